From an optimization exercise on the open Yosys and OpenROAD flow, aimed at small area; shortcuts taken in it are not production practice. RTL that was checked went through simulation tests only; none was proved equivalent to the original. Runs are listed by start time; runs that overlapped did not see each other's results, and the first one shown may already differ from the original design. Not every run is shown, and edits may drop behaviour that the tests do not exercise. Only the layout flow was run in runs 3 to 5 and 20; the RTL was not checked for function there. No driver is modelled on the clock port, so clocking that relies on it looks cheaper here than on a real chip.

**flow/run.sh**
```bash
#!/bin/bash
# synth_recipe.tcl (not shown) runs the flow's synth.tcl, then flattens the netlist and writes it again
# the make line also repeats each setting of config.mk as NAME=value (left out here)
make -C /OpenROAD-flow-scripts/flow DESIGN_CONFIG=/design/flow/config.mk WORK_HOME=/design/flow/orfs CLKGATE_MAP_FILE= SYNTH_SCRIPT=/design/flow/synth_recipe.tcl finish
```
**flow/constraint.sdc**
```tcl
create_clock -name core_clock -period 20.0 [get_ports {clk}]
set_input_delay 4.0000 -clock core_clock [delete_from_list [all_inputs] [get_ports {clk}]]
set_output_delay 4.0000 -clock core_clock [all_outputs]
set_load 0.01 [all_outputs]
```
**flow/design.v**
```verilog
module marlin_codec (
    input  wire        clk,
    input  wire        rst,
    input  wire        rx_valid,
    input  wire [7:0]  rx_byte,
    output reg         rx_result,
    output reg  [3:0]  rx_status,
    output reg  [1:0]  msg_kind,
    output reg  [15:0] msg_addr,
    output reg  [7:0]  msg_bytelen,
    input  wire [7:0]  msg_idx,
    output wire [15:0] msg_word,
    input  wire        tx_req_valid,
    output wire        tx_req_ready,
    input  wire [1:0]  tx_cmd,
    input  wire [15:0] tx_addr,
    input  wire [1:0]  tx_ptype,
    input  wire [31:0] tx_data,
    input  wire        tx_wide,
    input  wire        tx_signed,
    input  wire [8:0]  tx_text_len,
    output wire [7:0]  txt_idx,
    input  wire [7:0]  txt_byte,
    output wire        tx_out_valid,
    input  wire        tx_out_ready,
    output reg  [7:0]  tx_out_byte,
    output reg  [1:0]  tx_status
);
    localparam [7:0] H1     = 8'h5A;
    localparam [7:0] H2     = 8'hA5;
    localparam [7:0] C_WREG = 8'h80;
    localparam [7:0] C_RREG = 8'h81;
    localparam [7:0] C_WVAR = 8'h82;
    localparam [7:0] C_RVAR = 8'h83;
    localparam [7:0] OK0    = 8'h4F;
    localparam [7:0] OK1    = 8'h4B;
    localparam integer RX_CAP  = 70;
    localparam integer MSG_CAP = 64;
    localparam [3:0] ST_IDLE         = 4'd0;
    localparam [3:0] ST_ACCUM        = 4'd1;
    localparam [3:0] ST_NOISE        = 4'd2;
    localparam [3:0] ST_DROP_HEADER  = 4'd3;
    localparam [3:0] ST_DROP_LENGTH  = 4'd4;
    localparam [3:0] ST_ACK          = 4'd5;
    localparam [3:0] ST_DROP_FIELDS  = 4'd6;
    localparam [3:0] ST_DROP_COMMAND = 4'd7;
    localparam [3:0] ST_MSG          = 4'd8;
    localparam [1:0] K_NONE = 2'd0;
    localparam [1:0] K_RVAR = 2'd1;
    localparam [1:0] K_RREG = 2'd2;
    localparam [1:0] TS_IDLE   = 2'd0;
    localparam [1:0] TS_SENT   = 2'd1;
    localparam [1:0] TS_NOOP   = 2'd2;
    localparam [1:0] TS_REJECT = 2'd3;
    localparam [1:0] CMD_WREG = 2'd0;
    localparam [1:0] CMD_RREG = 2'd1;
    localparam [1:0] CMD_WVAR = 2'd2;
    localparam [1:0] CMD_RVAR = 2'd3;
    localparam [1:0] P_NONE = 2'd0;
    localparam [1:0] P_BYTE = 2'd1;
    localparam [1:0] P_INT  = 2'd2;
    localparam [1:0] P_TEXT = 2'd3;
    reg [8*RX_CAP-1:0] rx_buf;    
    reg [7:0]  rx_off;
    reg [15:0] msg_data [0:MSG_CAP-1];
    reg [7:0] buf_n [0:RX_CAP-1];
    integer i;
    always @* begin
        for (i = 0; i < RX_CAP; i = i + 1)
            buf_n[i] = (rx_off == i) ? rx_byte : rx_buf[8 * i +: 8];
    end
    wire [8:0] off_n  = {1'b0, rx_off} + 9'd1;
    wire [7:0] len_n  = buf_n[2];
    wire [7:0] cmd_n  = buf_n[3];
    wire [8:0] fend_n = {1'b0, len_n} + 9'd3;
    wire [7:0] rvar_bl = buf_n[6];
    wire [8:0] rvar_w  = ({1'b0, rvar_bl} + 9'd1) >> 1;
    wire [9:0] rvar_need = 10'd4 + {rvar_w, 1'b0};
    wire [7:0] rreg_bl = buf_n[5];
    wire [8:0] rreg_need = 9'd3 + {1'b0, rreg_bl};
    wire is_ack   = (len_n == 8'd3) && (buf_n[4] == OK0) && (buf_n[5] == OK1);
    wire rvar_ok  = (len_n >= 8'd4) && (rvar_need <= {2'b00, len_n});
    wire rreg_ok  = (len_n >= 8'd3) && (rreg_need <= {1'b0, len_n});
    reg [15:0] rvar_word [0:MSG_CAP-1];
    reg [15:0] rreg_word [0:MSG_CAP-1];
    integer k;
    always @* begin
        for (k = 0; k < MSG_CAP; k = k + 1) begin
            if (8 + 2 * k < RX_CAP && k < rvar_w)
                rvar_word[k] = {buf_n[7 + 2 * k], buf_n[8 + 2 * k]};
            else
                rvar_word[k] = 16'h0000;
            if (6 + k < RX_CAP && k < rreg_bl)
                rreg_word[k] = {8'h00, buf_n[6 + k]};
            else
                rreg_word[k] = 16'h0000;
        end
    end
    integer m;
    always @(posedge clk) begin
        if (rst) begin
            rx_off      <= 8'd0;
            rx_result   <= 1'b0;
            rx_status   <= ST_IDLE;
            msg_kind    <= K_NONE;
            msg_addr    <= 16'h0000;
            msg_bytelen <= 8'h00;
            rx_buf      <= {8*RX_CAP{1'b0}};
            for (m = 0; m < MSG_CAP; m = m + 1)
                msg_data[m] <= 16'h0000;
        end else if (rx_valid) begin
            rx_result   <= 1'b0;
            msg_kind    <= K_NONE;
            msg_addr    <= 16'h0000;
            msg_bytelen <= 8'h00;
            for (m = 0; m < MSG_CAP; m = m + 1)
                msg_data[m] <= 16'h0000;
            if (rx_off == 8'd0 && rx_byte != H1) begin
                rx_status <= ST_NOISE;
            end else if (off_n == 9'd3) begin
                if (buf_n[0] != H1 || buf_n[1] != H2) begin
                    rx_status <= ST_DROP_HEADER;
                    rx_off    <= 8'd0;
                    rx_buf    <= {8*RX_CAP{1'b0}};
                end else if (len_n == 8'd0 || fend_n > RX_CAP) begin
                    rx_status <= ST_DROP_LENGTH;
                    rx_off    <= 8'd0;
                    rx_buf    <= {8*RX_CAP{1'b0}};
                end else begin
                    rx_status <= ST_ACCUM;
                    rx_off    <= off_n[7:0];
                    for (m = 0; m < RX_CAP; m = m + 1)
                        rx_buf[8 * m +: 8] <= buf_n[m];
                end
            end else if (off_n >= 9'd4 && off_n == fend_n) begin
                rx_off <= 8'd0;
                rx_buf <= {8*RX_CAP{1'b0}};
                if (cmd_n == C_WREG || cmd_n == C_WVAR) begin
                    rx_status <= is_ack ? ST_ACK : ST_DROP_FIELDS;
                end else if (cmd_n == C_RVAR) begin
                    if (rvar_ok) begin
                        rx_status   <= ST_MSG;
                        rx_result   <= 1'b1;
                        msg_kind    <= K_RVAR;
                        msg_addr    <= {buf_n[4], buf_n[5]};
                        msg_bytelen <= rvar_bl;
                        for (m = 0; m < MSG_CAP; m = m + 1)
                            msg_data[m] <= rvar_word[m];
                    end else begin
                        rx_status <= ST_DROP_FIELDS;
                    end
                end else if (cmd_n == C_RREG) begin
                    if (rreg_ok) begin
                        rx_status   <= ST_MSG;
                        rx_result   <= 1'b1;
                        msg_kind    <= K_RREG;
                        msg_addr    <= {8'h00, buf_n[4]};
                        msg_bytelen <= rreg_bl;
                        for (m = 0; m < MSG_CAP; m = m + 1)
                            msg_data[m] <= rreg_word[m];
                    end else begin
                        rx_status <= ST_DROP_FIELDS;
                    end
                end else begin
                    rx_status <= ST_DROP_COMMAND;
                end
            end else begin
                rx_status <= ST_ACCUM;
                rx_off    <= off_n[7:0];
                for (m = 0; m < RX_CAP; m = m + 1)
                    rx_buf[8 * m +: 8] <= buf_n[m];
            end
        end
    end
    assign msg_word = (msg_idx < MSG_CAP) ? msg_data[msg_idx[5:0]] : 16'h0000;
    reg        tx_busy;
    reg [8:0]  tx_pos;       
    reg [8:0]  tx_last;      
    reg [7:0]  tx_len;
    reg        tx_is_wvar;
    reg [15:0] tx_addr_q;
    reg [1:0]  tx_ptype_q;
    reg [31:0] tx_data_q;
    reg        tx_long;
    assign tx_req_ready = !tx_busy;
    assign tx_out_valid = tx_busy;
    assign txt_idx      = tx_pos[7:0] - 8'd6;
    wire req_illegal = (tx_cmd == CMD_RREG) || (tx_cmd == CMD_RVAR) ||
                       (tx_cmd == CMD_WREG && tx_addr > 16'h00FF) ||
                       (tx_cmd == CMD_WREG && tx_ptype == P_TEXT) ||
                       (tx_ptype == P_TEXT && tx_text_len > 9'd252);
    wire req_noop    = (tx_ptype == P_TEXT) && (tx_text_len == 9'd0);
    wire req_long = tx_wide && (!tx_signed || !tx_data[31]) && (tx_data[31:16] != 16'h0000);
    reg [7:0] req_len;
    always @* begin
        if (tx_cmd == CMD_WREG) begin
            req_len = (tx_ptype == P_NONE) ? 8'd2 : 8'd3;
        end else begin
            case (tx_ptype)
                P_NONE:  req_len = 8'd3;
                P_BYTE:  req_len = 8'd5;
                P_INT:   req_len = req_long ? 8'd7 : 8'd5;
                default: req_len = 8'd3 + tx_text_len[7:0];
            endcase
        end
    end
    always @* begin
        case (tx_pos)
            9'd0: tx_out_byte = H1;
            9'd1: tx_out_byte = H2;
            9'd2: tx_out_byte = tx_len;
            9'd3: tx_out_byte = tx_is_wvar ? C_WVAR : C_WREG;
            9'd4: tx_out_byte = tx_is_wvar ? tx_addr_q[15:8] : tx_addr_q[7:0];
            9'd5: tx_out_byte = tx_is_wvar ? tx_addr_q[7:0] : tx_data_q[7:0];
            default: begin
                case (tx_ptype_q)
                    P_BYTE:
                        tx_out_byte = (tx_pos == 9'd6) ? tx_data_q[7:0] : 8'h00;
                    P_INT:
                        if (tx_long) begin
                            case (tx_pos)
                                9'd6:    tx_out_byte = tx_data_q[31:24];
                                9'd7:    tx_out_byte = tx_data_q[23:16];
                                9'd8:    tx_out_byte = tx_data_q[15:8];
                                default: tx_out_byte = tx_data_q[7:0];
                            endcase
                        end else begin
                            tx_out_byte = (tx_pos == 9'd6) ? tx_data_q[15:8] : tx_data_q[7:0];
                        end
                    P_TEXT:
                        tx_out_byte = txt_byte;
                    default:
                        tx_out_byte = 8'h00;
                endcase
            end
        endcase
    end
    always @(posedge clk) begin
        if (rst) begin
            tx_busy    <= 1'b0;
            tx_pos     <= 9'd0;
            tx_last    <= 9'd0;
            tx_len     <= 8'd0;
            tx_is_wvar <= 1'b0;
            tx_addr_q  <= 16'h0000;
            tx_ptype_q <= P_NONE;
            tx_data_q  <= 32'h0;
            tx_long    <= 1'b0;
            tx_status  <= TS_IDLE;
        end else if (!tx_busy) begin
            if (tx_req_valid) begin
                if (req_illegal) begin
                    tx_status <= TS_REJECT;
                end else if (req_noop) begin
                    tx_status <= TS_NOOP;
                end else begin
                    tx_busy    <= 1'b1;
                    tx_pos     <= 9'd0;
                    tx_len     <= req_len;
                    tx_last    <= {1'b0, req_len} + 9'd2;
                    tx_is_wvar <= (tx_cmd == CMD_WVAR);
                    tx_addr_q  <= tx_addr;
                    tx_ptype_q <= tx_ptype;
                    tx_data_q  <= tx_data;
                    tx_long    <= req_long;
                end
            end
        end else if (tx_out_ready) begin
            if (tx_pos == tx_last) begin
                tx_busy    <= 1'b0;
                tx_pos     <= 9'd0;
                tx_last    <= 9'd0;
                tx_len     <= 8'd0;
                tx_is_wvar <= 1'b0;
                tx_addr_q  <= 16'h0000;
                tx_ptype_q <= P_NONE;
                tx_data_q  <= 32'h0;
                tx_long    <= 1'b0;
                tx_status  <= TS_SENT;
            end else begin
                tx_pos <= tx_pos + 9'd1;
            end
        end
    end
endmodule
```
**flow/config.mk**
```make
export PLATFORM = sky130hd
export DESIGN_NAME = marlin_codec
export DESIGN_NICKNAME = marlin_codec
export VERILOG_FILES = /design/flow/design.v
export SDC_FILE = /design/flow/constraint.sdc
export NUM_CORES = 4
export LEC_CHECK = 0
export CAP_MARGIN = 20
export CORE_MARGIN = 2
export CORE_UTILIZATION = 30
export PLACE_DENSITY = 0.35
export SLEW_MARGIN = 20
```
==> summary.md, run 1 <==
| Metric | Value |
|---|---|
| CTS resizes | 0 |
| Clock transition at path regs | 60 ps |
| Distinct cells, synth | 91 |
| WL per Instance | 42.78 um |
| Dominant synthesized flop cell | dfxtp_1 |
| Initial Util | 30.10% |
| Mapped cell area | 0.07060 mm^2 |
| Yosys reg bits | 1438 |
| Initial antenna violation count | 69 |
| Largest net degree at the start of global routing | 170 |
| Detailed Place HPWL | 366700 um |
| Clk Latency, worst-skew pair | 870 ps |
| Unrepaired setup endpoints after global routing | no |
| Mux cell area share after synthesis | 7.699% |
| Post-route setup TNS | 0 ps |
| Filler Cell Count | 24410 |
| Die Wd | 489.1 um |
| IO Count | 159 |
| Slew HR | 5.122% |
| FF+latch area | 0.02879 mm^2 |
| CP Launch Type | input pin |
| Total CTS buffers | 174 |
| Vias | 71590 |
| Post-CTS Hold Buffers | 0 |
| Xor/xnor share of the synthesized area | 0.8383% |
| Port Buffers | 158 |
| Post-synth ARST share | 0% |
| Max Fclk | 0.08106 GHz |
| Final min period | 12340 ps |
| # rows | 178 |
| Synth Instances | 8332 |
| Final Hold Vio Count | 0 |
| Area leader, netlist | dfxtp_1 |
| Clk sinks | 1438 |
| DR iter-0 viols | 9103 |
| Vias in the first global route | 63550 |
| CTS root buffer | clkbuf_16 |
| WP data arrival | 8340 ps |
| CP max-delay cell | a221oi_1 |
| Largest family of logic cells by synthesized area | compound AO/OA/AOI/OAI gates |
| Max Slew Vio Count | 0 |
| Area of the multi-input gates | 0.03915 mm^2 |
| Number of synthesized flops with an enable pin | 0 |
| Final nets | 8341 |
| CTS tree | built |
| Routability cong. | 1.048 |
| # setup viols final | 0 |
| Routed wire length | 493300 um |
| Synthesized area per cell | 8.473 um^2 |
| Residual DRC count | 0 |
| Area contributors post-synth | dfxtp_1, a21oi_1, mux2i_1, o21a_1, and2_1 |
| Core ar. | 0.2345 mm^2 |
| Required time worst endpoint | 16000 ps |
| Simple-gate share of the synthesized area | 20.04% |
| Hold crit path type | reg2reg |
| Outcome | finished clean |
| Adder-cell share of the synthesized area | 0.6912% |
| First-pass GRT wire length | 636100 um |
| Die Span Y | 489.1 um |
| CTS H-Tree Depth | 4 |
| CP dominant cell by count | clkdlybuf4s50_1 |
| Buffers inserted by post-CTS timing repair | 0 |
| Share of layout cells above drive strength 1 | 9.186% |
| GRT Util Overall | 39.78% |
| Synth warnings | 5 |
| CP peak stage delay | 830 ps |
| Routed vias/inst | 6.209 |
| Area growth, synth to finish | 15.95% |
| CTS max path bufs | 3 |
| Period utilization | 61.69% |
| Post-route antenna net violation count | 0 |
| Worst Path Max Fanout | 16 |
| Worst-margin pin slew | 1422 ps |
| Setup CP Type | in2out |
| Compound-Gate Fraction of Synth Area | 25.47% |
| Die area | 0.2392 mm^2 |
| Sequential share of the synthesized area | 40.78% |
| CP Cell Sequence | clkdlybuf4s50_1 -> nand2_1 -> nor2_1 -> buf_4 -> a22o_1 -> a221oi_1 -> nand3_1 -> nor3_1 -> a21oi_1 -> clkdlybuf4s50_1 |
| Gr ovfl total | 0 |
| Max Cap Viol | 0 |
| Drt pass-1 iters | 7 |
| Yosys top cell area share | 40.78% |
| CP endpoint kind | output port |
| Post-Route Skew | 49.47 ps |
cell usage after synthesis, types with 19 or more instances:
library cell	number
o211ai_1	141
a31oi_1	27
nand2_1	700
nor2_1	393
o21a_1	449
clkbuf_1	554
o21ai_1	30
a22oi_1	233
buf_1	19
a221oi_1	107
nor3_1	57
nand2b_1	236
inv_1	72
dfxtp_1	1438
nor4_1	26
ha_1	39
o31ai_1	165
nor2b_1	27
a21oi_1	956
nand3b_1	61
a32oi_1	96
mux2i_1	435
o21ai_0	285
xnor2_1	39
xor2_1	26
nand4b_1	59
o221ai_1	38
buf_2	132
mux2_2	94
and2_1	467
nand4_1	171
nand3_1	432
a22o_1	106
flip-flops by register name (all words and copies together) (netlist names), 4 cells and up:
| register | count |
|---|---|
| msg_addr | 16 |
| msg_bytelen | 8 |
| msg_data | 760 |
| rx_buf | 560 |
| rx_off | 8 |
| rx_status | 4 |
| tx_addr_q | 16 |
| tx_data_q | 32 |
| tx_last | 8 |
| tx_len | 8 |
| tx_pos | 9 |
worst paths after layout:
check | from | to | slack [ps] | cells after the start
min reg2reg | msg_data[0][12]$_SDFFE_PP0P_ | msg_data[0][12]$_SDFFE_PP0P_ | 450 | 2
max reg2reg | rx_off[4]$_SDFFE_PP0P_ | msg_data[3][13]$_SDFFE_PP0P_ | 11260 | 25
min | msg_data[0][12]$_SDFFE_PP0P_ | msg_data[0][12]$_SDFFE_PP0P_ | 450 | 2
max | msg_idx[5] | msg_word[3] | 7660 | 10
cells by family (layout without fill, tap and decap cells):
| family | Yosys count | in the layout |
|---|---|---|
| XOR/XNOR | 66 | 66 |
| buffers and inverters | 789 | 807 |
| AO/OA/AOI/OAI | 2743 | 2743 |
| AND/OR/NAND/NOR | 2727 | 2727 |
| adder cells (fa/ha/maj) | 39 | 39 |
| multiplexers | 530 | 530 |
| other | 0 | 31 |
| flip-flops | 1438 | 1438 |
cells in the final DEF (no fill, tap or decap), types with 47 or more instances in the layout:
| cell type | Yosys | layout |
|---|---|---|
| a21oi_1 | 956 | 952 |
| a221oi_1 | 107 | 107 |
| a22o_1 | 106 | 106 |
| a22oi_1 | 233 | 233 |
| a32oi_1 | 96 | 96 |
| and2_1 | 467 | 467 |
| buf_4 | 9 | 257 |
| clkbuf_16 | 0 | 177 |
| clkbuf_8 | 0 | 47 |
| clkdlybuf4s50_1 | 0 | 148 |
| dfxtp_1 | 1438 | 1438 |
| inv_1 | 72 | 71 |
| mux2_2 | 94 | 94 |
| mux2i_1 | 435 | 424 |
| nand2_1 | 700 | 699 |
| nand2b_1 | 236 | 236 |
| nand3_1 | 432 | 429 |
| nand3b_1 | 61 | 61 |
| nand4_1 | 171 | 171 |
| nand4b_1 | 59 | 59 |
| nor2_1 | 393 | 347 |
| nor3_1 | 57 | 53 |
| o211ai_1 | 141 | 141 |
| o21a_1 | 449 | 449 |
| o21ai_0 | 285 | 279 |
| o31ai_1 | 165 | 165 |
through the flow:
step / utilization [%] / cells / cell area, um^2 / hold WS (ps) / worst slack [ps]
4_1_cts: 34.87 / 11500 / 81770 / 455.6 / 7834
2_1_floorplan: - / 8332 / 70600 / 419.9 / 10250
5_1_grt: 34.88 / 11500 / 81790 / 465.0 / 7755
3_5_place_dp: 32.32 / 11180 / 75790 / 442.1 / 7861
6_report: 34.91 / 11530 / 81860 / 451.4 / 7663
3_3_place_gp: 32.31 / 11180 / 75770 / 432.5 / 7816
critical path: cells and delay by family:
| family | cells | cell delay [ps] |
|---|---|---|
| compound gates | 3 | 1430 |
| buf+inv | 3 | 1390 |
| simple gates | 4 | 1490 |
area by class of cell:
class / count / share of cell area, %
well taps: 3150 / 4.815
inverters: 74 / 0.3485
flip-flops and latches: 1438 / 35.17
repair buffers: 417 / 4.443
clock inverters: 46 / 0.8911
multi-input cells: 6105 / 47.83
diodes: 31 / 0.09477
clock buffers: 270 / 6.412
per-layer routing:
layer	vias up	routed length, um	global-route usage (%)
met3	749	42200	8.772
met5	-	185	0
met1	36910	215400	54.50
met4	30	33080	22.75
li1	30250	-	-
met2	3660	202500	57.12
Power of run 1 is not shown: the default activity estimate is doubtful for this run.
==> run 2: changes to the inputs <==
==> flow/design.v (replaced) <==
module marlin_codec (
    input  wire        clk,
    input  wire        rst,
    input  wire        rx_valid,
    input  wire [7:0]  rx_byte,
    output wire        rx_result,
    output reg  [3:0]  rx_status,
    output wire [1:0]  msg_kind,
    output wire [15:0] msg_addr,
    output wire [7:0]  msg_bytelen,
    input  wire [7:0]  msg_idx,
    output wire [15:0] msg_word,
    input  wire        tx_req_valid,
    output wire        tx_req_ready,
    input  wire [1:0]  tx_cmd,
    input  wire [15:0] tx_addr,
    input  wire [1:0]  tx_ptype,
    input  wire [31:0] tx_data,
    input  wire        tx_wide,
    input  wire        tx_signed,
    input  wire [8:0]  tx_text_len,
    output wire [7:0]  txt_idx,
    input  wire [7:0]  txt_byte,
    output wire        tx_out_valid,
    input  wire        tx_out_ready,
    output reg  [7:0]  tx_out_byte,
    output reg  [1:0]  tx_status
);
    localparam [7:0] H1     = 8'h5A;
    localparam [7:0] H2     = 8'hA5;
    localparam [7:0] OK0    = 8'h4F;
    localparam [7:0] OK1    = 8'h4B;
    localparam [3:0] ST_IDLE         = 4'd0;
    localparam [3:0] ST_ACCUM        = 4'd1;
    localparam [3:0] ST_NOISE        = 4'd2;
    localparam [3:0] ST_DROP_HEADER  = 4'd3;
    localparam [3:0] ST_DROP_LENGTH  = 4'd4;
    localparam [3:0] ST_ACK          = 4'd5;
    localparam [3:0] ST_DROP_FIELDS  = 4'd6;
    localparam [3:0] ST_DROP_COMMAND = 4'd7;
    localparam [3:0] ST_MSG          = 4'd8;
    localparam [1:0] CL_WRITE = 2'd0;    
    localparam [1:0] CL_RVAR  = 2'd1;
    localparam [1:0] CL_RREG  = 2'd2;
    localparam [1:0] CL_OTHER = 2'd3;
    localparam [1:0] TS_IDLE   = 2'd0;
    localparam [1:0] TS_SENT   = 2'd1;
    localparam [1:0] TS_NOOP   = 2'd2;
    localparam [1:0] TS_REJECT = 2'd3;
    localparam [1:0] CMD_WREG = 2'd0;
    localparam [1:0] CMD_RREG = 2'd1;
    localparam [1:0] CMD_WVAR = 2'd2;
    localparam [1:0] CMD_RVAR = 2'd3;
    localparam [1:0] P_NONE = 2'd0;
    localparam [1:0] P_BYTE = 2'd1;
    localparam [1:0] P_INT  = 2'd2;
    localparam [1:0] P_TEXT = 2'd3;
    reg [6:0] rx_off;      
    reg       h2_ok;       
    reg [6:0] rx_len;      
    reg [1:0] rx_cls;      
    reg [7:0] rx_b4;       
    reg [7:0] rx_b5;       
    reg       fit_ok;      
    reg [7:0] store [0:63];
    wire msg_on = rx_status[3];
    wire [1:0] cls_in = (rx_byte == 8'h80 || rx_byte == 8'h82) ? CL_WRITE :
                        (rx_byte == 8'h83) ? CL_RVAR :
                        (rx_byte == 8'h81) ? CL_RREG : CL_OTHER;
    wire [1:0] cls_now = (rx_off == 7'd3) ? cls_in : rx_cls;
    wire at_end = (rx_off == {rx_len} + 7'd2);
    wire bl_rreg = (rx_cls == CL_RREG) && (rx_off == 7'd5);
    wire bl_rvar = (rx_cls == CL_RVAR) && (rx_off == 7'd6);
    wire [6:0] lim_rreg = rx_len - 7'd3;
    wire [6:0] lim_rvar = (rx_len - 7'd4) & 7'h7E;
    wire fit_now = bl_rvar ? (rx_byte <= {1'b0, lim_rvar}) : (rx_byte <= {1'b0, lim_rreg});
    wire bl_here = bl_rreg || bl_rvar;
    wire fit = bl_here ? fit_now : fit_ok;
    wire is_ack = (rx_off == 7'd5) && (rx_b4 == OK0) && (rx_byte == OK1);
    wire [6:0] q_rreg = rx_off - 7'd6;
    wire [6:0] q_rvar = rx_off - 7'd7;
    wire [5:0] widx = (rx_cls == CL_RVAR) ? {q_rvar[0], q_rvar[5:1]} : q_rreg[5:0];
    wire       wen  = rx_valid && (rx_off >= 7'd6);
    integer m;
    always @(posedge clk) begin
        for (m = 0; m < 64; m = m + 1)
            if (wen && widx == m)
                store[m] <= rx_byte;
        if (rx_valid) begin
            if (rx_off == 7'd1) h2_ok <= (rx_byte == H2);
            if (rx_off == 7'd2) rx_len <= rx_byte[6:0];
            if (rx_off == 7'd3) rx_cls <= cls_in;
            if (rx_off == 7'd4) rx_b4 <= rx_byte;
            if (rx_off == 7'd5) rx_b5 <= rx_byte;
            if (rx_off == 7'd2) fit_ok <= 1'b0;
            else if (bl_here) fit_ok <= fit_now;
        end
    end
    always @(posedge clk) begin
        if (rst) begin
            rx_off    <= 7'd0;
            rx_status <= ST_IDLE;
        end else if (rx_valid) begin
            if (rx_off == 7'd0 && rx_byte != H1) begin
                rx_status <= ST_NOISE;
            end else if (rx_off == 7'd2) begin
                if (!h2_ok) begin
                    rx_status <= ST_DROP_HEADER;
                    rx_off    <= 7'd0;
                end else if (rx_byte == 8'd0 || rx_byte > 8'd67) begin
                    rx_status <= ST_DROP_LENGTH;
                    rx_off    <= 7'd0;
                end else begin
                    rx_status <= ST_ACCUM;
                    rx_off    <= 7'd3;
                end
            end else if (rx_off >= 7'd3 && at_end) begin
                rx_off <= 7'd0;
                case (cls_now)
                    CL_WRITE: rx_status <= is_ack ? ST_ACK : ST_DROP_FIELDS;
                    CL_RVAR,
                    CL_RREG:  rx_status <= fit ? ST_MSG : ST_DROP_FIELDS;
                    default:  rx_status <= ST_DROP_COMMAND;
                endcase
            end else begin
                rx_status <= ST_ACCUM;
                rx_off    <= rx_off + 7'd1;
            end
        end
    end
    assign rx_result = msg_on;
    wire is_rvar = (rx_cls == CL_RVAR);
    assign msg_kind    = msg_on ? rx_cls : 2'd0;
    assign msg_addr    = !msg_on ? 16'h0000 : is_rvar ? {rx_b4, rx_b5} : {8'h00, rx_b4};
    wire [7:0] bl      = is_rvar ? store[63] : rx_b5;
    assign msg_bytelen = msg_on ? bl : 8'h00;
    wire [8:0] idx_cmp = is_rvar ? {msg_idx, 1'b0} : {1'b0, msg_idx};
    wire       ent_on  = msg_on && (idx_cmp < {1'b0, bl});
    wire [7:0] lo32    = store[{1'b0, msg_idx[4:0]}];
    wire [7:0] hi32    = store[{1'b1, msg_idx[4:0]}];
    wire [7:0] w_hi    = is_rvar ? lo32 : 8'h00;
    wire [7:0] w_lo    = (is_rvar || msg_idx[5]) ? hi32 : lo32;
    assign msg_word    = ent_on ? {w_hi, w_lo} : 16'h0000;
    reg        tx_busy;
    reg [8:0]  tx_pos;       
    reg [7:0]  tx_len;       
    reg        tx_is_wvar;
    reg        tx_is_text;
    reg        tx_is_byte;
    reg [15:0] tx_addr_q;
    reg [31:0] tx_data_q;
    assign tx_req_ready = !tx_busy;
    assign tx_out_valid = tx_busy;
    assign txt_idx      = tx_pos[7:0] - 8'd6;
    wire req_illegal = (tx_cmd == CMD_RREG) || (tx_cmd == CMD_RVAR) ||
                       (tx_cmd == CMD_WREG && tx_addr[15:8] != 8'h00) ||
                       (tx_cmd == CMD_WREG && tx_ptype == P_TEXT) ||
                       (tx_ptype == P_TEXT && tx_text_len > 9'd252);
    wire req_noop    = (tx_ptype == P_TEXT) && (tx_text_len == 9'd0);
    wire req_long = tx_wide && (!tx_signed || !tx_data[31]) && (tx_data[31:16] != 16'h0000);
    reg [7:0] req_len;
    always @* begin
        if (tx_cmd == CMD_WREG) begin
            req_len = (tx_ptype == P_NONE) ? 8'd2 : 8'd3;
        end else begin
            case (tx_ptype)
                P_NONE:  req_len = 8'd3;
                P_BYTE:  req_len = 8'd5;
                P_INT:   req_len = req_long ? 8'd7 : 8'd5;
                default: req_len = 8'd3 + tx_text_len[7:0];
            endcase
        end
    end
    wire tx_long = !tx_is_text && (tx_len[2:0] == 3'd7);
    always @* begin
        case (tx_pos)
            9'd0: tx_out_byte = H1;
            9'd1: tx_out_byte = H2;
            9'd2: tx_out_byte = tx_len;
            9'd3: tx_out_byte = {6'b100000, tx_is_wvar, 1'b0};
            9'd4: tx_out_byte = tx_is_wvar ? tx_addr_q[15:8] : tx_addr_q[7:0];
            9'd5: tx_out_byte = tx_is_wvar ? tx_addr_q[7:0] : tx_data_q[7:0];
            default: begin
                if (tx_is_text)
                    tx_out_byte = txt_byte;
                else if (tx_is_byte)
                    tx_out_byte = (tx_pos[0] == 1'b0) ? tx_data_q[7:0] : 8'h00;
                else if (tx_long) begin
                    case (tx_pos[1:0])
                        2'd2:    tx_out_byte = tx_data_q[31:24];
                        2'd3:    tx_out_byte = tx_data_q[23:16];
                        2'd0:    tx_out_byte = tx_data_q[15:8];
                        default: tx_out_byte = tx_data_q[7:0];
                    endcase
                end else
                    tx_out_byte = (tx_pos[0] == 1'b0) ? tx_data_q[15:8] : tx_data_q[7:0];
            end
        endcase
    end
    wire req_go = !tx_busy && tx_req_valid && !req_illegal && !req_noop;
    always @(posedge clk) begin
        if (req_go) begin
            tx_pos     <= 9'd0;
            tx_len     <= req_len;
            tx_is_wvar <= (tx_cmd == CMD_WVAR);
            tx_is_text <= (tx_ptype == P_TEXT);
            tx_is_byte <= (tx_ptype == P_BYTE);
            tx_addr_q  <= tx_addr;
            tx_data_q  <= tx_data;
        end else if (tx_busy && tx_out_ready) begin
            tx_pos <= tx_pos + 9'd1;
        end
    end
    always @(posedge clk) begin
        if (rst) begin
            tx_busy   <= 1'b0;
            tx_status <= TS_IDLE;
        end else if (!tx_busy) begin
            if (tx_req_valid) begin
                if (req_illegal)
                    tx_status <= TS_REJECT;
                else if (req_noop)
                    tx_status <= TS_NOOP;
                else
                    tx_busy <= 1'b1;
            end
        end else if (tx_out_ready && tx_pos == {1'b0, tx_len} + 9'd2) begin
            tx_busy   <= 1'b0;
            tx_status <= TS_SENT;
        end
    end
endmodule
==> run 2 against run 1 <==
Compared with the run above:
- design area fell by 60%
- maximum frequency fell by 1.1%
- sequential share of layout area rose by 21 points
- worst hold slack improved by 10 ps
- via count fell by 73%
- global-route usage fell by 15 points
- largest cell class is now sequential cells
- highest routed layer is now met4
- die area fell by 61%
- worst setup slack got worse by 140 ps
- flip-flop and latch count fell by 817
- critical path depth did not move
==> summary.md, run 2 <==
| Metric | Value |
|---|---|
| Outcome | finished clean |
| Die Wd | 305.2 um |
| CTS root buffer | clkbuf_16 |
| Post-synth ARST share | 0% |
| Setup CP Type | in2out |
| Routability cong. | 0.8708 |
| Gr ovfl total | 0 |
| Hold crit path type | reg2reg |
| Drt pass-1 iters | 6 |
| Synth warnings | 2 |
| CP Cell Sequence | clkdlybuf4s50_1 -> buf_4 -> nor2_4 -> buf_4 -> and3_1 -> a2111oi_0 -> nand4_1 -> o32ai_1 -> a211oi_1 -> clkdlybuf4s50_1 |
| Worst Path Max Fanout | 46 |
| Core ar. | 0.09001 mm^2 |
| Synth Instances | 2019 |
| Required time worst endpoint | 16000 ps |
| Synthesized area per cell | 13.48 um^2 |
| # rows | 110 |
| CP max-delay cell | o32ai_1 |
| Wl on met1 | 50390 um |
| Final Hold Vio Count | 0 |
| Post-route setup TNS | 0 ps |
| Port Buffers | 158 |
| Max Slew Vio Count | 0 |
| Share of layout cells above drive strength 1 | 12.36% |
| Top Layer Used | met4 |
| Post-Route Skew | 16.79 ps |
| CTS resizes | 0 |
| Clk sinks | 621 |
| CTS max path bufs | 3 |
| Distinct cells, synth | 82 |
| Met3 Wirelength | 6075 um |
| Sequential share of the synthesized area | 67.67% |
| Util after Layout | 36.49% |
| IO Count | 159 |
| Top-count cell post-synth | edfxtp_1 |
| Clk Latency, worst-skew pair | 640 ps |
| Met2 Wirelength | 55900 um |
| First-pass GRT wire length | 158100 um |
| WP data arrival | 8480 ps |
| # setup viols final | 0 |
| Hold EP | rx_status[0]$_SDFFE_PP0P_ |
| Unrepaired setup endpoints after global routing | no |
| CP endpoint kind | output port |
| CTS tree | built |
| Reg2reg start | rx_off[2]$_SDFFE_PP0P_ |
| Number of synthesized flops with an enable pin | 598 |
| Post-Layout Cell Count | 3466 |
| Placed instance count | 3334 |
| Filler Cell Count | 8827 |
| Final min period | 12480 ps |
| Area contributors post-synth | edfxtp_1, and3_1, nor2_1, a2111oi_0, ha_1 |
| Max Cap Viol | 0 |
| Die Span Y | 305.2 um |
| Clock transition at path regs | 60 ps |
| Worst-margin pin slew | 1206 ps |
| Routed vias/inst | 5.604 |
| Post-CTS Hold Buffers | 0 |
| Period utilization | 62.39% |
| HP Start | rx_status[0]$_SDFFE_PP0P_ |
| GRT Util Overall | 24.35% |
| Dominant synthesized flop cell | edfxtp_1 |
| Area growth, synth to finish | 20.70% |
| Max Fclk | 0.08014 GHz |
| Final nets | 2373 |
| Vias | 19420 |
| WL per Instance | 33.26 um |
| Buffers inserted by post-CTS timing repair | 0 |
| Detailed Place HPWL | 78410 um |
| Largest net degree at the start of global routing | 76 |
| Slew HR | 17.52% |
| R2r setup slk | 16010 ps |
| Max reg flops | 512 |
| Mapped cell area | 0.02722 mm^2 |
| Hold slack | 461.6 ps |
| Die area | 0.09315 mm^2 |
| R2r endpoint | store[17][4]$_DFFE_PP_ |
| Residual DRC count | 0 |
| Yosys reg bits | 621 |
| Area of the multi-input gates | 0.008267 mm^2 |
| DR iter-0 viols | 2096 |
| CTS H-Tree Depth | 3 |
| Initial antenna violation count | 9 |
| Commonest cells after routing, fill and taps aside | edfxtp_1, and3_1, clkdlybuf4s50_1 |
| Most frequent cells after synthesis | edfxtp_1, and3_1, nor2_1 |
| Biggest register | store |
| Routed wire length | 115300 um |
| Worst reg2reg path depth | 7 |
| Biggest regs | store: 512 flops, tx_data_q: 32 flops, tx_addr_q: 16 flops |
| Most common cell after layout, fill and taps aside | edfxtp_1 |
| CP Launch Type | input pin |
| Initial Util | 30.24% |
| Area leader, netlist | edfxtp_1 |
| FF+latch area | 0.01842 mm^2 |
| CP peak stage delay | 1040 ps |
| Post-route antenna net violation count | 0 |
| Yosys top cell area share | 65.98% |
| Total CTS buffers | 74 |
| Vias in the first global route | 19160 |
| Worst Hold Path Cells | 2 |
[run 2: cell types whose count changed in the layout (fill, tap and decap cells not counted), sizes merged, moves of 183 or more]
| cell | change |
|---|---|
| dfxtp | -1415 |
| a21oi | -907 |
| edfxtp | +598 |
| nand2 | -579 |
| and2 | -452 |
| o21a | -445 |
| mux2i | -424 |
| nand3 | -369 |
| o21ai | -301 |
| nor2 | -228 |
| nand2b | -225 |
| and3 | +186 |
| clkbuf | -183 |
[run 2: critical path: cells and delay by family]
kind | cells | cell delay (ps)
AO/OA/AOI/OAI | 3 | 1920
buffers and inverters | 4 | 1720
AND/OR/NAND/NOR | 3 | 780
[run 2: worst max path at each step]
| stage | startpoint | end | cells past startpoint |
|---|---|---|---|
| 6_report | msg_idx[0] | msg_word[7] | 10 |
| 3_3_place_gp | msg_idx[4] | msg_word[1] | 9 |
| 3_5_place_dp | msg_idx[4] | msg_word[1] | 9 |
| 4_1_cts | msg_idx[4] | msg_word[1] | 9 |
| 5_1_grt | msg_idx[0] | msg_word[1] | 10 |
| 2_1_floorplan | msg_idx[4] | msg_word[13] | 12 |
[run 2: kinds of logic (layout without fill, tap and decap cells)]
group	Yosys count	in the layout	synth area share, %
muxes	12	12	0.4459
and+or+nand+nor	781	781	15.47
xor gates and xnor gates	43	43	1.384
other	0	1	0
DFF	621	621	67.67
adders and majority gates	47	47	2.161
buffers and inverters	150	420	2.529
AOI/OAI and AO/OA	365	365	10.33
[run 2: routing by layer]
layer	up-vias	track usage, %
met5	-	0
met4	0	6.507
met3	149	3.397
met2	678	40.75
met1	10190	33.14
li1	8406	-
[run 2: stage by stage]
step	cell area, um^2	worst slack, ps
2_1_floorplan	27220	10030
3_3_place_gp	30550	7526
3_5_place_dp	30560	7618
4_1_cts	32830	7585
5_1_grt	32850	7459
6_report	32850	7522
[run 2: layout make-up]
class	instances	share of cell area, %
Multi-Input combinational cell	1248	25.17
Antenna cell	1	0.007618
Inverter	31	0.3542
Clock inverter	44	1.063
Clock buffer	87	5.847
Timing Repair Buffer	258	7.016
Sequential cell	621	56.07
Tap cell	1176	4.479
Power of run 2 is not shown: the default activity estimate is doubtful for this run.
==> run 3: changes to the inputs <==
==> flow/design.v (replaced) <==
module marlin_codec (
    input  wire        clk,
    input  wire        rst,
    input  wire        rx_valid,
    input  wire [7:0]  rx_byte,
    output wire        rx_result,
    output reg  [3:0]  rx_status,
    output wire [1:0]  msg_kind,
    output wire [15:0] msg_addr,
    output wire [7:0]  msg_bytelen,
    input  wire [7:0]  msg_idx,
    output wire [15:0] msg_word,
    input  wire        tx_req_valid,
    output wire        tx_req_ready,
    input  wire [1:0]  tx_cmd,
    input  wire [15:0] tx_addr,
    input  wire [1:0]  tx_ptype,
    input  wire [31:0] tx_data,
    input  wire        tx_wide,
    input  wire        tx_signed,
    input  wire [8:0]  tx_text_len,
    output wire [7:0]  txt_idx,
    input  wire [7:0]  txt_byte,
    output wire        tx_out_valid,
    input  wire        tx_out_ready,
    output reg  [7:0]  tx_out_byte,
    output reg  [1:0]  tx_status
);
    localparam [7:0] H1     = 8'h5A;
    localparam [7:0] H2     = 8'hA5;
    localparam [7:0] OK0    = 8'h4F;
    localparam [7:0] OK1    = 8'h4B;
    localparam [3:0] ST_IDLE         = 4'd0;
    localparam [3:0] ST_ACCUM        = 4'd1;
    localparam [3:0] ST_NOISE        = 4'd2;
    localparam [3:0] ST_DROP_HEADER  = 4'd3;
    localparam [3:0] ST_DROP_LENGTH  = 4'd4;
    localparam [3:0] ST_ACK          = 4'd5;
    localparam [3:0] ST_DROP_FIELDS  = 4'd6;
    localparam [3:0] ST_DROP_COMMAND = 4'd7;
    localparam [3:0] ST_MSG          = 4'd8;
    localparam [1:0] CL_WRITE = 2'd0;    
    localparam [1:0] CL_RVAR  = 2'd1;
    localparam [1:0] CL_RREG  = 2'd2;
    localparam [1:0] CL_OTHER = 2'd3;
    localparam [1:0] TS_IDLE   = 2'd0;
    localparam [1:0] TS_SENT   = 2'd1;
    localparam [1:0] TS_NOOP   = 2'd2;
    localparam [1:0] TS_REJECT = 2'd3;
    localparam [1:0] CMD_WREG = 2'd0;
    localparam [1:0] CMD_RREG = 2'd1;
    localparam [1:0] CMD_WVAR = 2'd2;
    localparam [1:0] CMD_RVAR = 2'd3;
    localparam [1:0] P_NONE = 2'd0;
    localparam [1:0] P_BYTE = 2'd1;
    localparam [1:0] P_INT  = 2'd2;
    localparam [1:0] P_TEXT = 2'd3;
    localparam [6:0] K_OFF0 = 7'd122;
    localparam [6:0] K_OFF1 = 7'd123;
    localparam [6:0] K_OFF2 = 7'd124;
    localparam [6:0] K_OFF3 = 7'd125;
    localparam [6:0] K_OFF5 = 7'd127;
    localparam [6:0] K_BAD  = 7'd64;
    reg [6:0] rx_k;
    reg [6:0] rx_kend;     
    reg [1:0] rx_cls;      
    reg [7:0] rx_b4;       
    reg [7:0] rx_b5;       
    reg [7:0] store [0:63];
    wire msg_on  = rx_status[3];
    wire is_rvar = (rx_cls == CL_RVAR);
    wire [1:0] cls_in  = (rx_byte == 8'h80 || rx_byte == 8'h82) ? CL_WRITE :
                         (rx_byte == 8'h83) ? CL_RVAR :
                         (rx_byte == 8'h81) ? CL_RREG : CL_OTHER;
    wire [1:0] cls_now = (rx_k == K_OFF3) ? cls_in : rx_cls;
    wire [7:0] bl = is_rvar ? store[63] : rx_b5;
    wire [8:0] fit_lhs = {1'b0, bl} + {8'd0, is_rvar & bl[0]};
    wire [8:0] fit_rhs = {2'b00, rx_k} + {8'd0, !is_rvar};
    wire fit = (rx_k == (is_rvar ? 7'd0 : K_OFF5)) ? (rx_byte == 8'd0) :
               (!rx_k[6] && fit_lhs <= fit_rhs);
    wire is_ack = (rx_k == K_OFF5) && (rx_b4 == OK0) && (rx_byte == OK1);
    wire [6:0] q_rvar = rx_k - 7'd1;
    wire [5:0] widx = is_rvar ? {q_rvar[0], q_rvar[5:1]} : rx_k[5:0];
    wire       wen  = rx_valid && !rx_k[6];
    integer m;
    always @(posedge clk) begin
        for (m = 0; m < 64; m = m + 1)
            if (wen && widx == m)
                store[m] <= rx_byte;
        if (rx_valid) begin
            if (rx_k == K_OFF2) rx_kend <= rx_byte[6:0] - 7'd4;
            if (rx_k == K_OFF3) rx_cls  <= cls_in;
            if (rx_k == 7'd126) rx_b4   <= rx_byte;
            if (rx_k == K_OFF5) rx_b5   <= rx_byte;
        end
    end
    always @(posedge clk) begin
        if (rst) begin
            rx_k      <= K_OFF0;
            rx_status <= ST_IDLE;
        end else if (rx_valid) begin
            if (rx_k == K_OFF0) begin
                if (rx_byte != H1) begin
                    rx_status <= ST_NOISE;
                end else begin
                    rx_status <= ST_ACCUM;
                    rx_k      <= K_OFF1;
                end
            end else if (rx_k == K_OFF1) begin
                rx_status <= ST_ACCUM;
                rx_k      <= (rx_byte == H2) ? K_OFF2 : K_BAD;
            end else if (rx_k == K_BAD) begin
                rx_status <= ST_DROP_HEADER;
                rx_k      <= K_OFF0;
            end else if (rx_k == K_OFF2) begin
                if (rx_byte == 8'd0 || rx_byte > 8'd67) begin
                    rx_status <= ST_DROP_LENGTH;
                    rx_k      <= K_OFF0;
                end else begin
                    rx_status <= ST_ACCUM;
                    rx_k      <= K_OFF3;
                end
            end else if (rx_k == rx_kend) begin
                rx_k <= K_OFF0;
                case (cls_now)
                    CL_WRITE: rx_status <= is_ack ? ST_ACK : ST_DROP_FIELDS;
                    CL_RVAR,
                    CL_RREG:  rx_status <= fit ? ST_MSG : ST_DROP_FIELDS;
                    default:  rx_status <= ST_DROP_COMMAND;
                endcase
            end else begin
                rx_status <= ST_ACCUM;
                rx_k      <= rx_k + 7'd1;
            end
        end
    end
    assign rx_result   = msg_on;
    assign msg_kind    = msg_on ? rx_cls : 2'd0;
    assign msg_addr    = !msg_on ? 16'h0000 : is_rvar ? {rx_b4, rx_b5} : {8'h00, rx_b4};
    assign msg_bytelen = msg_on ? bl : 8'h00;
    wire [8:0] idx_cmp = is_rvar ? {msg_idx, 1'b0} : {1'b0, msg_idx};
    wire       ent_on  = msg_on && (idx_cmp < {1'b0, bl});
    wire [7:0] lo32    = store[{1'b0, msg_idx[4:0]}];
    wire [7:0] hi32    = store[{1'b1, msg_idx[4:0]}];
    wire [7:0] w_hi    = is_rvar ? lo32 : 8'h00;
    wire [7:0] w_lo    = (is_rvar || msg_idx[5]) ? hi32 : lo32;
    assign msg_word    = ent_on ? {w_hi, w_lo} : 16'h0000;
    localparam [2:0] F_WREG0 = 3'd0;    
    localparam [2:0] F_WREG1 = 3'd1;    
    localparam [2:0] F_WVAR0 = 3'd2;    
    localparam [2:0] F_BYTE  = 3'd3;    
    localparam [2:0] F_SHORT = 3'd4;    
    localparam [2:0] F_LONG  = 3'd5;    
    localparam [2:0] F_TEXT  = 3'd6;    
    reg        tx_busy;
    reg [8:0]  tx_c;         
    reg [2:0]  tx_fmt;
    reg [15:0] tx_addr_q;
    reg [31:0] tx_data_q;    
    assign tx_req_ready = !tx_busy;
    assign tx_out_valid = tx_busy;
    assign txt_idx      = tx_c[7:0];
    wire req_text    = (tx_ptype == P_TEXT);
    wire req_illegal = tx_cmd[0] ||
                       (tx_cmd == CMD_WREG && (tx_addr[15:8] != 8'h00 || req_text)) ||
                       (req_text && tx_text_len > 9'd252);
    wire req_noop    = req_text && (tx_text_len == 9'd0);
    wire req_long = tx_wide && (!tx_signed || !tx_data[31]) && (tx_data[31:16] != 16'h0000);
    reg [2:0] req_fmt;
    always @* begin
        if (tx_cmd == CMD_WREG)
            req_fmt = (tx_ptype == P_NONE) ? F_WREG0 : F_WREG1;
        else
            case (tx_ptype)
                P_NONE:  req_fmt = F_WVAR0;
                P_BYTE:  req_fmt = F_BYTE;
                P_INT:   req_fmt = req_long ? F_LONG : F_SHORT;
                default: req_fmt = F_TEXT;
            endcase
    end
    wire       wvar   = (tx_fmt != F_WREG0) && (tx_fmt != F_WREG1);
    wire [7:0] tx_n   = tx_data_q[7:0];
    wire [8:0] c_inc  = tx_c + 9'd1;
    reg [7:0] tx_len;
    always @* begin
        case (tx_fmt)
            F_WREG0: tx_len = 8'd2;
            F_WREG1,
            F_WVAR0: tx_len = 8'd3;
            F_BYTE,
            F_SHORT: tx_len = 8'd5;
            F_LONG:  tx_len = 8'd7;
            default: tx_len = tx_n + 8'd3;
        endcase
    end
    reg tx_last;
    always @* begin
        case (tx_fmt)
            F_WREG0: tx_last = (tx_c == 9'h1FE);
            F_WREG1,
            F_WVAR0: tx_last = (tx_c == 9'h1FF);
            F_BYTE,
            F_SHORT: tx_last = (tx_c == 9'd1);
            F_LONG:  tx_last = (tx_c == 9'd3);
            default: tx_last = (c_inc == {1'b0, tx_n});
        endcase
    end
    always @* begin
        if (tx_c[8]) begin
            case (tx_c[2:0])
                3'd2:    tx_out_byte = H1;
                3'd3:    tx_out_byte = H2;
                3'd4:    tx_out_byte = tx_len;
                3'd5:    tx_out_byte = {6'b100000, wvar, 1'b0};
                3'd6:    tx_out_byte = wvar ? tx_addr_q[15:8] : tx_addr_q[7:0];
                default: tx_out_byte = wvar ? tx_addr_q[7:0] : tx_data_q[7:0];
            endcase
        end else begin
            case (tx_fmt)
                F_BYTE:  tx_out_byte = tx_c[0] ? 8'h00 : tx_data_q[7:0];
                F_LONG:
                    case (tx_c[1:0])
                        2'd0:    tx_out_byte = tx_data_q[31:24];
                        2'd1:    tx_out_byte = tx_data_q[23:16];
                        2'd2:    tx_out_byte = tx_data_q[15:8];
                        default: tx_out_byte = tx_data_q[7:0];
                    endcase
                F_TEXT:  tx_out_byte = txt_byte;
                default: tx_out_byte = tx_c[0] ? tx_data_q[7:0] : tx_data_q[15:8];
            endcase
        end
    end
    wire req_go = !tx_busy && tx_req_valid && !req_illegal && !req_noop;
    always @(posedge clk) begin
        if (req_go) begin
            tx_c      <= 9'h1FA;
            tx_fmt    <= req_fmt;
            tx_addr_q <= tx_addr;
            tx_data_q <= {tx_data[31:8], req_text ? tx_text_len[7:0] : tx_data[7:0]};
        end else if (tx_busy && tx_out_ready) begin
            tx_c <= c_inc;
        end
    end
    always @(posedge clk) begin
        if (rst) begin
            tx_busy   <= 1'b0;
            tx_status <= TS_IDLE;
        end else if (!tx_busy) begin
            if (tx_req_valid) begin
                if (req_illegal)
                    tx_status <= TS_REJECT;
                else if (req_noop)
                    tx_status <= TS_NOOP;
                else
                    tx_busy <= 1'b1;
            end
        end else if (tx_out_ready && tx_last) begin
            tx_busy   <= 1'b0;
            tx_status <= TS_SENT;
        end
    end
endmodule
==> flow/config.mk (replaced) <==
export PLATFORM = sky130hd
export DESIGN_NAME = marlin_codec
export DESIGN_NICKNAME = marlin_codec
export VERILOG_FILES = /design/flow/design.v
export SDC_FILE = /design/flow/constraint.sdc
export NUM_CORES = 4
export LEC_CHECK = 0
export CAP_MARGIN = 0
export CORE_MARGIN = 2
export CORE_UTILIZATION = 55
export CTS_BUF_LIST = sky130_fd_sc_hd__clkbuf_4
export PLACE_DENSITY = 0.6
export SLEW_MARGIN = 0
==> run 3 against run 2 <==
Compared with the run above:
- non-clock buffer count decreased by 29
- the layout now fails its checks (capacitance limit, slew limit)
- die area decreased by 45%
- utilization increased by 28 points
- sequential share of layout area increased by 1.8 points
- via count increased by 5.5%
- design area decreased by 4.6%
- clock-buffer cell count increased by 143
- largest cell class unchanged
- synthesized cell count increased by 0.15%
- clock skew increased by 48 ps
- worst setup slack got worse by 130 ps
- maximum frequency decreased by 0.99%
==> summary.md, run 3 <==
| Metric | Value |
|---|---|
| Post-CTS Hold Buffers | 0 |
| Area contributors post-synth | edfxtp_1, and3_1, a22oi_1, nand2_1, nor2_1 |
| CTS root buffer | clkbuf_4 |
| Sequential share of the synthesized area | 66.99% |
| R2r endpoint | store[47][1]$_DFFE_PP_ |
| Post-route setup TNS | 0 ps |
| Post-synth ARST share | 0% |
| Setup CP Type | in2out |
| Max Cap Viol | 2 |
| Yosys reg bits | 611 |
| Routed wire length | 95720 um |
| CP Cell Sequence | clkdlybuf4s50_1 -> buf_4 -> or2_1 -> nor2_1 -> buf_4 -> a2111oi_0 -> nand3_1 -> o32ai_1 -> a22oi_1 -> nor3b_1 -> clkdlybuf4s50_1 |
| CP peak stage delay | 910 ps |
| IO Count | 159 |
| Core ar. | 0.04875 mm^2 |
| CP max-delay cell | a2111oi_0 |
| Commonest cells after routing, fill and taps aside | edfxtp_1, clkbuf_4, nand2_1 |
| Yosys top cell area share | 65.29% |
| Mapped cell area | 0.02704 mm^2 |
| Top-count cell post-synth | edfxtp_1 |
| Most frequent cells after synthesis | edfxtp_1, nand2_1, nor2_1 |
| Area leader, netlist | edfxtp_1 |
| Total CTS buffers | 160 |
| Die Span Y | 225.7 um |
| Final Hold Vio Count | 0 |
| Layout check failures | capacitance limit, slew limit |
| # setup viols final | 0 |
| Number of synthesized flops with an enable pin | 588 |
| Clk sinks | 611 |
| Initial antenna violation count | 2 |
| Max Slew Vio Count | 9 |
| CP Depth | 11 |
| Max reg flops | 512 |
| First-pass GRT wire length | 135700 um |
| Outcome | complete, but fails checks |
| CTS max path bufs | 3 |
| WL per Instance | 31.26 um |
| Synthesized area per cell | 13.38 um^2 |
| Distinct cells, synth | 90 |
| Final min period | 12600 ps |
| FF+latch area | 0.01812 mm^2 |
| Port Buffers | 158 |
| Routed vias/inst | 6.689 |
| Routability cong. | 0.9272 |
| Kind of cell adding the most delay to the critical path | compound AO/OA/AOI/OAI gates |
| Biggest register | store |
| Hold crit path type | reg2reg |
| Crit path capture | msg_word[4] |
| DR iter-0 viols | 3065 |
| R2r setup slk | 15650 ps |
| Die area | 0.05096 mm^2 |
| Required time worst endpoint | 16000 ps |
| Gr ovfl total | 0 |
| Drt pass-1 iters | 9 |
| Detailed Place HPWL | 61280 um |
| Vias | 20480 |
| Residual DRC count | 0 |
| Max Fclk | 0.07935 GHz |
| Reg2reg start | rx_cls[1]$_DFFE_PP_ |
| Clk Latency, worst-skew pair | 1070 ps |
| CP Launch Type | input pin |
| Crit path from | msg_idx[4] |
| CTS H-Tree Depth | 4 |
| Biggest regs | store: 512 flops, tx_data_q: 32 flops, tx_addr_q: 16 flops |
| CTS tree | built |
| Area of the multi-input gates | 0.008214 mm^2 |
| CP bufs+invs | 4 |
| Most common cell after layout, fill and taps aside | edfxtp_1 |
| Unrepaired setup endpoints after global routing | no |
| Period utilization | 63.01% |
| Buffers inserted by post-CTS timing repair | 0 |
| WP data arrival | 8600 ps |
| Area growth, synth to finish | 15.83% |
| Clock transition at path regs | 70 ps |
| CTS resizes | 0 |
| Final nets | 2408 |
| # rows | 81 |
| GRT Util Overall | 37.95% |
| Worst-margin pin slew | 1508 ps |
| Vias in the first global route | 19610 |
| Synth warnings | 2 |
| Die Wd | 225.7 um |
| Synth Instances | 2022 |
| Slew HR | -0.9146% |
| Dominant synthesized flop cell | edfxtp_1 |
| Filler Cell Count | 3784 |
| Post-route antenna net violation count | 0 |
| Post-Route Skew | 65.08 ps |
| Worst reg2reg path depth | 6 |
| Initial Util | 55.48% |
| Share of layout cells above drive strength 1 | 15.97% |
| Worst Path Max Fanout | 28 |
| Largest net degree at the start of global routing | 74 |
| CP endpoint kind | output port |
-- run 3: cell count changes after synthesis, moves of 12 or more --
cell,delta
o21ai_0,+16
nor2_1,-17
nand4_1,-18
a22oi_1,+20
and3_1,-79
nand2_1,+40
nand2b_1,+13
mux2i_1,+16
nand3b_1,-13
mux2_2,+16
buf_2,+16
ha_1,-12
a22o_1,+25
a2111oi_0,-33
-- run 3: cell families after synthesis --
| logic type | synth area share [%] |
|---|---|
| muxes | 1.749 |
| xor gates and xnor gates | 1.587 |
| AOI/OAI and AO/OA | 11.58 |
| and+or+nand+nor | 13.66 |
| DFF | 66.99 |
| adders and majority gates | 1.619 |
| buffers and inverters | 2.808 |
-- run 3: area by class of cell --
cell class	instances	share of cell area, %
Sequential cell	611	57.84
Multi-Input combinational cell	1248	26.22
Timing Repair Buffer	229	6.606
Clock buffer	230	5.512
Tap cell	664	2.652
Clock inverter	43	0.7509
Inverter	31	0.3715
Antenna cell	6	0.04793
-- run 3: per-stage QoR --
step | std cells | setup WS [ps] | utilization, % | area (um^2) | hold slack (ps)
floorplan | 2022 | 9674 | - | 27040 | 490.0
global placement | 2783 | 7817 | 60.20 | 29350 | 464.4
detailed placement | 2783 | 7837 | 60.20 | 29350 | 472.6
CTS | 3056 | 7836 | 64.22 | 31310 | 486.3
global route | 3058 | 7630 | 64.24 | 31320 | 494.5
finish | 3062 | 7397 | 64.26 | 31330 | 482.5
-- run 3: layer usage --
layer  vias to the layer above  track usage (%)  wire [um]
met3                       233            11.10      12600
met4                         0            16.15       3733
li1                       8557                -          -
met5                         -                0          0
met1                     10050            52.17      36720
met2                      1645            56.55      42670
-- run 3: worst min-delay path by stage --
| stage | from | to | depth (start not counted) |
|---|---|---|---|
| after floorplan | rx_status[0]$_SDFFE_PP0P_ | rx_status[0]$_SDFFE_PP0P_ | 2 |
| after global placement | rx_status[0]$_SDFFE_PP0P_ | rx_status[0]$_SDFFE_PP0P_ | 2 |
| after detailed placement | rx_status[0]$_SDFFE_PP0P_ | rx_status[0]$_SDFFE_PP0P_ | 2 |
| after CTS | rx_status[0]$_SDFFE_PP0P_ | rx_status[0]$_SDFFE_PP0P_ | 2 |
| after global routing | rx_status[0]$_SDFFE_PP0P_ | rx_status[0]$_SDFFE_PP0P_ | 2 |
| final | rx_status[0]$_SDFFE_PP0P_ | rx_status[0]$_SDFFE_PP0P_ | 2 |
-- run 3: tightest hold or removal path: cells and delay by family (launching register included) --
kind | cells | cell delay [ps]
flops | 1 | 310
simple gates | 1 | 60
compound gates | 1 | 60
Power of run 3 is not shown: the default activity estimate is doubtful for this run.
==> run 4: changes to the inputs <==
--- a/flow/design.v
+++ b/flow/design.v
@@ -74,10 +74,10 @@
                          (rx_byte == 8'h81) ? CL_RREG : CL_OTHER;
     wire [1:0] cls_now = (rx_k == K_OFF3) ? cls_in : rx_cls;
     wire [7:0] bl = is_rvar ? store[63] : rx_b5;
-    wire [8:0] fit_lhs = {1'b0, bl} + {8'd0, is_rvar & bl[0]};
-    wire [8:0] fit_rhs = {2'b00, rx_k} + {8'd0, !is_rvar};
+    wire [6:0] k_inc   = rx_k + 7'd1;
+    wire [6:0] fit_lim = is_rvar ? {rx_k[6:1], 1'b0} : k_inc;
     wire fit = (rx_k == (is_rvar ? 7'd0 : K_OFF5)) ? (rx_byte == 8'd0) :
-               (!rx_k[6] && fit_lhs <= fit_rhs);
+               (!rx_k[6] && bl <= {1'b0, fit_lim});
     wire is_ack = (rx_k == K_OFF5) && (rx_b4 == OK0) && (rx_byte == OK1);
     wire [6:0] q_rvar = rx_k - 7'd1;
     wire [5:0] widx = is_rvar ? {q_rvar[0], q_rvar[5:1]} : rx_k[5:0];
@@ -130,7 +130,7 @@
                 endcase
             end else begin
                 rx_status <= ST_ACCUM;
-                rx_k      <= rx_k + 7'd1;
+                rx_k      <= k_inc;
             end
         end
     end
@@ -140,11 +140,23 @@
     assign msg_bytelen = msg_on ? bl : 8'h00;
     wire [8:0] idx_cmp = is_rvar ? {msg_idx, 1'b0} : {1'b0, msg_idx};
     wire       ent_on  = msg_on && (idx_cmp < {1'b0, bl});
-    wire [7:0] lo32    = store[{1'b0, msg_idx[4:0]}];
-    wire [7:0] hi32    = store[{1'b1, msg_idx[4:0]}];
+    reg [31:0] rsel;
+    integer r;
+    always @* for (r = 0; r < 32; r = r + 1) rsel[r] = ent_on && (msg_idx[4:0] == r);
+    wire [255:0] st_lo, st_hi;
+    genvar g;
+    generate
+        for (g = 0; g < 32; g = g + 1) begin : g_st
+            assign st_lo[8 * g +: 8] = store[g];
+            assign st_hi[8 * g +: 8] = store[32 + g];
+        end
+    endgenerate
+    wire [7:0] lo32, hi32;
+    marlin_sel32 u_sel_lo (.d(st_lo), .sel(rsel), .y(lo32));
+    marlin_sel32 u_sel_hi (.d(st_hi), .sel(rsel), .y(hi32));
     wire [7:0] w_hi    = is_rvar ? lo32 : 8'h00;
     wire [7:0] w_lo    = (is_rvar || msg_idx[5]) ? hi32 : lo32;
-    assign msg_word    = ent_on ? {w_hi, w_lo} : 16'h0000;
+    assign msg_word    = {w_hi, w_lo};
     localparam [2:0] F_WREG0 = 3'd0;    
     localparam [2:0] F_WREG1 = 3'd1;    
     localparam [2:0] F_WVAR0 = 3'd2;    
@@ -260,3 +272,15 @@
         end
     end
 endmodule
+module marlin_sel32 (
+    input  wire [255:0] d,
+    input  wire [31:0]  sel,
+    output reg  [7:0]   y
+);
+    integer i;
+    always @* begin
+        y = 8'h00;
+        for (i = 0; i < 32; i = i + 1)
+            y = y | (d[8 * i +: 8] & {8{sel[i]}});
+    end
+endmodule
==> flow/flow/run.sh (new file) <==
#!/bin/bash
# Standard ORFS layout with small port buffers and a clock tree without dummy loads.
set -euo pipefail
export BUFFER_PORTS_ARGS="-buffer_cell sky130_fd_sc_hd__buf_1"
export CTS_ARGS="-sink_clustering_enable -repair_clock_nets -dont_use_dummy_load -buf_list sky130_fd_sc_hd__clkbuf_8 -sink_clustering_size 18 -sink_clustering_max_diameter 60"
bash standard.sh > standard.log 2>&1
==> flow/standard.sh (new file) <==
#!/bin/bash
# synth_recipe.tcl (not shown) runs the flow's synth.tcl, then flattens the netlist and writes it again
# the make line also repeats each setting of config.mk as NAME=value (left out here)
make -C /OpenROAD-flow-scripts/flow DESIGN_CONFIG=/design/flow/config.mk WORK_HOME=/design/flow/orfs CLKGATE_MAP_FILE= SYNTH_SCRIPT=/design/flow/synth_recipe.tcl "${@:-finish}"
==> flow/config.mk (replaced) <==
export PLATFORM = sky130hd
export DESIGN_NAME = marlin_codec
export DESIGN_NICKNAME = marlin_codec
export VERILOG_FILES = /design/flow/design.v
export SDC_FILE = /design/flow/constraint.sdc
export NUM_CORES = 4
export LEC_CHECK = 0
export CAP_MARGIN = 20
export CORE_MARGIN = 2
export CORE_UTILIZATION = 50
export PLACE_DENSITY = 0.55
export SLEW_MARGIN = 20
export SYNTH_HIERARCHICAL = 1
removed: flow/run.sh
==> run 4 against run 3 <==
Compared with the run above:
- now clean on timing, DRC and antenna
- flip-flop and latch count unchanged
- clock-buffer cell count down 185
- critical path depth up 3
- critical path type unchanged
==> summary.md, run 4 <==
| Metric | Value |
|---|---|
| Outcome | finished clean |
| Synth Instances | 1865 |
| Commonest cells after routing, fill and taps aside | edfxtp_1, a22oi_1, buf_1 |
| Biggest register | store |
| Area growth, synth to finish | 6.700% |
| DR iter-0 viols | 2042 |
| Max Slew Vio Count | 0 |
| IO Count | 159 |
| Initial antenna violation count | 7 |
| Share of layout cells above drive strength 1 | 7.587% |
| Post-route antenna net violation count | 0 |
| Largest net degree at the start of global routing | 73 |
| # rows | 83 |
| Biggest regs | store: 512 flops, tx_data_q: 32 flops, tx_addr_q: 16 flops |
| Max Fclk | 0.08191 GHz |
| Worst-margin pin slew | 1164 ps |
| HP Start | tx_status[0]$_SDFFE_PP0P_ |
| Vias | 16940 |
| Core ar. | 0.05151 mm^2 |
| Area leader, netlist | edfxtp_1 |
| Die Wd | 232.7 um |
| Sequential share of the synthesized area | 69.30% |
| CTS root buffer | clkbuf_8 |
| CTS H-Tree Depth | 2 |
| Final Hold Vio Count | 0 |
| Vias in the first global route | 16440 |
| CTS tree | built |
| CP Cell Sequence | buf_1 -> nand2_1 -> nand2_1 -> ha_1 -> a211o_1 -> a211oi_1 -> a21oi_4 -> or3_1 -> nor3b_4 -> a22oi_1 -> nand4_1 -> or4_1 -> mux2_2 -> buf_1 |
| CP max-delay cell | nor3b_4 |
| Residual DRC count | 0 |
| Yosys reg bits | 611 |
| Yosys top cell area share | 67.54% |
| Slew HR | 21.81% |
| Total CTS buffers | 45 |
| WL per Instance | 29.62 um |
| Crit path from | msg_idx[5] |
| Synthesized area per cell | 14.02 um^2 |
| Die Span Y | 232.7 um |
| Post-CTS Hold Buffers | 0 |
| CP peak stage delay | 840 ps |
| Final nets | 2090 |
| Detailed Place HPWL | 53200 um |
| GRT Util Overall | 29.12% |
| Max reg flops | 512 |
| Routed vias/inst | 6.401 |
| Number of synthesized flops with an enable pin | 588 |
| Port Buffers | 158 |
| Kind of cell adding the most delay to the critical path | simple AND/OR/NAND/NOR gates |
| Setup CP Type | in2out |
| GR Util met3 | 5.257% |
| Met2 Usage GRT | 46.02% |
| First-pass GRT wire length | 113600 um |
| Period utilization | 61.04% |
| Drt pass-1 iters | 5 |
| CP Launch Type | input pin |
| Top-count cell post-synth | edfxtp_1 |
| Dominant synthesized flop cell | edfxtp_1 |
| Reg2reg start | rx_cls[1]$_DFFE_PP_ |
| Post-Route Skew | 99.98 ps |
| Initial Util | 50.76% |
| CTS resizes | 0 |
| Synth warnings | 9 |
| # setup viols final | 0 |
| Gr ovfl total | 0 |
| Clk sinks | 611 |
| Max Cap Viol | 0 |
| Most frequent cells after synthesis | edfxtp_1, a22oi_1, nand2_1 |
| Mapped cell area | 0.02614 mm^2 |
| Area contributors post-synth | edfxtp_1, a22oi_1, nand2_1, nand4_1, dfxtp_1 |
| WP data arrival | 8210 ps |
| Unrepaired setup endpoints after global routing | no |
| Most common cell after layout, fill and taps aside | edfxtp_1 |
| Die area | 0.05413 mm^2 |
| GR Util met1 | 41.26% |
| Clk Latency, worst-skew pair | 700 ps |
| Hold crit path type | reg2reg |
| Post-route setup TNS | 0 ps |
| Required time worst endpoint | 16000 ps |
| CTS max path bufs | 3 |
| CP endpoint kind | output port |
| Routed wire length | 78400 um |
| Buffers inserted by post-CTS timing repair | 0 |
| Routability cong. | 0.9348 |
| CP bufs+invs | 2 |
| Post-synth ARST share | 0% |
| Worst Path Max Fanout | 18 |
| Distinct cells, synth | 84 |
| GR peak layer | met2 |
| Final min period | 12210 ps |
| Clock transition at path regs | 70 ps |
-- run 4: metal layers --
metal | up-vias | share of wire, %
met5 | - | 0.020
met4 | 2 | 3.3
met3 | 129 | 7.6
met2 | 744 | 47
met1 | 8573 | 42
li1 | 7496 | -
-- run 4: worst paths after layout --
check | to | cells after the start | slack, ps
worst min register to register | tx_status[0]$_SDFFE_PP0P_ | 1 | 520
worst max register to register | store[43][6]$_DFFE_PP_ | 7 | 15870
worst min-delay path | tx_status[0]$_SDFFE_PP0P_ | 1 | 520
worst max-delay path | msg_word[6] | 14 | 7790
-- run 4: stage by stage --
stage | hold WS, ps | setup slack (ps) | area (um^2) | utilization (%) | instances
6_report | 517.5 | 7791 | 27900 | 54.16 | 2647
5_1_grt | 539.0 | 7626 | 27890 | 54.15 | 2645
4_1_cts | 517.6 | 7230 | 27880 | 54.12 | 2644
3_5_place_dp | 495.2 | 7238 | 27260 | 52.92 | 2599
3_3_place_gp | 483.9 | 7282 | 27240 | 52.88 | 2599
2_1_floorplan | 522.3 | 9132 | 26140 | - | 1865
-- run 4: cell families after synthesis --
family	count (synthesis)	share of synthesized area (%)
AO/OA/AOI/OAI	440	12.32
XOR/XNOR	43	1.441
adder cells (fa/ha/maj)	32	1.531
buffers and inverters	174	3.355
flip-flops	611	69.30
multiplexers	37	1.503
AND/OR/NAND/NOR	528	10.55
-- run 4: per-module statistics from Yosys, one instance, submodules excluded --
| module | cell area [um^2] | flip-flops and latches | copies in the design |
|---|---|---|---|
| marlin_codec | 23300 | 611 | 1 |
| marlin_sel32 | 1420 | 0 | 2 |
-- run 4: final cells by class --
class	instances	area, um^2
diodes	3	7.507
clock buffers	45	619.3
fillers	4313	23610
inverters	32	121.4
multi-input cells	1080	7289
flip-flops and latches	611	18120
well taps	680	850.8
repair buffers	196	889.6
Power of run 4 is not shown: the default activity estimate is doubtful for this run.
==> run 5: changes to the inputs <==
==> flow/flow/run.sh (replaced) <==
#!/bin/bash
# Standard ORFS layout with small port buffers and a clock tree without dummy loads.
set -euo pipefail
export BUFFER_PORTS_ARGS="-buffer_cell sky130_fd_sc_hd__buf_1"
export CTS_ARGS="-sink_clustering_enable -repair_clock_nets -dont_use_dummy_load -buf_list sky130_fd_sc_hd__clkbuf_16 -sink_clustering_size 30 -sink_clustering_max_diameter 80"
bash standard.sh > standard.log 2>&1
==> run 5 against run 4 <==
Compared with the run above:
- still clean on timing, DRC and antenna
- critical path depth unchanged
- wire length down 0.55%
- synthesized area unchanged
- non-clock buffer count up 1
- flip-flop and latch count unchanged
- sequential share of layout area down 0.38 points
- register-to-register slack better by 30 ps
- worst hold slack better by 6.5 ps
- utilization up 0.32 points
- critical endpoint unchanged
==> summary.md, run 5 <==
| Metric | Value |
|---|---|
| Outcome | finished clean |
| First-pass GRT wire length | 113000 um |
| Mapped cell area | 0.02614 mm^2 |
| CP Launch Type | input pin |
| DR iter-0 viols | 2056 |
| Biggest regs | store: 512 flops, tx_data_q: 32 flops, tx_addr_q: 16 flops |
| Post-Route Skew | 52.95 ps |
| Drt pass-1 iters | 6 |
| Biggest register | store |
| Post-CTS Hold Buffers | 0 |
| Area leader, netlist | edfxtp_1 |
| Worst-margin pin slew | 1147 ps |
| Largest net degree at the start of global routing | 73 |
| Required time worst endpoint | 16000 ps |
| WL per Instance | 29.62 um |
| HP Start | tx_status[1]$_SDFFE_PP0P_ |
| Total CTS buffers | 31 |
| Worst reg2reg path depth | 7 |
| Detailed Place HPWL | 53200 um |
| Share of layout cells above drive strength 1 | 6.971% |
| Yosys reg bits | 611 |
| Initial Util | 50.76% |
| R2r setup slk | 15900 ps |
| Worst Hold Path Cells | 2 |
| Residual DRC count | 0 |
| Synth warnings | 9 |
| CTS H-Tree Depth | 1 |
| GRT Util Overall | 28.78% |
| Yosys top cell area share | 67.54% |
| Gr ovfl total | 0 |
| Post-route antenna net violation count | 0 |
| Die Span Y | 232.7 um |
| Placed instance count | 2599 |
| Max Slew Vio Count | 0 |
| Setup CP Type | in2out |
| CTS root buffer | clkbuf_16 |
| Area growth, synth to finish | 7.332% |
| Hold crit path type | reg2reg |
| Routed wire length | 77960 um |
| Number of synthesized flops with an enable pin | 588 |
| Slew HR | 23.22% |
| Most frequent cells after synthesis | edfxtp_1, a22oi_1, nand2_1 |
| Most common cell after layout, fill and taps aside | edfxtp_1 |
| CTS max path bufs | 3 |
| Final Hold Vio Count | 0 |
| Filler Cell Count | 4290 |
| Sequential share of the synthesized area | 69.30% |
| R2r endpoint | store[43][6]$_DFFE_PP_ |
| Distinct cells, synth | 84 |
| Commonest cells after routing, fill and taps aside | edfxtp_1, a22oi_1, buf_1 |
| Period utilization | 60.96% |
| Synthesized area per cell | 14.02 um^2 |
| Post-route setup TNS | 0 ps |
| # setup viols final | 0 |
| Port Buffers | 158 |
| CTS tree | built |
| Dominant synthesized flop cell | edfxtp_1 |
| Max Fclk | 0.08202 GHz |
| Max Cap Viol | 0 |
| Clk sinks | 611 |
| Die area | 0.05413 mm^2 |
| Clock transition at path regs | 90 ps |
| Final nets | 2077 |
| Hold EP | tx_status[1]$_SDFFE_PP0P_ |
| WP data arrival | 8190 ps |
| Reg2reg start | rx_cls[1]$_DFFE_PP_ |
| Buffers inserted by post-CTS timing repair | 0 |
| IO Count | 159 |
| Post-Layout Cell Count | 2632 |
| Final min period | 12190 ps |
| # rows | 83 |
| Clk Latency, worst-skew pair | 640 ps |
| Initial antenna violation count | 6 |
| Die Wd | 232.7 um |
| Hold slack | 524.0 ps |
| Worst Path Max Fanout | 18 |
| Routability cong. | 0.9348 |
| Max reg flops | 512 |
| Synth Instances | 1865 |
| Vias in the first global route | 16300 |
| Core ar. | 0.05151 mm^2 |
| CTS resizes | 0 |
| CP endpoint kind | output port |
| Vias | 17030 |
| Unrepaired setup endpoints after global routing | no |
| Routed vias/inst | 6.471 |
| Area contributors post-synth | edfxtp_1, a22oi_1, nand2_1, nand4_1, dfxtp_1 |
| Top-count cell post-synth | edfxtp_1 |
| Post-synth ARST share | 0% |
run 5: cell counts after synthesis:
Identical to the previous run, type by type.
run 5: metrics by stage:
step,instance area (um^2),setup WS [ps],utilization (%)
after floorplan,26140,9132,-
after global placement,27240,7282,52.88
after detailed placement,27260,7238,52.92
after CTS,28030,7230,54.43
after global routing,28060,7626,54.47
final,28060,7808,54.48
run 5: worst max-delay path, cell delays in order:
cell      delay [ps]
buf_1            230
nand2_1           90
nand2_1           80
ha_1             230
a211o_1          310
a211oi_1         380
a21oi_4          280
or3_1            640
nor3b_4          820
a22oi_1          310
nand4_1          270
or4_1            180
mux2_2           180
buf_1            150
run 5: worst max-delay path by stage:
stage | start | to | cells after the start | slack [ps]
CTS | msg_idx[3] | msg_word[5] | 15 | 7230
finish | msg_idx[5] | msg_word[6] | 14 | 7810
floorplan | msg_idx[3] | msg_word[0] | 15 | 9130
detailed placement | msg_idx[3] | msg_word[5] | 15 | 7240
global route | msg_idx[3] | msg_word[5] | 15 | 7630
global placement | msg_idx[3] | msg_word[6] | 13 | 7280
run 5: layout make-up:
| type | count | area (um^2) | area share (%) |
|---|---|---|---|
| multi-input cells | 1080 | 7289 | 25.98 |
| repair buffers | 197 | 903.4 | 3.219 |
| diodes | 1 | 2.502 | 0.008918 |
| well taps | 680 | 850.8 | 3.032 |
| clock buffers | 31 | 775.7 | 2.765 |
| inverters | 32 | 121.4 | 0.4325 |
| flip-flops and latches | 611 | 18120 | 64.57 |
run 5: per-module statistics from Yosys (local to each module, per instance):
module | cells inside | area (um^2) | flops+latches
marlin_codec | 1465 | 23300 | 611
marlin_sel32 | 200 | 1420 | 0
run 5: cells by family after synthesis:
group | Yosys count | share of synthesized area [%]
AO/OA/AOI/OAI | 440 | 12.32
multiplexers | 37 | 1.503
XOR/XNOR | 43 | 1.441
adder cells (fa/ha/maj) | 32 | 1.531
AND/OR/NAND/NOR | 528 | 10.55
buffers and inverters | 174 | 3.355
flip-flops | 611 | 69.30
run 5: metal layers:
layer	routed length (um)	track usage, %	vias to the layer above	part of all wire (%)
met5	23	0	-	0.030
li1	-	-	7488	-
met1	33410	41.45	8685	43
met4	2214	8.121	4	2.8
met3	5562	4.007	102	7.1
met2	36760	45.95	753	47
Power of run 5 is not shown: the default activity estimate is doubtful for this run.
==> run 6: changes to the inputs <==
--- a/flow/design.v
+++ b/flow/design.v
@@ -275,12 +275,27 @@
 module marlin_sel32 (
     input  wire [255:0] d,
     input  wire [31:0]  sel,
-    output reg  [7:0]   y
+    output wire [7:0]   y
 );
-    integer i;
-    always @* begin
-        y = 8'h00;
-        for (i = 0; i < 32; i = i + 1)
-            y = y | (d[8 * i +: 8] & {8{sel[i]}});
-    end
+    genvar b, g;
+    generate
+        for (b = 0; b < 8; b = b + 1) begin : g_bit
+            wire [10:0] n;
+            for (g = 0; g < 10; g = g + 1) begin : g_grp
+                marlin_aoi222 u_aoi (
+                    .a0(d[8 * (3 * g) + b]),     .s0(sel[3 * g]),
+                    .a1(d[8 * (3 * g + 1) + b]), .s1(sel[3 * g + 1]),
+                    .a2(d[8 * (3 * g + 2) + b]), .s2(sel[3 * g + 2]),
+                    .y(n[g]));
+            end
+            assign n[10] = ~((d[8 * 30 + b] & sel[30]) | (d[8 * 31 + b] & sel[31]));
+            assign y[b] = ~&n;
+        end
+    endgenerate
 endmodule
+module marlin_aoi222 (
+    input  wire a0, s0, a1, s1, a2, s2,
+    output wire y
+);
+    assign y = ~((a0 & s0) | (a1 & s1) | (a2 & s2));
+endmodule
==> run 6 against run 5 <==
Compared with the run above:
- die area shrank 2.3%
- wire length down 5.9%
- synthesized area decreased by 2.3%
- critical path depth is 1 higher
- utilization rose by 0.88 points
==> summary.md, run 6 <==
| Metric | Value |
|---|---|
| Outcome | finished clean |
| CTS resizes | 0 |
| Commonest cells after routing, fill and taps aside | edfxtp_1, a222oi_1, nand2_1 |
| WL per Instance | 29.01 um |
| GRT Util Overall | 27.58% |
| Place WS | 7572 ps |
| Post-Layout Cell Count | 2529 |
| First-pass GRT wire length | 107200 um |
| Slew HR | 25.23% |
| CTS tree | built |
| Max Cap Viol | 0 |
| Die area | 0.05288 mm^2 |
| Final Hold Vio Count | 0 |
| Buffers inserted by post-CTS timing repair | 0 |
| Biggest register | store |
| # rows | 82 |
| Post-CTS Hold Buffers | 0 |
| Initial Util | 50.78% |
| Number of synthesized flops with an enable pin | 588 |
| Initial antenna violation count | 2 |
| Port Buffers | 158 |
| CP Launch Type | input pin |
| Unrepaired setup endpoints after global routing | no |
| Synth Instances | 1709 |
| # setup viols final | 0 |
| Yosys reg bits | 611 |
| Gr ovfl total | 0 |
| Biggest regs | store: 512 flops, tx_data_q: 32 flops, tx_addr_q: 16 flops |
| Die Span Y | 230.0 um |
| Largest net degree at the start of global routing | 74 |
| Hold crit path type | reg2reg |
| Dominant synthesized flop cell | edfxtp_1 |
| Sequential share of the synthesized area | 70.96% |
| Area growth, synth to finish | 9.013% |
| Max Fclk | 0.08037 GHz |
| Yosys top cell area share | 69.16% |
| Clock transition at path regs | 100 ps |
| Most common cell after layout, fill and taps aside | edfxtp_1 |
| Max Slew Vio Count | 0 |
| Core ar. | 0.05027 mm^2 |
| Area contributors post-synth | edfxtp_1, a222oi_1, nand2_1, dfxtp_1, nor2_1 |
| Period utilization | 62.21% |
| Post-route setup TNS | 0 ps |
| Synthesized area per cell | 14.94 um^2 |
| IO Count | 159 |
| Post-route antenna net violation count | 0 |
| Final min period | 12440 ps |
| Final nets | 1981 |
| Routability cong. | 0.8693 |
| CTS max path bufs | 3 |
| WP data arrival | 8440 ps |
| Most frequent cells after synthesis | edfxtp_1, a222oi_1, nand2_1 |
| Mapped cell area | 0.02553 mm^2 |
| CTS root buffer | clkbuf_16 |
| Top-count cell post-synth | edfxtp_1 |
| Drt pass-1 iters | 10 |
| Routed wire length | 73360 um |
| Distinct cells, synth | 83 |
| Clk Latency, worst-skew pair | 580 ps |
| Synth warnings | 8 |
| Share of layout cells above drive strength 1 | 8.086% |
| Residual DRC count | 0 |
| Total CTS buffers | 34 |
| CP endpoint kind | output port |
| Filler Cell Count | 4164 |
| Post-synth ARST share | 0% |
| Max reg flops | 512 |
| Setup CP Type | in2out |
| DR iter-0 viols | 2492 |
| Final worst slack | 7557 ps |
| Clk sinks | 611 |
| Required time worst endpoint | 16000 ps |
| Vias | 16440 |
| Die Wd | 230.0 um |
| Detailed Place HPWL | 49030 um |
| Routed vias/inst | 6.502 |
| Post-Route Skew | 73.00 ps |
| Worst-margin pin slew | 1121 ps |
| Area leader, netlist | edfxtp_1 |
| Vias in the first global route | 15860 |
| CTS H-Tree Depth | 2 |
| Worst Path Max Fanout | 20 |
| Placed instance count | 2491 |
-- run 6: cell types whose count changed in the layout (fill, tap and decap cells not counted), sizes merged --
cell    delta
clkbuf     +3
a22oi    -256
a222oi   +160
nand4     -32
diode      +1
a22o      +16
nand2     +16
buf        -3
-- run 6: cell families after synthesis --
logic type	after synthesis	synth area share [%]
flops	611	70.96
simple gates	512	10.49
compound gates	360	11.87
buf+inv	114	2.093
xor+xnor	43	1.475
mux	37	1.539
fa+ha+maj	32	1.568
-- run 6: area by class of cell --
cell class                      instances  area [um^2]  area share [%]
Inverter                               32        121.4          0.4361
Tap cell                              672        840.8           3.021
Multi-Input combinational cell        984         7015           25.21
Clock buffer                           34        850.8           3.057
Timing Repair Buffer                  194        880.8           3.165
Antenna cell                            2        5.005         0.01798
Sequential cell                       611        18120           65.10
-- run 6: worst paths after layout --
| path | startpoint | to | slack [ps] | cells past startpoint |
|---|---|---|---|---|
| min | tx_status[0]$_SDFFE_PP0P_ | tx_status[0]$_SDFFE_PP0P_ | 510 | 1 |
| max | msg_idx[3] | msg_word[3] | 7560 | 15 |
| max reg2reg | rx_cls[1]$_DFFE_PP_ | store[26][0]$_DFFE_PP_ | 15670 | 8 |
| min reg2reg | tx_status[0]$_SDFFE_PP0P_ | tx_status[0]$_SDFFE_PP0P_ | 510 | 1 |
-- run 6: per-module statistics from Yosys (local to each module, per instance) --
module | copies in the design | cells
marlin_aoi222 | 160 | 1
marlin_codec | 1 | 1465
marlin_sel32 | 2 | 42
-- run 6: critical path: stages --
cell      delay, ps
buf_1           750
nand2_1         100
nand2_1         110
ha_1            140
a211o_1         110
o221ai_1        140
a21oi_2         130
buf_4           280
or3_1           580
nor3_4          250
a222oi_1        500
nand4_1         310
or4_4           610
mux2_2          290
buf_1           130
-- run 6: stage by stage --
step	utilization (%)	area (um^2)	hold slack (ps)
floorplan	-	25530	522.3
global placement	53.54	26920	489.7
detailed placement	53.57	26930	485.5
CTS	55.27	27780	511.0
global route	55.36	27830	529.7
finish	55.36	27830	507.7
-- run 6: routing by layer --
layer / track usage (%) / part of all wire [%] / wire, um
met1: 39.13 / 42 / 30640
met2: 45.12 / 48 / 35320
met3: 4.179 / 8.0 / 5836
met4: 6.673 / 2.1 / 1564
met5: 0 / 0 / 0
Power of run 6 is not shown: the default activity estimate is doubtful for this run.
==> run 7: changes to the inputs <==
--- a/flow/config.mk
+++ b/flow/config.mk
@@ -7,7 +7,7 @@
 export LEC_CHECK = 0
 export CAP_MARGIN = 20
 export CORE_MARGIN = 2
-export CORE_UTILIZATION = 50
-export PLACE_DENSITY = 0.55
+export CORE_UTILIZATION = 62
+export PLACE_DENSITY = 0.68
 export SLEW_MARGIN = 20
 export SYNTH_HIERARCHICAL = 1
==> run 7 against run 6 <==
Compared with the run above:
- still clean
- utilization up 12 points
- clock skew is 15 ps lower
- worst setup slack better by 120 ps
- maximum frequency grew 1.0%
- wire length decreased by 6.4%
- critical path depth is 1 higher
- critical path type unchanged
- largest cell class unchanged
==> summary.md, run 7 <==
| Metric | Value |
|---|---|
| Drt pass-1 iters | 12 |
| Clock transition at path regs | 70 ps |
| Biggest regs | store: 512 flops, tx_data_q: 32 flops, tx_addr_q: 16 flops |
| Reg2reg start | rx_cls[1]$_DFFE_PP_ |
| CP bufs+invs | 4 |
| Worst Hold Path Cells | 1 |
| Detailed Place HPWL | 44810 um |
| Yosys reg bits | 611 |
| Post-route antenna net violation count | 0 |
| WL per Instance | 28.73 um |
| Distinct cells, synth | 83 |
| Routed wire length | 68630 um |
| Placed instance count | 2360 |
| # setup viols final | 0 |
| CTS resizes | 0 |
| Top-count cell post-synth | edfxtp_1 |
| Vias in the first global route | 15610 |
| Residual DRC count | 0 |
| Mapped cell area | 0.02553 mm^2 |
| # rows | 74 |
| Unrepaired setup endpoints after global routing | no |
| Antenna fix cells | 0 |
| Dominant synthesized flop cell | edfxtp_1 |
| Area growth, synth to finish | 7.846% |
| Initial Util | 62.67% |
| Clk Latency, worst-skew pair | 610 ps |
| Kind of cell adding the most delay to the critical path | compound AO/OA/AOI/OAI gates |
| Worst Path Max Fanout | 20 |
| CTS tree | built |
| Initial antenna violation count | 3 |
| CP peak stage delay | 820 ps |
| CP Launch Type | input pin |
| Most frequent cells after synthesis | edfxtp_1, a222oi_1, nand2_1 |
| Hold crit path type | reg2reg |
| IO Count | 159 |
| Number of synthesized flops with an enable pin | 588 |
| Post-CTS Hold Buffers | 0 |
| Routed vias/inst | 6.999 |
| CP Cell Sequence | buf_1 -> buf_4 -> nand2_1 -> nand2_1 -> ha_1 -> a211o_1 -> o221ai_1 -> a21oi_4 -> nand4b_1 -> nor2_1 -> buf_4 -> a222oi_1 -> nand4_1 -> or4_4 -> mux2_2 -> buf_1 |
| Largest net degree at the start of global routing | 74 |
| Worst-margin pin slew | 1138 ps |
| Share of layout cells above drive strength 1 | 8.078% |
| WP data arrival | 8320 ps |
| Post-synth ARST share | 0% |
| Gr ovfl total | 0 |
| Routability cong. | 0.9091 |
| Clk sinks | 611 |
| Synth Instances | 1709 |
| R2r endpoint | store[36][2]$_DFFE_PP_ |
| Vias | 16720 |
| Period utilization | 61.60% |
| Setup CP Type | in2out |
| Most common cell after layout, fill and taps aside | edfxtp_1 |
| Final nets | 1983 |
| Hold slack | 489.1 ps |
| HP Start | rx_status[2]$_SDFFE_PP0P_ |
| Util after Layout | 67.59% |
| Outcome | finished clean |
| Post-Layout Cell Count | 2389 |
| Yosys top cell area share | 69.16% |
| Buffers inserted by post-CTS timing repair | 0 |
| Die area | 0.04282 mm^2 |
| Port Buffers | 158 |
| Max reg flops | 512 |
| CP max-delay cell | a222oi_1 |
| Die Span Y | 206.9 um |
| Area contributors post-synth | edfxtp_1, a222oi_1, nand2_1, dfxtp_1, nor2_1 |
| Filler Cell Count | 2844 |
| CTS root buffer | clkbuf_16 |
| Required time worst endpoint | 16000 ps |
| Die Wd | 206.9 um |
| CTS H-Tree Depth | 1 |
| Hold EP | rx_status[2]$_SDFFE_PP0P_ |
| Post-route setup TNS | 0 ps |
| DR iter-0 viols | 2869 |
| Core ar. | 0.04074 mm^2 |
| Final min period | 12320 ps |
| Synth warnings | 8 |
| Final Hold Vio Count | 0 |
| Worst reg2reg path depth | 7 |
| Sequential share of the synthesized area | 70.96% |
| Max Fclk | 0.08117 GHz |
| Post-Route Skew | 57.66 ps |
| CP endpoint kind | output port |
| CTS max path bufs | 3 |
| Area leader, netlist | edfxtp_1 |
| R2r setup slk | 15760 ps |
| Max Cap Viol | 0 |
| Slew HR | 23.55% |
| GRT Util Overall | 31.93% |
| Synthesized area per cell | 14.94 um^2 |
| Max Slew Vio Count | 0 |
| First-pass GRT wire length | 100200 um |
| Commonest cells after routing, fill and taps aside | edfxtp_1, a222oi_1, nand2_1 |
| Total CTS buffers | 28 |
| Biggest register | store |
==> run 7: cell counts after synthesis <==
Identical to the previous run, type by type.
==> run 7: cell families after synthesis <==
group	share of synthesized area, %
fa+ha+maj	1.568
flops	70.96
mux	1.539
buf+inv	2.093
xor+xnor	1.475
simple gates	10.49
compound gates	11.87
==> run 7: stage by stage <==
step	setup WS (ps)	cell area (um^2)
final	7681	27530
after global routing	7554	27530
after CTS	7541	27520
after detailed placement	7548	26820
after global placement	7653	26800
after floorplan	8592	25530
==> run 7: final cells by class <==
| class | instances | area [um^2] | share of cell area [%] |
|---|---|---|---|
| Sequential cell | 611 | 18120 | 65.80 |
| Multi-Input combinational cell | 984 | 6995 | 25.41 |
| Timing Repair Buffer | 202 | 933.4 | 3.390 |
| Clock buffer | 28 | 700.7 | 2.545 |
| Tap cell | 532 | 665.6 | 2.418 |
| Inverter | 32 | 121.4 | 0.4408 |
==> run 7: how the worst max path moves through the flow <==
stage,slack (ps),to,cells after the start,startpoint
3_5_place_dp,7550,msg_word[0],15,msg_idx[0]
5_1_grt,7550,msg_word[0],15,msg_idx[4]
2_1_floorplan,8590,msg_word[0],13,msg_idx[3]
3_3_place_gp,7650,msg_word[0],15,msg_idx[4]
6_report,7680,msg_word[0],16,msg_idx[3]
4_1_cts,7540,msg_word[0],15,msg_idx[0]
==> run 7: modules after synthesis (local to each module, per instance) <==
| module | area (um^2) | copies in the design | flip-flops and latches | cells |
|---|---|---|---|---|
| marlin_codec | 23300 | 1 | 611 | 1465 |
| marlin_sel32 | 312.8 | 2 | 0 | 42 |
| marlin_aoi222 | 10.01 | 160 | 0 | 1 |
==> run 7: routing by layer <==
metal / track usage (%) / routed length [um]
met5: 0 / 22
met4: 8.764 / 1955
met3: 5.181 / 7356
met2: 51.62 / 32520
met1: 45.56 / 26780
==> run 7: worst register-to-register path: stages (launching register included) <==
cell and delay (ps):
edfxtp_1 470, nor2b_4 130, buf_4 520, inv_1 350
buf_4 310, o41ai_1 940, nand2_1 380, nor2_1 790
Power of run 7 is not shown: the default activity estimate is doubtful for this run.
==> run 8: changes to the inputs <==
--- a/flow/design.v
+++ b/flow/design.v
@@ -62,7 +62,6 @@
     localparam [6:0] K_OFF5 = 7'd127;
     localparam [6:0] K_BAD  = 7'd64;
     reg [6:0] rx_k;
-    reg [6:0] rx_kend;     
     reg [1:0] rx_cls;      
     reg [7:0] rx_b4;       
     reg [7:0] rx_b5;       
@@ -82,13 +81,15 @@
     wire [6:0] q_rvar = rx_k - 7'd1;
     wire [5:0] widx = is_rvar ? {q_rvar[0], q_rvar[5:1]} : rx_k[5:0];
     wire       wen  = rx_valid && !rx_k[6];
+    wire       len_wen = rx_valid && (rx_k == K_OFF2);
+    wire [7:0] len_q   = is_rvar ? store[31] : store[63];
+    wire [6:0] kend    = len_q[6:0] - 7'd4;     
     integer m;
     always @(posedge clk) begin
         for (m = 0; m < 64; m = m + 1)
-            if (wen && widx == m)
+            if ((wen && widx == m) || (len_wen && (m == 31 || m == 63)))
                 store[m] <= rx_byte;
         if (rx_valid) begin
-            if (rx_k == K_OFF2) rx_kend <= rx_byte[6:0] - 7'd4;
             if (rx_k == K_OFF3) rx_cls  <= cls_in;
             if (rx_k == 7'd126) rx_b4   <= rx_byte;
             if (rx_k == K_OFF5) rx_b5   <= rx_byte;
@@ -120,7 +121,7 @@
                     rx_status <= ST_ACCUM;
                     rx_k      <= K_OFF3;
                 end
-            end else if (rx_k == rx_kend) begin
+            end else if (rx_k == kend) begin
                 rx_k <= K_OFF0;
                 case (cls_now)
                     CL_WRITE: rx_status <= is_ack ? ST_ACK : ST_DROP_FIELDS;
@@ -217,30 +218,37 @@
             default: tx_last = (c_inc == {1'b0, tx_n});
         endcase
     end
+    wire hdr     = tx_c[8];                 
+    wire is_long = (tx_fmt == F_LONG);
+    wire is_byte = (tx_fmt == F_BYTE);
+    wire is_text = (tx_fmt == F_TEXT);
+    wire p0   = hdr && (tx_c[2:0] == 3'd2);
+    wire p1   = hdr && (tx_c[2:0] == 3'd3);
+    wire p2   = hdr && (tx_c[2:0] == 3'd4);
+    wire p3   = hdr && (tx_c[2:0] == 3'd5);
+    wire p4   = hdr && (tx_c[2:0] == 3'd6);
+    wire p5   = hdr && (tx_c[2:0] == 3'd7);
+    wire pl   = !hdr && !is_text;            
+    wire s_ah = p4 && wvar;
+    wire s_al = (p4 && !wvar) || (p5 && wvar);
+    wire s_v0 = (p5 && !wvar) ||
+                (pl && (is_byte ? !tx_c[0] : is_long ? (tx_c[1:0] == 2'd3) : tx_c[0]));
+    wire s_v1 = pl && (is_long ? (tx_c[1:0] == 2'd2) : (!is_byte && !tx_c[0]));
+    wire s_v2 = pl && is_long && (tx_c[1:0] == 2'd1);
+    wire s_v3 = pl && is_long && (tx_c[1:0] == 2'd0);
+    wire s_tx = !hdr && is_text;
     always @* begin
-        if (tx_c[8]) begin
-            case (tx_c[2:0])
-                3'd2:    tx_out_byte = H1;
-                3'd3:    tx_out_byte = H2;
-                3'd4:    tx_out_byte = tx_len;
-                3'd5:    tx_out_byte = {6'b100000, wvar, 1'b0};
-                3'd6:    tx_out_byte = wvar ? tx_addr_q[15:8] : tx_addr_q[7:0];
-                default: tx_out_byte = wvar ? tx_addr_q[7:0] : tx_data_q[7:0];
-            endcase
-        end else begin
-            case (tx_fmt)
-                F_BYTE:  tx_out_byte = tx_c[0] ? 8'h00 : tx_data_q[7:0];
-                F_LONG:
-                    case (tx_c[1:0])
-                        2'd0:    tx_out_byte = tx_data_q[31:24];
-                        2'd1:    tx_out_byte = tx_data_q[23:16];
-                        2'd2:    tx_out_byte = tx_data_q[15:8];
-                        default: tx_out_byte = tx_data_q[7:0];
-                    endcase
-                F_TEXT:  tx_out_byte = txt_byte;
-                default: tx_out_byte = tx_c[0] ? tx_data_q[7:0] : tx_data_q[15:8];
-            endcase
-        end
+        tx_out_byte = ({8{p0}}   & H1) |
+                      ({8{p1}}   & H2) |
+                      ({8{p2}}   & tx_len) |
+                      ({8{p3}}   & {6'b100000, wvar, 1'b0}) |
+                      ({8{s_ah}} & tx_addr_q[15:8]) |
+                      ({8{s_al}} & tx_addr_q[7:0]) |
+                      ({8{s_v0}} & tx_data_q[7:0]) |
+                      ({8{s_v1}} & tx_data_q[15:8]) |
+                      ({8{s_v2}} & tx_data_q[23:16]) |
+                      ({8{s_v3}} & tx_data_q[31:24]) |
+                      ({8{s_tx}} & txt_byte);
     end
     wire req_go = !tx_busy && tx_req_valid && !req_illegal && !req_noop;
     always @(posedge clk) begin
==> run 8 against run 7 <==
Compared with the run above:
- still clean on timing, DRC and antenna
- clock skew fell by 1.3 ps
- register-to-register slack lost 150 ps
- worst hold slack got worse by 1.8 ps
- sequential share of layout area up 0.45 points
- clock-buffer cell count did not move
- utilization up 0.60 points
- flip-flop and latch count fell by 7
- design area decreased by 1.8%
==> summary.md, run 8 <==
| Metric | Value |
|---|---|
| Reg2reg start | rx_cls[1]$_DFFE_PP_ |
| Max reg flops | 512 |
| Place WS | 7762 ps |
| Yosys reg bits | 604 |
| Antenna fix cells | 0 |
| Initial Util | 62.59% |
| Clk sinks | 604 |
| CTS H-Tree Depth | 1 |
| Worst Path Max Fanout | 18 |
| DR iter-0 viols | 2716 |
| Gr ovfl total | 0 |
| Final worst slack | 7750 ps |
| Worst reg2reg path depth | 9 |
| Clock transition at path regs | 80 ps |
| Vias in the first global route | 15250 |
| Area growth, synth to finish | 8.930% |
| Unrepaired setup endpoints after global routing | no |
| Port Buffers | 158 |
| GRT Util Overall | 32.99% |
| Routability cong. | 0.9245 |
| Residual DRC count | 0 |
| Initial antenna violation count | 0 |
| Largest net degree at the start of global routing | 73 |
| Total CTS buffers | 28 |
| Number of synthesized flops with an enable pin | 581 |
| Core ar. | 0.03964 mm^2 |
| Die Span Y | 204.1 um |
| Detailed Place HPWL | 47520 um |
| Final nets | 1929 |
| Post-route antenna net violation count | 0 |
| Max Slew Vio Count | 0 |
| CP endpoint kind | output port |
| Design area | 0.02703 mm^2 |
| HP Start | tx_status[0]$_SDFFE_PP0P_ |
| WL per Instance | 29.56 um |
| Max Cap Viol | 0 |
| CTS root buffer | clkbuf_16 |
| R2r endpoint | store[36][1]$_DFFE_PP_ |
| Final min period | 12250 ps |
| Sequential share of the synthesized area | 72.17% |
| Mapped cell area | 0.02481 mm^2 |
| Clk Latency, worst-skew pair | 610 ps |
| Setup CP Type | in2out |
| Hold crit path type | reg2reg |
| Area contributors post-synth | edfxtp_1, a222oi_1, nor2_1, dfxtp_1, nand2_1 |
| Synth warnings | 8 |
| Slew HR | 33.61% |
| # rows | 73 |
| Vias | 16550 |
| Die area | 0.04164 mm^2 |
| Area leader, netlist | edfxtp_1 |
| CTS tree | built |
| CTS max path bufs | 3 |
| Most common cell after layout, fill and taps aside | edfxtp_1 |
| Post-synth ARST share | 0% |
| Post-route setup TNS | 0 ps |
| Period utilization | 61.25% |
| Distinct cells, synth | 71 |
| IO Count | 159 |
| Synthesized area per cell | 15.14 um^2 |
| First-pass GRT wire length | 100300 um |
| Synth Instances | 1639 |
| Post-CTS Hold Buffers | 0 |
| Worst Hold Path Cells | 1 |
| Drt pass-1 iters | 15 |
| Commonest cells after routing, fill and taps aside | edfxtp_1, a222oi_1, buf_1 |
| Buffers inserted by post-CTS timing repair | 0 |
| CTS resizes | 0 |
| Dominant synthesized flop cell | edfxtp_1 |
| Util after Layout | 68.18% |
| # setup viols final | 0 |
| Routed vias/inst | 7.098 |
| Cell Area, Placed | 0.02627 mm^2 |
| Hold EP | tx_status[0]$_SDFFE_PP0P_ |
| Most frequent cells after synthesis | edfxtp_1, a222oi_1, nor2_1 |
| Max Fclk | 0.08163 GHz |
| Routed wire length | 68900 um |
| WP data arrival | 8250 ps |
| Biggest register | store |
| Die Wd | 204.1 um |
| Top-count cell post-synth | edfxtp_1 |
| Outcome | finished clean |
| Post-Route Skew | 56.37 ps |
| Yosys top cell area share | 70.31% |
| Required time worst endpoint | 16000 ps |
| Final Hold Vio Count | 0 |
| R2r setup slk | 15610 ps |
| CP Launch Type | input pin |
| Biggest regs | store: 512 flops, tx_data_q: 32 flops, tx_addr_q: 16 flops |
| Filler Cell Count | 2838 |
| Worst-margin pin slew | 995.8 ps |
| Share of layout cells above drive strength 1 | 7.807% |
-- run 8: changes by cell type after synthesis, sizes merged, moves of 7 or more --
| cell | delta |
|---|---|
| nand3 | +7 |
| nand2 | -36 |
| nand3b | -7 |
| nor3 | +22 |
| buf | -25 |
| a31oi | -11 |
| a221o | +11 |
| nand4 | +8 |
| edfxtp | -7 |
-- run 8: worst max-delay path by stage --
stage	endpoint	cells past startpoint	slack, ps	startpoint
final	msg_word[2]	18	7750	msg_idx[4]
after global routing	msg_word[2]	18	7530	msg_idx[4]
after CTS	msg_word[15]	15	7760	msg_idx[0]
after detailed placement	msg_word[15]	15	7760	msg_idx[0]
after global placement	msg_word[10]	16	7750	msg_idx[4]
after floorplan	msg_word[0]	14	8480	msg_idx[2]
-- run 8: final cells by class --
class                   instances  area [um^2]  area share [%]
clock buffers                  28        700.7           2.592
multi-input cells             942         6696           24.78
well taps                     525        656.9           2.430
inverters                      32        121.4          0.4490
repair buffers                200        945.9           3.500
flip-flops and latches        604        17910           66.25
-- run 8: per-layer routing --
layer | vias up | GRT usage (%) | wire [um]
met5 | - | 0 | 0
met4 | 0 | 9.239 | 2285
met3 | 119 | 4.943 | 7251
met2 | 1021 | 51.71 | 32170
met1 | 8279 | 48.91 | 27200
li1 | 7126 | - | -
-- run 8: stage by stage --
stage	hold slack (ps)	std cells
after floorplan	498.2	1639
after global placement	455.6	2300
after detailed placement	459.0	2301
after CTS	478.0	2329
after global routing	525.8	2331
final	487.3	2331
-- run 8: kinds of logic (layout without fill, tap and decap cells) --
group,Yosys count,in the layout,share of synthesized area (%)
mux,32,32,1.372
compound gates,343,343,11.68
flops,604,604,72.17
buf+inv,93,260,1.598
xor+xnor,38,38,1.341
simple gates,500,500,10.38
fa+ha+maj,29,29,1.462
-- run 8: critical path: stages --
cell      delay, ps
buf_1           510
nand2_1         100
nand2_1          90
ha_1            160
a21oi_1          50
nor2b_1         110
o21ai_0          90
nand4b_1        100
buf_4           320
inv_1           100
nand3_1         270
nor3_2           80
buf_4           230
a222oi_1        790
nand4_1         220
or4_4           540
mux2_2          320
buf_1           140
-- run 8: per-module statistics from Yosys, one instance, submodules excluded --
module	cells inside	area [um^2]	flops+latches	copies in the design
marlin_codec	1395	22590	604	1
marlin_sel32	42	312.8	0	2
marlin_aoi222	1	10.01	0	160
Power of run 8 is not shown: the default activity estimate is doubtful for this run.
==> run 9: changes to the inputs <==
--- a/flow/config.mk
+++ b/flow/config.mk
@@ -5,9 +5,9 @@
 export SDC_FILE = /design/flow/constraint.sdc
 export NUM_CORES = 4
 export LEC_CHECK = 0
-export CAP_MARGIN = 20
+export CAP_MARGIN = 10
 export CORE_MARGIN = 2
 export CORE_UTILIZATION = 62
 export PLACE_DENSITY = 0.68
-export SLEW_MARGIN = 20
+export SLEW_MARGIN = 10
 export SYNTH_HIERARCHICAL = 1
==> run 9 against run 8 <==
Compared with the run above:
- wire length rose by 0.63%
- worst setup slack got worse by 140 ps
- register-to-register slack got worse by 600 ps
- synthesized cell count did not move
- critical path type unchanged
- largest cell class unchanged
- highest routed layer unchanged
==> summary.md, run 9 <==
| Metric | Value |
|---|---|
| Final nets | 1928 |
| Required time worst endpoint | 16000 ps |
| CTS H-Tree Depth | 1 |
| Synth Instances | 1639 |
| Yosys top cell area share | 70.31% |
| # rows | 73 |
| Kind of cell adding the most delay to the critical path | simple AND/OR/NAND/NOR gates |
| Post-Route Skew | 67.84 ps |
| Distinct cells, synth | 71 |
| IO Count | 159 |
| Top-count cell post-synth | edfxtp_1 |
| Sequential share of the synthesized area | 72.17% |
| Final min period | 12390 ps |
| Post-route setup TNS | 0 ps |
| Clk sinks | 604 |
| Core ar. | 0.03964 mm^2 |
| Setup CP Type | in2out |
| Vias | 16580 |
| R2r setup slk | 15010 ps |
| HP Start | tx_status[1]$_SDFFE_PP0P_ |
| Total CTS buffers | 28 |
| Largest net degree at the start of global routing | 73 |
| CTS root buffer | clkbuf_16 |
| CP endpoint kind | output port |
| Yosys reg bits | 604 |
| Vias in the first global route | 15260 |
| Die Wd | 204.1 um |
| Clock transition at path regs | 90 ps |
| Reg2reg start | rx_cls[1]$_DFFE_PP_ |
| WL per Instance | 29.73 um |
| Max Slew Vio Count | 0 |
| Port Buffers | 158 |
| Biggest regs | store: 512 flops, tx_data_q: 32 flops, tx_addr_q: 16 flops |
| FF+latch area | 0.01791 mm^2 |
| Outcome | finished clean |
| Slew HR | 12.97% |
| Worst Path Max Fanout | 17 |
| Initial antenna violation count | 2 |
| Post-synth ARST share | 0% |
| Max Fclk | 0.08072 GHz |
| Initial Util | 62.59% |
| CP peak stage delay | 1070 ps |
| Die area | 0.04164 mm^2 |
| Mapped cell area | 0.02481 mm^2 |
| Area growth, synth to finish | 8.709% |
| CTS max path bufs | 3 |
| GRT Util Overall | 33.04% |
| Gr ovfl total | 0 |
| Clk Latency, worst-skew pair | 620 ps |
| Max reg flops | 512 |
| Synthesized area per cell | 15.14 um^2 |
| Dominant synthesized flop cell | edfxtp_1 |
| Routed vias/inst | 7.111 |
| Drt pass-1 iters | 12 |
| Detailed Place HPWL | 47490 um |
| CTS resizes | 0 |
| Die Span Y | 204.1 um |
| WP data arrival | 8390 ps |
| Hold slack | 489.0 ps |
| Most frequent cells after synthesis | edfxtp_1, a222oi_1, nor2_1 |
| Routed wire length | 69330 um |
| Hold EP | tx_status[1]$_SDFFE_PP0P_ |
| Filler Cell Count | 2802 |
| Period utilization | 61.94% |
| Post-route antenna net violation count | 0 |
| Final worst slack | 7611 ps |
| Worst reg2reg path depth | 8 |
| Area of the multi-input gates | 0.006675 mm^2 |
| CP max-delay cell | nor3_2 |
| Residual DRC count | 0 |
| Biggest register | store |
| Max Cap Viol | 0 |
| Unrepaired setup endpoints after global routing | no |
| Final Hold Vio Count | 0 |
| Worst-margin pin slew | 1298 ps |
| Routability cong. | 0.9245 |
| CTS tree | built |
| CP Cell Sequence | buf_1 -> nand2_1 -> nand2_1 -> ha_1 -> o311a_1 -> o21a_1 -> o21a_1 -> o2111a_2 -> or3_1 -> nor3_2 -> a222oi_1 -> nand4_1 -> or4_4 -> and2_1 -> buf_1 |
| Share of layout cells above drive strength 1 | 7.756% |
| Area leader, netlist | edfxtp_1 |
| # setup viols final | 0 |
| CP Launch Type | input pin |
| Buffers inserted by post-CTS timing repair | 0 |
| Number of synthesized flops with an enable pin | 581 |
| Synth warnings | 8 |
| Place WS | 7761 ps |
| Post-CTS Hold Buffers | 0 |
| First-pass GRT wire length | 100600 um |
| Worst Hold Path Cells | 2 |
| Most common cell after layout, fill and taps aside | edfxtp_1 |
| Area contributors post-synth | edfxtp_1, a222oi_1, nor2_1, dfxtp_1, nand2_1 |
| Hold crit path type | reg2reg |
| DR iter-0 viols | 2634 |
| CP bufs+invs | 2 |
| Commonest cells after routing, fill and taps aside | edfxtp_1, a222oi_1, buf_1 |
| R2r endpoint | store[36][1]$_DFFE_PP_ |
==> run 9: cell counts after synthesis <==
Identical to the previous run, type by type.
==> run 9: cells by family after synthesis <==
family / synth area share (%)
buffers and inverters: 1.598
XOR/XNOR: 1.341
AO/OA/AOI/OAI: 11.68
multiplexers: 1.372
AND/OR/NAND/NOR: 10.38
flip-flops: 72.17
adder cells (fa/ha/maj): 1.462
==> run 9: layout make-up <==
class	count	area share [%]
Antenna cell	2	0.01855
Clock buffer	28	2.598
Inverter	32	0.4453
Multi-Input combinational cell	942	24.75
Sequential cell	604	66.39
Tap cell	525	2.435
Timing Repair Buffer	199	3.368
==> run 9: routing by layer <==
| metal | up-vias | global-route usage [%] | routed length (um) | part of all wire (%) |
|---|---|---|---|---|
| met1 | 8306 | 48.58 | 27040 | 39 |
| met3 | 104 | 5.086 | 7542 | 11 |
| met4 | 0 | 9.369 | 2125 | 3.1 |
| met5 | - | 0 | 0 | 0 |
| li1 | 7112 | - | - | - |
| met2 | 1061 | 52.07 | 32630 | 47 |
==> run 9: tightest hold or removal path: stages, from the launching register on <==
cell and delay (ps):
dfxtp_1 320, o21ai_0 60, a21oi_1 60
==> run 9: per-module statistics from Yosys (local to each module, per instance) <==
module,flops+latches,cells
marlin_aoi222,0,1
marlin_sel32,0,42
marlin_codec,604,1395
==> run 9: how the worst max path moves through the flow <==
| stage | depth (start not counted) | to | start |
|---|---|---|---|
| after detailed placement | 15 | msg_word[15] | msg_idx[0] |
| after global placement | 16 | msg_word[10] | msg_idx[4] |
| final | 15 | msg_word[15] | msg_idx[0] |
| after floorplan | 14 | msg_word[0] | msg_idx[2] |
| after global routing | 15 | msg_word[15] | msg_idx[0] |
| after CTS | 15 | msg_word[15] | msg_idx[0] |
==> run 9: metrics by stage <==
step                utilization [%]  std cells  area (um^2)
floorplan                         -       1639        24810
global placement              66.18       2300        26240
detailed placement            66.20       2301        26240
CTS                           67.97       2329        26940
global route                  68.04       2331        26970
finish                        68.04       2332        26970
Power of run 9 is not shown: the default activity estimate is doubtful for this run.
==> run 10: changes to the inputs <==
==> flow/flow/run.sh (replaced) <==
#!/bin/bash
# Standard ORFS layout with small port buffers and a clock tree without dummy loads.
set -euo pipefail
export BUFFER_PORTS_ARGS="-buffer_cell sky130_fd_sc_hd__buf_1"
export CTS_ARGS="-sink_clustering_enable -repair_clock_nets -dont_use_dummy_load -buf_list sky130_fd_sc_hd__clkbuf_16 -sink_clustering_size 36 -sink_clustering_max_diameter 90"
bash standard.sh > standard.log 2>&1
==> run 10 against run 9 <==
Compared with the run above:
- synthesized cell count unchanged
- wire length down 0.51%
- worst setup slack worse by 20 ps
- design area down 0.48%
- critical endpoint is now msg_word[1]
- non-clock buffer count down 1
- global-route usage down 0.18 points
- sequential share of layout area up 0.32 points
==> summary.md, run 10 <==
| Metric | Value |
|---|---|
| Outcome | finished clean |
| Buffers inserted by post-CTS timing repair | 0 |
| First-pass GRT wire length | 100100 um |
| Vias | 16480 |
| Final Hold Vio Count | 0 |
| Routed wire length | 68980 um |
| CP max-delay cell | nor3_2 |
| CP Cell Sequence | buf_1 -> nand2_1 -> nand2_1 -> ha_1 -> o311a_1 -> o21a_1 -> o21a_1 -> o2111a_2 -> or3_1 -> nor3_2 -> a222oi_1 -> nand4_1 -> or4_4 -> mux2_2 -> buf_1 |
| Residual DRC count | 0 |
| Setup CP Type | in2out |
| R2r setup slk | 15100 ps |
| Worst Path Max Fanout | 17 |
| Initial antenna violation count | 2 |
| Post-route antenna net violation count | 0 |
| Largest net degree at the start of global routing | 73 |
| Clock transition at path regs | 90 ps |
| Max Cap Viol | 0 |
| HP Start | tx_status[1]$_SDFFE_PP0P_ |
| CTS root buffer | clkbuf_16 |
| Vias in the first global route | 15170 |
| Hold crit path type | reg2reg |
| Total CTS buffers | 23 |
| Clk Latency, worst-skew pair | 630 ps |
| Util after Layout | 67.72% |
| Area growth, synth to finish | 8.189% |
| Share of layout cells above drive strength 1 | 7.449% |
| Dominant synthesized flop cell | edfxtp_1 |
| Port Buffers | 158 |
| Final min period | 12410 ps |
| Die Span Y | 204.1 um |
| Biggest regs | store: 512 flops, tx_data_q: 32 flops, tx_addr_q: 16 flops |
| CP Launch Type | input pin |
| Max Fclk | 0.08059 GHz |
| # rows | 73 |
| Worst reg2reg path depth | 8 |
| Commonest cells after routing, fill and taps aside | edfxtp_1, a222oi_1, buf_1 |
| Biggest register | store |
| CTS H-Tree Depth | 1 |
| Routability cong. | 0.9245 |
| Distinct cells, synth | 71 |
| Crit path from | msg_idx[0] |
| Area contributors post-synth | edfxtp_1, a222oi_1, nor2_1, dfxtp_1, nand2_1 |
| Max Slew Vio Count | 0 |
| Clk sinks | 604 |
| Post-CTS Hold Buffers | 0 |
| CTS max path bufs | 3 |
| Synthesized area per cell | 15.14 um^2 |
| Period utilization | 62.04% |
| Synth warnings | 8 |
| GRT Util Overall | 32.86% |
| CTS resizes | 0 |
| Post-synth ARST share | 0% |
| Number of synthesized flops with an enable pin | 581 |
| Slew HR | 13.39% |
| Die Wd | 204.1 um |
| CP peak stage delay | 1070 ps |
| Reg2reg start | rx_cls[1]$_DFFE_PP_ |
| Yosys top cell area share | 70.31% |
| Most frequent cells after synthesis | edfxtp_1, a222oi_1, nor2_1 |
| Synth Instances | 1639 |
| Crit path capture | msg_word[1] |
| Required time worst endpoint | 16000 ps |
| Gr ovfl total | 0 |
| CP endpoint kind | output port |
| WL per Instance | 29.67 um |
| # setup viols final | 0 |
| Yosys reg bits | 604 |
| Core ar. | 0.03964 mm^2 |
| Unrepaired setup endpoints after global routing | no |
| Sequential share of the synthesized area | 72.17% |
| Drt pass-1 iters | 14 |
| Mapped cell area | 0.02481 mm^2 |
| WP data arrival | 8410 ps |
| Final nets | 1922 |
| IO Count | 159 |
| Worst-margin pin slew | 1292 ps |
| Post-Route Skew | 130.2 ps |
| DR iter-0 viols | 2635 |
| R2r endpoint | store[36][5]$_DFFE_PP_ |
| Most common cell after layout, fill and taps aside | edfxtp_1 |
| Initial Util | 62.59% |
| Die area | 0.04164 mm^2 |
| Detailed Place HPWL | 47490 um |
| Area leader, netlist | edfxtp_1 |
| Routed vias/inst | 7.089 |
| Top-count cell post-synth | edfxtp_1 |
| Max reg flops | 512 |
| CTS tree | built |
| Post-route setup TNS | 0 ps |
## run 10: cell type report
cell class	count	area (um^2)
Sequential cell	604	17910
Fill cell	2814	12800
Multi-Input combinational cell	942	6681
Timing Repair Buffer	198	900.9
Tap cell	525	656.9
Clock buffer	23	575.6
Inverter	32	120.1
Antenna cell	1	2.502
## run 10: worst min-delay path by stage
stage                           endpoint  depth (start not counted)  slack [ps]
2_1_floorplan  tx_status[1]$_SDFFE_PP0P_                          2         500
3_3_place_gp   tx_status[0]$_SDFFE_PP0P_                          1         460
3_5_place_dp   tx_status[0]$_SDFFE_PP0P_                          1         470
4_1_cts        tx_status[1]$_SDFFE_PP0P_                          2         490
5_1_grt        tx_status[0]$_SDFFE_PP0P_                          1         530
6_report       tx_status[1]$_SDFFE_PP0P_                          2         490
## run 10: critical path: cells and delay by family
family | cells | cell delay, ps
adder cells (fa/ha/maj) | 1 | 230
AO/OA/AOI/OAI | 5 | 1160
buffers and inverters | 2 | 580
AND/OR/NAND/NOR | 6 | 2200
multiplexers | 1 | 210
## run 10: logic make-up (layout without fill, tap and decap cells)
kind of cell	count (synthesis)	count (layout)	synth area share (%)
buffers and inverters	93	253	1.598
XOR/XNOR	38	38	1.341
AND/OR/NAND/NOR	500	500	10.38
multiplexers	32	32	1.372
other	0	1	0
AO/OA/AOI/OAI	343	343	11.68
adder cells (fa/ha/maj)	29	29	1.462
flip-flops	604	604	72.17
## run 10: routing by layer
layer  GRT usage, %  up-vias  part of all wire, %
li1               -     7100                    -
met1          48.83     8317                   40
met2          51.87      957                   47
met3          4.289      105                  9.8
met4          9.239        2                  2.9
met5              0        -                0.017
## run 10: metrics by stage
step / hold slack (ps) / cell area, um^2 / setup slack, ps / std cells
floorplan: 498.2 / 24810 / 8484 / 1639
global placement: 455.6 / 26240 / 7749 / 2300
detailed placement: 474.4 / 26240 / 7761 / 2301
CTS: 490.6 / 26820 / 7755 / 2324
global route: 527.6 / 26840 / 7517 / 2325
finish: 488.3 / 26840 / 7591 / 2325
## run 10: per-module statistics from Yosys, one instance, submodules excluded
| module | cells | copies in the design |
|---|---|---|
| marlin_sel32 | 42 | 2 |
| marlin_codec | 1395 | 1 |
| marlin_aoi222 | 1 | 160 |
Power of run 10 is not shown: the default activity estimate is doubtful for this run.
==> run 11: changes to the inputs <==
==> flow/flow/run.sh (replaced) <==
#!/bin/bash
# Standard ORFS layout with small port buffers and a clock tree without dummy loads.
set -euo pipefail
export BUFFER_PORTS_ARGS="-buffer_cell sky130_fd_sc_hd__buf_1"
export CTS_ARGS="-sink_clustering_enable -repair_clock_nets -dont_use_dummy_load -buf_list sky130_fd_sc_hd__clkbuf_16 -sink_clustering_size 30 -sink_clustering_max_diameter 80"
bash standard.sh > standard.log 2>&1
==> flow/config.mk (replaced) <==
export PLATFORM = sky130hd
export DESIGN_NAME = marlin_codec
export DESIGN_NICKNAME = marlin_codec
export VERILOG_FILES = /design/flow/design.v
export SDC_FILE = /design/flow/constraint.sdc
export NUM_CORES = 4
export LEC_CHECK = 0
export CAP_MARGIN = 20
export CORE_MARGIN = 2
export CORE_UTILIZATION = 66
export GPL_TIMING_DRIVEN = 0
export PLACE_DENSITY = 0.72
export SLEW_MARGIN = 20
export SYNTH_HIERARCHICAL = 1
==> run 11 against run 10 <==
Compared with the run above:
- via count grew 2.7%
- register-to-register slack improved by 750 ps
- synthesized area did not move
- first-iteration DRC count shrank 4.4%
- utilization increased by 5.7 points
- sequential share of layout area shrank 1.3 points
- non-clock buffer count rose by 69
- die area decreased by 5.9%
- synthesized cell count unchanged
- highest routed layer is now met4
==> summary.md, run 11 <==
| Metric | Value |
|---|---|
| Residual DRC count | 0 |
| CTS tree | built |
| CP dominant cell by count | buf_1 |
| Outcome | finished clean |
| Initial Util | 66.50% |
| CTS resizes | 0 |
| CTS H-Tree Depth | 1 |
| Final Hold Vio Count | 0 |
| Largest net degree at the start of global routing | 43 |
| First-pass GRT wire length | 97760 um |
| Max Slew Vio Count | 0 |
| WP data arrival | 9010 ps |
| Most common cell after layout, fill and taps aside | edfxtp_1 |
| Final nets | 1995 |
| CP peak stage delay | 650 ps |
| Post-route antenna net violation count | 0 |
| Routed vias/inst | 7.212 |
| Hold crit path type | reg2reg |
| Synthesized area per cell | 15.14 um^2 |
| Routed wire length | 67090 um |
| Die Wd | 197.9 um |
| CP max-delay cell | or4_4 |
| Number of synthesized flops with an enable pin | 581 |
| Total CTS buffers | 27 |
| Share of layout cells above drive strength 1 | 8.707% |
| GRT Util Overall | 34.17% |
| Mapped cell area | 0.02481 mm^2 |
| Area contributors post-synth | edfxtp_1, a222oi_1, nor2_1, dfxtp_1, nand2_1 |
| WL per Instance | 28.59 um |
| Die Span Y | 197.9 um |
| Most frequent cells after synthesis | edfxtp_1, a222oi_1, nor2_1 |
| Biggest regs | store: 512 flops, tx_data_q: 32 flops, tx_addr_q: 16 flops |
| Post-route setup TNS | 0 ps |
| Final min period | 13010 ps |
| Required time worst endpoint | 16000 ps |
| Slew HR | 22.36% |
| Synth warnings | 8 |
| Unrepaired setup endpoints after global routing | no |
| # setup viols final | 0 |
| IO Count | 159 |
| Yosys top cell area share | 70.31% |
| Post-synth ARST share | 0% |
| Port Buffers | 157 |
| Synth Instances | 1639 |
| # rows | 71 |
| Gr ovfl total | 0 |
| Dominant synthesized flop cell | edfxtp_1 |
| Hold slack | 470.6 ps |
| Die area | 0.03916 mm^2 |
| Area growth, synth to finish | 10.40% |
| CP Cell Sequence | buf_1 -> clkbuf_1 -> clkbuf_1 -> nand2_1 -> nand2_1 -> ha_1 -> o21a_1 -> o21a_1 -> o2111a_2 -> buf_1 -> nor2_2 -> a222oi_1 -> nand4_1 -> or4_4 -> mux2_2 -> buf_1 |
| Util after Layout | 73.42% |
| Vias | 16930 |
| Max Cap Viol | 0 |
| Clk sinks | 604 |
| Routability cong. | 0.9366 |
| Post-Route Skew | 52.89 ps |
| Vias in the first global route | 15720 |
| Initial antenna violation count | 1 |
| Period utilization | 65.04% |
| Design area | 0.02739 mm^2 |
| Clock transition at path regs | 70 ps |
| Distinct cells, synth | 71 |
| DR iter-0 viols | 2520 |
| Buffers inserted by post-CTS timing repair | 0 |
| Yosys reg bits | 604 |
| Top-count cell post-synth | edfxtp_1 |
| Core ar. | 0.03731 mm^2 |
| Clk Latency, worst-skew pair | 610 ps |
| CTS root buffer | clkbuf_16 |
| Max Fclk | 0.07688 GHz |
| Setup CP Type | in2out |
| CP endpoint kind | output port |
| CTS max path bufs | 3 |
| Drt pass-1 iters | 10 |
| Post-CTS Hold Buffers | 0 |
| Commonest cells after routing, fill and taps aside | edfxtp_1, a222oi_1, buf_1 |
| Area leader, netlist | edfxtp_1 |
| Worst-margin pin slew | 1149 ps |
| Max reg flops | 512 |
| Filler Cell Count | 2457 |
| Sequential share of the synthesized area | 72.17% |
| Biggest register | store |
| CP Launch Type | input pin |
| Cell Area, Placed | 0.02671 mm^2 |
| Worst Path Max Fanout | 16 |
| Detailed Place HPWL | 48230 um |
## run 11: cell types whose count changed in the layout (fill, tap and decap cells not counted), sizes merged
cell    delta
buf       +32
clkbuf    +41
## run 11: path summary, 6_finish.rpt
check / slack (ps) / depth (start not counted) / end / start
hold reg to reg: 470 / 1 / tx_status[0]$_SDFFE_PP0P_ / tx_status[0]$_SDFFE_PP0P_
hold / removal: 470 / 1 / tx_status[0]$_SDFFE_PP0P_ / tx_status[0]$_SDFFE_PP0P_
setup reg to reg: 15850 / 15 / rx_status[2]$_SDFFE_PP0P_ / rx_cls[1]$_DFFE_PP_
setup / recovery: 6990 / 16 / msg_word[5] / msg_idx[2]
## run 11: cell families after synthesis
logic type / share of synthesized area (%)
simple gates: 10.38
xor+xnor: 1.341
buf+inv: 1.598
compound gates: 11.68
flops: 72.17
fa+ha+maj: 1.462
mux: 1.372
## run 11: worst max-delay path, delay by kind of cell
| family | cells | cell delay, ps |
|---|---|---|
| muxes | 1 | 350 |
| adders and majority gates | 1 | 120 |
| buffers and inverters | 5 | 1750 |
| and+or+nand+nor | 5 | 1630 |
| AOI/OAI and AO/OA | 4 | 1110 |
## run 11: final cells by class
cell class	count	area [um^2]	share of cell area, %
flip-flops and latches	604	17910	65.37
multi-input cells	942	6670	24.35
repair buffers	206	1147	4.189
clock buffers	27	675.6	2.467
well taps	474	593.1	2.165
plain buffers	61	276.5	1.009
inverters	32	120.1	0.4385
diodes	1	2.502	0.009135
## run 11: routing by layer
layer  vias to the layer above  track usage (%)  routed length [um]
li1                       7265                -                   -
met1                      8430            47.36               25420
met2                      1087            55.82               32160
met3                       145            5.910                7014
met4                         0            11.31                2503
met5                         -                0                   0
## run 11: per-module statistics from Yosys (local to each module, per instance)
module | area [um^2] | cells inside | copies in the design | flip-flops and latches
marlin_codec | 22590 | 1395 | 1 | 604
marlin_sel32 | 312.8 | 42 | 2 | 0
marlin_aoi222 | 10.01 | 1 | 160 | 0
## run 11: through the flow
step,setup WS [ps],instances
global route,6680,2346
finish,6992,2347
detailed placement,7093,2319
floorplan,8484,1639
global placement,5645,2270
CTS,7106,2346
Power of run 11 is not shown: the default activity estimate is doubtful for this run.
==> run 12: changes to the inputs <==
==> flow/flow/run.sh (replaced) <==
#!/bin/bash
# Standard ORFS layout with small port buffers and a clock tree without dummy loads.
set -euo pipefail
export BUFFER_PORTS_ARGS="-buffer_cell sky130_fd_sc_hd__buf_1"
export CTS_ARGS="-sink_clustering_enable -repair_clock_nets -dont_use_dummy_load -buf_list sky130_fd_sc_hd__clkbuf_16 -sink_clustering_size 33 -sink_clustering_max_diameter 80"
bash standard.sh > standard.log 2>&1
==> flow/config.mk (replaced) <==
export PLATFORM = sky130hd
export DESIGN_NAME = marlin_codec
export DESIGN_NICKNAME = marlin_codec
export VERILOG_FILES = /design/flow/design.v
export SDC_FILE = /design/flow/constraint.sdc
export NUM_CORES = 4
export LEC_CHECK = 0
export CAP_MARGIN = 10
export CORE_MARGIN = 2
export CORE_UTILIZATION = 58
export PLACE_DENSITY = 0.65
export SLEW_MARGIN = 10
export SYNTH_HIERARCHICAL = 1
==> run 12 against run 11 <==
Compared with the run above:
- critical path depth is the same
- die area is 14% higher
- worst setup slack better by 470 ps
- via count fell by 1.7%
- design area is 1.5% lower
- highest routed layer unchanged
- critical path type unchanged
==> summary.md, run 12 <==
| Metric | Value |
|---|---|
| Outcome | finished clean |
| CTS H-Tree Depth | 1 |
| Worst Hold Path Cells | 2 |
| Final nets | 1932 |
| CP Cell Sequence | buf_1 -> nand2_1 -> nand2_1 -> ha_1 -> a21oi_1 -> nor2b_1 -> o21ai_0 -> nand4b_1 -> inv_1 -> nand3_1 -> nor4_4 -> a222oi_1 -> nand4_1 -> or4_4 -> mux2_2 -> buf_1 |
| Worst-margin pin slew | 1168 ps |
| Yosys reg bits | 604 |
| Mapped cell area | 0.02481 mm^2 |
| CP endpoint kind | output port |
| Reg2reg start | rx_cls[1]$_DFFE_PP_ |
| Hold crit path type | reg2reg |
| Port Buffers | 158 |
| Routability cong. | 0.9885 |
| Util after Layout | 64.20% |
| Max reg flops | 512 |
| Synth Instances | 1639 |
| Sequential share of the synthesized area | 72.17% |
| Clk sinks | 604 |
| Buffers inserted by post-CTS timing repair | 0 |
| Core ar. | 0.04204 mm^2 |
| # setup viols final | 0 |
| Worst Path Max Fanout | 18 |
| Most common cell after layout, fill and taps aside | edfxtp_1 |
| CTS tree | built |
| CP peak stage delay | 860 ps |
| Clk Latency, worst-skew pair | 620 ps |
| R2r endpoint | store[57][5]$_DFFE_PP_ |
| First-pass GRT wire length | 102000 um |
| Share of layout cells above drive strength 1 | 7.905% |
| Top-count cell post-synth | edfxtp_1 |
| # rows | 75 |
| Post-Layout Cell Count | 2349 |
| Post-Route Skew | 46.55 ps |
| Area contributors post-synth | edfxtp_1, a222oi_1, nor2_1, dfxtp_1, nand2_1 |
| Synth warnings | 8 |
| Detailed Place HPWL | 46980 um |
| CTS max path bufs | 3 |
| Residual DRC count | 0 |
| Crit path from | msg_idx[4] |
| Number of synthesized flops with an enable pin | 581 |
| Biggest register | store |
| Required time worst endpoint | 16000 ps |
| Final Hold Vio Count | 0 |
| Post-synth ARST share | 0% |
| Total CTS buffers | 28 |
| Synthesized area per cell | 15.14 um^2 |
| Post-CTS Hold Buffers | 0 |
| Max Slew Vio Count | 0 |
| Routed wire length | 70020 um |
| Worst reg2reg path depth | 8 |
| Yosys top cell area share | 70.31% |
| Commonest cells after routing, fill and taps aside | edfxtp_1, a222oi_1, buf_1 |
| Final min period | 12540 ps |
| R2r setup slk | 15390 ps |
| CTS root buffer | clkbuf_16 |
| Post-route antenna net violation count | 0 |
| CTS resizes | 0 |
| Distinct cells, synth | 71 |
| GRT Util Overall | 31.18% |
| Die Span Y | 210.8 um |
| Unrepaired setup endpoints after global routing | no |
| Area leader, netlist | edfxtp_1 |
| DR iter-0 viols | 2822 |
| Die Wd | 210.8 um |
| Routed vias/inst | 7.083 |
| Drt pass-1 iters | 13 |
| Most frequent cells after synthesis | edfxtp_1, a222oi_1, nor2_1 |
| Area growth, synth to finish | 8.779% |
| Gr ovfl total | 0 |
| Max Fclk | 0.07974 GHz |
| WL per Instance | 29.81 um |
| Post-route setup TNS | 0 ps |
| Dominant synthesized flop cell | edfxtp_1 |
| Setup CP Type | in2out |
| Placed instance count | 2320 |
| Die area | 0.04445 mm^2 |
| Vias in the first global route | 15340 |
| Biggest regs | store: 512 flops, tx_data_q: 32 flops, tx_addr_q: 16 flops |
| Crit path capture | msg_word[5] |
| Period utilization | 62.70% |
| Initial Util | 59.02% |
| Vias | 16640 |
| Clock transition at path regs | 80 ps |
| Initial antenna violation count | 2 |
| Slew HR | 21.87% |
| WP data arrival | 8540 ps |
| Largest net degree at the start of global routing | 72 |
| IO Count | 159 |
| Max Cap Viol | 0 |
| CP Launch Type | input pin |
| CP max-delay cell | nor4_4 |
[run 12: cell counts after synthesis]
Identical to the previous run, type by type.
[run 12: worst min path at each step]
stage,from,to,slack (ps)
after detailed placement,tx_status[0]$_SDFFE_PP0P_,tx_status[0]$_SDFFE_PP0P_,480
after global placement,tx_status[0]$_SDFFE_PP0P_,tx_status[0]$_SDFFE_PP0P_,470
final,tx_status[1]$_SDFFE_PP0P_,tx_status[1]$_SDFFE_PP0P_,480
after global routing,tx_status[1]$_SDFFE_PP0P_,tx_status[1]$_SDFFE_PP0P_,510
after CTS,tx_status[1]$_SDFFE_PP0P_,tx_status[1]$_SDFFE_PP0P_,490
after floorplan,tx_status[1]$_SDFFE_PP0P_,tx_status[1]$_SDFFE_PP0P_,500
[run 12: cell families after synthesis]
| group | count (synthesis) | share of synthesized area, % |
|---|---|---|
| AOI/OAI and AO/OA | 343 | 11.68 |
| xor gates and xnor gates | 38 | 1.341 |
| adders and majority gates | 29 | 1.462 |
| buffers and inverters | 93 | 1.598 |
| DFF | 604 | 72.17 |
| muxes | 32 | 1.372 |
| and+or+nand+nor | 500 | 10.38 |
[run 12: layout make-up]
class / instances / area, um^2
timing repair buffer: 203 / 940.9
inverter: 32 / 120.1
sequential: 604 / 17910
multi-input combinational: 942 / 6645
clock buffer: 28 / 700.7
tap: 539 / 674.4
fill: 3104 / 15050
antenna: 1 / 2.502
[run 12: through the flow]
| step | instance area (um^2) | hold WS (ps) | setup WS, ps |
|---|---|---|---|
| after global routing | 26990 | 508.4 | 7107 |
| after global placement | 26290 | 469.9 | 7624 |
| after CTS | 26990 | 488.9 | 7569 |
| after floorplan | 24810 | 498.2 | 8484 |
| final | 26990 | 483.7 | 7460 |
| after detailed placement | 26290 | 475.1 | 7572 |
[run 12: critical path: cells and delay by family]
| family | cells | cell delay, ps |
|---|---|---|
| compound gates | 3 | 580 |
| mux | 1 | 140 |
| buf+inv | 3 | 880 |
| fa+ha+maj | 1 | 230 |
| simple gates | 8 | 2680 |
[run 12: routing by layer]
layer	track usage, %	vias to the layer above	wire length (um)
met3	4.282	111	7091
met4	7.067	0	1780
met5	0	-	0
met2	48.75	1038	32710
met1	47.22	8373	28430
li1	-	7117	-
[run 12: modules after synthesis (local to each module, per instance)]
module	cells inside	flops+latches	times used
marlin_aoi222	1	0	160
marlin_codec	1395	604	1
marlin_sel32	42	0	2
Power of run 12 is not shown: the default activity estimate is doubtful for this run.
==> run 13: changes to the inputs <==
==> flow/flow/run.sh (replaced) <==
#!/bin/bash
# Standard ORFS layout with small port buffers and a clock tree without dummy loads.
set -euo pipefail
export BUFFER_PORTS_ARGS="-buffer_cell sky130_fd_sc_hd__buf_1"
export CTS_ARGS="-sink_clustering_enable -repair_clock_nets -dont_use_dummy_load -buf_list sky130_fd_sc_hd__clkbuf_16 -sink_clustering_size 30 -sink_clustering_max_diameter 80"
bash standard.sh > standard.log 2>&1
--- a/flow/config.mk
+++ b/flow/config.mk
@@ -7,7 +7,7 @@
 export LEC_CHECK = 0
 export CAP_MARGIN = 10
 export CORE_MARGIN = 2
-export CORE_UTILIZATION = 58
-export PLACE_DENSITY = 0.65
+export CORE_UTILIZATION = 62
+export PLACE_DENSITY = 0.75
 export SLEW_MARGIN = 10
 export SYNTH_HIERARCHICAL = 1
==> run 13 against run 12 <==
Compared with the run above:
- non-clock buffer count shrank 8
- via count down 0.31%
- sequential share of layout area rose by 0.20 points
- design area shrank 0.30%
- critical path depth is 1 lower
- register-to-register slack got worse by 610 ps
- synthesized cell count unchanged
- synthesized area is the same
- critical endpoint is now msg_word[6]
==> summary.md, run 13 <==
| Metric | Value |
|---|---|
| Biggest regs | store: 512 flops, tx_data_q: 32 flops, tx_addr_q: 16 flops |
| Die area | 0.04164 mm^2 |
| CP peak stage delay | 960 ps |
| R2r setup slk | 14780 ps |
| Total CTS buffers | 27 |
| Area leader, netlist | edfxtp_1 |
| WP data arrival | 8270 ps |
| CTS root buffer | clkbuf_16 |
| Synth warnings | 8 |
| Initial Util | 62.59% |
| DR iter-0 viols | 2910 |
| Reg2reg start | rx_cls[0]$_DFFE_PP_ |
| Crit path from | msg_idx[0] |
| Design area | 0.02691 mm^2 |
| Post-CTS Hold Buffers | 0 |
| Sequential share of the synthesized area | 72.17% |
| Setup CP Type | in2out |
| Area contributors post-synth | edfxtp_1, a222oi_1, nor2_1, dfxtp_1, nand2_1 |
| Mapped cell area | 0.02481 mm^2 |
| Die Wd | 204.1 um |
| Routability cong. | 0.9994 |
| Max Fclk | 0.08150 GHz |
| Clk sinks | 604 |
| R2r endpoint | store[63][3]$_DFFE_PP_ |
| IO Count | 159 |
| Most common cell after layout, fill and taps aside | edfxtp_1 |
| CTS tree | built |
| HP Start | tx_status[0]$_SDFFE_PP0P_ |
| CTS H-Tree Depth | 1 |
| Final Hold Vio Count | 0 |
| Post-Route Skew | 42.61 ps |
| Detailed Place HPWL | 46450 um |
| # rows | 73 |
| CP max-delay cell | nor3_2 |
| First-pass GRT wire length | 99440 um |
| Final min period | 12270 ps |
| Max Slew Vio Count | 0 |
| # setup viols final | 0 |
| Clock transition at path regs | 90 ps |
| Number of synthesized flops with an enable pin | 581 |
| Final nets | 1923 |
| CTS max path bufs | 3 |
| CP Launch Type | input pin |
| Max Cap Viol | 0 |
| Dominant synthesized flop cell | edfxtp_1 |
| Slew HR | 21.54% |
| Max reg flops | 512 |
| Period utilization | 61.35% |
| Worst Path Max Fanout | 17 |
| Post-synth ARST share | 0% |
| Drt pass-1 iters | 10 |
| Commonest cells after routing, fill and taps aside | edfxtp_1, a222oi_1, buf_1 |
| GRT Util Overall | 32.28% |
| CTS resizes | 0 |
| Largest net degree at the start of global routing | 73 |
| Hold crit path type | reg2reg |
| Outcome | finished clean |
| Worst-margin pin slew | 1173 ps |
| Yosys top cell area share | 70.31% |
| Distinct cells, synth | 71 |
| Cell Area, Placed | 0.02622 mm^2 |
| Core ar. | 0.03964 mm^2 |
| Port Buffers | 158 |
| Synthesized area per cell | 15.14 um^2 |
| Clk Latency, worst-skew pair | 610 ps |
| Initial antenna violation count | 1 |
| Vias | 16590 |
| Unrepaired setup endpoints after global routing | no |
| CP endpoint kind | output port |
| Worst reg2reg path depth | 6 |
| Top-count cell post-synth | edfxtp_1 |
| Vias in the first global route | 15720 |
| Hold slack | 478.0 ps |
| CP Cell Sequence | buf_1 -> nand2_1 -> nand2_1 -> ha_1 -> o311a_1 -> o21a_1 -> o21a_1 -> o2111a_2 -> or3_1 -> nor3_2 -> a222oi_1 -> nand4_1 -> or4_4 -> mux2_2 -> buf_1 |
| Routed vias/inst | 7.131 |
| Most frequent cells after synthesis | edfxtp_1, a222oi_1, nor2_1 |
| WL per Instance | 28.86 um |
| Biggest register | store |
| Buffers inserted by post-CTS timing repair | 0 |
| Routed wire length | 67130 um |
| Residual DRC count | 0 |
| Post-route antenna net violation count | 0 |
| Area growth, synth to finish | 8.452% |
| Die Span Y | 204.1 um |
| Crit path capture | msg_word[6] |
| Gr ovfl total | 0 |
| Post-route setup TNS | 0 ps |
| Synth Instances | 1639 |
| Filler Cell Count | 2748 |
| Required time worst endpoint | 16000 ps |
| Share of layout cells above drive strength 1 | 7.389% |
| Yosys reg bits | 604 |
## run 13: cell counts after synthesis
Identical to the previous run, type by type.
## run 13: layer usage
metal / up-vias / GRT usage, % / wire length, um / share of wire (%)
met3: 151 / 4.416 / 6546 / 9.8
met4: 0 / 12.73 / 3081 / 4.6
met2: 1093 / 51.04 / 31220 / 47
met5: - / 0 / 0 / 0
met1: 8225 / 46.16 / 26280 / 39
li1: 7118 / - / - / -
## run 13: worst min-delay path by stage
| stage | to | cells past startpoint |
|---|---|---|
| after CTS | tx_status[0]$_SDFFE_PP0P_ | 1 |
| after detailed placement | tx_status[0]$_SDFFE_PP0P_ | 1 |
| after global placement | tx_status[0]$_SDFFE_PP0P_ | 1 |
| after floorplan | tx_status[1]$_SDFFE_PP0P_ | 2 |
| after global routing | tx_status[0]$_SDFFE_PP0P_ | 1 |
| final | tx_status[0]$_SDFFE_PP0P_ | 1 |
## run 13: per-stage QoR
step           utilization [%]  instances  setup slack [ps]
5_1_grt                  67.88       2326              7501
4_1_cts                  67.86       2324              7808
3_5_place_dp             66.15       2297              7811
2_1_floorplan                -       1639              8484
3_3_place_gp             66.15       2297              7859
6_report                 67.88       2326              7729
## run 13: cells by family (layout without fill, tap and decap cells)
logic type / after synthesis / count (layout) / share of synthesized area, %
AO/OA/AOI/OAI: 343 / 343 / 11.68
XOR/XNOR: 38 / 38 / 1.341
adder cells (fa/ha/maj): 29 / 29 / 1.462
buffers and inverters: 93 / 254 / 1.598
flip-flops: 604 / 604 / 72.17
multiplexers: 32 / 32 / 1.372
other: 0 / 1 / 0
AND/OR/NAND/NOR: 500 / 500 / 10.38
## run 13: Yosys stat by module, one instance, submodules excluded
module,cells inside,copies in the design,cell area (um^2),flip-flops and latches
marlin_codec,1395,1,22590,604
marlin_sel32,42,2,312.8,0
marlin_aoi222,1,160,10.01,0
## run 13: area by class of cell
cell class,instances,area [um^2],share of cell area [%]
tap,525,656.9,2.441
timing repair buffer,195,880.8,3.273
multi-input combinational,942,6666,24.77
inverter,32,120.1,0.4464
sequential,604,17910,66.55
antenna,1,2.502,0.009299
clock buffer,27,675.6,2.511
## run 13: worst max-delay path, delay by kind of cell
family                   cells  cell delay (ps)
multiplexers                 1              210
buffers and inverters        2              590
adder cells (fa/ha/maj)      1              230
AO/OA/AOI/OAI                5             1140
AND/OR/NAND/NOR              6             2090
Power of run 13 is not shown: the default activity estimate is doubtful for this run.
==> run 14: changes to the inputs <==
--- a/flow/design.v
+++ b/flow/design.v
@@ -72,22 +72,21 @@
                          (rx_byte == 8'h83) ? CL_RVAR :
                          (rx_byte == 8'h81) ? CL_RREG : CL_OTHER;
     wire [1:0] cls_now = (rx_k == K_OFF3) ? cls_in : rx_cls;
-    wire [7:0] bl = is_rvar ? store[63] : rx_b5;
+    wire [7:0] bl = is_rvar ? store[32] : rx_b5;
     wire [6:0] k_inc   = rx_k + 7'd1;
     wire [6:0] fit_lim = is_rvar ? {rx_k[6:1], 1'b0} : k_inc;
     wire fit = (rx_k == (is_rvar ? 7'd0 : K_OFF5)) ? (rx_byte == 8'd0) :
                (!rx_k[6] && bl <= {1'b0, fit_lim});
     wire is_ack = (rx_k == K_OFF5) && (rx_b4 == OK0) && (rx_byte == OK1);
-    wire [6:0] q_rvar = rx_k - 7'd1;
-    wire [5:0] widx = is_rvar ? {q_rvar[0], q_rvar[5:1]} : rx_k[5:0];
+    wire [5:0] widx = is_rvar ? {k_inc[0], k_inc[5:1]} : k_inc[5:0];
     wire       wen  = rx_valid && !rx_k[6];
     wire       len_wen = rx_valid && (rx_k == K_OFF2);
-    wire [7:0] len_q   = is_rvar ? store[31] : store[63];
+    wire [7:0] len_q   = store[0];
     wire [6:0] kend    = len_q[6:0] - 7'd4;     
     integer m;
     always @(posedge clk) begin
         for (m = 0; m < 64; m = m + 1)
-            if ((wen && widx == m) || (len_wen && (m == 31 || m == 63)))
+            if ((wen && widx == m) || (len_wen && m == 0))
                 store[m] <= rx_byte;
         if (rx_valid) begin
             if (rx_k == K_OFF3) rx_cls  <= cls_in;
@@ -143,7 +142,8 @@
     wire       ent_on  = msg_on && (idx_cmp < {1'b0, bl});
     reg [31:0] rsel;
     integer r;
-    always @* for (r = 0; r < 32; r = r + 1) rsel[r] = ent_on && (msg_idx[4:0] == r);
+    always @* for (r = 0; r < 32; r = r + 1) rsel[r] = ent_on && (msg_idx[4:0] == ((r + 31) % 32));
+    wire rreg_hi = msg_idx[5] ^ (msg_idx[4:0] == 5'd31);
     wire [255:0] st_lo, st_hi;
     genvar g;
     generate
@@ -156,7 +156,7 @@
     marlin_sel32 u_sel_lo (.d(st_lo), .sel(rsel), .y(lo32));
     marlin_sel32 u_sel_hi (.d(st_hi), .sel(rsel), .y(hi32));
     wire [7:0] w_hi    = is_rvar ? lo32 : 8'h00;
-    wire [7:0] w_lo    = (is_rvar || msg_idx[5]) ? hi32 : lo32;
+    wire [7:0] w_lo    = (is_rvar || rreg_hi) ? hi32 : lo32;
     assign msg_word    = {w_hi, w_lo};
     localparam [2:0] F_WREG0 = 3'd0;    
     localparam [2:0] F_WREG1 = 3'd1;    
==> run 14 against run 13 <==
Compared with the run above:
- synthesized area down 0.62%
- clock-buffer cell count did not move
- design area is 0.67% lower
- worst setup slack got worse by 240 ps
- flip-flop and latch count stayed put
- register-to-register slack better by 1100 ps
- first-iteration DRC count increased by 4.2%
- clock skew is 5.5 ps higher
==> summary.md, run 14 <==
| Metric | Value |
|---|---|
| Worst-margin pin slew | 1340 ps |
| IO Count | 159 |
| Dominant synthesized flop cell | edfxtp_1 |
| Residual DRC count | 0 |
| Yosys top cell area share | 70.75% |
| Final Hold Vio Count | 0 |
| Synthesized area per cell | 15.37 um^2 |
| CP Launch Type | input pin |
| Die area | 0.04139 mm^2 |
| CTS root buffer | clkbuf_16 |
| Setup CP Type | in2out |
| Clk Latency, worst-skew pair | 580 ps |
| WP data arrival | 8520 ps |
| Initial antenna violation count | 1 |
| Port Buffers | 158 |
| Share of layout cells above drive strength 1 | 7.840% |
| Gr ovfl total | 0 |
| Max reg flops | 512 |
| Post-route setup TNS | 0 ps |
| Die Wd | 203.4 um |
| Post-Route Skew | 48.14 ps |
| Slew HR | 10.16% |
| Max Fclk | 0.07990 GHz |
| Most common cell after layout, fill and taps aside | edfxtp_1 |
| Routability cong. | 0.9866 |
| Drt pass-1 iters | 14 |
| Number of synthesized flops with an enable pin | 581 |
| First-pass GRT wire length | 99280 um |
| Distinct cells, synth | 75 |
| Max Cap Viol | 0 |
| Routed wire length | 67100 um |
| Area contributors post-synth | edfxtp_1, a222oi_1, nand2_1, dfxtp_1, nor2_1 |
| Synth warnings | 8 |
| Initial Util | 62.50% |
| CTS H-Tree Depth | 1 |
| Most frequent cells after synthesis | edfxtp_1, a222oi_1, nand2_1 |
| GRT Util Overall | 32.53% |
| CTS tree | built |
| CP endpoint kind | output port |
| Final nets | 1896 |
| Sequential share of the synthesized area | 72.62% |
| Detailed Place HPWL | 45030 um |
| Final min period | 12520 ps |
| # setup viols final | 0 |
| Biggest register | store |
| CTS resizes | 0 |
| # rows | 73 |
| Outcome | finished clean |
| Required time worst endpoint | 16000 ps |
| WL per Instance | 29.16 um |
| Synth Instances | 1604 |
| Area growth, synth to finish | 8.397% |
| Area leader, netlist | edfxtp_1 |
| DR iter-0 viols | 3033 |
| Post-CTS Hold Buffers | 0 |
| Buffers inserted by post-CTS timing repair | 0 |
| Clock transition at path regs | 110 ps |
| Commonest cells after routing, fill and taps aside | edfxtp_1, a222oi_1, buf_1 |
| Largest net degree at the start of global routing | 72 |
| Worst Path Max Fanout | 17 |
| Period utilization | 62.58% |
| Routed vias/inst | 7.147 |
| Top-count cell post-synth | edfxtp_1 |
| Yosys reg bits | 604 |
| Post-route antenna net violation count | 0 |
| CTS max path bufs | 3 |
| Biggest regs | store: 512 flops, tx_data_q: 32 flops, tx_addr_q: 16 flops |
| Clk sinks | 604 |
| Max Slew Vio Count | 0 |
| Vias in the first global route | 15480 |
| Mapped cell area | 0.02466 mm^2 |
| Total CTS buffers | 27 |
| Unrepaired setup endpoints after global routing | no |
| Post-synth ARST share | 0% |
| Core ar. | 0.03946 mm^2 |
| Hold crit path type | reg2reg |
| Die Span Y | 203.4 um |
| Vias | 16450 |
==> run 14: cell count changes in the layout (fill, tap and decap cells not counted), sizes merged, moves of 4 or more <==
cell | before | now
nor2 | 124 | 113
a21oi | 39 | 35
a22oi | 11 | 4
nand2b | 16 | 10
a222oi | 164 | 168
a21boi | 14 | 9
or4 | 24 | 17
nor3 | 36 | 29
mux2i | 16 | 10
nand2 | 118 | 136
a221oi | 4 | 9
nand3 | 35 | 45
nor4 | 20 | 26
==> run 14: cell type report <==
cell class	count	area [um^2]
clock buffers	27	675.6
well taps	525	656.9
diodes	3	7.507
inverters	31	116.4
repair buffers	194	873.3
multi-input cells	917	6494
fillers	2704	12730
flip-flops and latches	604	17910
==> run 14: worst paths after layout <==
path                             startpoint                        end  slack, ps  cells past startpoint
setup / recovery                 msg_idx[0]                msg_word[7]       7480                     15
hold / removal    rx_status[0]$_SDFFE_PP0P_  rx_status[0]$_SDFFE_PP0P_        470                      2
setup reg to reg       rx_k[0]$_SDFFE_PP0P_     store[62][5]$_DFFE_PP_      15900                      7
hold reg to reg   rx_status[0]$_SDFFE_PP0P_  rx_status[0]$_SDFFE_PP0P_        470                      2
==> run 14: cells by family (layout without fill, tap and decap cells) <==
logic type      Yosys count  in the layout  share of synthesized area (%)
mux                      27             27                          1.228
other cells               0              3                              0
simple gates            502            502                          10.56
compound gates          319            319                          11.13
xor+xnor                 40             40                          1.421
flops                   604            604                          72.62
fa+ha+maj                29             29                          1.471
buf+inv                  83            252                          1.568
==> run 14: per-module statistics from Yosys (local to each module, per instance) <==
module / times used / cells inside / flip-flops and latches / area [um^2]
marlin_codec: 1 / 1360 / 604 / 22430
marlin_sel32: 2 / 42 / 0 / 312.8
marlin_aoi222: 160 / 1 / 0 / 10.01
==> run 14: layer usage <==
metal,GRT usage (%),vias up,wire length [um]
met5,0,-,0
met4,13.43,0,3231
met3,5.129,152,7652
met2,51.04,1205,31240
met1,46.19,8103,24970
li1,-,6986,-
==> run 14: worst max-delay path, stage by stage <==
cell and delay [ps]:
buf_1 480, nand2_1 100, nand2_1 90, ha_1 120, o311a_1 150, o21a_1 130
o21ai_2 70, a21oi_2 880, or3_1 500, nor4_4 210, a222oi_1 520, nand4_1 310
or4_4 520, mux2_2 290, buf_1 140
==> run 14: through the flow <==
stage	setup WS (ps)	util, %	instance area [um^2]	hold slack, ps	std cells
after global routing	7235	67.73	26730	497.9	2299
after global placement	7683	66.01	26050	439.0	2271
final	7485	67.74	26730	468.0	2301
after detailed placement	7603	66.01	26050	451.8	2271
after floorplan	8722	-	24660	480.2	1604
after CTS	7557	67.72	26720	474.3	2298
Power of run 14 is not shown: the default activity estimate is doubtful for this run.
==> run 15: changes to the inputs <==
--- a/flow/config.mk
+++ b/flow/config.mk
@@ -5,9 +5,9 @@
 export SDC_FILE = /design/flow/constraint.sdc
 export NUM_CORES = 4
 export LEC_CHECK = 0
-export CAP_MARGIN = 10
+export CAP_MARGIN = 0
 export CORE_MARGIN = 2
 export CORE_UTILIZATION = 62
 export PLACE_DENSITY = 0.75
-export SLEW_MARGIN = 10
+export SLEW_MARGIN = 0
 export SYNTH_HIERARCHICAL = 1
==> run 15 against run 14 <==
Compared with the run above:
- still clean on timing, DRC and antenna
- first-iteration DRC count rose by 0.26%
- worst hold slack lost 1.7 ps
- global-route usage did not move
- flip-flop and latch count is the same
- non-clock buffer count unchanged
- via count about the same
- synthesized area did not move
- worst setup slack worse by 19 ps
==> summary.md, run 15 <==
| Metric | Value |
|---|---|
| Biggest register | store |
| Core ar. | 0.03946 mm^2 |
| Distinct cells, synth | 75 |
| CTS resizes | 0 |
| WL per Instance | 29.16 um |
| Yosys top cell area share | 70.75% |
| Required time worst endpoint | 16000 ps |
| Yosys reg bits | 604 |
| Routability cong. | 0.9866 |
| Final Hold Vio Count | 0 |
| Max Cap Viol | 0 |
| FF+latch area | 0.01791 mm^2 |
| Share of layout cells above drive strength 1 | 7.783% |
| Synthesized area per cell | 15.37 um^2 |
| Synth warnings | 8 |
| CTS H-Tree Depth | 1 |
| Initial Util | 62.50% |
| Mapped cell area | 0.02466 mm^2 |
| Most common cell after layout, fill and taps aside | edfxtp_1 |
| Top-count cell post-synth | edfxtp_1 |
| Area contributors post-synth | edfxtp_1, a222oi_1, nand2_1, dfxtp_1, nor2_1 |
| Area leader, netlist | edfxtp_1 |
| Drt pass-1 iters | 13 |
| WP data arrival | 8530 ps |
| Biggest regs | store: 512 flops, tx_data_q: 32 flops, tx_addr_q: 16 flops |
| CTS tree | built |
| Period utilization | 62.67% |
| Filler Cell Count | 2704 |
| Routed vias/inst | 7.146 |
| Clock transition at path regs | 110 ps |
| Die Span Y | 203.4 um |
| Area growth, synth to finish | 8.377% |
| Die Wd | 203.4 um |
| Worst reg2reg path depth | 7 |
| Util after Layout | 67.73% |
| Outcome | finished clean |
| R2r setup slk | 15920 ps |
| Largest net degree at the start of global routing | 72 |
| Initial antenna violation count | 1 |
| Buffers inserted by post-CTS timing repair | 0 |
| Port Buffers | 158 |
| Final nets | 1896 |
| Crit path from | msg_idx[0] |
| Worst-margin pin slew | 1395 ps |
| CTS root buffer | clkbuf_16 |
| Area of the multi-input gates | 0.006491 mm^2 |
| Gr ovfl total | 0 |
| Routed wire length | 67060 um |
| Max reg flops | 512 |
| Commonest cells after routing, fill and taps aside | edfxtp_1, a222oi_1, buf_1 |
| Synth Instances | 1604 |
| Post-synth ARST share | 0% |
| Clk sinks | 604 |
| Residual DRC count | 0 |
| Die area | 0.04139 mm^2 |
| Final min period | 12530 ps |
| Worst Path Max Fanout | 17 |
| Vias | 16440 |
| Clk Latency, worst-skew pair | 580 ps |
| Hold crit path type | reg2reg |
| # setup viols final | 0 |
| Max Slew Vio Count | 0 |
| Slew HR | 6.685% |
| Number of synthesized flops with an enable pin | 581 |
| Total CTS buffers | 27 |
| Vias in the first global route | 15480 |
| R2r endpoint | store[62][5]$_DFFE_PP_ |
| Unrepaired setup endpoints after global routing | no |
| Max Fclk | 0.07978 GHz |
| Setup CP Type | in2out |
| Reg2reg start | rx_k[0]$_SDFFE_PP0P_ |
| Post-Route Skew | 45.65 ps |
| CTS max path bufs | 3 |
| Detailed Place HPWL | 45030 um |
| Post-route antenna net violation count | 0 |
| CP endpoint kind | output port |
| IO Count | 159 |
| Post-CTS Hold Buffers | 0 |
| GRT Util Overall | 32.53% |
| Post-route setup TNS | 0 ps |
| DR iter-0 viols | 3041 |
| Dominant synthesized flop cell | edfxtp_1 |
| First-pass GRT wire length | 99280 um |
| # rows | 73 |
| CP Launch Type | input pin |
| Most frequent cells after synthesis | edfxtp_1, a222oi_1, nand2_1 |
| Sequential share of the synthesized area | 72.62% |
| Crit path capture | msg_word[2] |
run 15: cell counts after synthesis:
No cell type changed its count.
run 15: cells by family after synthesis:
group           Yosys count  share of synthesized area, %
flops                   604                         72.62
buf+inv                  83                         1.568
simple gates            502                         10.56
compound gates          319                         11.13
mux                      27                         1.228
fa+ha+maj                29                         1.471
xor+xnor                 40                         1.421
run 15: layout make-up:
class | count | area share, %
Sequential cell | 604 | 67.00
Multi-Input combinational cell | 917 | 24.29
Timing Repair Buffer | 194 | 3.268
Clock buffer | 27 | 2.528
Tap cell | 525 | 2.458
Inverter | 31 | 0.4354
Antenna cell | 2 | 0.01873
run 15: per-module statistics from Yosys, one instance, submodules excluded:
| module | flops+latches | times used | cells inside |
|---|---|---|---|
| marlin_codec | 604 | 1 | 1360 |
| marlin_sel32 | 0 | 2 | 42 |
| marlin_aoi222 | 0 | 160 | 1 |
run 15: routing by layer:
layer	track usage, %	up-vias	routed length, um
met5	0	-	0
met3	5.129	157	7848
met4	13.43	0	3253
met1	46.19	8056	24840
met2	51.04	1241	31130
li1	-	6981	-
run 15: worst min-delay path by stage:
stage,cells past startpoint,endpoint,from,slack [ps]
after floorplan,2,rx_status[2]$_SDFFE_PP0P_,rx_status[2]$_SDFFE_PP0P_,480
final,2,rx_status[0]$_SDFFE_PP0P_,rx_status[0]$_SDFFE_PP0P_,470
after CTS,2,rx_status[0]$_SDFFE_PP0P_,rx_status[0]$_SDFFE_PP0P_,470
after global routing,2,rx_status[2]$_SDFFE_PP0P_,rx_status[2]$_SDFFE_PP0P_,500
after detailed placement,2,rx_status[0]$_SDFFE_PP0P_,rx_status[0]$_SDFFE_PP0P_,450
after global placement,2,rx_status[0]$_SDFFE_PP0P_,rx_status[0]$_SDFFE_PP0P_,440
run 15: critical path, stage by stage:
cell	delay (ps)
buf_1	470
nand2_1	100
nand2_1	90
ha_1	120
o311a_1	150
o21a_1	130
o21ai_2	70
a21oi_2	900
or3_1	500
nor3_2	290
a222oi_1	470
nand4_1	240
or4_4	570
mux2_2	290
buf_1	130
run 15: stage by stage:
| step | std cells | worst slack [ps] | area, um^2 | hold slack, ps |
|---|---|---|---|---|
| after floorplan | 1604 | 8722 | 24660 | 480.2 |
| after global placement | 2271 | 7683 | 26050 | 439.0 |
| after detailed placement | 2271 | 7603 | 26050 | 451.8 |
| after CTS | 2298 | 7557 | 26720 | 474.3 |
| after global routing | 2299 | 7235 | 26720 | 497.9 |
| final | 2300 | 7466 | 26730 | 466.3 |
Power of run 15 is not shown: the default activity estimate is doubtful for this run.
==> run 16: changes to the inputs <==
==> flow/flow/run.sh (replaced) <==
#!/bin/bash
# Standard ORFS layout with small port buffers and a clock tree without dummy loads.
set -euo pipefail
export BUFFER_PORTS_ARGS="-buffer_cell sky130_fd_sc_hd__buf_1"
export REMOVE_ABC_BUFFERS=1
export CTS_ARGS="-sink_clustering_enable -repair_clock_nets -dont_use_dummy_load -buf_list sky130_fd_sc_hd__clkbuf_16 -sink_clustering_size 30 -sink_clustering_max_diameter 80"
bash standard.sh > standard.log 2>&1
--- a/flow/config.mk
+++ b/flow/config.mk
@@ -5,9 +5,9 @@
 export SDC_FILE = /design/flow/constraint.sdc
 export NUM_CORES = 4
 export LEC_CHECK = 0
-export CAP_MARGIN = 0
+export CAP_MARGIN = 10
 export CORE_MARGIN = 2
 export CORE_UTILIZATION = 62
 export PLACE_DENSITY = 0.75
-export SLEW_MARGIN = 0
+export SLEW_MARGIN = 10
 export SYNTH_HIERARCHICAL = 1
==> run 16 against run 15 <==
Compared with the run above:
- worst hold slack improved by 16 ps
- wire length down 1.5%
- die area stayed put
- global-route usage decreased by 0.44 points
- via count is 0.61% lower
- flip-flop and latch count unchanged
- design area about the same
- clock-buffer cell count is 1 lower
- worst setup slack better by 51 ps
==> summary.md, run 16 <==
| Metric | Value |
|---|---|
| Area contributors post-synth | edfxtp_1, a222oi_1, nand2_1, dfxtp_1, nor2_1 |
| Max reg flops | 512 |
| Sequential share of the synthesized area | 72.62% |
| Most frequent cells after synthesis | edfxtp_1, a222oi_1, nand2_1 |
| # rows | 73 |
| Residual DRC count | 0 |
| Core ar. | 0.03946 mm^2 |
| Top-count cell post-synth | edfxtp_1 |
| Worst Path Max Fanout | 17 |
| Unrepaired setup endpoints after global routing | no |
| Post-Layout Cell Count | 2298 |
| Port Buffers | 158 |
| Hold crit path type | reg2reg |
| Final min period | 12480 ps |
| Routed vias/inst | 7.108 |
| Mux cell area share after synthesis | 1.228% |
| Synth warnings | 8 |
| Post-CTS Hold Buffers | 0 |
| Area growth, synth to finish | 8.301% |
| Synth Instances | 1604 |
| Detailed Place HPWL | 44070 um |
| Clk sinks | 604 |
| Number of synthesized flops with an enable pin | 581 |
| Largest family of logic cells by synthesized area | compound AO/OA/AOI/OAI gates |
| Buffers inserted by post-CTS timing repair | 0 |
| Area leader, netlist | edfxtp_1 |
| Yosys top cell area share | 70.75% |
| Total CTS buffers | 26 |
| WP data arrival | 8480 ps |
| Die area | 0.04139 mm^2 |
| Synthesized area per cell | 15.37 um^2 |
| Yosys reg bits | 604 |
| Die Wd | 203.4 um |
| Max Cap Viol | 0 |
| Dominant synthesized flop cell | edfxtp_1 |
| Most common cell after layout, fill and taps aside | edfxtp_1 |
| Period utilization | 62.42% |
| Clock transition at path regs | 90 ps |
| Post-Route Skew | 68.63 ps |
| CTS tree | built |
| Vias | 16330 |
| IO Count | 159 |
| CP bufs+invs | 3 |
| Outcome | finished clean |
| Placed instance count | 2270 |
| Post-route antenna net violation count | 0 |
| Routability cong. | 0.9559 |
| Routed wire length | 66050 um |
| Largest net degree at the start of global routing | 72 |
| Simple-gate share of the synthesized area | 10.56% |
| Max Slew Vio Count | 0 |
| Distinct cells, synth | 75 |
| Kind of cell adding the most delay to the critical path | simple AND/OR/NAND/NOR gates |
| CP Launch Type | input pin |
| Die Span Y | 203.4 um |
| Compound-Gate Fraction of Synth Area | 11.13% |
| CP Cell Sequence | buf_1 -> nand2_1 -> nand2_1 -> ha_1 -> o311a_1 -> o21a_1 -> o21ai_2 -> a21oi_2 -> buf_4 -> or3_1 -> nor3_2 -> a222oi_1 -> nand4_1 -> or4_4 -> mux2_2 -> buf_1 |
| Share of layout cells above drive strength 1 | 7.788% |
| GRT Util Overall | 32.10% |
| Biggest regs | store: 512 flops, tx_data_q: 32 flops, tx_addr_q: 16 flops |
| Xor/xnor share of the synthesized area | 1.421% |
| # setup viols final | 0 |
| Clk Latency, worst-skew pair | 620 ps |
| Met3 Wirelength | 8598 um |
| Met2 Wirelength | 29810 um |
| Gr ovfl total | 0 |
| Final Hold Vio Count | 0 |
| Slew HR | 6.213% |
| Worst-margin pin slew | 1399 ps |
| Post-synth ARST share | 0% |
| Biggest register | store |
| Mapped cell area | 0.02466 mm^2 |
| Adder-cell share of the synthesized area | 1.471% |
| Commonest cells after routing, fill and taps aside | edfxtp_1, a222oi_1, buf_1 |
| First-pass GRT wire length | 97900 um |
| CP endpoint kind | output port |
| Max Fclk | 0.08011 GHz |
| Initial Util | 62.50% |
| CTS max path bufs | 3 |
| CP max-delay cell | nor3_2 |
| Final nets | 1895 |
| Initial antenna violation count | 6 |
| CTS H-Tree Depth | 1 |
| Setup CP Type | in2out |
| Post-route setup TNS | 0 ps |
| CP peak stage delay | 1120 ps |
| WL per Instance | 28.74 um |
| Vias in the first global route | 15220 |
| CTS root buffer | clkbuf_16 |
| Wl on met1 | 25060 um |
| DR iter-0 viols | 3206 |
| Required time worst endpoint | 16000 ps |
| CTS resizes | 0 |
| Drt pass-1 iters | 13 |
| Top Layer Used | met5 |
[run 16: cell counts after synthesis]
No cell type changed its count.
[run 16: path summary, 6_finish.rpt]
| path | from | end | slack (ps) | cells after the start |
|---|---|---|---|---|
| worst max register to register | rx_k[0]$_SDFFE_PP0P_ | store[62][6]$_DFFE_PP_ | 15920 | 7 |
| worst max-delay path | msg_idx[0] | msg_word[3] | 7520 | 16 |
| worst min-delay path | rx_status[0]$_SDFFE_PP0P_ | rx_status[0]$_SDFFE_PP0P_ | 480 | 2 |
| worst min register to register | rx_status[0]$_SDFFE_PP0P_ | rx_status[0]$_SDFFE_PP0P_ | 480 | 2 |
[run 16: cells by family after synthesis]
logic type               Yosys count
flip-flops                       604
AND/OR/NAND/NOR                  502
AO/OA/AOI/OAI                    319
buffers and inverters             83
XOR/XNOR                          40
adder cells (fa/ha/maj)           29
multiplexers                      27
[run 16: stage by stage]
step	hold slack, ps	cell area (um^2)	util [%]	setup slack, ps
detailed placement	463.7	26040	65.99	7550
global route	521.4	26700	67.68	7423
finish	482.1	26710	67.68	7517
CTS	481.6	26690	67.64	7503
global placement	450.6	26040	65.99	7710
floorplan	480.2	24390	-	8979
[run 16: cell type report]
cell class,instances,area [um^2]
diodes,1,2.502
flip-flops and latches,604,17910
multi-input cells,917,6500
well taps,525,656.9
fillers,2738,12750
repair buffers,194,873.3
inverters,31,116.4
clock buffers,26,650.6
[run 16: worst min-delay path: cells and delay by family, from the launching register on]
| kind | cells | cell delay, ps |
|---|---|---|
| AOI/OAI and AO/OA | 1 | 60 |
| DFF | 1 | 330 |
| and+or+nand+nor | 1 | 50 |
[run 16: per-module statistics from Yosys (local to each module, per instance)]
| module | flops+latches | cell area, um^2 | cells | copies in the design |
|---|---|---|---|---|
| marlin_codec | 604 | 22430 | 1360 | 1 |
| marlin_aoi222 | 0 | 10.01 | 1 | 160 |
| marlin_sel32 | 0 | 312.8 | 42 | 2 |
[run 16: metal layers]
layer  GRT usage, %  up-vias
met5              0        -
met3          8.405      160
met1          46.07     8032
met4          10.61        8
met2          48.54     1162
li1               -     6972
Power of run 16 is not shown: the default activity estimate is doubtful for this run.
==> run 17: changes to the inputs <==
--- a/flow/design.v
+++ b/flow/design.v
@@ -83,11 +83,12 @@
     wire       len_wen = rx_valid && (rx_k == K_OFF2);
     wire [7:0] len_q   = store[0];
     wire [6:0] kend    = len_q[6:0] - 7'd4;     
+    wire [63:0] wr, keep;
+    marlin_wdec u_wdec (.a(widx), .en(wen), .en0(len_wen), .wr(wr), .keep(keep));
     integer m;
     always @(posedge clk) begin
         for (m = 0; m < 64; m = m + 1)
-            if ((wen && widx == m) || (len_wen && m == 0))
-                store[m] <= rx_byte;
+            store[m] <= (store[m] & {8{keep[m]}}) | (rx_byte & {8{wr[m]}});
         if (rx_valid) begin
             if (rx_k == K_OFF3) rx_cls  <= cls_in;
             if (rx_k == 7'd126) rx_b4   <= rx_byte;
@@ -307,3 +308,14 @@
 );
     assign y = ~((a0 & s0) | (a1 & s1) | (a2 & s2));
 endmodule
+module marlin_wdec (
+    input  wire [5:0]  a,
+    input  wire        en,
+    input  wire        en0,
+    output reg  [63:0] wr,
+    output wire [63:0] keep
+);
+    integer i;
+    always @* for (i = 0; i < 64; i = i + 1) wr[i] = (en && (a == i)) || (en0 && i == 0);
+    assign keep = ~wr;
+endmodule
==> run 17 against run 16 <==
Compared with the run above:
- synthesized area increased by 1.9%
- synthesized cell count rose by 47%
- still clean on timing, DRC and antenna
- flip-flop and latch count unchanged
==> summary.md, run 17 <==
| Metric | Value |
|---|---|
| Final nets | 2460 |
| Dominant synthesized flop cell | dfxtp_1 |
| Vias in the first global route | 20370 |
| Sequential share of the synthesized area | 50.88% |
| Clk Latency, worst-skew pair | 610 ps |
| Biggest regs | store: 512 flops, tx_data_q: 32 flops, tx_addr_q: 16 flops |
| Yosys reg bits | 604 |
| Most frequent cells after synthesis | dfxtp_1, a22o_1, nand2_1 |
| Die Span Y | 205.3 um |
| Hold crit path type | reg2reg |
| CTS tree | built |
| Total CTS buffers | 26 |
| IO Count | 159 |
| Util after Layout | 66.41% |
| CTS root buffer | clkbuf_16 |
| Post-route antenna net violation count | 0 |
| Final Hold Vio Count | 0 |
| CTS H-Tree Depth | 1 |
| Distinct cells, synth | 74 |
| Unrepaired setup endpoints after global routing | no |
| Port Buffers | 158 |
| Outcome | finished clean |
| Area leader, netlist | dfxtp_1 |
| Post-Route Skew | 34.34 ps |
| # setup viols final | 0 |
| CTS max path bufs | 3 |
| Number of synthesized flops with an enable pin | 69 |
| GRT Util Overall | 37.63% |
| Required time worst endpoint | 16000 ps |
| DR iter-0 viols | 3930 |
| Initial Util | 63.09% |
| Clk sinks | 604 |
| Area contributors post-synth | dfxtp_1, a22o_1, edfxtp_1, a222oi_1, nand2_1 |
| Max Slew Vio Count | 0 |
| Vias | 21390 |
| Synthesized area per cell | 10.63 um^2 |
| Worst-margin pin slew | 1269 ps |
| WP data arrival | 8790 ps |
| # rows | 73 |
| Gr ovfl total | 0 |
| Mapped cell area | 0.02512 mm^2 |
| Final min period | 12790 ps |
| Slew HR | 14.94% |
| Antenna fix cells | 0 |
| Largest net degree at the start of global routing | 71 |
| Worst Path Max Fanout | 16 |
| Clock transition at path regs | 90 ps |
| Detailed Place HPWL | 55140 um |
| Top-count cell post-synth | dfxtp_1 |
| Biggest register | store |
| Synth Instances | 2363 |
| Die Wd | 205.3 um |
| Buffers inserted by post-CTS timing repair | 0 |
| Setup CP Type | in2out |
| Drt pass-1 iters | 14 |
| Area growth, synth to finish | 5.264% |
| Most common cell after layout, fill and taps aside | dfxtp_1 |
| Post-CTS Hold Buffers | 0 |
| CP endpoint kind | output port |
| CTS resizes | 0 |
| First-pass GRT wire length | 122900 um |
| Core ar. | 0.03982 mm^2 |
| WL per Instance | 28.49 um |
| Yosys top cell area share | 42.63% |
| Period utilization | 63.96% |
| Synth warnings | 9 |
| Initial antenna violation count | 1 |
| Max Cap Viol | 0 |
| Routed wire length | 81540 um |
| Routed vias/inst | 7.475 |
| Place WS | 7366 ps |
| Residual DRC count | 0 |
| Commonest cells after routing, fill and taps aside | dfxtp_1, a22o_1, nand2_1 |
| Routability cong. | 0.9591 |
| Final worst slack | 7207 ps |
| Max Fclk | 0.07817 GHz |
| Post-synth ARST share | 0% |
| Die area | 0.04215 mm^2 |
| CP Launch Type | input pin |
| Post-route setup TNS | 0 ps |
| Share of layout cells above drive strength 1 | 6.632% |
| Max reg flops | 512 |
## run 17: routing by layer
layer / share of wire, % / track usage, % / up-vias / wire length, um
li1: - / - / 9220 / -
met1: 40 / 51.48 / 10420 / 32380
met4: 5.2 / 18.22 / 0 / 4242
met5: 0 / 0.5952 / - / 0
met3: 11 / 7.507 / 231 / 9360
met2: 44 / 57.11 / 1526 / 35550
## run 17: critical path: stages
cell and delay [ps]:
buf_1 740, nand2_1 140, nand2_1 140, ha_1 140
o311a_1 150, o21a_1 100, o21ai_0 80, a21o_1 240
nand2_1 630, nor3_1 230, buf_4 270, a222oi_1 690
nand4_1 260, or4_4 520, mux2_2 300, buf_1 130
## run 17: layout make-up
class,instances,area [um^2]
inverter,32,120.1
tap,525,656.9
multi-input combinational,1472,11300
timing repair buffer,203,940.9
fill,3189,13380
sequential,604,12780
clock buffer,26,650.6
## run 17: modules after synthesis, one instance, submodules excluded
module / cells inside / copies in the design / area, um^2
marlin_aoi222: 1 / 160 / 10.01
marlin_wdec: 195 / 1 / 1056
marlin_codec: 1924 / 1 / 21840
marlin_sel32: 42 / 2 / 312.8
## run 17: stage by stage
stage	instances	hold WS, ps	instance area (um^2)
detailed placement	2835	452.2	25780
global route	2862	487.8	26450
floorplan	2108	439.0	24090
CTS	2861	477.1	26430
finish	2862	481.6	26450
global placement	2835	452.2	25780
## run 17: final timing paths
path | from | end | slack, ps | cells past startpoint
max | msg_idx[1] | msg_word[0] | 7210 | 16
min | store[48][7]$_DFF_P_ | store[48][7]$_DFF_P_ | 480 | 1
max reg2reg | rx_cls[1]$_DFFE_PP_ | store[56][0]$_DFF_P_ | 14900 | 8
min reg2reg | store[48][7]$_DFF_P_ | store[48][7]$_DFF_P_ | 480 | 1
## run 17: cell families after synthesis
| kind of cell | share of synthesized area (%) |
|---|---|
| XOR/XNOR | 1.360 |
| buffers and inverters | 4.612 |
| multiplexers | 1.399 |
| AND/OR/NAND/NOR | 11.89 |
| AO/OA/AOI/OAI | 28.38 |
| flip-flops | 50.88 |
| adder cells (fa/ha/maj) | 1.484 |
Power of run 17 is not shown: the default activity estimate is doubtful for this run.
==> run 18: changes to the inputs <==
--- a/flow/config.mk
+++ b/flow/config.mk
@@ -7,7 +7,7 @@
 export LEC_CHECK = 0
 export CAP_MARGIN = 10
 export CORE_MARGIN = 2
-export CORE_UTILIZATION = 62
-export PLACE_DENSITY = 0.75
+export CORE_UTILIZATION = 56
+export PLACE_DENSITY = 0.68
 export SLEW_MARGIN = 10
 export SYNTH_HIERARCHICAL = 1
==> run 18 against run 17 <==
Compared with the run above:
- still clean
- die area up 11%
- global-route usage down 1.3 points
- non-clock buffer count up 6
- worst hold slack worse by 4.1 ps
- critical path type unchanged
==> summary.md, run 18 <==
| Metric | Value |
|---|---|
| Drt pass-1 iters | 15 |
| Clk Latency, worst-skew pair | 640 ps |
| Period utilization | 62.93% |
| Die Wd | 215.8 um |
| Vias in the first global route | 20160 |
| CP max-delay cell | nor2_1 |
| Worst-margin pin slew | 1328 ps |
| IO Count | 159 |
| Core ar. | 0.04422 mm^2 |
| Number of synthesized flops with an enable pin | 69 |
| Residual DRC count | 0 |
| # setup viols final | 0 |
| Post-synth ARST share | 0% |
| Top-count cell post-synth | dfxtp_1 |
| Biggest register | store |
| GRT Util Overall | 36.35% |
| Synth Instances | 2363 |
| Synthesized area per cell | 10.63 um^2 |
| CP endpoint kind | output port |
| Crit path from | msg_idx[1] |
| First-pass GRT wire length | 130500 um |
| CP Launch Type | input pin |
| Largest net degree at the start of global routing | 71 |
| Area leader, netlist | dfxtp_1 |
| CTS max path bufs | 3 |
| Initial Util | 56.81% |
| Area contributors post-synth | dfxtp_1, a22o_1, edfxtp_1, a222oi_1, nand2_1 |
| Post-route setup TNS | 0 ps |
| Die Span Y | 215.8 um |
| Dominant synthesized flop cell | dfxtp_1 |
| Unrepaired setup endpoints after global routing | no |
| CP dominant cell by count | nand2_1 |
| Detailed Place HPWL | 60240 um |
| Antenna fix cells | 0 |
| Yosys reg bits | 604 |
| Routed vias/inst | 7.431 |
| Reg2reg start | rx_cls[1]$_DFFE_PP_ |
| Post-Route Skew | 74.83 ps |
| Synth warnings | 9 |
| Clock transition at path regs | 70 ps |
| WP data arrival | 8590 ps |
| # rows | 77 |
| Worst reg2reg path depth | 7 |
| Routability cong. | 0.9639 |
| Sequential share of the synthesized area | 50.88% |
| Vias | 21820 |
| Setup CP Type | in2out |
| WL per Instance | 29.97 um |
| Clk sinks | 604 |
| Post-route antenna net violation count | 0 |
| Die area | 0.04657 mm^2 |
| Biggest regs | store: 512 flops, tx_data_q: 32 flops, tx_addr_q: 16 flops |
| Max Cap Viol | 0 |
| CP Cell Sequence | buf_1 -> nand2_1 -> nand2_1 -> ha_1 -> o311a_1 -> o21a_1 -> o21ai_0 -> a21o_1 -> nand4_1 -> nor2_1 -> a222oi_1 -> nand2_1 -> or4_4 -> mux2_2 -> buf_1 |
| CTS root buffer | clkbuf_16 |
| Outcome | finished clean |
| Buffers inserted by post-CTS timing repair | 0 |
| Most common cell after layout, fill and taps aside | dfxtp_1 |
| Initial antenna violation count | 0 |
| CP peak stage delay | 1220 ps |
| Max Fclk | 0.07945 GHz |
| Commonest cells after routing, fill and taps aside | dfxtp_1, a22o_1, nand2_1 |
| Max reg flops | 512 |
| Final min period | 12590 ps |
| Port Buffers | 158 |
| Final nets | 2468 |
| CTS tree | built |
| Share of layout cells above drive strength 1 | 6.994% |
| R2r endpoint | store[62][2]$_DFF_P_ |
| Slew HR | 11.12% |
| R2r setup slk | 15520 ps |
| Post-CTS Hold Buffers | 0 |
| DR iter-0 viols | 4273 |
| Hold crit path type | reg2reg |
| Worst Path Max Fanout | 16 |
| Total CTS buffers | 28 |
| Routed wire length | 88010 um |
| Area growth, synth to finish | 5.986% |
| Distinct cells, synth | 74 |
| Required time worst endpoint | 16000 ps |
| Mapped cell area | 0.02512 mm^2 |
| Yosys top cell area share | 42.63% |
| CTS resizes | 0 |
| Gr ovfl total | 0 |
| Most frequent cells after synthesis | dfxtp_1, a22o_1, nand2_1 |
| Final Hold Vio Count | 0 |
| Crit path capture | msg_word[1] |
| Max Slew Vio Count | 0 |
| CTS H-Tree Depth | 1 |
run 18: routing by layer:
metal / up-vias / share of wire, % / track usage (%) / wire, um
met5: - / 0 / 0 / 0
li1: 9257 / - / - / -
met1: 10590 / 39 / 51.45 / 34700
met3: 252 / 15 / 10.67 / 12920
met2: 1729 / 41 / 52.17 / 36280
met4: 0 / 4.7 / 14.05 / 4112
run 18: Yosys stat by module, one instance, submodules excluded:
| module | cell area [um^2] | flip-flops and latches |
|---|---|---|
| marlin_sel32 | 312.8 | 0 |
| marlin_wdec | 1056 | 0 |
| marlin_aoi222 | 10.01 | 0 |
| marlin_codec | 21840 | 604 |
run 18: cell type report:
class	count	area, um^2
tap	592	740.7
inverter	32	120.1
clock buffer	28	700.7
sequential	604	12780
timing repair buffer	209	989.7
multi-input combinational	1472	11290
fill	3709	17590
run 18: stage by stage:
step / worst slack [ps] / cell area, um^2 / std cells / hold WS (ps) / utilization (%)
after floorplan: 8881 / 24090 / 2108 / 439.0 / -
after global placement: 7592 / 25910 / 2908 / 452.1 / 58.60
after detailed placement: 7681 / 25920 / 2909 / 453.2 / 58.63
after CTS: 7664 / 26630 / 2937 / 478.2 / 60.21
after global routing: 7286 / 26630 / 2937 / 487.2 / 60.22
final: 7414 / 26630 / 2937 / 477.5 / 60.22
run 18: worst min path at each step:
stage,start,endpoint,slack (ps),depth (start not counted)
6_report,store[63][5]$_DFF_P_,store[63][5]$_DFF_P_,480,1
5_1_grt,store[2][2]$_DFF_P_,store[2][2]$_DFF_P_,490,1
4_1_cts,store[17][3]$_DFF_P_,store[17][3]$_DFF_P_,480,1
3_5_place_dp,store[2][0]$_DFF_P_,store[2][0]$_DFF_P_,450,1
3_3_place_gp,store[41][1]$_DFF_P_,store[41][1]$_DFF_P_,450,1
2_1_floorplan,store[0][7]$_DFF_P_,store[0][7]$_DFF_P_,440,1
run 18: critical path: cells and delay by family:
| family | cells | cell delay, ps |
|---|---|---|
| AO/OA/AOI/OAI | 5 | 1090 |
| adder cells (fa/ha/maj) | 1 | 230 |
| AND/OR/NAND/NOR | 6 | 2210 |
| multiplexers | 1 | 150 |
| buffers and inverters | 2 | 880 |
run 18: kinds of logic after synthesis:
kind of cell / share of synthesized area (%)
simple gates: 11.89
compound gates: 28.38
buf+inv: 4.612
flops: 50.88
xor+xnor: 1.360
mux: 1.399
fa+ha+maj: 1.484
Power of run 18 is not shown: the default activity estimate is doubtful for this run.
==> run 19: changes to the inputs <==
--- a/flow/config.mk
+++ b/flow/config.mk
@@ -7,7 +7,7 @@
 export LEC_CHECK = 0
 export CAP_MARGIN = 10
 export CORE_MARGIN = 2
-export CORE_UTILIZATION = 56
-export PLACE_DENSITY = 0.68
+export CORE_UTILIZATION = 65
+export PLACE_DENSITY = 0.78
 export SLEW_MARGIN = 10
 export SYNTH_HIERARCHICAL = 1
==> run 19 against run 18 <==
Compared with the run above:
- still clean
- via count about the same
- die area down 14%
- non-clock buffer count down 8
- first-iteration DRC count up 1.0%
- register-to-register slack about the same
- clock-buffer cell count unchanged
- clock skew down 20 ps
- utilization up 8.7 points
- global-route usage up 4.1 points
- sequential share of layout area up 0.32 points
- design area down 0.67%
- flip-flop and latch count unchanged
- largest cell class unchanged
==> summary.md, run 19 <==
| Metric | Value |
|---|---|
| Outcome | finished clean |
| Area contributors post-synth | dfxtp_1, a22o_1, edfxtp_1, a222oi_1, nand2_1 |
| CTS max path bufs | 3 |
| Unrepaired setup endpoints after global routing | no |
| Routed vias/inst | 7.636 |
| Hold slack | 473.8 ps |
| IO Count | 159 |
| WL per Instance | 29.72 um |
| Period utilization | 63.40% |
| WP data arrival | 8680 ps |
| Synth Instances | 2363 |
| Routability cong. | 1.115 |
| Final Hold Vio Count | 0 |
| Drt pass-1 iters | 16 |
| Max Cap Viol | 0 |
| Die Wd | 200.6 um |
| Max Slew Vio Count | 0 |
| Post-synth ARST share | 0% |
| Clock transition at path regs | 80 ps |
| Largest family of logic cells by synthesized area | compound AO/OA/AOI/OAI gates |
| Clk Latency, worst-skew pair | 620 ps |
| Die area | 0.04024 mm^2 |
| Die Span Y | 200.6 um |
| Max Fclk | 0.07886 GHz |
| Core ar. | 0.03838 mm^2 |
| Most frequent cells after synthesis | dfxtp_1, a22o_1, nand2_1 |
| Area leader, netlist | dfxtp_1 |
| Compound-Gate Fraction of Synth Area | 28.38% |
| Sequential share of the synthesized area | 50.88% |
| Adder-cell share of the synthesized area | 1.484% |
| DR iter-0 viols | 4317 |
| First-pass GRT wire length | 127400 um |
| Mux cell area share after synthesis | 1.399% |
| Simple-gate share of the synthesized area | 11.89% |
| Slew HR | 13.97% |
| Clk sinks | 604 |
| Synthesized area per cell | 10.63 um^2 |
| Routed wire length | 84950 um |
| Setup CP Type | in2out |
| Distinct cells, synth | 74 |
| Detailed Place HPWL | 58670 um |
| Gr ovfl total | 0 |
| Worst Path Max Fanout | 16 |
| CTS tree | built |
| Initial Util | 65.47% |
| Mapped cell area | 0.02512 mm^2 |
| Placed instance count | 2827 |
| Dominant synthesized flop cell | dfxtp_1 |
| Total CTS buffers | 28 |
| Synth warnings | 9 |
| CP Launch Type | input pin |
| Top-count cell post-synth | dfxtp_1 |
| Yosys top cell area share | 42.63% |
| Final nets | 2460 |
| Post-route setup TNS | 0 ps |
| Xor/xnor share of the synthesized area | 1.360% |
| Post-Route Skew | 54.74 ps |
| CTS root buffer | clkbuf_16 |
| # setup viols final | 0 |
| Vias in the first global route | 20180 |
| Biggest register | store |
| # rows | 72 |
| Final min period | 12680 ps |
| Yosys reg bits | 604 |
| Post-CTS Hold Buffers | 0 |
| Port Buffers | 158 |
| Hold crit path type | reg2reg |
| Buffers inserted by post-CTS timing repair | 0 |
| CP endpoint kind | output port |
| Most common cell after layout, fill and taps aside | dfxtp_1 |
| GRT Util Overall | 40.48% |
| Vias | 21830 |
| Number of synthesized flops with an enable pin | 69 |
| Max reg flops | 512 |
| Post-route antenna net violation count | 0 |
| Share of layout cells above drive strength 1 | 6.376% |
| Required time worst endpoint | 16000 ps |
| Commonest cells after routing, fill and taps aside | dfxtp_1, a22o_1, nand2_1 |
| Area growth, synth to finish | 5.274% |
| Residual DRC count | 0 |
| Initial antenna violation count | 5 |
| Biggest regs | store: 512 flops, tx_data_q: 32 flops, tx_addr_q: 16 flops |
| CTS resizes | 0 |
| Worst-margin pin slew | 1286 ps |
| Post-Layout Cell Count | 2858 |
| Largest net degree at the start of global routing | 71 |
| CTS H-Tree Depth | 1 |
## run 19: cell types whose count changed in the layout (fill, tap and decap cells not counted), sizes merged
cell	delta
buf	-8
diode	+3
## run 19: kinds of logic (layout without fill, tap and decap cells)
| logic type | Yosys count | count (layout) |
|---|---|---|
| other cells | 0 | 3 |
| simple gates | 552 | 552 |
| buf+inv | 287 | 261 |
| mux | 33 | 33 |
| compound gates | 818 | 818 |
| flops | 604 | 604 |
| fa+ha+maj | 30 | 30 |
| xor+xnor | 39 | 39 |
## run 19: final cells by class
| type | count | area, um^2 |
|---|---|---|
| Inverter | 32 | 120.1 |
| Sequential cell | 604 | 12780 |
| Timing Repair Buffer | 201 | 925.9 |
| Antenna cell | 3 | 7.507 |
| Multi-Input combinational cell | 1472 | 11260 |
| Fill cell | 2959 | 11930 |
| Tap cell | 518 | 648.1 |
| Clock buffer | 28 | 700.7 |
## run 19: per-stage QoR
stage / util (%) / instance area, um^2 / setup slack (ps)
5_1_grt: 68.91 / 26450 / 7257
2_1_floorplan: - / 24090 / 8881
6_report: 68.92 / 26450 / 7319
4_1_cts: 68.90 / 26440 / 7547
3_5_place_dp: 67.07 / 25740 / 7566
3_3_place_gp: 67.07 / 25740 / 7628
## run 19: final timing paths
path	depth (start not counted)	end	slack, ps	start
worst max-delay path	15	msg_word[8]	7320	msg_idx[0]
worst min-delay path	1	store[36][0]$_DFF_P_	470	store[36][0]$_DFF_P_
worst max register to register	7	store[62][7]$_DFF_P_	15530	rx_cls[1]$_DFFE_PP_
worst min register to register	1	store[36][0]$_DFF_P_	470	store[36][0]$_DFF_P_
## run 19: worst max-delay path: stages
cell and delay, ps:
buf_1 750, nand2_1 110, nand2_1 110, ha_1 230
o311a_1 110, o21a_1 160, o21ai_0 180, a21o_1 240
nand4b_1 470, nor2_1 1150, a222oi_1 400, nand4_1 220
or4_4 140, and2_1 200, buf_1 180
## run 19: per-module statistics from Yosys, one instance, submodules excluded
module / cells inside / copies in the design / flip-flops and latches
marlin_codec: 1924 / 1 / 604
marlin_wdec: 195 / 1 / 0
marlin_sel32: 42 / 2 / 0
marlin_aoi222: 1 / 160 / 0
## run 19: per-layer routing
layer / wire (um) / vias to the layer above / GRT usage (%)
met4: 5101 / 4 / 20.42
met5: 143 / - / 2.262
met2: 35800 / 1705 / 59.70
met3: 10720 / 322 / 8.880
met1: 33180 / 10550 / 56.12
li1: - / 9241 / -
Power of run 19 is not shown: the default activity estimate is doubtful for this run.
==> run 20: changes to the inputs <==
--- a/flow/design.v
+++ b/flow/design.v
@@ -141,10 +141,9 @@
     assign msg_bytelen = msg_on ? bl : 8'h00;
     wire [8:0] idx_cmp = is_rvar ? {msg_idx, 1'b0} : {1'b0, msg_idx};
     wire       ent_on  = msg_on && (idx_cmp < {1'b0, bl});
-    reg [31:0] rsel;
-    integer r;
-    always @* for (r = 0; r < 32; r = r + 1) rsel[r] = ent_on && (msg_idx[4:0] == ((r + 31) % 32));
     wire rreg_hi = msg_idx[5] ^ (msg_idx[4:0] == 5'd31);
+    wire rd_lo   = ent_on && (is_rvar || !rreg_hi);
+    wire rd_hi   = ent_on && (is_rvar || rreg_hi);
     wire [255:0] st_lo, st_hi;
     genvar g;
     generate
@@ -154,10 +153,10 @@
         end
     endgenerate
     wire [7:0] lo32, hi32;
-    marlin_sel32 u_sel_lo (.d(st_lo), .sel(rsel), .y(lo32));
-    marlin_sel32 u_sel_hi (.d(st_hi), .sel(rsel), .y(hi32));
-    wire [7:0] w_hi    = is_rvar ? lo32 : 8'h00;
-    wire [7:0] w_lo    = (is_rvar || rreg_hi) ? hi32 : lo32;
+    marlin_sel32 u_sel_lo (.d(st_lo), .a(msg_idx[4:0]), .en(rd_lo), .y(lo32));
+    marlin_sel32 u_sel_hi (.d(st_hi), .a(msg_idx[4:0]), .en(rd_hi), .y(hi32));
+    wire [7:0] w_hi    = {8{is_rvar}} & lo32;
+    wire [7:0] w_lo    = hi32 | ({8{!is_rvar}} & lo32);
     assign msg_word    = {w_hi, w_lo};
     localparam [2:0] F_WREG0 = 3'd0;    
     localparam [2:0] F_WREG1 = 3'd1;    
@@ -283,9 +282,13 @@
 endmodule
 module marlin_sel32 (
     input  wire [255:0] d,
-    input  wire [31:0]  sel,
+    input  wire [4:0]   a,
+    input  wire         en,
     output wire [7:0]   y
 );
+    reg [31:0] sel;
+    integer r;
+    always @* for (r = 0; r < 32; r = r + 1) sel[r] = en && (a == ((r + 31) % 32));
     genvar b, g;
     generate
         for (b = 0; b < 8; b = b + 1) begin : g_bit
--- a/flow/config.mk
+++ b/flow/config.mk
@@ -7,7 +7,7 @@
 export LEC_CHECK = 0
 export CAP_MARGIN = 10
 export CORE_MARGIN = 2
-export CORE_UTILIZATION = 65
-export PLACE_DENSITY = 0.78
+export CORE_UTILIZATION = 62
+export PLACE_DENSITY = 0.75
 export SLEW_MARGIN = 10
 export SYNTH_HIERARCHICAL = 1
==> run 20 against run 19 <==
Compared with the run above:
- first-iteration DRC count shrank 10%
- non-clock buffer count down 21
- utilization shrank 3.5 points
- sequential share of layout area shrank 0.50 points
- global-route usage fell by 3.9 points
- clock-buffer cell count up 2
- clock skew grew 13 ps
- flip-flop and latch count stayed put
- worst hold slack worse by 3.6 ps
- design area rose by 1.0%
- critical endpoint is now msg_word[0]
==> summary.md, run 20 <==
| Metric | Value |
|---|---|
| Area contributors post-synth | dfxtp_1, a22o_1, edfxtp_1, a222oi_1, nand2_1 |
| Max reg flops | 512 |
| Biggest register | store |
| Area leader, netlist | dfxtp_1 |
| Post-route setup TNS | 0 ps |
| Sequential share of the synthesized area | 49.85% |
| Antenna fix cells | 0 |
| R2r setup slk | 15160 ps |
| CP peak stage delay | 1060 ps |
| Filler Cell Count | 3280 |
| Residual DRC count | 0 |
| Final Hold Vio Count | 0 |
| Core ar. | 0.04083 mm^2 |
| Design area | 0.02673 mm^2 |
| Synthesized area per cell | 10.49 um^2 |
| Area growth, synth to finish | 4.231% |
| IO Count | 159 |
| Clk Latency, worst-skew pair | 630 ps |
| Vias | 21920 |
| Detailed Place HPWL | 56120 um |
| Die Wd | 207.4 um |
| Gr ovfl total | 0 |
| Most frequent cells after synthesis | dfxtp_1, a22o_1, nand2_1 |
| CTS root buffer | clkbuf_16 |
| First-pass GRT wire length | 125000 um |
| CP endpoint kind | output port |
| Post-CTS Hold Buffers | 0 |
| Routability cong. | 1.006 |
| CTS H-Tree Depth | 1 |
| Post-synth ARST share | 0% |
| Post-Route Skew | 68.17 ps |
| Most common cell after layout, fill and taps aside | dfxtp_1 |
| Unrepaired setup endpoints after global routing | no |
| Routed vias/inst | 7.497 |
| Initial antenna violation count | 0 |
| CP Launch Type | input pin |
| Synth warnings | 10 |
| Die area | 0.04300 mm^2 |
| Final min period | 13070 ps |
| Outcome | finished clean |
| Final nets | 2515 |
| CTS resizes | 0 |
| Commonest cells after routing, fill and taps aside | dfxtp_1, a22o_1, nand2_1 |
| Number of synthesized flops with an enable pin | 69 |
| Port Buffers | 158 |
| Hold crit path type | reg2reg |
| Vias in the first global route | 20360 |
| WL per Instance | 28.14 um |
| # rows | 74 |
| Cell Area, Placed | 0.02597 mm^2 |
| Top-count cell post-synth | dfxtp_1 |
| Largest net degree at the start of global routing | 61 |
| CTS max path bufs | 3 |
| WP data arrival | 9070 ps |
| Drt pass-1 iters | 14 |
| Mapped cell area | 0.02564 mm^2 |
| Yosys top cell area share | 41.77% |
| Yosys reg bits | 604 |
| Share of layout cells above drive strength 1 | 5.811% |
| Kind of cell adding the most delay to the critical path | simple AND/OR/NAND/NOR gates |
| Synth Instances | 2445 |
| Setup CP Type | in2out |
| Worst Path Max Fanout | 21 |
| Total CTS buffers | 30 |
| Distinct cells, synth | 83 |
| CP Cell Sequence | buf_1 -> buf_4 -> nand2_1 -> nand2_1 -> ha_1 -> o311a_1 -> o21a_1 -> o21ai_0 -> a31oi_1 -> a211oi_1 -> nand2_4 -> or3_4 -> nor3_1 -> a222oi_1 -> nand4_1 -> or3_1 -> a221o_2 -> a21o_1 -> buf_1 |
| CTS tree | built |
| Required time worst endpoint | 16000 ps |
| Clock transition at path regs | 60 ps |
| Dominant synthesized flop cell | dfxtp_1 |
| DR iter-0 viols | 3878 |
| Max Cap Viol | 0 |
| Worst-margin pin slew | 1300 ps |
| Period utilization | 65.35% |
| Die Span Y | 207.4 um |
| FF+latch area | 0.01278 mm^2 |
| Buffers inserted by post-CTS timing repair | 0 |
| Area of the multi-input gates | 0.01163 mm^2 |
| GRT Util Overall | 36.55% |
| Slew HR | 12.83% |
| Initial Util | 62.80% |
| CP bufs+invs | 3 |
| Clk sinks | 604 |
| CP max-delay cell | a211oi_1 |
| Max Fclk | 0.07651 GHz |
| # setup viols final | 0 |
| Post-route antenna net violation count | 0 |
| Routed wire length | 82280 um |
| Biggest regs | store: 512 flops, tx_data_q: 32 flops, tx_addr_q: 16 flops |
| Max Slew Vio Count | 0 |
run 20: cell types whose count changed after synthesis, moves of 7 or more:
cell / change
nor4_1: -11
nand4_1: +8
a221o_2: +16
mux2_2: -8
nor3_1: +14
a22o_1: -16
buf_2: +7
or3_1: +14
nand2_1: +9
nor2_1: +20
or4_4: -16
clkbuf_1: +8
buf_1: -15
run 20: logic make-up after synthesis:
group	after synthesis	share of synthesized area [%]
simple gates	614	13.09
buf+inv	297	4.860
fa+ha+maj	29	1.415
xor+xnor	39	1.332
compound gates	842	28.62
flops	604	49.85
mux	20	0.8247
run 20: cell type report:
type	instances	area share (%)
Tap cell	532	2.491
Multi-Input combinational cell	1544	43.52
Timing Repair Buffer	180	2.875
Sequential cell	604	47.83
Clock buffer	30	2.809
Inverter	34	0.4775
run 20: metal layers:
metal	vias up	track usage [%]	part of all wire (%)
met5	-	0	0
met4	0	14.16	4.3
met3	228	7.519	12
met2	1588	54.84	43
met1	10640	51.95	41
li1	9466	-	-
run 20: tightest hold or removal path, stage by stage, from the launching register on:
cell,delay (ps)
dfxtp_1,310
inv_1,50
a221oi_1,60
run 20: final timing paths:
path	start	endpoint	cells past startpoint
max	msg_idx[0]	msg_word[0]	19
min	tx_status[1]$_SDFFE_PP0P_	tx_status[1]$_SDFFE_PP0P_	2
max reg2reg	rx_cls[1]$_DFFE_PP_	store[37][5]$_DFF_P_	9
min reg2reg	tx_status[1]$_SDFFE_PP0P_	tx_status[1]$_SDFFE_PP0P_	2
run 20: per-module statistics from Yosys (local to each module, per instance):
| module | times used | cells inside | flops+latches |
|---|---|---|---|
| marlin_sel32 | 2 | 94 | 0 |
| marlin_aoi222 | 160 | 1 | 0 |
| marlin_wdec | 1 | 195 | 0 |
| marlin_codec | 1 | 1902 | 604 |
run 20: metrics by stage:
step / std cells / hold WS (ps) / setup slack (ps) / utilization [%]
6_report: 2924 / 470.2 / 6929 / 65.45
5_1_grt: 2924 / 491.2 / 6790 / 65.45
4_1_cts: 2924 / 472.5 / 7188 / 65.45
3_5_place_dp: 2894 / 453.1 / 7229 / 63.61
3_3_place_gp: 2894 / 451.6 / 7400 / 63.61
2_1_floorplan: 2182 / 439.0 / 8834 / -
Power of run 20 is not shown: the default activity estimate is doubtful for this run.
==> run 21: changes to the inputs <==
--- a/flow/design.v
+++ b/flow/design.v
@@ -141,9 +141,10 @@
     assign msg_bytelen = msg_on ? bl : 8'h00;
     wire [8:0] idx_cmp = is_rvar ? {msg_idx, 1'b0} : {1'b0, msg_idx};
     wire       ent_on  = msg_on && (idx_cmp < {1'b0, bl});
+    reg [31:0] rsel;
+    integer r;
+    always @* for (r = 0; r < 32; r = r + 1) rsel[r] = ent_on && (msg_idx[4:0] == ((r + 31) % 32));
     wire rreg_hi = msg_idx[5] ^ (msg_idx[4:0] == 5'd31);
-    wire rd_lo   = ent_on && (is_rvar || !rreg_hi);
-    wire rd_hi   = ent_on && (is_rvar || rreg_hi);
     wire [255:0] st_lo, st_hi;
     genvar g;
     generate
@@ -153,10 +154,10 @@
         end
     endgenerate
     wire [7:0] lo32, hi32;
-    marlin_sel32 u_sel_lo (.d(st_lo), .a(msg_idx[4:0]), .en(rd_lo), .y(lo32));
-    marlin_sel32 u_sel_hi (.d(st_hi), .a(msg_idx[4:0]), .en(rd_hi), .y(hi32));
-    wire [7:0] w_hi    = {8{is_rvar}} & lo32;
-    wire [7:0] w_lo    = hi32 | ({8{!is_rvar}} & lo32);
+    marlin_sel32 u_sel_lo (.d(st_lo), .sel(rsel), .y(lo32));
+    marlin_sel32 u_sel_hi (.d(st_hi), .sel(rsel), .y(hi32));
+    wire [7:0] w_hi    = is_rvar ? lo32 : 8'h00;
+    wire [7:0] w_lo    = (is_rvar || rreg_hi) ? hi32 : lo32;
     assign msg_word    = {w_hi, w_lo};
     localparam [2:0] F_WREG0 = 3'd0;    
     localparam [2:0] F_WREG1 = 3'd1;    
@@ -282,13 +283,9 @@
 endmodule
 module marlin_sel32 (
     input  wire [255:0] d,
-    input  wire [4:0]   a,
-    input  wire         en,
+    input  wire [31:0]  sel,
     output wire [7:0]   y
 );
-    reg [31:0] sel;
-    integer r;
-    always @* for (r = 0; r < 32; r = r + 1) sel[r] = en && (a == ((r + 31) % 32));
     genvar b, g;
     generate
         for (b = 0; b < 8; b = b + 1) begin : g_bit
@@ -301,7 +298,11 @@
                     .y(n[g]));
             end
             assign n[10] = ~((d[8 * 30 + b] & sel[30]) | (d[8 * 31 + b] & sel[31]));
-            assign y[b] = ~&n;
+            wire [2:0] o;
+            marlin_nand4 u_n0 (.a(n[3:0]),            .y(o[0]));
+            marlin_nand4 u_n1 (.a(n[7:4]),            .y(o[1]));
+            marlin_nand3 u_n2 (.a(n[10:8]),           .y(o[2]));
+            assign y[b] = |o;
         end
     endgenerate
 endmodule
@@ -322,3 +323,15 @@
     always @* for (i = 0; i < 64; i = i + 1) wr[i] = (en && (a == i)) || (en0 && i == 0);
     assign keep = ~wr;
 endmodule
+module marlin_nand4 (
+    input  wire [3:0] a,
+    output wire       y
+);
+    assign y = ~&a;
+endmodule
+module marlin_nand3 (
+    input  wire [2:0] a,
+    output wire       y
+);
+    assign y = ~&a;
+endmodule
==> run 21 against run 20 <==
Compared with the run above:
- still clean on timing, DRC and antenna
- critical path depth decreased by 4
- sequential share of layout area grew 0.68 points
- die area fell by 2.4%
- cell count decreased by 2.1%
- first-iteration DRC count down 13%
- non-clock buffer count is 23 higher
- synthesized area decreased by 2.4%
- design area fell by 1.4%
- synthesized cell count shrank 3.4%
- critical path type unchanged
- largest cell class unchanged
==> summary.md, run 21 <==
| Metric | Value |
|---|---|
| Reg2reg start | rx_cls[1]$_DFFE_PP_ |
| Clk Latency, worst-skew pair | 630 ps |
| Post-Route Skew | 50.86 ps |
| Crit path from | msg_idx[1] |
| Area contributors post-synth | dfxtp_1, a22o_1, edfxtp_1, a222oi_1, nand2_1 |
| Place WS | 7760 ps |
| Distinct cells, synth | 74 |
| IO Count | 159 |
| Core ar. | 0.03982 mm^2 |
| Clk sinks | 604 |
| Yosys top cell area share | 42.81% |
| Yosys reg bits | 604 |
| R2r endpoint | store[53][5]$_DFF_P_ |
| Top-count cell post-synth | dfxtp_1 |
| Period utilization | 61.67% |
| Biggest regs | store: 512 flops, tx_data_q: 32 flops, tx_addr_q: 16 flops |
| Post-CTS Hold Buffers | 0 |
| Max reg flops | 512 |
| CTS resizes | 0 |
| Synth Instances | 2363 |
| Required time worst endpoint | 16000 ps |
| CTS root buffer | clkbuf_16 |
| Share of layout cells above drive strength 1 | 5.862% |
| Area leader, netlist | dfxtp_1 |
| Port Buffers | 158 |
| Design area | 0.02635 mm^2 |
| Max Slew Vio Count | 0 |
| Detailed Place HPWL | 55240 um |
| First-pass GRT wire length | 121600 um |
| CP Launch Type | input pin |
| Worst reg2reg path depth | 8 |
| Routed vias/inst | 7.510 |
| Final nets | 2460 |
| # rows | 73 |
| Max Cap Viol | 0 |
| Die Wd | 204.9 um |
| CP Cell Sequence | buf_1 -> nand2_1 -> nand2_1 -> ha_1 -> o311a_1 -> o21a_1 -> o21ai_0 -> a21o_1 -> nand4b_1 -> nor2_1 -> a222oi_1 -> nand4_1 -> or3_1 -> mux2_2 -> buf_1 |
| Unrepaired setup endpoints after global routing | no |
| Post-synth ARST share | 0% |
| Routed wire length | 81400 um |
| # setup viols final | 0 |
| Worst-margin pin slew | 1323 ps |
| GRT Util Overall | 37.50% |
| DR iter-0 viols | 3380 |
| Area growth, synth to finish | 5.321% |
| Dominant synthesized flop cell | dfxtp_1 |
| Worst Path Max Fanout | 16 |
| Vias in the first global route | 19570 |
| Final min period | 12330 ps |
| Total CTS buffers | 26 |
| Biggest register | store |
| WL per Instance | 28.44 um |
| CP endpoint kind | output port |
| Gr ovfl total | 0 |
| Final worst slack | 7666 ps |
| Post-route antenna net violation count | 0 |
| CTS max path bufs | 3 |
| Post-Layout Cell Count | 2862 |
| Synthesized area per cell | 10.59 um^2 |
| Die Span Y | 204.9 um |
| Drt pass-1 iters | 15 |
| Clock transition at path regs | 100 ps |
| Sequential share of the synthesized area | 51.09% |
| Setup CP Type | in2out |
| Crit path capture | msg_word[3] |
| Number of synthesized flops with an enable pin | 69 |
| Placed instance count | 2833 |
| CP max-delay cell | nor2_1 |
| Die area | 0.04198 mm^2 |
| WP data arrival | 8330 ps |
| Commonest cells after routing, fill and taps aside | dfxtp_1, a22o_1, a222oi_1 |
| Synth warnings | 9 |
| Antenna fix cells | 0 |
| Final Hold Vio Count | 0 |
| Max Fclk | 0.08108 GHz |
| Cell Area, Placed | 0.02567 mm^2 |
| Residual DRC count | 0 |
| Initial antenna violation count | 0 |
| Routability cong. | 1.098 |
| Largest net degree at the start of global routing | 72 |
| Outcome | finished clean |
| Most common cell after layout, fill and taps aside | dfxtp_1 |
| CTS H-Tree Depth | 1 |
| CTS tree | built |
| Mapped cell area | 0.02502 mm^2 |
| Vias | 21490 |
| Post-route setup TNS | 0 ps |
| Initial Util | 62.83% |
| Buffers inserted by post-CTS timing repair | 0 |
| CP peak stage delay | 1150 ps |
| Most frequent cells after synthesis | dfxtp_1, a22o_1, a222oi_1 |
| Slew HR | 11.49% |
| Hold crit path type | reg2reg |
| R2r setup slk | 14690 ps |
[run 21: cells by family (layout without fill, tap and decap cells)]
group | Yosys count | after routing | synth area share, %
AOI/OAI and AO/OA | 818 | 818 | 28.42
DFF | 604 | 604 | 51.09
and+or+nand+nor | 552 | 552 | 11.70
buffers and inverters | 287 | 261 | 4.531
xor gates and xnor gates | 39 | 39 | 1.365
muxes | 33 | 33 | 1.405
adders and majority gates | 30 | 30 | 1.490
[run 21: critical path, delay by kind of cell]
kind	cells	cell delay [ps]
fa+ha+maj	1	220
mux	1	190
simple gates	6	2160
compound gates	5	950
buf+inv	2	790
[run 21: Yosys stat by module, one instance, submodules excluded]
module	cell area, um^2	cells	copies in the design	flops+latches
marlin_codec	21840	1924	1	604
marlin_wdec	1056	195	1	0
marlin_sel32	120.1	18	2	0
marlin_aoi222	10.01	1	160	0
marlin_nand4	6.256	1	32	0
marlin_nand3	5.005	1	16	0
[run 21: worst min path at each step]
stage | from | cells past startpoint | end | slack, ps
finish | tx_status[0]$_SDFFE_PP0P_ | 2 | tx_status[0]$_SDFFE_PP0P_ | 470
global route | store[30][7]$_DFF_P_ | 1 | store[30][7]$_DFF_P_ | 490
CTS | store[20][7]$_DFF_P_ | 1 | store[20][7]$_DFF_P_ | 480
detailed placement | store[56][0]$_DFF_P_ | 1 | store[56][0]$_DFF_P_ | 450
global placement | store[12][2]$_DFF_P_ | 1 | store[12][2]$_DFF_P_ | 450
floorplan | store[0][7]$_DFF_P_ | 1 | store[0][7]$_DFF_P_ | 440
[run 21: cell type report]
type | instances | area, um^2
fillers | 3205 | 13470
well taps | 525 | 656.9
multi-input cells | 1472 | 11200
repair buffers | 203 | 940.9
flip-flops and latches | 604 | 12780
clock buffers | 26 | 650.6
inverters | 32 | 120.1
[run 21: routing by layer]
metal  vias up  track usage (%)  share of wire (%)
li1       9226                -                  -
met1     10480            52.87                 40
met2      1560            55.77                 43
met3       223            8.463                 13
met4         0            15.16                4.6
met5         -                0                  0
[run 21: metrics by stage]
step	hold slack [ps]	utilization (%)
after floorplan	439.0	-
after global placement	451.6	64.47
after detailed placement	453.3	64.47
after CTS	476.0	66.10
after global routing	489.8	66.17
final	472.1	66.17
Power of run 21 is not shown: the default activity estimate is doubtful for this run.

[what the ideal ports hide]
In the flow no input, the clock included, has a driving cell. The finished layouts below were timed again as built, in two steps. Step 1 (the two cells are an assumption about what drives the block):
set clk [get_ports {clk}]
set_driving_cell -lib_cell sky130_fd_sc_hd__clkbuf_16 $clk
set_driving_cell -lib_cell sky130_fd_sc_hd__buf_2 [delete_from_list [all_inputs] $clk]
Step 2 moves the port delays by t, midway between the first and last clock arrival at a register: inputs arrive t later, outputs are due t later. That takes back most of the time a late clock gives input paths. a / b / c = ideal / step 1 / step 2; a / b = the first two.
run	shift t [ns]	slack for setup (ns)	latest minus earliest clock arrival (ns)	worst data-port slew with drivers (ns)
run 1	0.941	7.663 / 7.635 / 7.635	0.053 / 0.053	0.09
run 2	0.702	7.522 / 7.496 / 7.496	0.019 / 0.019	0.12
run 3	1.094	7.397 / 7.374 / 7.374	0.074 / 0.074	0.05
run 4	0.706	7.791 / 7.747 / 7.747	0.102 / 0.102	0.07
run 5	0.671	7.808 / 7.755 / 7.755	0.057 / 0.057	0.07
run 6	0.604	7.557 / 7.480 / 7.480	0.074 / 0.074	0.08
run 7	0.641	7.681 / 7.612 / 7.612	0.058 / 0.058	0.08
run 8	0.637	7.750 / 7.691 / 7.691	0.066 / 0.067	0.07
run 9	0.648	7.611 / 7.584 / 7.584	0.074 / 0.074	0.08
run 10	0.618	7.591 / 7.564 / 7.564	0.130 / 0.130	0.08
run 11	0.641	6.992 / 6.965 / 6.965	0.054 / 0.054	0.06
run 12	0.653	7.460 / 7.378 / 7.378	0.048 / 0.048	0.08
run 13	0.641	7.729 / 7.691 / 7.691	0.055 / 0.056	0.07
run 14	0.641	7.484 / 7.396 / 7.396	0.089 / 0.089	0.08
run 15	0.641	7.466 / 7.382 / 7.382	0.089 / 0.089	0.08
run 16	0.632	7.517 / 7.489 / 7.489	0.098 / 0.098	0.05
run 17	0.645	7.207 / 7.165 / 7.165	0.040 / 0.040	0.06
run 18	0.663	7.414 / 7.377 / 7.377	0.080 / 0.080	0.06
run 19	0.653	7.319 / 7.293 / 7.293	0.055 / 0.055	0.15
run 20	0.661	6.929 / 6.904 / 6.904	0.068 / 0.068	0.07
run 21	0.649	7.666 / 7.639 / 7.639	0.073 / 0.074	0.06
The setup slack of run 14, which loses most, moves by -0.088 ns with the drivers and by -0.088 ns with both steps.
